Background: an optimization exercise with open tools, aiming at small area, a short achievable clock period and few clock cycles. Do not read the settings as production practice.
RTL that was checked went through simulation tests only; none was proved equivalent to the original.
Order is by start time. A run may have started before the one above it ended, and the first run may already hold edits.
Not every run is shown, and edits may drop behaviour that the tests do not exercise.
For runs 4, 5, 7, 8, 11 and 12, only the layout was checked, not whether the RTL still works.
No activity file was given, so power comes from the tool's default toggle rates.

[flow/constraint.sdc]
create_clock -name core_clock -period 8.0 [get_ports {clk}]
set_input_delay 1.6000 -clock core_clock [delete_from_list [all_inputs] [get_ports {clk}]]
set_output_delay 1.6000 -clock core_clock [all_outputs]
set_load 0.01 [all_outputs]
[flow/run.sh]
#!/bin/bash
# synth_recipe.tcl (not shown) runs the flow's synth.tcl, then flattens the netlist and writes it again
# the make line also repeats each setting of config.mk as NAME=value (left out here)
make -C /OpenROAD-flow-scripts/flow DESIGN_CONFIG=/design/flow/config.mk WORK_HOME=/design/flow/orfs CLKGATE_MAP_FILE= SYNTH_SCRIPT=/design/flow/synth_recipe.tcl finish
[flow/design.v]
module crc8_framer (
    input  wire         clk,
    input  wire         rst,
    input  wire         rx_valid,
    input  wire [7:0]   rx_data,
    output wire         rx_ready,
    output wire         tx_valid,
    output wire [7:0]   tx_data,
    input  wire         tx_ready,
    input  wire         cmd_valid,
    output wire         cmd_ready,
    input  wire [7:0]   cmd_code,
    input  wire [7:0]   cmd_arg,
    input  wire [151:0] cmd_pkt,
    output reg          res_valid,
    output reg          res_ok,
    output reg  [31:0]  res_word,
    output reg  [151:0] res_pkt,
    output wire         pkt_avail,
    output wire         q_full
);
    function [7:0] crc8_bit;
        input [7:0] c;
        input       d;
        reg         fb;
        begin
            fb       = c[7] ^ d;
            crc8_bit = {c[6:0], 1'b0} ^ (fb ? 8'h07 : 8'h00);
        end
    endfunction
    function [7:0] crc8_byte;
        input [7:0] c;
        input [7:0] b;
        integer     i;
        reg   [7:0] t;
        begin
            t = c ^ b;
            for (i = 0; i < 8; i = i + 1)
                t = {t[6:0], 1'b0} ^ (t[7] ? 8'h07 : 8'h00);
            crc8_byte = t;
        end
    endfunction
    localparam [151:0] ACK_PKT  = {8'h5A, {16{8'hFF}}, 8'h01, 8'h10};
    localparam [151:0] RETX_PKT = {8'h48, {16{8'hFF}}, 8'h02, 8'h10};
    localparam [2:0] S_IDLE = 3'd0,    
                     S_DISP = 3'd1,    
                     S_TX   = 3'd2,    
                     S_EXEC = 3'd3,    
                     S_CRC  = 3'd4;    
    reg [2:0]   state;
    reg         prefer_cmd;            
    reg [4:0]   rx_pos;                
    reg [151:0] rx_pkt;
    reg [7:0]   rx_crc;                
    reg [151:0] tx_buf;
    reg [4:0]   tx_idx;
    reg         tx_for_cmd;            
    reg [151:0] last_tx;
    reg         last_tx_valid;
    reg [151:0] q_mem [0:7];
    reg [2:0]   q_rd;
    reg [2:0]   q_wr;
    reg [31:0]  cnt_corrupt;
    reg [31:0]  cnt_qfull;
    reg [31:0]  cnt_tx [0:12];
    reg [31:0]  cnt_rx [0:12];
    reg [7:0]   crc_acc;
    reg [7:0]   c_code;
    reg [7:0]   c_arg;
    reg [151:0] c_pkt;
    reg [151:0] work;
    reg [4:0]   work_idx;
    reg [7:0]   work_crc;
    assign pkt_avail = (q_rd != q_wr);
    assign q_full    = ((q_wr + 3'd1) == q_rd);
    wire idle      = (state == S_IDLE);
    wire take_cmd  = idle && cmd_valid && (prefer_cmd || !rx_valid);
    assign cmd_ready = idle && (prefer_cmd || !rx_valid);
    assign rx_ready  = idle && !take_cmd;
    assign tx_valid = (state == S_TX);
    assign tx_data  = tx_buf[tx_idx*8 +: 8];
    wire [7:0] rx_type  = rx_pkt[15:8];
    wire [7:0] tx_type  = tx_buf[15:8];
    wire [7:0] rx_crcb  = rx_pkt[151:144];
    wire [7:0] work_b   = work[work_idx*8 +: 8];
    function [31:0] stat_read;
        input [7:0] sel;
        begin
            if (sel == 8'd0)
                stat_read = cnt_corrupt;
            else if (sel == 8'd1)
                stat_read = cnt_qfull;
            else if (sel >= 8'd16 && sel <= 8'd28)
                stat_read = cnt_tx[sel[3:0]];
            else if (sel >= 8'd32 && sel <= 8'd44)
                stat_read = cnt_rx[sel[3:0]];
            else
                stat_read = 32'd0;
        end
    endfunction
    task do_setup;
        integer k;
        begin
            rx_pos        <= 5'd0;
            last_tx_valid <= 1'b0;
            q_rd          <= 3'd0;
            q_wr          <= 3'd0;
            cnt_corrupt   <= 32'd0;
            cnt_qfull     <= 32'd0;
            for (k = 0; k < 13; k = k + 1) begin
                cnt_tx[k] <= 32'd0;
                cnt_rx[k] <= 32'd0;
            end
            crc_acc       <= 8'h00;
        end
    endtask
    task start_tx;
        input [151:0] p;
        input         for_cmd;
        begin
            tx_buf     <= p;
            tx_idx     <= 5'd0;
            tx_for_cmd <= for_cmd;
            state      <= S_TX;
        end
    endtask
    task finish_cmd;
        input        ok;
        input [31:0] word;
        begin
            res_valid <= 1'b1;
            res_ok    <= ok;
            res_word  <= word;
            state     <= S_IDLE;
        end
    endtask
    always @(posedge clk) begin
        res_valid <= 1'b0;
        if (rst) begin
            state      <= S_IDLE;
            prefer_cmd <= 1'b0;
            do_setup;
        end else begin
            case (state)
            S_IDLE: begin
                if (take_cmd) begin
                    c_code     <= cmd_code;
                    c_arg      <= cmd_arg;
                    c_pkt      <= cmd_pkt;
                    prefer_cmd <= 1'b0;
                    state      <= S_EXEC;
                end else if (rx_valid) begin
                    rx_pkt[rx_pos*8 +: 8] <= rx_data;
                    if (rx_pos == 5'd0)
                        rx_crc <= crc8_byte(8'h00, rx_data);
                    else if (rx_pos != 5'd18)
                        rx_crc <= crc8_byte(rx_crc, rx_data);
                    if (rx_pos == 5'd18) begin
                        rx_pos <= 5'd0;
                        state  <= S_DISP;
                    end else begin
                        rx_pos <= rx_pos + 5'd1;
                    end
                end
            end
            S_DISP: begin
                prefer_cmd <= 1'b1;
                if (rx_crc != rx_crcb) begin
                    cnt_corrupt <= cnt_corrupt + 32'd1;
                    start_tx(RETX_PKT, 1'b0);
                end else begin
                    if (rx_type <= 8'd12)
                        cnt_rx[rx_type[3:0]] <= cnt_rx[rx_type[3:0]] + 32'd1;
                    if (rx_type == 8'd2) begin
                        if (last_tx_valid)
                            start_tx(last_tx, 1'b0);
                        else
                            state <= S_IDLE;
                    end else if (rx_type == 8'd1) begin
                        state <= S_IDLE;
                    end else if (!q_full) begin
                        q_mem[q_wr] <= rx_pkt;
                        q_wr        <= q_wr + 3'd1;
                        start_tx(ACK_PKT, 1'b0);
                    end else begin
                        cnt_qfull <= cnt_qfull + 32'd1;
                        start_tx(RETX_PKT, 1'b0);
                    end
                end
            end
            S_TX: begin
                if (tx_ready) begin
                    if (tx_idx == 5'd18) begin
                        last_tx       <= tx_buf;
                        last_tx_valid <= 1'b1;
                        if (tx_type <= 8'd12)
                            cnt_tx[tx_type[3:0]] <= cnt_tx[tx_type[3:0]] + 32'd1;
                        if (tx_for_cmd)
                            finish_cmd(1'b1, 32'd0);
                        else
                            state <= S_IDLE;
                    end else begin
                        tx_idx <= tx_idx + 5'd1;
                    end
                end
            end
            S_EXEC: begin
                case (c_code)
                8'h00: begin                                   
                    do_setup;
                    finish_cmd(1'b1, 32'd0);
                end
                8'h10: finish_cmd(1'b1, 32'd0);                
                8'h20: finish_cmd(1'b1, {31'd0, pkt_avail});   
                8'h30: begin                                   
                    if (pkt_avail) begin
                        res_pkt <= q_mem[q_rd];
                        q_rd    <= q_rd + 3'd1;
                        finish_cmd(1'b1, 32'd0);
                    end else begin
                        finish_cmd(1'b0, 32'd0);
                    end
                end
                8'h40: start_tx(c_pkt, 1'b1);                  
                8'h50: begin                                   
                    work     <= {8'h00, {16{8'hFF}}, c_arg, 8'h10};
                    work_idx <= 5'd0;
                    work_crc <= 8'h00;
                    state    <= S_CRC;
                end
                8'h60: finish_cmd(1'b1, stat_read(c_arg));     
                8'h70, 8'h71: begin                            
                    work     <= c_pkt;
                    work_idx <= 5'd0;
                    work_crc <= 8'h00;
                    state    <= S_CRC;
                end
                8'h80: begin                                   
                    crc_acc <= 8'h00;
                    finish_cmd(1'b1, 32'd0);
                end
                8'h81: begin                                   
                    crc_acc <= crc8_bit(crc_acc, c_arg[0]);
                    finish_cmd(1'b1, 32'd0);
                end
                8'h82: begin                                   
                    crc_acc <= crc8_byte(crc_acc, c_arg);
                    finish_cmd(1'b1, 32'd0);
                end
                8'h83: finish_cmd(1'b1, {24'd0, crc_acc});     
                default: finish_cmd(1'b0, 32'd0);              
                endcase
            end
            S_CRC: begin
                if (work_idx == 5'd18) begin
                    case (c_code)
                    8'h50: begin
                        res_pkt <= {work_crc, work[143:0]};
                        finish_cmd(1'b1, 32'd0);
                    end
                    8'h70:   finish_cmd(1'b1, {24'd0, work_crc});
                    default: finish_cmd(1'b1, {31'd0, work_crc == work[151:144]});
                    endcase
                end else begin
                    work_crc <= crc8_byte(work_crc, work_b);
                    work_idx <= work_idx + 5'd1;
                end
            end
            default: state <= S_IDLE;
            endcase
        end
    end
endmodule
[flow/config.mk]
export PLATFORM = sky130hd
export DESIGN_NAME = crc8_framer
export DESIGN_NICKNAME = crc8_framer
export VERILOG_FILES = /design/flow/design.v
export SDC_FILE = /design/flow/constraint.sdc
export NUM_CORES = 4
export LEC_CHECK = 0
export CAP_MARGIN = 20
export CORE_MARGIN = 2
export CORE_UTILIZATION = 40
export SLEW_MARGIN = 20
==> summary.txt, run 1 <==
Outcome
  – Status: no timing/DRC/antenna violations

Clocking
  – Worst-path clk slew: 60 ps
  – # Post-CTS Setup Buffers: 0
  – Clock Latency Late Sink: 980 ps
  – Clock root buffer: clkbuf_16
  – CTS buffer count: 358
  – CTS sink cnt: 3,332
  – Post-CTS Hold Buffers: 0
  – Worst-case clock buffer depth: 4
  – # H-tree levels: 5
  – Post-cts sizing count: 0
  – CTS tree: built

Run
  – Max-cap violations: 0

Placement
  – Final HPWL DP: 275,000 um
  – Routability cong.: 0.890
  – DP Area: 0.152 mm^2
  – DP Cell Count: 13,100
  – DP Worst Slack: 2310 ps
  – I/O Buffers: 379

Timing
  – Final worst setup slack: 1990 ps
  – Fin. max-slew vios: 0
  – Maximum clock rate: 166 MHz
  – Rel. slew slack: 18.8%
  – RSZ-0062 raised after global routing: false
  – Fin crit share: 75.1%
  – Min cycle time layout: 6010 ps
  – Final setup violation count: 0
  – Slew @ Worst Pin: 1210 ps
  – Final hold vios: 0
  – Setup Skew: 112 ps

Floorplanning
  – Initial Util: 40.1%
  – # rows: 219
  – Num ports: 380
  – Area of the die: 0.361 mm^2
  – Die Wd: 601 um
  – Die Y: 601 um
  – Core Area: 0.355 mm^2

Synth
  – Synth async-reset ratio: 0%
  – Sequential area share after synthesis: 69.6%
  – Gate Count Post-Synth: 8,149
  – EDFF count, synth: 3,228
  – Mapped Area: 0.142 mm^2
  – Primary FF master, synth: edfxtp_1
  – Yosys cell types: 73
  – Synth Area per Inst: 17.5 um^2
  – Yosys reg bits: 3,332
  – Syn. warnings: 1

Routing
  – TritonRoute pass-1 iters: 6
  – DRC Markers: 0
  – Drt initial violations: 9,277
  – Vias: 80,300
  – Detail-routed net length per standard cell: 31.5 um
  – DRT Wirelength: 433,000 um
  – Vias/cell: 5.84
  – Antenna Nets Post-Route: 0

Setup path
  – Worst Path Max Fanout: 36
  – CP max stage delay: 710 ps
  – CP Capture Type: output pin
  – Crit path top cell by count: mux4_2
  – Critical path required time: 6400 ps
  – R2R depth: 10
  – Slowest CP cell: edfxtp_1
  – Cell Chain, Critical Path: buf_4 > mux4_2 > mux4_2 > inv_1 > o22ai_1 > clkdlybuf4s50_1
  – Setup crit start kind: flop
  – WS Path Type: flop to output pin
  – CP Data Arrival Time: 4410 ps

Hold path
  – WHS Path Cells: 0
  – Hold crit path type: flop to flop

Layout
  – Multi-input gate area: 0.0416 mm^2
  – FF+latch area: 0.0991 mm^2
  – P&R area growth vs syn: 15.0%
  – Final instance count without filler cells: 13,800
  – Share of layout cells above drive strength 1: 21.7%
  – Nets: 8,888
  – Post-route cell area: 0.164 mm^2
  – # fillers: 30,400

Pwr
  – Total power per unit cell area: 231 mW/mm^2
  – Leak pwr: 51.9 nW
  – VDD IR max: 0.187 mV

GRT
  – Vias in the first global route: 80,300
  – Total GRT Usage: 23.4%
  – First-pass GRT wire length: 607,000 um
  – Largest net degree at the start of global routing: 173
  – Initial antenna violation count: 34
  – Grt total ovfl: 0
-- routing by layer --
| layer | GRT usage (%) | routed length, um | vias to the layer above |
|---|---|---|---|
| li1 | - | - | 33200 |
| met1 | 30.2 | 162000 | 42400 |
| met2 | 38.3 | 210000 | 3976 |
| met3 | 3.69 | 34700 | 735 |
| met4 | 12.5 | 25800 | 6 |
| met5 | 0 | 36 | - |
-- final cells by class --
class                           instances  area share (%)
Sequential cell                      3332            60.5
Tap cell                             4751            3.63
Inverter                              102           0.237
Antenna cell                           29          0.0443
Clock buffer                          450            5.79
Clock inverter                        190           0.944
Multi-Input combinational cell       4337            25.4
Timing Repair Buffer                  560            3.38
-- sequential cells by signal, summed over array words and instances, names as in the netlist, 5 cells and up, named ones only --
name,cells
crc_acc,8
cnt_corrupt,32
rx_pkt,152
work_crc,8
c_pkt,152
c_code,8
work_idx,5
cnt_tx,512
c_arg,8
res_pkt,152
cnt_rx,512
q_mem,1216
cnt_qfull,32
rx_crc,8
last_tx,152
rx_pos,5
res_word,32
work,152
tx_buf,152
tx_idx,5
-- cells by family (layout without fill, tap and decap cells) --
kind of cell	count (synthesis)	count (layout)	synth area share, %
flip-flops	3332	3332	69.6
AND/OR/NAND/NOR	1844	1844	5.65
multiplexers	1239	1239	17.2
AO/OA/AOI/OAI	825	825	4.03
buffers and inverters	671	1302	2.07
XOR/XNOR	221	221	1.36
adder cells (fa/ha/maj)	16	16	0.141
other	1	221	0.00263
-- path summary, 6_finish.rpt --
| check | endpoint | start | slack [ps] |
|---|---|---|---|
| worst max-delay path | tx_data[0] | tx_idx[0]$_SDFFCE_PN0P_ | 1990 |
| worst min-delay path | last_tx[116]$_DFFE_PP_ | tx_buf[116]$_DFFE_PP_ | 370 |
| worst max register to register | cnt_tx[15][29]$_DFFE_PP_ | flop | 2210 |
| worst min register to register | last_tx[116]$_DFFE_PP_ | tx_buf[116]$_DFFE_PP_ | 370 |
-- cells in the final DEF, fill, tap and decap left out, types with 24 or more instances in the layout --
cell type,count
xor2_1,99
xnor2_1,95
clkinv_2,71
mux2i_1,217
mux2_2,72
o22a_1,131
clkbuf_16,365
dfxtp_1,91
a21oi_1,127
a22o_1,139
edfxtp_1,3228
buf_4,145
mux4_2,927
nand3_1,71
nor2_1,967
conb_1,192
buf_12,32
nand2_1,398
clkdlybuf4s50_1,370
a22oi_1,100
nand4_1,33
o21ai_0,220
nor3_1,25
diode_2,29
and2_1,31
clkinv_1,70
or2_2,134
inv_1,100
clkbuf_1,83
xnor2_2,24
-- worst max-delay path: cells and delay by family (launching register included) --
family / cells / cell delay, ps
DFF: 1 / 710
muxes: 2 / 1160
AOI/OAI and AO/OA: 1 / 190
buffers and inverters: 3 / 1310
-- cells in the mapped netlist, types with 77 or more instances --
cell type | count | share of area [%]
a22o_1 | 139 | 0.86
dfxtp_1 | 104 | 1.5
or2_2 | 134 | 0.59
edfxtp_1 | 3228 | 68
nand3_1 | 77 | 0.27
xnor2_1 | 119 | 0.73
nor2_1 | 980 | 2.6
xor2_1 | 102 | 0.63
o21ai_0 | 221 | 0.78
mux4_2 | 927 | 15
a21oi_1 | 128 | 0.45
clkbuf_1 | 391 | 1.0
mux2i_1 | 217 | 1.5
nand2_1 | 418 | 1.1
a22oi_1 | 100 | 0.53
inv_1 | 101 | 0.27
o22a_1 | 131 | 0.81
buf_1 | 89 | 0.23
-- per-stage QoR --
step / hold WS (ps) / total power, mW / utilization (%) / setup TNS [ps]
CTS: 363 / 38.0 / 46.0 / 0
detailed placement: 433 / 22.2 / 42.9 / 0
global route: 382 / 38.8 / 46.1 / 0
global placement: 427 / 22.1 / 42.9 / 0
floorplan: 421 / 21.3 / - / -1847890
finish: 372 / 37.8 / 46.1 / 0
-- power by group --
group / switching, mW / total (mW) / internal [mW]
registers: 0.325 / 19.8 / 19.5
clock network: 6.90 / 15.9 / 9.02
logic: 1.23 / 2.06 / 0.833
Testbench counts, summed over its fixed seeds: cycles 21,912.
==> inputs of run 2 (changes only) <==
==> flow/design.v (replaced) <==
module crc8_framer (
    input  wire         clk,
    input  wire         rst,
    input  wire         rx_valid,
    input  wire [7:0]   rx_data,
    output wire         rx_ready,
    output wire         tx_valid,
    output wire [7:0]   tx_data,
    input  wire         tx_ready,
    input  wire         cmd_valid,
    output wire         cmd_ready,
    input  wire [7:0]   cmd_code,
    input  wire [7:0]   cmd_arg,
    input  wire [151:0] cmd_pkt,
    output reg          res_valid,
    output reg          res_ok,
    output reg  [31:0]  res_word,
    output reg  [151:0] res_pkt,
    output wire         pkt_avail,
    output wire         q_full
);
    function [7:0] crc8_byte;
        input [7:0] c;
        input [7:0] b;
        integer     i;
        reg   [7:0] t;
        begin
            t = c ^ b;
            for (i = 0; i < 8; i = i + 1)
                t = {t[6:0], 1'b0} ^ (t[7] ? 8'h07 : 8'h00);
            crc8_byte = t;
        end
    endfunction
    function [7:0] crc18;
        input [143:0] p;
        integer       i;
        reg   [7:0]   c;
        begin
            c = 8'h00;
            for (i = 0; i < 18; i = i + 1)
                c = crc8_byte(c, p[i*8 +: 8]);
            crc18 = c;
        end
    endfunction
    function [151:0] ctrl_pkt;
        input [7:0] t;
        reg [143:0] p;
        begin
            p        = {{16{8'hFF}}, t, 8'h10};
            ctrl_pkt = {crc18(p), p};
        end
    endfunction
    localparam [1:0] T_ACK = 2'd0, T_RETX = 2'd1, T_DATA = 2'd2;
    reg         rx_ready_q, cmd_ready_q;
    reg         pkt_avail_q, q_full_q;
    reg  [4:0]  pos;                  
    reg         cmd_turn;             
    reg         rb_v;
    reg  [7:0]  rb_d;
    reg  [18:0] rb_lane;
    reg  [7:0]  rx_crc;               
    reg  [7:0]  rx_type;
    reg  [151:0] stg;                 
    reg  [47:0] stg_a, stg_b;         
    reg         fpar;                 
    reg         c_v;
    reg  [7:0]  c_code, c_arg;
    reg  [151:0] c_pkt;
    reg  [151:0] qr [0:6];
    reg  [6:0]  qph;                  
    reg  [6:0]  q_rd, q_wr;           
    reg  [2:0]  q_cnt;
    reg         ins_pend, ins_par;
    reg  [6:0]  ins_slot;
    reg         rd_pend, rd_full;
    reg  [6:0]  rd_slot;
    reg  [31:0] cr [0:27];
    reg  [4:0]  cph;                  
    reg  [2:0]  pend [0:27];
    reg  [27:0] zf;                   
    reg         st_pend;
    reg  [4:0]  st_k;
    reg  [2:0]  st_snap;
    reg  [1:0]  fq [0:3];
    reg  [1:0]  f_rd, f_wr;
    reg  [2:0]  f_cnt;
    reg         tx_valid_q;
    reg  [7:0]  tx_data_q;
    reg  [18:0] t_oh;                 
    reg  [151:0] dreg;                
    reg  [1:0]  last_tag;
    reg         last_v;
    reg  [7:0]  crc_acc;
    integer k;
    assign rx_ready  = rx_ready_q;
    assign cmd_ready = cmd_ready_q;
    assign pkt_avail = pkt_avail_q;
    assign q_full    = q_full_q;
    assign tx_valid  = tx_valid_q;
    assign tx_data   = tx_data_q;
    wire rx_fire  = rx_valid & rx_ready_q;
    wire cmd_fire = cmd_valid & cmd_ready_q;
    wire x_setup  = c_v & (c_code == 8'h00);
    wire [4:0] pos_e  = x_setup ? 5'd0 : pos;
    wire       pos_18 = (pos_e == 5'd18);
    wire       rx_last = rx_fire & pos_18;           
    wire [4:0] pos_n  = rx_fire ? (pos_18 ? 5'd0 : pos_e + 5'd1) : pos_e;
    reg  [18:0] pos_oh;
    always @(*) begin
        pos_oh = 19'd0;
        pos_oh[pos_e] = 1'b1;
    end
    wire disp    = rb_v & rb_lane[18];
    wire crc_ok  = (rx_crc == rb_d);
    wire t_ack   = (rx_type == 8'd1);
    wire t_retx  = (rx_type == 8'd2);
    wire t_le12  = (rx_type <= 8'd12);
    wire t_data  = !t_ack && !t_retx;
    wire is_full = (q_cnt == 3'd7);
    wire d_store = disp & crc_ok & t_data & !is_full;
    wire d_qfull = disp & crc_ok & t_data &  is_full;
    wire d_push  = disp & (!crc_ok | (t_retx & last_v) | t_data);
    wire [1:0] d_tag = !crc_ok ? T_RETX : t_retx ? last_tag : is_full ? T_RETX : T_ACK;
    wire x_send  = c_v & (c_code == 8'h40);
    wire x_read  = c_v & (c_code == 8'h30) & (q_cnt != 3'd0);
    wire x_stat  = c_v & (c_code == 8'h60);
    reg        s_ok;
    reg  [4:0] s_k;
    always @(*) begin
        s_ok = 1'b1;
        s_k  = 5'd0;
        if (c_arg == 8'd0)                          s_k = 5'd0;
        else if (c_arg == 8'd1)                     s_k = 5'd1;
        else if (c_arg >= 8'd16 && c_arg <= 8'd28)  s_k = c_arg[4:0] - 5'd14;
        else if (c_arg >= 8'd32 && c_arg <= 8'd44)  s_k = c_arg[4:0] + 5'd15;
        else                                        s_ok = 1'b0;
    end
    wire       push     = d_push | x_send;
    wire [1:0] push_tag = x_send ? T_DATA : d_tag;
    wire [7:0] push_type = x_send ? c_pkt[15:8] :
                           (push_tag == T_ACK)  ? 8'd1 :
                           (push_tag == T_RETX) ? 8'd2 : dreg[15:8];
    wire [1:0] htag    = fq[f_rd];
    wire [1:0] f_rd1   = f_rd + 2'd1;
    wire [1:0] ntag    = fq[f_rd1];
    wire       tx_fire = tx_valid_q & tx_ready;
    wire       tx_end  = tx_fire & t_oh[18];
    wire       tx_start = !tx_valid_q & (f_cnt != 3'd0);
    wire       pop     = tx_end;
    wire [2:0] f_cnt_n = f_cnt + {2'd0, push} - {2'd0, pop};
    reg  [3:0] f_has_data;
    always @(*) begin
        for (k = 0; k < 4; k = k + 1)
            f_has_data[k] = (fq[k] == T_DATA) &&
                            (((k[1:0] - f_rd) & 2'd3) < f_cnt[1:0] || f_cnt[2]);
    end
    wire data_busy_n = ((|f_has_data) & !(tx_end & (htag == T_DATA) &
                        (f_has_data == (4'd1 << f_rd)))) | (push & push_tag == T_DATA);
    reg  [7:0] nb_data;
    always @(*) begin
        nb_data = 8'h00;
        for (k = 0; k < 18; k = k + 1)
            nb_data = nb_data | ({8{t_oh[k]}} & dreg[(k+1)*8 +: 8]);
    end
    wire [7:0] nb_const = t_oh[0]  ? ((htag == T_ACK) ? 8'h01 : 8'h02) :
                          t_oh[17] ? ((htag == T_ACK) ? 8'h5A : 8'h48) : 8'hFF;
    wire [7:0] nb    = (htag == T_DATA) ? nb_data : nb_const;
    wire [7:0] b0_h  = (htag == T_DATA) ? dreg[7:0] : 8'h10;
    wire [7:0] b0_n  = (ntag == T_DATA) ? dreg[7:0] : 8'h10;
    reg [27:0] ev;
    always @(*) begin
        ev = 28'd0;
        if (disp & !crc_ok) ev[0] = 1'b1;
        if (d_qfull)        ev[1] = 1'b1;
        if (disp & crc_ok & t_le12) ev[5'd15 + rx_type[3:0]] = 1'b1;
        if (push & (push_type <= 8'd12)) ev[5'd2 + push_type[3:0]] = 1'b1;
    end
    wire [2:0]  pend_port = pend[cph];
    wire        zf_port   = zf[cph];
    wire [31:0] port_base = zf_port ? 32'd0 : cr[27];
    wire [31:0] port_new  = port_base + {29'd0, pend_port};
    wire [31:0] stat_val  = port_base + {29'd0, st_pend ? st_snap : pend_port};
    wire st_act = st_pend | (x_stat & s_ok);
    wire [4:0] st_tk = st_pend ? st_k : s_k;
    wire st_hit = st_act & (cph == st_tk);
    wire [151:0] stg_view = {stg[151:48], ins_par ? stg_b : stg_a};
    wire         ins_hit  = ins_pend & |(qph & ins_slot);
    wire [151:0] q_in     = ins_hit ? stg_view : qr[6];
    wire       rd_act = rd_pend | x_read;
    wire [6:0] rd_tgt = rd_pend ? rd_slot : q_rd;
    wire       rd_hit = rd_act & |(qph & rd_tgt);
    wire [2:0] q_cnt_n = q_cnt + {2'd0, d_store} - {2'd0, x_read};
    wire rd_pend_n = rd_act & !rd_hit;
    wire rd_full_n = rd_pend ? rd_full : is_full;
    wire st_pend_n = st_act & !st_hit;
    wire turn_n    = (pos_n == 5'd18) & pos_18 & rx_ready_q & !rx_valid & cmd_valid;
    wire cmd_ready_n = !cmd_fire & !rd_pend_n & !st_pend_n & !rx_last &
                       !((pos_n == 5'd18) & !turn_n) &
                       (f_cnt_n <= 3'd3) & !data_busy_n;
    wire rx_ready_n  = (pos_n != 5'd18) |
                       (!turn_n & (f_cnt_n <= 3'd2) &
                        !(rd_pend_n & rd_full_n) &
                        !(cmd_fire & (q_cnt_n == 3'd7)));
    always @(posedge clk) begin
        qr[0] <= q_in;
        for (k = 1; k < 7; k = k + 1)
            qr[k] <= qr[k-1];
        cr[0] <= port_new;
        for (k = 1; k < 28; k = k + 1)
            cr[k] <= cr[k-1];
        rb_d  <= rx_data;
        rb_lane <= pos_oh;
        c_pkt <= cmd_pkt;
        if (cmd_ready_q) begin
            c_code <= cmd_code;
            c_arg  <= cmd_arg;
        end
        if (rb_v) begin
            for (k = 6; k < 19; k = k + 1)
                if (rb_lane[k]) stg[k*8 +: 8] <= rb_d;
            for (k = 0; k < 6; k = k + 1)
                if (rb_lane[k]) begin
                    if (fpar) stg_b[k*8 +: 8] <= rb_d;
                    else      stg_a[k*8 +: 8] <= rb_d;
                end
            rx_crc <= crc8_byte(rb_lane[0] ? 8'h00 : rx_crc, rb_d);
            if (rb_lane[1]) rx_type <= rb_d;
        end
        res_pkt <= (c_v & (c_code == 8'h50)) ? ctrl_pkt(c_arg) : q_in;
        res_ok  <= 1'b1;
        res_word <= 32'd0;
        res_valid <= 1'b0;
        if (rst) begin
            rx_ready_q  <= 1'b0;
            cmd_ready_q <= 1'b0;
            pkt_avail_q <= 1'b0;
            q_full_q    <= 1'b0;
            pos      <= 5'd0;
            cmd_turn <= 1'b0;
            rb_v     <= 1'b0;
            fpar     <= 1'b0;
            c_v      <= 1'b0;
            qph      <= 7'd1;
            q_rd     <= 7'd1;
            q_wr     <= 7'd1;
            q_cnt    <= 3'd0;
            ins_pend <= 1'b0;
            rd_pend  <= 1'b0;
            cph      <= 5'd0;
            for (k = 0; k < 28; k = k + 1)
                pend[k] <= 3'd0;
            zf       <= {28{1'b1}};
            st_pend  <= 1'b0;
            f_rd     <= 2'd0;
            f_wr     <= 2'd0;
            f_cnt    <= 3'd0;
            tx_valid_q <= 1'b0;
            last_v   <= 1'b0;
            crc_acc  <= 8'h00;
        end else begin
            rx_ready_q  <= rx_ready_n;
            cmd_ready_q <= cmd_ready_n;
            pkt_avail_q <= (q_cnt_n != 3'd0);
            q_full_q    <= (q_cnt_n == 3'd7);
            pos      <= pos_n;
            cmd_turn <= turn_n;
            rb_v     <= rx_fire;
            c_v      <= cmd_fire;
            qph      <= {qph[5:0], qph[6]};
            cph      <= (cph == 5'd27) ? 5'd0 : cph + 5'd1;
            q_cnt <= q_cnt_n;
            if (ins_hit) ins_pend <= 1'b0;
            if (disp) fpar <= !fpar;
            if (d_store) begin
                ins_pend <= 1'b1;
                ins_slot <= q_wr;
                ins_par  <= fpar;
                q_wr     <= {q_wr[5:0], q_wr[6]};
            end
            if (x_read) begin
                rd_slot <= q_rd;
                rd_full <= is_full;
                q_rd    <= {q_rd[5:0], q_rd[6]};
            end
            rd_pend <= rd_pend_n;
            for (k = 0; k < 28; k = k + 1) begin
                pend[k] <= ((cph == k[4:0]) ? 3'd0 : pend[k]) + {2'd0, ev[k]};
                if (cph == k[4:0]) zf[k] <= 1'b0;
            end
            st_pend <= st_pend_n;
            if (!st_pend) begin
                st_k    <= s_k;
                st_snap <= pend[s_k];
            end
            if (push) begin
                fq[f_wr] <= push_tag;
                f_wr     <= f_wr + 2'd1;
                last_tag <= push_tag;
                last_v   <= 1'b1;
            end
            if (x_send)
                dreg <= c_pkt;
            if (pop)
                f_rd <= f_rd + 2'd1;
            f_cnt <= f_cnt_n;
            if (tx_start) begin
                tx_valid_q <= 1'b1;
                tx_data_q  <= b0_h;
                t_oh       <= 19'd1;
            end else if (tx_fire) begin
                if (!t_oh[18]) begin
                    tx_data_q <= nb;
                    t_oh      <= {t_oh[17:0], 1'b0};
                end else if (f_cnt >= 3'd2) begin
                    tx_data_q <= b0_n;
                    t_oh      <= 19'd1;
                end else begin
                    tx_valid_q <= 1'b0;
                end
            end
            if (c_v) begin
                case (c_code)
                8'h00: begin                                    
                    res_valid <= 1'b1;
                    q_rd     <= 7'd1;
                    q_wr     <= 7'd1;
                    q_cnt    <= 3'd0;
                    pkt_avail_q <= 1'b0;
                    q_full_q <= 1'b0;
                    ins_pend <= 1'b0;
                    last_v   <= 1'b0;
                    for (k = 0; k < 28; k = k + 1)
                        pend[k] <= 3'd0;
                    zf       <= {28{1'b1}};
                    crc_acc  <= 8'h00;
                end
                8'h10, 8'h40, 8'h50: res_valid <= 1'b1;        
                8'h20: begin                                    
                    res_valid <= 1'b1;
                    res_word  <= {31'd0, q_cnt != 3'd0};
                end
                8'h30: begin                                    
                    if (q_cnt == 3'd0) begin
                        res_valid <= 1'b1;
                        res_ok    <= 1'b0;
                    end
                end
                8'h60: begin                                    
                    if (!s_ok)
                        res_valid <= 1'b1;
                end
                8'h70: begin                                    
                    res_valid <= 1'b1;
                    res_word  <= {24'd0, crc18(c_pkt[143:0])};
                end
                8'h71: begin                                    
                    res_valid <= 1'b1;
                    res_word  <= {31'd0, crc18(c_pkt[143:0]) == c_pkt[151:144]};
                end
                8'h80: begin                                    
                    res_valid <= 1'b1;
                    crc_acc   <= 8'h00;
                end
                8'h81: begin                                    
                    res_valid <= 1'b1;
                    crc_acc   <= {crc_acc[6:0], 1'b0} ^ ((crc_acc[7] ^ c_arg[0]) ? 8'h07 : 8'h00);
                end
                8'h82: begin                                    
                    res_valid <= 1'b1;
                    crc_acc   <= crc8_byte(crc_acc, c_arg);
                end
                8'h83: begin                                    
                    res_valid <= 1'b1;
                    res_word  <= {24'd0, crc_acc};
                end
                default: begin                                  
                    res_valid <= 1'b1;
                    res_ok    <= 1'b0;
                end
                endcase
            end
            if (rd_hit)
                res_valid <= 1'b1;
            if (st_hit) begin
                res_valid <= 1'b1;
                res_word  <= stat_val;
            end
        end
    end
endmodule
==> run 2 against run 1 <==
Compared with the run above: final cell count down 32%; core utilization up 2.7 points; still clean on timing, DRC and antenna; global-route usage down 5.7 points; clock-buffer cell count down 31; largest cell class unchanged; cell area down 38%; hold slack worse by 82 ps; first-iteration DRC count down 68%; non-clock buffer count down 40; die area down 41%; register-to-register slack worse by 2000 ps; clock skew down 61 ps.
==> summary.txt, run 2 <==
GRT
  – First-pass GRT wire length: 281,000 um (-54%)
  – Vias in the first global route: 42,800 (-47%)
  – Largest net degree at the start of global routing: 129 (-25%)
  – Initial antenna violation count: 9 (-74%)
  – Grt total ovfl: 0 (unchanged)
  – Total GRT Usage: 17.8% (-5.7 points)

Timing
  – Fin crit share: 97.1% (+22 points)
  – Setup Skew: 51.4 ps (-60.5 ps)
  – Fin. max-slew vios: 0 (unchanged)
  – Min cycle time layout: 7770 ps (+1760 ps)
  – Rel. slew slack: 28.5% (+9.7 points)
  – Slew @ Worst Pin: 1070 ps (-144 ps)
  – RSZ-0062 raised after global routing: true
  – Final hold vios: 0 (unchanged)
  – Maximum clock rate: 129 MHz (-23%)
  – Final setup violation count: 0 (unchanged)

Clocking
  – CTS sink cnt: 2,945 (-12%)
  – Clock root buffer: clkbuf_16
  – Worst-path clk slew: 60 ps (about the same)
  – CTS tree: built
  – Worst-case clock buffer depth: 4 (unchanged)
  – CTS buffer count: 301 (-16%)
  – # H-tree levels: 5 (unchanged)
  – Clock Latency Late Sink: 930 ps (-50 ps)
  – Post-CTS Hold Buffers: 0 (unchanged)

Synth
  – Mapped Area: 0.0839 mm^2 (-41%)
  – Synth area leader: dfxtp_1
  – Synth Area per Inst: 15.0 um^2 (-14%)
  – Yosys cell types: 77 (+5.5%)
  – Area share of fa/ha/maj cells after synthesis: 1.63% (+1.5 points)
  – Top cells by area, synth: dfxtp_1 60%, edfxtp_1 16%, xnor2_1 3.3%
  – Synth cell count leaders: 2,500 x dfxtp_1, 445 x edfxtp_1, 315 x xnor2_1
  – Simple-Gate Fraction of Synth Area: 6.33% (+0.68 points)
  – Syn. warnings: 4 (+3)
  – Primary FF master, synth: dfxtp_1
  – Largest family of logic cells by synthesized area: XOR/XNOR gates
  – Sequential area share after synthesis: 75.6% (+6.0 points)
  – Yosys reg bits: 2,945 (-12%)
  – Synth top area share: 59.6% (-8.5 points)
  – XOR/XNOR Fraction of Synth Area: 9.30% (+7.9 points)
  – Mux cell area share after synthesis: 2.79% (-14 points)
  – Post-synthesis compound-gate area fraction: 3.50% (-0.53 points)
  – Gate Count Post-Synth: 5,590 (-31%)
  – Synth async-reset ratio: 0% (unchanged)
  – Most frequent cell after synthesis: dfxtp_1
  – EDFF count, synth: 445 (-86%)

Setup path
  – CP Data Arrival Time: 8560 ps (+4150 ps)
  – WS Path Type: flop to flop
  – Critical path required time: 8800 ps (+2400 ps)
  – Setup crit start kind: flop
  – CP Capture Type: flop
  – R2R Setup Slk: 230 ps (-1980 ps)
  – Worst Path Max Fanout: 5 (-86%)

Layout
  – P&R area growth vs syn: 21.7%
  – Commonest non-fill, non-tap cells in the layout: 2,489 x dfxtp_1, 445 x edfxtp_1, 378 x clkdlybuf4s50_1
  – FF+latch area: 0.0634 mm^2 (-36%)
  – # fillers: 17,900 (-41%)
  – Nets: 6,556 (-26%)
  – Share of layout cells above drive strength 1: 13.3% (-8.4 points)
  – Max reg flops: 1,064 (-13%)
  – Final instance count without filler cells: 9,297 (-32%)
  – Commonest non-fill, non-tap cell in the layout: dfxtp_1
  – Largest reg by FF count: qr
  – Top Registers: qr: 1064 flops, cr: 896 flops
  – Multi-input gate area: 0.0201 mm^2 (-52%)

Routing
  – Top routing layer in use: met4
  – Wl on met1: 89,100 um (-45%)
  – Met3 Wirelength: 10,300 um (-70%)
  – Routed wl met2: 85,300 um (-59%)
  – TritonRoute pass-1 iters: 6 (unchanged)
  – Detail-routed net length per standard cell: 20.5 um (-35%)
  – Vias/cell: 4.55 (-22%)
  – Vias: 42,300 (-47%)
  – Drt initial violations: 2,926 (-68%)
  – DRT Wirelength: 190,000 um (-56%)
  – Antenna Nets Post-Route: 0 (unchanged)
  – DRC Markers: 0 (unchanged)

Run
  – Max-cap violations: 0 (unchanged)

Outcome
  – Status: no timing/DRC/antenna violations

Floorplanning
  – # rows: 168 (-23%)
  – Die Wd: 462 um (-23%)
  – Num ports: 380 (unchanged)
  – Initial Util: 40.1% (about the same)
  – Die Y: 462 um (-23%)
  – Area of the die: 0.213 mm^2 (-41%)
  – Core Area: 0.209 mm^2 (-41%)

Placement
  – Final HPWL DP: 132,000 um (-52%)
  – I/O Buffers: 379 (unchanged)
  – Routability cong.: 0.891 (+0.11%)
  – DP Cell Count: 8,766 (-33%)

Hold path
  – Hold crit path type: flop to flop
==> run 2: cell types whose count changed in the layout (fill, tap and decap cells not counted), sizes merged, moves of 196 or more <==
cell | before | now
edfxtp | 3228 | 445
dfxtp | 104 | 2500
mux4 | 950 | 11
nor2 | 980 | 294
xnor2 | 119 | 335
nand2 | 418 | 222
==> run 2: layout make-up <==
cell class                 count  share of cell area [%]
antenna                        1                 0.00245
clock buffer                 419                    8.52
clock inverter               107                    1.28
inverter                      53                   0.195
multi-input combinational   2447                    19.7
sequential                  2945                    62.1
tap                         2805                    3.44
timing repair buffer         520                    4.76
==> run 2: worst max-delay path, cell delays in order (launching register included) <==
cell and delay, ps:
dfxtp_2 380, xnor3_1 440, xnor3_2 450, xnor2_2 240, xnor3_2 510, xnor3_2 520, xnor2_2 190, xnor3_2 490
xnor3_1 400, xor3_1 490, buf_4 140, xnor3_1 310, xnor2_4 300, xnor3_2 520, xnor3_1 360, xnor3_2 280
xnor3_1 280, xnor3_2 430, buf_4 170, xnor2_1 130, a222oi_1 320, a2bb2oi_1 230, o21ai_1 80
==> run 2: cells by family after synthesis <==
logic type	count (synthesis)
AO/OA/AOI/OAI	443
AND/OR/NAND/NOR	1071
adder cells (fa/ha/maj)	107
XOR/XNOR	621
flip-flops	2945
multiplexers	205
buffers and inverters	198
==> run 2: stage by stage <==
step	utilization (%)	setup WS, ps	TNS, ps	cell area (um^2)	hold slack, ps
floorplan	-	242	0	83900	310
global placement	43.9	-160	-239	91800	310
detailed placement	43.9	-199	-477	91800	312
CTS	48.7	4.74	0	102000	287
global route	48.8	-7.21	-7.21	102000	290
finish	48.8	232	0	102000	291
==> run 2: per-layer routing <==
layer / global-route usage [%] / vias up
met3: 3.38 / 354
met1: 24.9 / 20600
met4: 5.66 / 0
met5: 0 / -
li1: - / 20200
met2: 27.8 / 1187
==> run 2: what timing repair did <==
item,CTS,global route
pin swaps,3,15
setup buffers,0,4
gates resized for setup,13,49
endpoints found under the setup margin,7,7
==> run 2: path summary, 6_finish.rpt <==
path                                        start                endpoint  depth (start not counted)
worst min-delay path            cr[12][5]$_DFF_P_       cr[13][5]$_DFF_P_                          0
worst min register to register  cr[12][5]$_DFF_P_       cr[13][5]$_DFF_P_                          0
worst max register to register   c_pkt[6]$_DFF_P_  res_word[0]$_SDFF_PP0_                         22
worst max-delay path             c_pkt[6]$_DFF_P_  res_word[0]$_SDFF_PP0_                         22
Testbench counts for the RTL of run 2, summed over its fixed seeds: cycles 10,068.
Power of run 2 is left out: the tool's default activity adds up to more than one toggle a clock period on the data nets, which glitch-free logic cannot reach.
==> inputs of run 3 (changes only) <==
--- a/flow/design.v
+++ b/flow/design.v
@@ -65,7 +65,9 @@
     reg         fpar;                 
     reg         c_v;
     reg  [7:0]  c_code, c_arg;
-    reg  [151:0] c_pkt;
+    reg         cb_busy;
+    reg  [4:0]  cb_n;                 
+    reg  [7:0]  cb_crc;
     reg  [151:0] qr [0:6];
     reg  [6:0]  qph;                  
     reg  [6:0]  q_rd, q_wr;           
@@ -81,9 +83,10 @@
     reg         st_pend;
     reg  [4:0]  st_k;
     reg  [2:0]  st_snap;
-    reg  [1:0]  fq [0:3];
-    reg  [1:0]  f_rd, f_wr;
-    reg  [2:0]  f_cnt;
+    reg  [1:0]  fq [0:7];
+    reg  [2:0]  f_rd, f_wr;
+    reg  [3:0]  f_cnt;
+    reg  [3:0]  f_ndata;              
     reg         tx_valid_q;
     reg  [7:0]  tx_data_q;
     reg  [18:0] t_oh;                 
@@ -124,6 +127,10 @@
     wire x_send  = c_v & (c_code == 8'h40);
     wire x_read  = c_v & (c_code == 8'h30) & (q_cnt != 3'd0);
     wire x_stat  = c_v & (c_code == 8'h60);
+    wire x_crc   = c_v & ((c_code == 8'h70) | (c_code == 8'h71));
+    wire cb_step = x_crc | (cb_busy & (cb_n != 5'd18));
+    wire cb_done = cb_busy & (cb_n == 5'd18);
+    wire [7:0] cb_next = crc8_byte(cb_busy ? cb_crc : 8'h00, res_pkt[7:0]);
     reg        s_ok;
     reg  [4:0] s_k;
     always @(*) begin
@@ -137,25 +144,25 @@
     end
     wire       push     = d_push | x_send;
     wire [1:0] push_tag = x_send ? T_DATA : d_tag;
-    wire [7:0] push_type = x_send ? c_pkt[15:8] :
+    wire [7:0] push_type = x_send ? res_pkt[15:8] :
                            (push_tag == T_ACK)  ? 8'd1 :
                            (push_tag == T_RETX) ? 8'd2 : dreg[15:8];
     wire [1:0] htag    = fq[f_rd];
-    wire [1:0] f_rd1   = f_rd + 2'd1;
+    wire [2:0] f_rd1   = f_rd + 3'd1;
     wire [1:0] ntag    = fq[f_rd1];
     wire       tx_fire = tx_valid_q & tx_ready;
     wire       tx_end  = tx_fire & t_oh[18];
-    wire       tx_start = !tx_valid_q & (f_cnt != 3'd0);
     wire       pop     = tx_end;
-    wire [2:0] f_cnt_n = f_cnt + {2'd0, push} - {2'd0, pop};
-    reg  [3:0] f_has_data;
-    always @(*) begin
-        for (k = 0; k < 4; k = k + 1)
-            f_has_data[k] = (fq[k] == T_DATA) &&
-                            (((k[1:0] - f_rd) & 2'd3) < f_cnt[1:0] || f_cnt[2]);
-    end
-    wire data_busy_n = ((|f_has_data) & !(tx_end & (htag == T_DATA) &
-                        (f_has_data == (4'd1 << f_rd)))) | (push & push_tag == T_DATA);
+    wire [3:0] f_cnt_n = f_cnt + {3'd0, push} - {3'd0, pop};
+    wire [3:0] f_ndata_n = f_ndata + {3'd0, push & (push_tag == T_DATA)}
+                                   - {3'd0, pop & (htag == T_DATA)};
+    wire data_busy_n = (f_ndata_n != 4'd0);
+    wire       st_idle = !tx_valid_q;
+    wire       st_q    = st_idle ? (f_cnt != 4'd0) : (tx_end & (f_cnt >= 4'd2));
+    wire       tx_go   = st_q | ((st_idle | tx_end) & push);
+    wire [7:0] b0_push = x_send ? res_pkt[7:0] : (push_tag == T_DATA) ? dreg[7:0] : 8'h10;
+    wire [1:0] go_tag  = st_idle ? htag : ntag;
+    wire [7:0] b0_go   = !st_q ? b0_push : (go_tag == T_DATA) ? dreg[7:0] : 8'h10;
     reg  [7:0] nb_data;
     always @(*) begin
         nb_data = 8'h00;
@@ -165,8 +172,6 @@
     wire [7:0] nb_const = t_oh[0]  ? ((htag == T_ACK) ? 8'h01 : 8'h02) :
                           t_oh[17] ? ((htag == T_ACK) ? 8'h5A : 8'h48) : 8'hFF;
     wire [7:0] nb    = (htag == T_DATA) ? nb_data : nb_const;
-    wire [7:0] b0_h  = (htag == T_DATA) ? dreg[7:0] : 8'h10;
-    wire [7:0] b0_n  = (ntag == T_DATA) ? dreg[7:0] : 8'h10;
     reg [27:0] ev;
     always @(*) begin
         ev = 28'd0;
@@ -194,11 +199,12 @@
     wire rd_full_n = rd_pend ? rd_full : is_full;
     wire st_pend_n = st_act & !st_hit;
     wire turn_n    = (pos_n == 5'd18) & pos_18 & rx_ready_q & !rx_valid & cmd_valid;
-    wire cmd_ready_n = !cmd_fire & !rd_pend_n & !st_pend_n & !rx_last &
+    wire cb_busy_n   = x_crc | (cb_busy & !cb_done);
+    wire cmd_ready_n = !cmd_fire & !rd_pend_n & !st_pend_n & !cb_busy_n & !rx_last &
                        !((pos_n == 5'd18) & !turn_n) &
-                       (f_cnt_n <= 3'd3) & !data_busy_n;
+                       (f_cnt_n <= 4'd7) & !data_busy_n;
     wire rx_ready_n  = (pos_n != 5'd18) |
-                       (!turn_n & (f_cnt_n <= 3'd2) &
+                       (!turn_n & (f_cnt_n <= 4'd6) &
                         !(rd_pend_n & rd_full_n) &
                         !(cmd_fire & (q_cnt_n == 3'd7)));
     always @(posedge clk) begin
@@ -210,7 +216,6 @@
             cr[k] <= cr[k-1];
         rb_d  <= rx_data;
         rb_lane <= pos_oh;
-        c_pkt <= cmd_pkt;
         if (cmd_ready_q) begin
             c_code <= cmd_code;
             c_arg  <= cmd_arg;
@@ -226,13 +231,24 @@
             rx_crc <= crc8_byte(rb_lane[0] ? 8'h00 : rx_crc, rb_d);
             if (rb_lane[1]) rx_type <= rb_d;
         end
-        res_pkt <= (c_v & (c_code == 8'h50)) ? ctrl_pkt(c_arg) : q_in;
+        if (cmd_ready_q)
+            res_pkt <= cmd_pkt;
+        else if (cb_step)
+            res_pkt <= {res_pkt[7:0], res_pkt[151:8]};
+        else if (c_v & (c_code == 8'h50))
+            res_pkt <= ctrl_pkt(c_arg);
+        else
+            res_pkt <= q_in;
+        if (cb_step) begin
+            cb_crc <= cb_next;
+            cb_n   <= cb_busy ? cb_n + 5'd1 : 5'd1;
+        end
         res_ok  <= 1'b1;
         res_word <= 32'd0;
         res_valid <= 1'b0;
         if (rst) begin
-            rx_ready_q  <= 1'b0;
-            cmd_ready_q <= 1'b0;
+            rx_ready_q  <= 1'b1;
+            cmd_ready_q <= 1'b1;
             pkt_avail_q <= 1'b0;
             q_full_q    <= 1'b0;
             pos      <= 5'd0;
@@ -246,14 +262,16 @@
             q_cnt    <= 3'd0;
             ins_pend <= 1'b0;
             rd_pend  <= 1'b0;
+            cb_busy  <= 1'b0;
             cph      <= 5'd0;
             for (k = 0; k < 28; k = k + 1)
                 pend[k] <= 3'd0;
             zf       <= {28{1'b1}};
             st_pend  <= 1'b0;
-            f_rd     <= 2'd0;
-            f_wr     <= 2'd0;
-            f_cnt    <= 3'd0;
+            f_rd     <= 3'd0;
+            f_wr     <= 3'd0;
+            f_cnt    <= 4'd0;
+            f_ndata  <= 4'd0;
             tx_valid_q <= 1'b0;
             last_v   <= 1'b0;
             crc_acc  <= 8'h00;
@@ -294,26 +312,24 @@
             end
             if (push) begin
                 fq[f_wr] <= push_tag;
-                f_wr     <= f_wr + 2'd1;
+                f_wr     <= f_wr + 3'd1;
                 last_tag <= push_tag;
                 last_v   <= 1'b1;
             end
             if (x_send)
-                dreg <= c_pkt;
+                dreg <= res_pkt;
             if (pop)
-                f_rd <= f_rd + 2'd1;
+                f_rd <= f_rd + 3'd1;
             f_cnt <= f_cnt_n;
-            if (tx_start) begin
+            f_ndata <= f_ndata_n;
+            if (tx_go) begin
                 tx_valid_q <= 1'b1;
-                tx_data_q  <= b0_h;
+                tx_data_q  <= b0_go;
                 t_oh       <= 19'd1;
             end else if (tx_fire) begin
                 if (!t_oh[18]) begin
                     tx_data_q <= nb;
                     t_oh      <= {t_oh[17:0], 1'b0};
-                end else if (f_cnt >= 3'd2) begin
-                    tx_data_q <= b0_n;
-                    t_oh      <= 19'd1;
                 end else begin
                     tx_valid_q <= 1'b0;
                 end
@@ -349,14 +365,7 @@
                     if (!s_ok)
                         res_valid <= 1'b1;
                 end
-                8'h70: begin                                    
-                    res_valid <= 1'b1;
-                    res_word  <= {24'd0, crc18(c_pkt[143:0])};
-                end
-                8'h71: begin                                    
-                    res_valid <= 1'b1;
-                    res_word  <= {31'd0, crc18(c_pkt[143:0]) == c_pkt[151:144]};
-                end
+                8'h70, 8'h71: ;                                 
                 8'h80: begin                                    
                     res_valid <= 1'b1;
                     crc_acc   <= 8'h00;
@@ -381,6 +390,14 @@
             end
             if (rd_hit)
                 res_valid <= 1'b1;
+            if (x_crc)
+                cb_busy <= 1'b1;
+            if (cb_done) begin
+                cb_busy   <= 1'b0;
+                res_valid <= 1'b1;
+                res_word  <= (c_code == 8'h70) ? {24'd0, cb_crc} :
+                                                 {31'd0, cb_crc == res_pkt[7:0]};
+            end
             if (st_hit) begin
                 res_valid <= 1'b1;
                 res_word  <= stat_val;
==> run 3 against run 2 <==
Compared with the run above: still clean on timing, DRC and antenna; critical path depth is 4 lower; hold slack worse by 27 ps; cell area is 7.4% lower; final cell count is 3.9% lower; register-to-register slack better by 2500 ps; flip-flop and latch count is 122 lower; global-route usage is 3.1 points higher; die area is 6.5% lower; highest routed layer is now met5.
==> summary.txt, run 3 <==
Pwr
  – Leak pwr: 36.3 nW
  – Seq pwr share: 50.1%
  – VDD IR max: 0.192 mV
  – Sw Pwr: 7.61 mW
  – Total power per unit cell area: 333 mW/mm^2
  – Clock Power Share: 41.9%
  – Gate power share: 8.0%
  – P_int: 23.9 mW
  – Sw Ratio: 24.2%

Timing
  – Maximum clock rate: 191 MHz (+48%)
  – Final hold vios: 0 (unchanged)
  – WHS: 264 ps (-26.9 ps)
  – RSZ-0062 raised after global routing: false
  – Final worst setup slack: 2770 ps (+2530 ps)
  – Min cycle time layout: 5230 ps (-2530 ps)
  – Slew @ Worst Pin: 1340 ps (+271 ps)
  – Setup TNS Final: 0 ps (unchanged)
  – Fin crit share: 65.4% (-32 points)
  – Final setup violation count: 0 (unchanged)
  – Rel. slew slack: 10.6% (-18 points)
  – Fin. max-slew vios: 0 (unchanged)
  – Setup Skew: 81.6 ps (+30.3 ps)

Floorplanning
  – Initial Util: 40.3% (+0.13 points)
  – Die Wd: 447 um (-3.3%)
  – Num ports: 380 (unchanged)
  – Area of the die: 0.200 mm^2 (-6.5%)
  – # rows: 162 (-3.6%)
  – Core Area: 0.195 mm^2 (-6.9%)
  – Die Y: 447 um (-3.3%)

Layout
  – Largest reg by FF count: qr
  – Nets: 6,378 (-2.7%)
  – Commonest non-fill, non-tap cell in the layout: dfxtp_1
  – P&R area growth vs syn: 20.6%
  – Share of layout cells above drive strength 1: 10.6% (-2.6 points)
  – Top Registers: qr: 1064 flops, cr: 896 flops
  – Commonest non-fill, non-tap cells in the layout: 2,348 x dfxtp_1, 466 x edfxtp_1, 378 x clkdlybuf4s50_1
  – Max reg flops: 1,064 (unchanged)
  – Final instance count without filler cells: 8,931 (-3.9%)
  – Post-route cell area: 0.0945 mm^2 (-7.4%)

Clocking
  – # H-tree levels: 5 (unchanged)
  – # Post-CTS Setup Buffers: 0 (unchanged)
  – CTS tree: built
  – Clock Latency Late Sink: 930 ps (about the same)
  – Worst-path clk slew: 60 ps (about the same)
  – Post-CTS Hold Buffers: 0 (unchanged)
  – Worst-case clock buffer depth: 4 (unchanged)
  – Clock root buffer: clkbuf_16
  – Post-cts sizing count: 0 (-13)
  – CTS buffer count: 293 (-2.7%)
  – CTS sink cnt: 2,823 (-4.1%)

Setup path
  – Critical path required time: 8740 ps (-60 ps)
  – Setup crit start: cph[0]$_SDFF_PP0_
  – R2R depth: 18 (-18%)
  – WS Path Type: flop to flop
  – CP Capture Type: flop
  – Setup crit start kind: flop
  – R2R Path Start: cph[0]$_SDFF_PP0_
  – Worst Path Max Fanout: 13 (+8)
  – CP Data Arrival Time: 5970 ps (-2590 ps)

Hold path
  – Hold crit path type: flop to flop
  – WHS Path Cells: 0 (unchanged)
  – Worst Hold Launch: qr[4][101]$_DFF_P_

GRT
  – Initial antenna violation count: 13 (+4)
  – Total GRT Usage: 20.9% (+3.1 points)
  – Vias in the first global route: 43,000 (+0.45%)
  – Largest net degree at the start of global routing: 153 (+19%)
  – First-pass GRT wire length: 301,000 um (+7.3%)
  – Grt total ovfl: 0 (unchanged)

Synth
  – Top cells by area, synth: dfxtp_1 60%, edfxtp_1 18%, nand2_1 1.8%
  – Synth cell count leaders: 2,357 x dfxtp_1, 466 x edfxtp_1, 372 x nand2_1
  – Synth area leader: dfxtp_1
  – EDFF count, synth: 466 (+4.7%)
  – Yosys cell types: 86 (+12%)
  – Sequential area share after synthesis: 78.0% (+2.5 points)
  – Synth Area per Inst: 14.0 um^2 (-6.6%)
  – Synth async-reset ratio: 0% (unchanged)
  – Mapped Area: 0.0784 mm^2 (-6.6%)
  – Syn. warnings: 4 (unchanged)
  – Primary FF master, synth: dfxtp_1
  – Synth top area share: 60.2% (+0.54 points)
  – Yosys reg bits: 2,823 (-4.1%)
  – Most frequent cell after synthesis: dfxtp_1
  – Gate Count Post-Synth: 5,591 (+0.018%)

Placement
  – Final HPWL DP: 149,000 um (+12%)
  – DP Worst Slack: 2790 ps (+2990 ps)
  – DP Area: 0.0851 mm^2 (-7.3%)
  – DP Cell Count: 8,420 (-3.9%)
  – I/O Buffers: 379 (unchanged)
  – Routability cong.: 0.918 (+3.1%)

Routing
  – TritonRoute pass-1 iters: 6 (unchanged)
  – Antenna Nets Post-Route: 0 (unchanged)
  – Vias: 43,700 (+3.3%)
  – DRT Wirelength: 212,000 um (+11%)
  – DRC Markers: 0 (unchanged)
  – Vias/cell: 4.89 (+7.5%)
  – Drt initial violations: 3,525 (+20%)
  – Detail-routed net length per standard cell: 23.7 um (+16%)

Outcome
  – Status: no timing/DRC/antenna violations

Run
  – Max-cap violations: 0 (unchanged)
-- run 3: cell types whose count changed in the layout (fill, tap and decap cells not counted), moves of 31 or more --
cell / before / now
xnor3_1: 95 / 0
o21ai_0: 77 / 234
and2_1: 128 / 54
and3_1: 22 / 82
xnor3_2: 36 / 0
nor2_1: 293 / 324
nand2_1: 221 / 371
dfxtp_1: 2489 / 2348
buf_4: 140 / 38
xnor2_1: 298 / 111
o22ai_1: 17 / 135
nand2b_1: 144 / 16
-- run 3: worst paths after layout --
| path | to | slack (ps) |
|---|---|---|
| worst min-delay path | qr[5][101]$_DFF_P_ | 260 |
| worst min register to register | qr[5][101]$_DFF_P_ | 260 |
| worst max-delay path | res_word[30]$_SDFF_PP0_ | 2770 |
| worst max register to register | res_word[30]$_SDFF_PP0_ | 2770 |
-- run 3: layout make-up --
| class | instances | area (um^2) |
|---|---|---|
| Multi-Input combinational cell | 2485 | 16200 |
| Fill cell | 16800 | 100000 |
| Clock inverter | 91 | 833 |
| Sequential cell | 2823 | 61200 |
| Tap cell | 2624 | 3280 |
| Clock buffer | 412 | 8610 |
| Inverter | 69 | 259 |
| Antenna cell | 8 | 20.0 |
| Timing Repair Buffer | 419 | 4110 |
-- run 3: power groups by stage --
stage / sequential (mW) / clock [mW] / combinational, mW
final: 15.8 / 13.2 / 2.52
after global routing: 15.8 / 14.1 / 2.72
after floorplan: 15.6 / 0 / 1.37
after global placement: 16.1 / 0 / 2.49
after CTS: 15.8 / 13.5 / 2.51
after detailed placement: 16.1 / 0 / 2.50
-- run 3: layer usage --
layer / global-route usage, % / vias to the layer above / routed length [um]
met5: 0 / - / 10
met4: 8.88 / 2 / 8850
met3: 3.50 / 383 / 11100
met2: 34.2 / 1404 / 100000
met1: 27.4 / 21600 / 92000
li1: - / 20300 / -
-- run 3: logic make-up after synthesis --
| kind of cell | Yosys count | synth area share [%] |
|---|---|---|
| adder cells (fa/ha/maj) | 106 | 1.74 |
| XOR/XNOR | 221 | 2.47 |
| flip-flops | 2823 | 78.0 |
| AO/OA/AOI/OAI | 786 | 6.41 |
| AND/OR/NAND/NOR | 1166 | 6.95 |
| buffers and inverters | 283 | 1.38 |
| multiplexers | 206 | 3.03 |
-- run 3: critical path, stage by stage, from the launching register on --
cell,delay [ps]
dfxtp_1,760
inv_1,170
ha_1,350
nand2b_1,470
nor2_1,240
a22oi_1,280
nand4_1,190
nor2_1,170
nand2_1,70
o22a_1,250
mux2_2,290
ha_1,310
nor2b_1,210
o21a_1,280
nor2b_1,320
nand2_1,240
nor3_1,220
xor2_1,170
nor3_1,60
-- run 3: metrics by stage --
stage | power [mW] | utilization (%)
2_1_floorplan | 17.0 | -
6_report | 31.5 | 48.5
3_5_place_dp | 18.6 | 43.7
5_1_grt | 32.5 | 48.5
4_1_cts | 31.8 | 48.5
3_3_place_gp | 18.6 | 43.7
Testbench counts for the RTL of run 3, summed over its fixed seeds: cycles 9,983.
==> inputs of run 4 (changes only) <==
--- a/flow/design.v
+++ b/flow/design.v
@@ -207,6 +207,12 @@
                        (!turn_n & (f_cnt_n <= 4'd6) &
                         !(rd_pend_n & rd_full_n) &
                         !(cmd_fire & (q_cnt_n == 3'd7)));
+    wire c_known = (c_code == 8'h00) | (c_code == 8'h10) | (c_code == 8'h20) |
+                   (c_code == 8'h30) | (c_code == 8'h40) | (c_code == 8'h50) |
+                   (c_code == 8'h60) | (c_code == 8'h70) | (c_code == 8'h71) |
+                   (c_code == 8'h80) | (c_code == 8'h81) | (c_code == 8'h82) |
+                   (c_code == 8'h83);
+    wire c_imm   = c_v & !x_read & !x_crc & !(x_stat & s_ok);   
     always @(posedge clk) begin
         qr[0] <= q_in;
         for (k = 1; k < 7; k = k + 1)
@@ -243,8 +249,43 @@
             cb_crc <= cb_next;
             cb_n   <= cb_busy ? cb_n + 5'd1 : 5'd1;
         end
-        res_ok  <= 1'b1;
-        res_word <= 32'd0;
+        res_ok <= !(c_v & (!c_known | ((c_code == 8'h30) & (q_cnt == 3'd0))));
+        if (st_pend | x_stat)
+            res_word <= stat_val & {32{s_ok | st_pend}};
+        else if (cb_busy)
+            res_word <= (c_code == 8'h70) ? {24'd0, cb_crc} :
+                                            {31'd0, cb_crc == res_pkt[7:0]};
+        else if (c_code == 8'h83)
+            res_word <= {24'd0, crc_acc};
+        else
+            res_word <= {31'd0, q_cnt != 3'd0};
+        if (d_store) begin
+            ins_slot <= q_wr;
+            ins_par  <= fpar;
+        end
+        if (x_read) begin
+            rd_slot <= q_rd;
+            rd_full <= is_full;
+        end
+        if (!st_pend) begin
+            st_k    <= s_k;
+            st_snap <= pend[s_k];
+        end
+        if (push) begin
+            fq[f_wr] <= push_tag;
+            last_tag <= push_tag;
+        end
+        if (x_send)
+            dreg <= res_pkt;
+        if (tx_go) begin
+            tx_data_q <= b0_go;
+            t_oh      <= 19'd1;
+        end else if (tx_fire) begin
+            tx_data_q <= nb;
+            t_oh      <= {t_oh[17:0], 1'b0};
+        end
+    end
+    always @(posedge clk) begin
         res_valid <= 1'b0;
         if (rst) begin
             rx_ready_q  <= 1'b1;
@@ -291,103 +332,49 @@
             if (disp) fpar <= !fpar;
             if (d_store) begin
                 ins_pend <= 1'b1;
-                ins_slot <= q_wr;
-                ins_par  <= fpar;
                 q_wr     <= {q_wr[5:0], q_wr[6]};
             end
-            if (x_read) begin
-                rd_slot <= q_rd;
-                rd_full <= is_full;
+            if (x_read)
                 q_rd    <= {q_rd[5:0], q_rd[6]};
-            end
             rd_pend <= rd_pend_n;
             for (k = 0; k < 28; k = k + 1) begin
                 pend[k] <= ((cph == k[4:0]) ? 3'd0 : pend[k]) + {2'd0, ev[k]};
                 if (cph == k[4:0]) zf[k] <= 1'b0;
             end
             st_pend <= st_pend_n;
-            if (!st_pend) begin
-                st_k    <= s_k;
-                st_snap <= pend[s_k];
-            end
             if (push) begin
-                fq[f_wr] <= push_tag;
                 f_wr     <= f_wr + 3'd1;
-                last_tag <= push_tag;
                 last_v   <= 1'b1;
             end
-            if (x_send)
-                dreg <= res_pkt;
             if (pop)
                 f_rd <= f_rd + 3'd1;
             f_cnt <= f_cnt_n;
             f_ndata <= f_ndata_n;
-            if (tx_go) begin
+            if (tx_go)
                 tx_valid_q <= 1'b1;
-                tx_data_q  <= b0_go;
-                t_oh       <= 19'd1;
-            end else if (tx_fire) begin
-                if (!t_oh[18]) begin
-                    tx_data_q <= nb;
-                    t_oh      <= {t_oh[17:0], 1'b0};
-                end else begin
-                    tx_valid_q <= 1'b0;
-                end
-            end
-            if (c_v) begin
-                case (c_code)
-                8'h00: begin                                    
-                    res_valid <= 1'b1;
-                    q_rd     <= 7'd1;
-                    q_wr     <= 7'd1;
-                    q_cnt    <= 3'd0;
-                    pkt_avail_q <= 1'b0;
-                    q_full_q <= 1'b0;
-                    ins_pend <= 1'b0;
-                    last_v   <= 1'b0;
-                    for (k = 0; k < 28; k = k + 1)
-                        pend[k] <= 3'd0;
-                    zf       <= {28{1'b1}};
-                    crc_acc  <= 8'h00;
-                end
-                8'h10, 8'h40, 8'h50: res_valid <= 1'b1;        
-                8'h20: begin                                    
-                    res_valid <= 1'b1;
-                    res_word  <= {31'd0, q_cnt != 3'd0};
-                end
-                8'h30: begin                                    
-                    if (q_cnt == 3'd0) begin
-                        res_valid <= 1'b1;
-                        res_ok    <= 1'b0;
-                    end
-                end
-                8'h60: begin                                    
-                    if (!s_ok)
-                        res_valid <= 1'b1;
-                end
-                8'h70, 8'h71: ;                                 
-                8'h80: begin                                    
-                    res_valid <= 1'b1;
-                    crc_acc   <= 8'h00;
-                end
-                8'h81: begin                                    
-                    res_valid <= 1'b1;
-                    crc_acc   <= {crc_acc[6:0], 1'b0} ^ ((crc_acc[7] ^ c_arg[0]) ? 8'h07 : 8'h00);
-                end
-                8'h82: begin                                    
-                    res_valid <= 1'b1;
-                    crc_acc   <= crc8_byte(crc_acc, c_arg);
-                end
-                8'h83: begin                                    
-                    res_valid <= 1'b1;
-                    res_word  <= {24'd0, crc_acc};
-                end
-                default: begin                                  
-                    res_valid <= 1'b1;
-                    res_ok    <= 1'b0;
-                end
-                endcase
-            end
+            else if (tx_end)
+                tx_valid_q <= 1'b0;
+            if (c_imm)
+                res_valid <= 1'b1;
+            if (x_setup) begin
+                q_rd     <= 7'd1;
+                q_wr     <= 7'd1;
+                q_cnt    <= 3'd0;
+                pkt_avail_q <= 1'b0;
+                q_full_q <= 1'b0;
+                ins_pend <= 1'b0;
+                last_v   <= 1'b0;
+                for (k = 0; k < 28; k = k + 1)
+                    pend[k] <= 3'd0;
+                zf       <= {28{1'b1}};
+                crc_acc  <= 8'h00;
+            end
+            if (c_v & (c_code == 8'h80))
+                crc_acc <= 8'h00;
+            if (c_v & (c_code == 8'h81))
+                crc_acc <= {crc_acc[6:0], 1'b0} ^ ((crc_acc[7] ^ c_arg[0]) ? 8'h07 : 8'h00);
+            if (c_v & (c_code == 8'h82))
+                crc_acc <= crc8_byte(crc_acc, c_arg);
             if (rd_hit)
                 res_valid <= 1'b1;
             if (x_crc)
@@ -395,13 +382,9 @@
             if (cb_done) begin
                 cb_busy   <= 1'b0;
                 res_valid <= 1'b1;
-                res_word  <= (c_code == 8'h70) ? {24'd0, cb_crc} :
-                                                 {31'd0, cb_crc == res_pkt[7:0]};
             end
-            if (st_hit) begin
+            if (st_hit)
                 res_valid <= 1'b1;
-                res_word  <= stat_val;
-            end
         end
     end
 endmodule
--- a/flow/config.mk
+++ b/flow/config.mk
@@ -5,7 +5,9 @@
 export SDC_FILE = /design/flow/constraint.sdc
 export NUM_CORES = 4
 export LEC_CHECK = 0
+export ABC_CLOCK_PERIOD_IN_PS = 2500
 export CAP_MARGIN = 20
 export CORE_MARGIN = 2
-export CORE_UTILIZATION = 40
+export CORE_UTILIZATION = 50
+export SETUP_SLACK_MARGIN = 4.5
 export SLEW_MARGIN = 20
==> run 4 against run 3 <==
Compared with the run above: critical path type unchanged; global-route usage increased by 5.4 points; via count rose by 2.3%; hold slack improved by 21 ps; critical path depth increased by 1; sequential share of layout area is 1.1 points lower.
==> summary.txt, run 4 <==
Clocking
  – Worst-path clk slew: 70 ps (about the same)
  – Worst-case clock buffer depth: 4 (unchanged)
  – CTS buffer count: 283 (-3.4%)
  – Post-CTS Hold Buffers: 0 (unchanged)
  – CTS sink cnt: 2,823 (unchanged)
  – Clock Latency Late Sink: 890 ps (-40 ps)
  – CTS tree: built
  – # H-tree levels: 5 (unchanged)
  – Clock root buffer: clkbuf_16

Placement
  – DP Area: 0.0844 mm^2 (-0.81%)
  – DP Worst Slack: 3210 ps (+420 ps)
  – Final HPWL DP: 143,000 um (-3.6%)
  – I/O Buffers: 379 (unchanged)
  – Routability cong.: 0.942 (+2.6%)

Floorplanning
  – Die Wd: 400 um (-11%)
  – # rows: 145 (-10%)
  – Area of the die: 0.160 mm^2 (-20%)
  – Core Area: 0.156 mm^2 (-20%)
  – Initial Util: 50.2% (+10 points)
  – Num ports: 380 (unchanged)
  – Die Y: 400 um (-11%)

Layout
  – Post-route cell area: 0.0964 mm^2 (+1.9%)
  – Largest reg by FF count: qr
  – Max reg flops: 1,064 (unchanged)
  – Nets: 6,523 (+2.3%)
  – P&R area growth vs syn: 23.1%
  – Final core occ: 61.8% (+13 points)
  – Commonest non-fill, non-tap cell in the layout: dfxtp_1
  – # fillers: 12,000 (-29%)
  – Share of layout cells above drive strength 1: 17.6% (+6.9 points)
  – Top Registers: qr: 1064 flops, cr: 896 flops
  – Commonest non-fill, non-tap cells in the layout: 2,233 x dfxtp_1, 442 x edfxtp_1, 431 x nand2_1

Routing
  – Detail-routed net length per standard cell: 25.1 um (+5.9%)
  – Antenna Nets Post-Route: 0 (unchanged)
  – TritonRoute pass-1 iters: 6 (unchanged)
  – DRC Markers: 0 (unchanged)
  – Vias/cell: 5.25 (+7.3%)
  – Drt initial violations: 4,397 (+25%)
  – DRT Wirelength: 214,000 um (+1.0%)
  – Vias: 44,700 (+2.3%)

Setup path
  – Worst path depth: 19 (+1)
  – R2R depth: 19 (+1)
  – Setup crit start kind: flop
  – R2R Path Start: cph[1]$_SDFF_PP0_
  – Slowest CP cell: dfxtp_4
  – Worst Path Max Fanout: 7 (-6)
  – Crit path max-delay family: compound AO/OA/AOI/OAI gates
  – CP max stage delay: 400 ps (-360 ps)
  – WS Path Type: flop to flop
  – Worst Path Buf+Inv: 3 (+2)
  – Setup crit start: cph[1]$_SDFF_PP0_
  – CP endpoint: res_word[29]$_SDFF_PP0_
  – CP Data Arrival Time: 4540 ps (-1430 ps)
  – FF-to-FF End: res_word[29]$_SDFF_PP0_
  – Cell Chain, Critical Path: inv_4 > ha_4 > nand2b_4 > nor2_4 > a22o_1 > a221oi_2 > nand4_1 > o31a_1 > mux2_4 > ha_4 > a21o_1 > a21oi_2 > buf_6 > nor3b_2 > nand4_1 > buf_4 > nor2_4 > xor2_1 > nor2_1
  – R2R Setup Slk: 4250 ps (+1480 ps)
  – CP Capture Type: flop
  – Critical path required time: 8780 ps (+40 ps)

Pwr
  – VDD IR max: 0.221 mV (+15%)
  – Total power: 29.0 mW (-7.9%)
  – Total power per unit cell area: 301 mW/mm^2 (-9.7%)
  – Leak pwr: 37.4 nW (+3.0%)

Timing
  – Maximum clock rate: 266 MHz (+39%)
  – Fin crit share: 46.9% (-19 points)
  – Fin. max-slew vios: 0 (unchanged)
  – Rel. slew slack: 29.8% (+19 points)
  – RSZ-0062 raised after global routing: true
  – Final hold vios: 0 (unchanged)
  – Setup Skew: 68.1 ps (-13.6 ps)
  – Slew @ Worst Pin: 1040 ps (-298 ps)
  – Final setup violation count: 0 (unchanged)
  – Final worst setup slack: 4250 ps (+1480 ps)
  – Min cycle time layout: 3750 ps (-1480 ps)
  – Setup TNS Final: 0 ps (unchanged)

GRT
  – Initial antenna violation count: 26 (+13)
  – First-pass GRT wire length: 302,000 um (about the same)
  – Vias in the first global route: 42,600 (-0.89%)
  – Total GRT Usage: 26.3% (+5.4 points)
  – Largest net degree at the start of global routing: 148 (-3.3%)
  – Grt total ovfl: 0 (unchanged)

Synth
  – Most frequent cell after synthesis: dfxtp_1
  – Synth async-reset ratio: 0% (unchanged)
  – Primary FF master, synth: dfxtp_1
  – Mapped Area: 0.0783 mm^2 (-0.17%)
  – Synth area leader: dfxtp_1
  – Yosys reg bits: 2,823 (unchanged)
  – Synth cell count leaders: 2,381 x dfxtp_1, 449 x nand2_1, 442 x edfxtp_1
  – Synth Area per Inst: 14.0 um^2 (-0.40%)
  – Sequential area share after synthesis: 77.9% (-0.17 points)
  – Gate Count Post-Synth: 5,604 (+0.23%)
  – Yosys cell types: 83 (-3.5%)
  – Top cells by area, synth: dfxtp_1 61%, edfxtp_1 17%, nand2_1 2.2%
  – Synth top area share: 60.9% (+0.72 points)
  – Syn. warnings: 4 (unchanged)
  – EDFF count, synth: 442 (-5.2%)

Hold path
  – Hold crit path type: flop to flop
  – Worst Hold Launch: qr[1][114]$_DFF_P_
  – WHS Path Cells: 0 (unchanged)

Run
  – Max-cap violations: 0 (unchanged)

Outcome
  – Status: no timing/DRC/antenna violations
-- run 4: cell families after synthesis --
group,after synthesis,share of synthesized area [%]
compound gates,770,6.22
xor+xnor,225,2.55
fa+ha+maj,106,1.74
buf+inv,279,1.38
flops,2823,77.9
mux,217,3.17
simple gates,1184,7.08
-- run 4: power by group --
part | switching [mW] | internal (mW)
registers | 0.251 | 14.7
logic | 0.607 | 0.519
clock network | 5.26 | 7.69
total | 6.11 | 22.9
-- run 4: metal layers --
layer,wire [um],GRT usage (%),up-vias
met4,7880,9.39,6
met1,95000,37.5,22000
met2,95400,40.5,1753
li1,-,-,20600
met3,15700,4.77,413
met5,39,0,-
-- run 4: what timing repair did --
item / CTS / global route
pin swaps: 48 / 54
setup endpoints to repair: 379 / 121
resized for setup: 424 / 138
setup buffers: 87 / 49
cloned: 5 / 2
-- run 4: worst min-delay path by stage --
stage	end	slack, ps
5_1_grt	cr[18][9]$_DFF_P_	280
3_5_place_dp	cr[13][24]$_DFF_P_	310
2_1_floorplan	cr[10][0]$_DFF_P_	310
6_report	qr[2][114]$_DFF_P_	280
4_1_cts	qr[3][150]$_DFF_P_	280
3_3_place_gp	qr[6][51]$_DFF_P_	310
-- run 4: layout make-up --
cell class / count / area, um^2 / area share [%]
antenna: 11 / 27.5 / 0.0286
clock buffer: 395 / 8220 / 8.53
clock inverter: 101 / 977 / 1.01
inverter: 62 / 290 / 0.301
multi-input combinational: 2505 / 17600 / 18.3
sequential: 2823 / 61300 / 63.6
tap: 2058 / 2570 / 2.67
timing repair buffer: 559 / 5380 / 5.58
timing repair inverter: 2 / 17.5 / 0.0182
-- run 4: metrics by stage --
step	std cells	hold slack (ps)
after global placement	7866	310
after detailed placement	7866	312
after floorplan	5604	310
final	8516	285
after global routing	8506	281
after CTS	8454	277
==> inputs of run 5 (changes only) <==
--- a/flow/design.v
+++ b/flow/design.v
@@ -78,6 +78,10 @@
     reg  [6:0]  rd_slot;
     reg  [31:0] cr [0:27];
     reg  [4:0]  cph;                  
+    reg  [27:0] cph_oh;               
+    reg  [2:0]  ppq;                  
+    reg         zfq;                  
+    reg         st_add;               
     reg  [2:0]  pend [0:27];
     reg  [27:0] zf;                   
     reg         st_pend;
@@ -180,11 +184,22 @@
         if (disp & crc_ok & t_le12) ev[5'd15 + rx_type[3:0]] = 1'b1;
         if (push & (push_type <= 8'd12)) ev[5'd2 + push_type[3:0]] = 1'b1;
     end
-    wire [2:0]  pend_port = pend[cph];
-    wire        zf_port   = zf[cph];
-    wire [31:0] port_base = zf_port ? 32'd0 : cr[27];
-    wire [31:0] port_new  = port_base + {29'd0, pend_port};
-    wire [31:0] stat_val  = port_base + {29'd0, st_pend ? st_snap : pend_port};
+    wire [31:0] port_base = zfq ? 32'd0 : cr[27];
+    wire [31:0] port_new  = port_base + {29'd0, ppq};
+    reg  [2:0]  pend_n [0:27];
+    reg  [27:0] zf_n;
+    reg  [2:0]  ppq_n;
+    reg         zfq_n;
+    always @(*) begin
+        ppq_n = 3'd0;
+        zfq_n = 1'b0;
+        for (k = 0; k < 28; k = k + 1) begin
+            pend_n[k] = x_setup ? 3'd0 : (cph_oh[k] ? 3'd0 : pend[k]) + {2'd0, ev[k]};
+            zf_n[k]   = x_setup | (zf[k] & !cph_oh[k]);
+            ppq_n = ppq_n | ({3{cph_oh[(k+27)%28]}} & pend_n[k]);
+            zfq_n = zfq_n | (cph_oh[(k+27)%28] & zf_n[k]);
+        end
+    end
     wire st_act = st_pend | (x_stat & s_ok);
     wire [4:0] st_tk = st_pend ? st_k : s_k;
     wire st_hit = st_act & (cph == st_tk);
@@ -197,7 +212,7 @@
     wire [2:0] q_cnt_n = q_cnt + {2'd0, d_store} - {2'd0, x_read};
     wire rd_pend_n = rd_act & !rd_hit;
     wire rd_full_n = rd_pend ? rd_full : is_full;
-    wire st_pend_n = st_act & !st_hit;
+    wire st_pend_n = (st_act & !st_hit) | st_hit;    
     wire turn_n    = (pos_n == 5'd18) & pos_18 & rx_ready_q & !rx_valid & cmd_valid;
     wire cb_busy_n   = x_crc | (cb_busy & !cb_done);
     wire cmd_ready_n = !cmd_fire & !rd_pend_n & !st_pend_n & !cb_busy_n & !rx_last &
@@ -250,8 +265,10 @@
             cb_n   <= cb_busy ? cb_n + 5'd1 : 5'd1;
         end
         res_ok <= !(c_v & (!c_known | ((c_code == 8'h30) & (q_cnt == 3'd0))));
-        if (st_pend | x_stat)
-            res_word <= stat_val & {32{s_ok | st_pend}};
+        if (st_add)
+            res_word <= res_word + {29'd0, st_snap};
+        else if (st_pend | x_stat)
+            res_word <= port_base & {32{s_ok | st_pend}};
         else if (cb_busy)
             res_word <= (c_code == 8'h70) ? {24'd0, cb_crc} :
                                             {31'd0, cb_crc == res_pkt[7:0]};
@@ -305,6 +322,10 @@
             rd_pend  <= 1'b0;
             cb_busy  <= 1'b0;
             cph      <= 5'd0;
+            cph_oh   <= 28'd1;
+            ppq      <= 3'd0;
+            zfq      <= 1'b1;
+            st_add   <= 1'b0;
             for (k = 0; k < 28; k = k + 1)
                 pend[k] <= 3'd0;
             zf       <= {28{1'b1}};
@@ -327,6 +348,9 @@
             c_v      <= cmd_fire;
             qph      <= {qph[5:0], qph[6]};
             cph      <= (cph == 5'd27) ? 5'd0 : cph + 5'd1;
+            cph_oh   <= {cph_oh[26:0], cph_oh[27]};
+            ppq      <= ppq_n;
+            zfq      <= zfq_n;
             q_cnt <= q_cnt_n;
             if (ins_hit) ins_pend <= 1'b0;
             if (disp) fpar <= !fpar;
@@ -337,11 +361,11 @@
             if (x_read)
                 q_rd    <= {q_rd[5:0], q_rd[6]};
             rd_pend <= rd_pend_n;
-            for (k = 0; k < 28; k = k + 1) begin
-                pend[k] <= ((cph == k[4:0]) ? 3'd0 : pend[k]) + {2'd0, ev[k]};
-                if (cph == k[4:0]) zf[k] <= 1'b0;
-            end
-            st_pend <= st_pend_n;
+            for (k = 0; k < 28; k = k + 1)
+                pend[k] <= pend_n[k];
+            zf      <= zf_n;
+            st_pend <= st_act & !st_hit;
+            st_add  <= st_hit;
             if (push) begin
                 f_wr     <= f_wr + 3'd1;
                 last_v   <= 1'b1;
@@ -364,9 +388,6 @@
                 q_full_q <= 1'b0;
                 ins_pend <= 1'b0;
                 last_v   <= 1'b0;
-                for (k = 0; k < 28; k = k + 1)
-                    pend[k] <= 3'd0;
-                zf       <= {28{1'b1}};
                 crc_acc  <= 8'h00;
             end
             if (c_v & (c_code == 8'h80))
@@ -383,7 +404,7 @@
                 cb_busy   <= 1'b0;
                 res_valid <= 1'b1;
             end
-            if (st_hit)
+            if (st_add)
                 res_valid <= 1'b1;
         end
     end
==> run 5 against run 4 <==
Compared with the run above: flip-flop and latch count increased by 33; die area grew 1.2%; via count is essentially flat; clock-buffer cell count is 15 higher; first-iteration DRC count shrank 7.9%.
==> summary.txt, run 5 <==
Layout
  – Nets: 6,555 (+0.49%)
  – Largest reg by FF count: qr
  – Max reg flops: 1,064 (unchanged)
  – Commonest non-fill, non-tap cells in the layout: 2,272 x dfxtp_1, 442 x edfxtp_1, 372 x nand2_1
  – P&R area growth vs syn: 21.9%
  – Commonest non-fill, non-tap cell in the layout: dfxtp_1
  – Top Registers: qr: 1064 flops, cr: 896 flops
  – Share of layout cells above drive strength 1: 15.9% (-1.7 points)

Routing
  – Vias/cell: 5.24 (-0.28%)
  – Antenna Nets Post-Route: 0 (unchanged)
  – TritonRoute pass-1 iters: 8 (+2)
  – Vias: 44,700 (+0.074%)
  – DRC Markers: 0 (unchanged)
  – Detail-routed net length per standard cell: 24.7 um (-1.8%)
  – DRT Wirelength: 211,000 um (-1.4%)
  – Drt initial violations: 4,051 (-7.9%)

GRT
  – Grt total ovfl: 0 (unchanged)
  – Initial antenna violation count: 19 (-27%)
  – Vias in the first global route: 43,500 (+2.1%)
  – First-pass GRT wire length: 302,000 um (+0.30%)
  – Total GRT Usage: 25.8% (-0.54 points)
  – Largest net degree at the start of global routing: 217 (+47%)

Floorplanning
  – Num ports: 380 (unchanged)
  – Die Y: 402 um (+0.62%)
  – # rows: 146 (+0.69%)
  – Initial Util: 50.2% (about the same)
  – Die Wd: 402 um (+0.62%)
  – Core Area: 0.158 mm^2 (+1.3%)
  – Area of the die: 0.162 mm^2 (+1.2%)

Pwr
  – Sw Pwr: 5.99 mW (-2.0%)
  – P_int: 23.0 mW (+0.65%)
  – Gate power share: 3.1% (-0.8 points)
  – Leak pwr: 37.7 nW (+1.0%)
  – Clock Power Share: 45.6% (+0.9 points)
  – Seq pwr share: 51.3% (about the same)
  – Sw Ratio: 20.7% (-0.44 points)
  – VDD IR max: 0.243 mV (+10%)
  – Total power per unit cell area: 300 mW/mm^2 (-0.17%)

Timing
  – WHS: 269 ps (-15.6 ps)
  – Setup Skew: 78.7 ps (+10.7 ps)
  – Final hold vios: 0 (unchanged)
  – Maximum clock rate: 231 MHz (-13%)
  – Final setup violation count: 0 (unchanged)
  – Fin. max-slew vios: 0 (unchanged)
  – Slew @ Worst Pin: 1110 ps (+70.9 ps)
  – Min cycle time layout: 4340 ps (+583 ps)
  – Fin crit share: 54.2% (+7.3 points)
  – Rel. slew slack: 25.7% (-4.2 points)
  – RSZ-0062 raised after global routing: true
  – Setup TNS Final: 0 ps (unchanged)

Setup path
  – Setup crit start kind: flop
  – CP Data Arrival Time: 5080 ps (+540 ps)
  – FF-to-FF End: ppq[2]$_SDFF_PP0_
  – Critical path required time: 8750 ps (-30 ps)
  – CP endpoint: ppq[2]$_SDFF_PP0_
  – Worst Path Max Fanout: 4 (-3)
  – CP Capture Type: flop
  – R2R Setup Slk: 3660 ps (-580 ps)
  – WS Path Type: flop to flop
  – R2R Path Start: rx_type[6]$_DFFE_PP_
  – R2R depth: 17 (-2)
  – Setup crit start: rx_type[6]$_DFFE_PP_

Placement
  – Final HPWL DP: 140,000 um (-2.2%)
  – Routability cong.: 0.929 (-1.4%)
  – I/O Buffers: 379 (unchanged)

Synth
  – Sequential area share after synthesis: 77.7% (-0.12 points)
  – Gate Count Post-Synth: 5,670 (+1.2%)
  – Synth area leader: dfxtp_1
  – Mapped Area: 0.0792 mm^2 (+1.2%)
  – Most frequent cell after synthesis: dfxtp_1
  – Syn. warnings: 5 (+1)
  – EDFF count, synth: 442 (unchanged)
  – Synth cell count leaders: 2,414 x dfxtp_1, 442 x edfxtp_1, 382 x nand2_1
  – Synth top area share: 61.0% (+0.085 points)
  – Yosys reg bits: 2,856 (+1.2%)
  – Top cells by area, synth: dfxtp_1 61%, edfxtp_1 17%, nand2_1 1.8%
  – Primary FF master, synth: dfxtp_1
  – Yosys cell types: 89 (+7.2%)
  – Synth async-reset ratio: 0% (unchanged)
  – Synth Area per Inst: 14.0 um^2 (about the same)

Hold path
  – WHS Path Cells: 0 (unchanged)
  – Hold crit path type: flop to flop

Clocking
  – # H-tree levels: 5 (unchanged)
  – Clock root buffer: clkbuf_16
  – Clock Latency Late Sink: 930 ps (+40 ps)
  – Worst-case clock buffer depth: 4 (unchanged)
  – Worst-path clk slew: 60 ps (about the same)
  – CTS tree: built
  – Post-CTS Hold Buffers: 0 (unchanged)
  – CTS buffer count: 289 (+2.1%)
  – CTS sink cnt: 2,856 (+1.2%)

Run
  – Max-cap violations: 0 (unchanged)

Outcome
  – Status: no timing/DRC/antenna violations
## run 5: cell count changes after synthesis, sizes merged, moves of 13 or more
| cell | delta |
|---|---|
| dfxtp | +33 |
| and2 | -41 |
| nor2 | -15 |
| xor2 | -21 |
| nand3 | -22 |
| nor2b | +105 |
| a21oi | -15 |
| o21ai | +30 |
| buf | +13 |
| inv | +33 |
| nand2 | -67 |
## run 5: per-layer routing
layer	GRT usage, %	up-vias	routed length (um)
li1	-	20700	-
met1	36.8	22100	95200
met2	39.8	1591	94800
met3	5.27	325	15000
met4	7.63	2	6040
met5	0	-	13
## run 5: power groups by stage
stage | registers (mW) | logic [mW] | clock network [mW]
after floorplan | 15.1 | 0.418 | 0
after global placement | 15.2 | 0.775 | 0
after detailed placement | 15.2 | 0.777 | 0
after CTS | 14.9 | 0.872 | 13.5
after global routing | 14.9 | 0.971 | 14.1
final | 14.9 | 0.908 | 13.2
## run 5: worst min path at each step
stage,from,slack (ps),end
floorplan,cr[9][0]$_DFF_P_,310,cr[10][0]$_DFF_P_
global placement,qr[4][85]$_DFF_P_,310,qr[5][85]$_DFF_P_
detailed placement,cr[14][0]$_DFF_P_,310,cr[15][0]$_DFF_P_
CTS,qr[2][101]$_DFF_P_,260,qr[3][101]$_DFF_P_
global route,qr[2][101]$_DFF_P_,260,qr[3][101]$_DFF_P_
finish,qr[2][101]$_DFF_P_,270,qr[3][101]$_DFF_P_
## run 5: worst max-delay path, stage by stage, from the launching register on
cell	delay [ps]
edfxtp_1	410
nor4_4	280
buf_4	180
nand2_2	90
nor4_4	270
buf_4	170
mux2_4	300
a21oi_4	190
buf_4	180
nand2_1	130
nor4_1	440
ha_1	240
ha_1	170
xnor2_1	150
nand2_1	100
a22o_1	210
or4_1	470
o31a_1	250
## run 5: stage by stage
step / area (um^2) / utilization, % / power, mW / cells / setup WS [ps]
finish: 96600 / 61.2 / 29.0 / 8546 / 3660
CTS: 96000 / 60.8 / 29.2 / 8523 / 3760
detailed placement: 85300 / 54.1 / 16.0 / 7942 / 2670
floorplan: 79400 / - / 15.5 / 5670 / 3560
global route: 96600 / 61.2 / 29.9 / 8545 / 3500
global placement: 85300 / 54.1 / 16.0 / 7942 / 2710
## run 5: logic make-up after synthesis
kind of cell	Yosys count	synth area share, %
compound gates	801	6.47
xor+xnor	208	2.30
fa+ha+maj	107	1.74
buf+inv	316	1.55
flops	2856	77.7
mux	225	3.12
simple gates	1157	7.09
## run 5: layout make-up
cell class / count / area, um^2
flip-flops and latches: 2856 / 61900
fillers: 12200 / 61200
multi-input cells: 2501 / 17300
clock buffers: 410 / 8440
repair buffers: 522 / 5010
well taps: 2072 / 2590
clock inverters: 87 / 957
inverters: 94 / 374
repair inverters: 3 / 26.3
diodes: 1 / 2.50
## run 5: what timing repair did
action	CTS	global route
pin swaps	33	30
resized for setup	398	94
gates cloned	7	0
setup buffers	77	22
setup endpoints to repair	496	95
==> inputs of run 6 (changes only) <==
--- a/flow/design.v
+++ b/flow/design.v
@@ -42,14 +42,6 @@
             crc18 = c;
         end
     endfunction
-    function [151:0] ctrl_pkt;
-        input [7:0] t;
-        reg [143:0] p;
-        begin
-            p        = {{16{8'hFF}}, t, 8'h10};
-            ctrl_pkt = {crc18(p), p};
-        end
-    endfunction
     localparam [1:0] T_ACK = 2'd0, T_RETX = 2'd1, T_DATA = 2'd2;
     reg         rx_ready_q, cmd_ready_q;
     reg         pkt_avail_q, q_full_q;
@@ -131,10 +123,17 @@
     wire x_send  = c_v & (c_code == 8'h40);
     wire x_read  = c_v & (c_code == 8'h30) & (q_cnt != 3'd0);
     wire x_stat  = c_v & (c_code == 8'h60);
+    wire mk      = (c_code == 8'h50);
     wire x_crc   = c_v & ((c_code == 8'h70) | (c_code == 8'h71));
-    wire cb_step = x_crc | (cb_busy & (cb_n != 5'd18));
+    wire x_cb    = x_crc | (c_v & mk);
+    wire cb_step = x_cb | (cb_busy & ((cb_n != 5'd18) | mk));
     wire cb_done = cb_busy & (cb_n == 5'd18);
-    wire [7:0] cb_next = crc8_byte(cb_busy ? cb_crc : 8'h00, res_pkt[7:0]);
+    wire [4:0] cb_k = cb_busy ? cb_n : 5'd0;
+    wire [7:0] mk_b = (cb_k == 5'd0)  ? 8'h10 :
+                      (cb_k == 5'd1)  ? c_arg :
+                      (cb_k == 5'd18) ? cb_crc : 8'hFF;
+    wire [7:0] cb_b = mk ? mk_b : res_pkt[7:0];
+    wire [7:0] cb_next = crc8_byte(cb_busy ? cb_crc : 8'h00, cb_b);
     reg        s_ok;
     reg  [4:0] s_k;
     always @(*) begin
@@ -214,7 +213,7 @@
     wire rd_full_n = rd_pend ? rd_full : is_full;
     wire st_pend_n = (st_act & !st_hit) | st_hit;    
     wire turn_n    = (pos_n == 5'd18) & pos_18 & rx_ready_q & !rx_valid & cmd_valid;
-    wire cb_busy_n   = x_crc | (cb_busy & !cb_done);
+    wire cb_busy_n   = x_cb | (cb_busy & !cb_done);
     wire cmd_ready_n = !cmd_fire & !rd_pend_n & !st_pend_n & !cb_busy_n & !rx_last &
                        !((pos_n == 5'd18) & !turn_n) &
                        (f_cnt_n <= 4'd7) & !data_busy_n;
@@ -227,7 +226,7 @@
                    (c_code == 8'h60) | (c_code == 8'h70) | (c_code == 8'h71) |
                    (c_code == 8'h80) | (c_code == 8'h81) | (c_code == 8'h82) |
                    (c_code == 8'h83);
-    wire c_imm   = c_v & !x_read & !x_crc & !(x_stat & s_ok);   
+    wire c_imm   = c_v & !x_read & !x_cb & !(x_stat & s_ok);    
     always @(posedge clk) begin
         qr[0] <= q_in;
         for (k = 1; k < 7; k = k + 1)
@@ -255,9 +254,7 @@
         if (cmd_ready_q)
             res_pkt <= cmd_pkt;
         else if (cb_step)
-            res_pkt <= {res_pkt[7:0], res_pkt[151:8]};
-        else if (c_v & (c_code == 8'h50))
-            res_pkt <= ctrl_pkt(c_arg);
+            res_pkt <= {cb_b, res_pkt[151:8]};
         else
             res_pkt <= q_in;
         if (cb_step) begin
@@ -398,7 +395,7 @@
                 crc_acc <= crc8_byte(crc_acc, c_arg);
             if (rd_hit)
                 res_valid <= 1'b1;
-            if (x_crc)
+            if (x_cb)
                 cb_busy <= 1'b1;
             if (cb_done) begin
                 cb_busy   <= 1'b0;
--- a/flow/config.mk
+++ b/flow/config.mk
@@ -9,5 +9,5 @@
 export CAP_MARGIN = 20
 export CORE_MARGIN = 2
 export CORE_UTILIZATION = 50
-export SETUP_SLACK_MARGIN = 4.5
+export SETUP_SLACK_MARGIN = 5
 export SLEW_MARGIN = 20
==> run 6 against run 5 <==
Compared with the run above: hold slack improved by 7.4 ps; flip-flop and latch count is the same; area after synthesis is 0.21% higher; combinational power grew 28%; clock-buffer cell count down 19; critical path depth unchanged; clock skew shrank 17 ps; critical endpoint unchanged.
==> summary.txt, run 6 <==
Floorplanning
  – Num ports: 380 (unchanged)
  – Core Area: 0.158 mm^2 (+0.12%)
  – # rows: 146 (unchanged)
  – Area of the die: 0.162 mm^2 (+0.20%)
  – Initial Util: 50.3% (about the same)
  – Die Y: 403 um (+0.10%)
  – Die Wd: 403 um (+0.10%)

Routing
  – DRC Markers: 0 (unchanged)
  – Drt initial violations: 4,869 (+20%)
  – Wl on met1: 104,000 um (+8.8%)
  – Vias/cell: 5.30 (+1.2%)
  – Routed wl met2: 94,400 um (-0.46%)
  – DRT Wirelength: 227,000 um (+7.6%)
  – TritonRoute pass-1 iters: 8 (unchanged)
  – Detail-routed net length per standard cell: 25.9 um (+5.0%)
  – Vias: 46,400 (+3.7%)
  – Met3 Wirelength: 20,000 um (+33%)
  – Top routing layer in use: met5
  – Antenna Nets Post-Route: 0 (unchanged)

Layout
  – Largest reg by FF count: qr
  – Share of layout cells above drive strength 1: 24.3% (+8.4 points)
  – Final instance count without filler cells: 8,756 (+2.5%)
  – P&R area growth vs syn: 26.4%
  – Commonest non-fill, non-tap cell in the layout: dfxtp_1
  – Top Registers: qr: 1064 flops, cr: 896 flops
  – Max reg flops: 1,064 (unchanged)
  – Nets: 6,743 (+2.9%)
  – # fillers: 11,700 (-4.2%)
  – Multi-input gate area: 0.0184 mm^2 (+6.3%)
  – FF+latch area: 0.0623 mm^2 (+0.64%)
  – Commonest non-fill, non-tap cells in the layout: 2,215 x dfxtp_1, 442 x edfxtp_1, 345 x nand2_1

Pwr
  – Gate power share: 4.0% (+0.9 points)
  – P_int: 23.1 mW (+0.40%)
  – Seq pwr share: 50.8% (-0.5 points)
  – Sw Pwr: 6.15 mW (+2.6%)
  – Clock Power Share: 45.2% (-0.4 points)
  – VDD IR max: 0.217 mV (-11%)
  – Leak pwr: 40.2 nW (+6.5%)
  – Sw Ratio: 21.0% (+0.36 points)
  – Total power per unit cell area: 292 mW/mm^2 (-2.9%)

Synth
  – Syn. warnings: 5 (unchanged)
  – Synth async-reset ratio: 0% (unchanged)
  – Primary FF master, synth: dfxtp_1
  – Gate Count Post-Synth: 5,620 (-0.88%)
  – Synth top area share: 60.9% (-0.13 points)
  – Yosys reg bits: 2,856 (unchanged)
  – Synth cell count leaders: 2,414 x dfxtp_1, 442 x edfxtp_1, 357 x nand2_1
  – EDFF count, synth: 442 (unchanged)
  – Most frequent cell after synthesis: dfxtp_1
  – Synth area leader: dfxtp_1
  – Sequential area share after synthesis: 77.6% (-0.16 points)
  – Mapped Area: 0.0794 mm^2 (+0.21%)
  – Synth Area per Inst: 14.1 um^2 (+1.1%)
  – Yosys cell types: 95 (+6.7%)
  – Top cells by area, synth: dfxtp_1 61%, edfxtp_1 17%, mux2i_1 2.7%

Setup path
  – WS Path Type: flop to flop
  – Crit path max-delay family: simple AND/OR/NAND/NOR gates
  – Setup crit start: rx_type[7]$_DFFE_PP_
  – CP Data Arrival Time: 4910 ps (-170 ps)
  – R2R depth: 17 (unchanged)
  – Cell Chain, Critical Path: or4_4 > nor4_4 > nand4_1 > or2_1 > a31oi_4 > or2_4 > o22ai_4 > ha_4 > ha_4 > nor2b_1 > o21ai_1 > o21ai_1 > a211oi_2 > o2111ai_1 > nor4bb_2 > and2_1 > nor2_1
  – R2R Path Start: rx_type[7]$_DFFE_PP_
  – Setup crit start kind: flop
  – Worst Path Buf+Inv: 0 (-3)
  – CP max stage delay: 570 ps (+100 ps)
  – Critical path required time: 8720 ps (-30 ps)
  – R2R Setup Slk: 3810 ps (+150 ps)
  – CP endpoint: ppq[2]$_SDFF_PP0_
  – Slowest CP cell: or4_4
  – Worst path depth: 17 (unchanged)
  – FF-to-FF End: ppq[2]$_SDFF_PP0_
  – Worst Path Max Fanout: 4 (unchanged)
  – CP Capture Type: flop

Placement
  – Final HPWL DP: 148,000 um (+5.8%)
  – Routability cong.: 0.996 (+7.3%)
  – I/O Buffers: 379 (unchanged)
  – DP Cell Count: 7,903 (-0.49%)

Clocking
  – Worst-path clk slew: 60 ps (about the same)
  – Worst-case clock buffer depth: 4 (unchanged)
  – # H-tree levels: 5 (unchanged)
  – Clock root buffer: clkbuf_16
  – CTS buffer count: 287 (-0.69%)
  – Clock Latency Late Sink: 900 ps (-30 ps)
  – CTS sink cnt: 2,856 (unchanged)
  – CTS tree: built

Timing
  – Slew @ Worst Pin: 1130 ps (+17.0 ps)
  – Maximum clock rate: 239 MHz (+3.5%)
  – Fin crit share: 52.4% (-1.8 points)
  – Final hold vios: 0 (unchanged)
  – Rel. slew slack: 24.0% (-1.6 points)
  – Setup Skew: 61.3 ps (-17.4 ps)
  – Final setup violation count: 0 (unchanged)
  – RSZ-0062 raised after global routing: true
  – Min cycle time layout: 4190 ps (-146 ps)
  – Setup TNS Final: 0 ps (unchanged)
  – Fin. max-slew vios: 0 (unchanged)

GRT
  – First-pass GRT wire length: 316,000 um (+4.5%)
  – Vias in the first global route: 43,700 (+0.43%)
  – Grt total ovfl: 0 (unchanged)
  – Initial antenna violation count: 23 (+4)
  – Total GRT Usage: 27.4% (+1.6 points)
  – Largest net degree at the start of global routing: 189 (-13%)

Hold path
  – Hold crit path type: flop to flop

Run
  – Max-cap violations: 0 (unchanged)

Outcome
  – Status: no timing/DRC/antenna violations
==> run 6: changes by cell type after synthesis, sizes merged, moves of 10 or more <==
| cell | previous run | this run |
|---|---|---|
| o22ai | 148 | 17 |
| mux2i | 92 | 213 |
| nand2 | 382 | 358 |
| nand3 | 52 | 72 |
| nor2b | 144 | 125 |
| clkbuf | 180 | 165 |
| nand2b | 21 | 36 |
| ha | 102 | 90 |
| or3 | 29 | 18 |
| mux2 | 128 | 118 |
| nor3 | 35 | 45 |
| xnor2 | 135 | 125 |
==> run 6: metal layers <==
| layer | vias to the layer above | global-route usage [%] |
|---|---|---|
| met4 | 4 | 10.5 |
| met2 | 2063 | 38.7 |
| met1 | 22900 | 41.2 |
| met5 | - | 0 |
| met3 | 429 | 5.52 |
| li1 | 21000 | - |
==> run 6: timing repair <==
action                                 in CTS  in global routing
resized for setup                        1515                187
setup buffers                             260                 75
hold buffers                                0                  0
pin swaps                                  57                 77
setup endpoints to repair                 613                300
endpoints found under the hold margin       0                  0
cloned                                      7                  4
==> run 6: cells by family (layout without fill, tap and decap cells) <==
group,Yosys count,after routing,synth area share (%)
xor+xnor,197,197,2.17
flops,2856,2856,77.6
fa+ha+maj,95,95,1.54
compound gates,684,685,5.54
buf+inv,296,1353,1.49
simple gates,1156,1157,7.17
mux,336,336,4.50
other cells,0,5,0
==> run 6: how the worst min path moves through the flow <==
stage	end	cells past startpoint	slack [ps]	start
floorplan	cr[10][0]$_DFF_P_	0	310	cr[9][0]$_DFF_P_
global placement	qr[3][3]$_DFF_P_	0	310	qr[2][3]$_DFF_P_
detailed placement	cr[18][24]$_DFF_P_	0	310	cr[17][24]$_DFF_P_
CTS	cr[13][23]$_DFF_P_	0	270	cr[12][23]$_DFF_P_
global route	qr[5][50]$_DFF_P_	0	280	qr[4][50]$_DFF_P_
finish	cr[13][23]$_DFF_P_	0	280	cr[12][23]$_DFF_P_
==> run 6: final cells by class <==
cell class	count	share of cell area (%)
antenna	5	0.0125
clock buffer	391	8.22
clock inverter	110	1.14
inverter	89	0.373
multi-input combinational	2470	18.3
sequential	2856	62.1
tap	2072	2.58
timing repair buffer	758	7.20
timing repair inverter	5	0.0436
==> run 6: through the flow <==
stage	hold slack, ps	cell area, um^2	power, mW	util (%)	worst slack [ps]
floorplan	310	79800	15.5	-	4150
global placement	309	85600	16.1	54.2	3110
detailed placement	312	85600	16.1	54.2	2960
CTS	272	98700	29.4	62.5	3880
global route	282	100000	30.1	63.5	3610
finish	276	100000	29.3	63.5	3810
==> run 6: power groups by stage <==
stage | Combinational (mW) | Sequential [mW] | Clock [mW]
after floorplan | 0.416 | 15.1 | 0
after global placement | 0.785 | 15.3 | 0
after detailed placement | 0.790 | 15.3 | 0
after CTS | 1.10 | 14.9 | 13.4
after global routing | 1.21 | 14.9 | 14.0
final | 1.16 | 14.9 | 13.2
Testbench counts for the RTL of run 6, summed over its fixed seeds: cycles 9,983.
==> inputs of run 7 (changes only) <==
--- a/flow/design.v
+++ b/flow/design.v
@@ -42,6 +42,14 @@
             crc18 = c;
         end
     endfunction
+    function [151:0] ctrl_pkt;
+        input [7:0] t;
+        reg [143:0] p;
+        begin
+            p        = {{16{8'hFF}}, t, 8'h10};
+            ctrl_pkt = {crc18(p), p};
+        end
+    endfunction
     localparam [1:0] T_ACK = 2'd0, T_RETX = 2'd1, T_DATA = 2'd2;
     reg         rx_ready_q, cmd_ready_q;
     reg         pkt_avail_q, q_full_q;
@@ -51,12 +59,16 @@
     reg  [7:0]  rb_d;
     reg  [18:0] rb_lane;
     reg  [7:0]  rx_crc;               
-    reg  [7:0]  rx_type;
+    reg  [3:0]  rx_type;              
+    reg         ty_ack, ty_retx, ty_le12;
+    reg         rx_ok;                
     reg  [151:0] stg;                 
     reg  [47:0] stg_a, stg_b;         
     reg         fpar;                 
     reg         c_v;
     reg  [7:0]  c_code, c_arg;
+    reg         s_ok;                 
+    reg  [4:0]  s_k;                  
     reg         cb_busy;
     reg  [4:0]  cb_n;                 
     reg  [7:0]  cb_crc;
@@ -85,9 +97,11 @@
     reg  [3:0]  f_ndata;              
     reg         tx_valid_q;
     reg  [7:0]  tx_data_q;
-    reg  [18:0] t_oh;                 
+    reg  [4:0]  t_idx;                
     reg  [151:0] dreg;                
     reg  [1:0]  last_tag;
+    reg         dt_le12;              
+    reg  [3:0]  dt_t;
     reg         last_v;
     reg  [7:0]  crc_acc;
     integer k;
@@ -110,11 +124,11 @@
         pos_oh[pos_e] = 1'b1;
     end
     wire disp    = rb_v & rb_lane[18];
-    wire crc_ok  = (rx_crc == rb_d);
-    wire t_ack   = (rx_type == 8'd1);
-    wire t_retx  = (rx_type == 8'd2);
-    wire t_le12  = (rx_type <= 8'd12);
-    wire t_data  = !t_ack && !t_retx;
+    wire [7:0] rx_crc_n = rb_v ? crc8_byte(rb_lane[0] ? 8'h00 : rx_crc, rb_d) : rx_crc;
+    wire crc_ok  = rx_ok;
+    wire t_retx  = ty_retx;
+    wire t_le12  = ty_le12;
+    wire t_data  = !ty_ack && !ty_retx;
     wire is_full = (q_cnt == 3'd7);
     wire d_store = disp & crc_ok & t_data & !is_full;
     wire d_qfull = disp & crc_ok & t_data &  is_full;
@@ -123,38 +137,33 @@
     wire x_send  = c_v & (c_code == 8'h40);
     wire x_read  = c_v & (c_code == 8'h30) & (q_cnt != 3'd0);
     wire x_stat  = c_v & (c_code == 8'h60);
-    wire mk      = (c_code == 8'h50);
     wire x_crc   = c_v & ((c_code == 8'h70) | (c_code == 8'h71));
-    wire x_cb    = x_crc | (c_v & mk);
-    wire cb_step = x_cb | (cb_busy & ((cb_n != 5'd18) | mk));
+    wire cb_step = x_crc | (cb_busy & (cb_n != 5'd18));
     wire cb_done = cb_busy & (cb_n == 5'd18);
-    wire [4:0] cb_k = cb_busy ? cb_n : 5'd0;
-    wire [7:0] mk_b = (cb_k == 5'd0)  ? 8'h10 :
-                      (cb_k == 5'd1)  ? c_arg :
-                      (cb_k == 5'd18) ? cb_crc : 8'hFF;
-    wire [7:0] cb_b = mk ? mk_b : res_pkt[7:0];
-    wire [7:0] cb_next = crc8_byte(cb_busy ? cb_crc : 8'h00, cb_b);
-    reg        s_ok;
-    reg  [4:0] s_k;
+    wire [7:0] cb_next = crc8_byte(cb_busy ? cb_crc : 8'h00, res_pkt[7:0]);
+    reg        a_ok;
+    reg  [4:0] a_k;
     always @(*) begin
-        s_ok = 1'b1;
-        s_k  = 5'd0;
-        if (c_arg == 8'd0)                          s_k = 5'd0;
-        else if (c_arg == 8'd1)                     s_k = 5'd1;
-        else if (c_arg >= 8'd16 && c_arg <= 8'd28)  s_k = c_arg[4:0] - 5'd14;
-        else if (c_arg >= 8'd32 && c_arg <= 8'd44)  s_k = c_arg[4:0] + 5'd15;
-        else                                        s_ok = 1'b0;
+        a_ok = 1'b1;
+        a_k  = 5'd0;
+        if (cmd_arg == 8'd0)                            a_k = 5'd0;
+        else if (cmd_arg == 8'd1)                       a_k = 5'd1;
+        else if (cmd_arg >= 8'd16 && cmd_arg <= 8'd28)  a_k = cmd_arg[4:0] - 5'd14;
+        else if (cmd_arg >= 8'd32 && cmd_arg <= 8'd44)  a_k = cmd_arg[4:0] + 5'd15;
+        else                                            a_ok = 1'b0;
     end
     wire       push     = d_push | x_send;
     wire [1:0] push_tag = x_send ? T_DATA : d_tag;
-    wire [7:0] push_type = x_send ? res_pkt[15:8] :
-                           (push_tag == T_ACK)  ? 8'd1 :
-                           (push_tag == T_RETX) ? 8'd2 : dreg[15:8];
+    wire       pt_le12 = x_send ? (res_pkt[15:8] <= 8'd12) :
+                         (push_tag == T_DATA) ? dt_le12 : 1'b1;
+    wire [3:0] pt_t    = x_send ? res_pkt[11:8] :
+                         (push_tag == T_ACK)  ? 4'd1 :
+                         (push_tag == T_RETX) ? 4'd2 : dt_t;
     wire [1:0] htag    = fq[f_rd];
     wire [2:0] f_rd1   = f_rd + 3'd1;
     wire [1:0] ntag    = fq[f_rd1];
     wire       tx_fire = tx_valid_q & tx_ready;
-    wire       tx_end  = tx_fire & t_oh[18];
+    wire       tx_end  = tx_fire & (t_idx == 5'd18);
     wire       pop     = tx_end;
     wire [3:0] f_cnt_n = f_cnt + {3'd0, push} - {3'd0, pop};
     wire [3:0] f_ndata_n = f_ndata + {3'd0, push & (push_tag == T_DATA)}
@@ -170,18 +179,18 @@
     always @(*) begin
         nb_data = 8'h00;
         for (k = 0; k < 18; k = k + 1)
-            nb_data = nb_data | ({8{t_oh[k]}} & dreg[(k+1)*8 +: 8]);
+            nb_data = nb_data | ({8{t_idx == k}} & dreg[(k+1)*8 +: 8]);
     end
-    wire [7:0] nb_const = t_oh[0]  ? ((htag == T_ACK) ? 8'h01 : 8'h02) :
-                          t_oh[17] ? ((htag == T_ACK) ? 8'h5A : 8'h48) : 8'hFF;
+    wire [7:0] nb_const = (t_idx == 5'd0)  ? ((htag == T_ACK) ? 8'h01 : 8'h02) :
+                          (t_idx == 5'd17) ? ((htag == T_ACK) ? 8'h5A : 8'h48) : 8'hFF;
     wire [7:0] nb    = (htag == T_DATA) ? nb_data : nb_const;
     reg [27:0] ev;
     always @(*) begin
         ev = 28'd0;
         if (disp & !crc_ok) ev[0] = 1'b1;
         if (d_qfull)        ev[1] = 1'b1;
-        if (disp & crc_ok & t_le12) ev[5'd15 + rx_type[3:0]] = 1'b1;
-        if (push & (push_type <= 8'd12)) ev[5'd2 + push_type[3:0]] = 1'b1;
+        if (disp & crc_ok & t_le12) ev[5'd15 + rx_type] = 1'b1;
+        if (push & pt_le12) ev[5'd2 + pt_t] = 1'b1;
     end
     wire [31:0] port_base = zfq ? 32'd0 : cr[27];
     wire [31:0] port_new  = port_base + {29'd0, ppq};
@@ -193,7 +202,8 @@
         ppq_n = 3'd0;
         zfq_n = 1'b0;
         for (k = 0; k < 28; k = k + 1) begin
-            pend_n[k] = x_setup ? 3'd0 : (cph_oh[k] ? 3'd0 : pend[k]) + {2'd0, ev[k]};
+            pend_n[k] = (x_setup ? 3'd0 : (cph_oh[k] ? 3'd0 : pend[k]) + {2'd0, ev[k]}) &
+                        ((k >= 2 && k <= 14) ? 3'b111 : 3'b011);
             zf_n[k]   = x_setup | (zf[k] & !cph_oh[k]);
             ppq_n = ppq_n | ({3{cph_oh[(k+27)%28]}} & pend_n[k]);
             zfq_n = zfq_n | (cph_oh[(k+27)%28] & zf_n[k]);
@@ -213,20 +223,21 @@
     wire rd_full_n = rd_pend ? rd_full : is_full;
     wire st_pend_n = (st_act & !st_hit) | st_hit;    
     wire turn_n    = (pos_n == 5'd18) & pos_18 & rx_ready_q & !rx_valid & cmd_valid;
-    wire cb_busy_n   = x_cb | (cb_busy & !cb_done);
+    wire cb_busy_n   = x_crc | (cb_busy & !cb_done);
     wire cmd_ready_n = !cmd_fire & !rd_pend_n & !st_pend_n & !cb_busy_n & !rx_last &
                        !((pos_n == 5'd18) & !turn_n) &
-                       (f_cnt_n <= 4'd7) & !data_busy_n;
+                       (f_cnt <= 4'd6) & (f_ndata == 4'd0) & !x_send &
+                       !(disp & last_v & (last_tag == T_DATA));
     wire rx_ready_n  = (pos_n != 5'd18) |
-                       (!turn_n & (f_cnt_n <= 4'd6) &
+                       (!turn_n & (f_cnt <= 4'd5) &
                         !(rd_pend_n & rd_full_n) &
-                        !(cmd_fire & (q_cnt_n == 3'd7)));
+                        !(cmd_fire & is_full));
     wire c_known = (c_code == 8'h00) | (c_code == 8'h10) | (c_code == 8'h20) |
                    (c_code == 8'h30) | (c_code == 8'h40) | (c_code == 8'h50) |
                    (c_code == 8'h60) | (c_code == 8'h70) | (c_code == 8'h71) |
                    (c_code == 8'h80) | (c_code == 8'h81) | (c_code == 8'h82) |
                    (c_code == 8'h83);
-    wire c_imm   = c_v & !x_read & !x_cb & !(x_stat & s_ok);    
+    wire c_imm   = c_v & !x_read & !x_crc & !(x_stat & s_ok);   
     always @(posedge clk) begin
         qr[0] <= q_in;
         for (k = 1; k < 7; k = k + 1)
@@ -239,7 +250,10 @@
         if (cmd_ready_q) begin
             c_code <= cmd_code;
             c_arg  <= cmd_arg;
+            s_ok   <= a_ok;
+            s_k    <= a_k;
         end
+        rx_ok <= (rx_crc_n == rx_data);
         if (rb_v) begin
             for (k = 6; k < 19; k = k + 1)
                 if (rb_lane[k]) stg[k*8 +: 8] <= rb_d;
@@ -248,13 +262,20 @@
                     if (fpar) stg_b[k*8 +: 8] <= rb_d;
                     else      stg_a[k*8 +: 8] <= rb_d;
                 end
-            rx_crc <= crc8_byte(rb_lane[0] ? 8'h00 : rx_crc, rb_d);
-            if (rb_lane[1]) rx_type <= rb_d;
+            rx_crc <= rx_crc_n;
+            if (rb_lane[1]) begin
+                rx_type <= rb_d[3:0];
+                ty_ack  <= (rb_d == 8'd1);
+                ty_retx <= (rb_d == 8'd2);
+                ty_le12 <= (rb_d <= 8'd12);
+            end
         end
         if (cmd_ready_q)
             res_pkt <= cmd_pkt;
         else if (cb_step)
-            res_pkt <= {cb_b, res_pkt[151:8]};
+            res_pkt <= {res_pkt[7:0], res_pkt[151:8]};
+        else if (c_v & (c_code == 8'h50))
+            res_pkt <= ctrl_pkt(c_arg);
         else
             res_pkt <= q_in;
         if (cb_step) begin
@@ -289,14 +310,17 @@
             fq[f_wr] <= push_tag;
             last_tag <= push_tag;
         end
-        if (x_send)
-            dreg <= res_pkt;
+        if (x_send) begin
+            dreg    <= res_pkt;
+            dt_le12 <= (res_pkt[15:8] <= 8'd12);
+            dt_t    <= res_pkt[11:8];
+        end
         if (tx_go) begin
             tx_data_q <= b0_go;
-            t_oh      <= 19'd1;
+            t_idx     <= 5'd0;
         end else if (tx_fire) begin
             tx_data_q <= nb;
-            t_oh      <= {t_oh[17:0], 1'b0};
+            t_idx     <= t_idx + 5'd1;
         end
     end
     always @(posedge clk) begin
@@ -395,7 +419,7 @@
                 crc_acc <= crc8_byte(crc_acc, c_arg);
             if (rd_hit)
                 res_valid <= 1'b1;
-            if (x_cb)
+            if (x_crc)
                 cb_busy <= 1'b1;
             if (cb_done) begin
                 cb_busy   <= 1'b0;
--- a/flow/config.mk
+++ b/flow/config.mk
@@ -5,9 +5,8 @@
 export SDC_FILE = /design/flow/constraint.sdc
 export NUM_CORES = 4
 export LEC_CHECK = 0
-export ABC_CLOCK_PERIOD_IN_PS = 2500
 export CAP_MARGIN = 20
 export CORE_MARGIN = 2
 export CORE_UTILIZATION = 50
-export SETUP_SLACK_MARGIN = 5
+export SETUP_SLACK_MARGIN = 4.5
 export SLEW_MARGIN = 20
==> run 7 against run 6 <==
Compared with the run above: still clean; global-route usage down 3.4 points; power rose by 0.32%; combinational power shrank 3%; first-iteration DRC count shrank 21%; hold slack worse by 28 ps; worst setup slack improved by 620 ps; register-to-register slack better by 620 ps; die area fell by 0.35%; critical path depth fell by 1; clock-buffer cell count rose by 18; critical endpoint unchanged.
==> summary.txt, run 7 <==
Setup path
  – Setup crit start kind: flop
  – CP Capture Type: flop
  – Worst Path Max Fanout: 4 (unchanged)
  – R2R depth: 16 (-1)
  – CP Data Arrival Time: 4270 ps (-640 ps)
  – Critical path required time: 8690 ps (-30 ps)
  – WS Path Type: flop to flop

Floorplanning
  – Area of the die: 0.161 mm^2 (-0.35%)
  – Die Y: 402 um (-0.18%)
  – Num ports: 380 (unchanged)
  – Core Area: 0.157 mm^2 (-0.80%)
  – Initial Util: 50.5% (+0.22 points)
  – # rows: 145 (-0.68%)
  – Die Wd: 402 um (-0.18%)

Synth
  – Mapped Area: 0.0791 mm^2 (-0.36%)
  – Most frequent cell after synthesis: dfxtp_1
  – Synth area leader: dfxtp_1
  – Simple-Gate Fraction of Synth Area: 7.08% (-0.094 points)
  – Area share of fa/ha/maj cells after synthesis: 1.44% (-0.11 points)
  – Synth top area share: 60.4% (-0.49 points)
  – Largest family of logic cells by synthesized area: simple AND/OR/NAND/NOR gates
  – Synth async-reset ratio: 0% (unchanged)
  – Gate Count Post-Synth: 5,676 (+1.0%)
  – Post-synthesis compound-gate area fraction: 6.52% (+0.98 points)
  – Yosys reg bits: 2,834 (-0.77%)
  – Top cells by area, synth: dfxtp_1 60%, edfxtp_1 17%, mux2_2 1.9%
  – XOR/XNOR Fraction of Synth Area: 2.54% (+0.36 points)
  – Sequential area share after synthesis: 77.4% (-0.20 points)
  – Synth cell count leaders: 2,386 x dfxtp_1, 448 x edfxtp_1, 372 x nand2_1
  – Syn. warnings: 5 (unchanged)
  – Primary FF master, synth: dfxtp_1
  – EDFF count, synth: 448 (+1.4%)
  – Synth Area per Inst: 13.9 um^2 (-1.3%)
  – Mux cell area share after synthesis: 3.24% (-1.3 points)
  – Yosys cell types: 96 (+1.1%)

Timing
  – Slew @ Worst Pin: 967 ps (-164 ps)
  – RSZ-0062 raised after global routing: true
  – Setup Skew: 85.8 ps (+24.5 ps)
  – Maximum clock rate: 280 MHz (+17%)
  – Min cycle time layout: 3570 ps (-617 ps)
  – Final setup violation count: 0 (unchanged)
  – Rel. slew slack: 33.9% (+9.8 points)
  – Fin. max-slew vios: 0 (unchanged)
  – Setup TNS Final: 0 ps (unchanged)
  – Final hold vios: 0 (unchanged)
  – Fin crit share: 44.7% (-7.7 points)

Pwr
  – Total power per unit cell area: 306 mW/mm^2 (+5.1%)
  – Total power: 29.4 mW (+0.32%)
  – VDD IR max: 0.219 mV (+0.86%)
  – Leak pwr: 37.0 nW (-7.9%)

Clocking
  – Worst-path clk slew: 60 ps (about the same)
  – CTS sink cnt: 2,834 (-0.77%)
  – CTS tree: built
  – Clock root buffer: clkbuf_16
  – Clock Latency Late Sink: 900 ps (about the same)
  – Post-CTS Hold Buffers: 0 (unchanged)
  – # H-tree levels: 5 (unchanged)
  – Worst-case clock buffer depth: 4 (unchanged)
  – CTS buffer count: 287 (unchanged)

Layout
  – P&R area growth vs syn: 21.1%
  – Max reg flops: 1,064 (unchanged)
  – Commonest non-fill, non-tap cell in the layout: dfxtp_1
  – Nets: 6,480 (-3.9%)
  – Share of layout cells above drive strength 1: 14.8% (-9.4 points)
  – Commonest non-fill, non-tap cells in the layout: 2,226 x dfxtp_1, 448 x edfxtp_1, 366 x nand2_1
  – Final core occ: 61.1% (-2.4 points)
  – Largest reg by FF count: qr
  – Top Registers: qr: 1064 flops, cr: 896 flops, res_pkt: 152 flops

GRT
  – Grt total ovfl: 0 (unchanged)
  – Vias in the first global route: 42,600 (-2.5%)
  – Total GRT Usage: 24.0% (-3.4 points)
  – Initial antenna violation count: 22 (-4.3%)
  – First-pass GRT wire length: 285,000 um (-9.7%)
  – Largest net degree at the start of global routing: 88 (-53%)

Placement
  – I/O Buffers: 379 (unchanged)
  – Routability cong.: 0.907 (-8.9%)
  – Final HPWL DP: 131,000 um (-12%)

Run
  – Max-cap violations: 0 (unchanged)

Hold path
  – WHS Path Cells: 0 (unchanged)
  – Hold crit path type: flop to flop

Routing
  – DRC Markers: 0 (unchanged)
  – TritonRoute pass-1 iters: 6 (-2)
  – Drt initial violations: 3,843 (-21%)
  – Vias: 44,100 (-5.0%)
  – Vias/cell: 5.19 (-2.0%)
  – DRT Wirelength: 197,000 um (-13%)
  – Antenna Nets Post-Route: 0 (unchanged)
  – Detail-routed net length per standard cell: 23.2 um (-10%)

Outcome
  – Status: no timing/DRC/antenna violations
-- run 7: cell count changes in the layout (fill, tap and decap cells not counted), moves of 106 or more --
cell and delta:
buf_6 -202, buf_4 -255, dfxtp_4 -116, o22ai_1 +134, clkdlybuf4s50_1 +110, mux2i_1 -106
-- run 7: power by group --
part	total, mW	switching [mW]	leakage, nW	internal (mW)
Sequential	14.8	0.197	23.4	14.6
Combinational	1.12	0.659	8.84	0.461
Clock	13.5	5.31	4.76	8.15
-- run 7: metal layers --
metal | up-vias | routed length [um] | part of all wire (%) | global-route usage [%]
met5 | - | 11 | 0.0056 | 0
met4 | 2 | 5110 | 2.6 | 7.34
met3 | 326 | 15300 | 7.7 | 5.67
met2 | 1609 | 87200 | 44 | 36.2
met1 | 21500 | 89600 | 45 | 34.3
li1 | 20600 | - | - | -
-- run 7: layout make-up --
type,instances,area (um^2)
clock inverter,91,1120
sequential,2834,61600
multi-input combinational,2515,17000
inverter,105,429
timing repair inverter,2,17.5
tap,2058,2570
clock buffer,409,8570
timing repair buffer,466,4500
antenna,6,15.0
fill,12100,60900
-- run 7: logic make-up after synthesis --
logic type                 Yosys count
adders and majority gates           88
and+or+nand+nor                   1146
AOI/OAI and AO/OA                  823
muxes                              232
DFF                               2834
xor gates and xnor gates           225
buffers and inverters              328
-- run 7: timing repair --
| action | in CTS | in global routing |
|---|---|---|
| setup endpoints to repair | 388 | 107 |
| pin swaps | 21 | 22 |
| hold endpoints to repair | 0 | 0 |
| setup buffers | 23 | 8 |
| resized for setup | 366 | 64 |
| gates cloned | 2 | 2 |
-- run 7: final timing paths --
check	startpoint	to	slack (ps)
min reg2reg	cr[14][5]$_DFF_P_	cr[15][5]$_DFF_P_	250
max	c_code[3]$_DFFE_PP_	ppq[2]$_SDFF_PP0_	4430
min	cr[14][5]$_DFF_P_	cr[15][5]$_DFF_P_	250
max reg2reg	c_code[3]$_DFFE_PP_	ppq[2]$_SDFF_PP0_	4430
-- run 7: worst max-delay path, cell delays in order, from the launching register on --
cell       delay [ps]
edfxtp_1          440
nor4b_4           430
nand4_4           140
buf_12            190
and3_4            180
a21oi_4           130
nor2b_4           220
nand2_4           110
nor2_1            210
ha_1              190
ha_1              190
xnor2_2           140
nand2_1            80
a222oi_1          220
nand4b_1          240
a2111oi_4         250
nor2_1             70
-- run 7: metrics by stage --
stage	worst slack [ps]	hold WS, ps	std cells	instance area [um^2]
after floorplan	4500	310	5676	79200
after global placement	3330	310	7942	84900
after detailed placement	3210	312	7944	84900
after CTS	4490	247	8469	95400
after global routing	4300	253	8482	95800
final	4430	248	8486	95800
==> inputs of run 8 (changes only) <==
--- a/flow/config.mk
+++ b/flow/config.mk
@@ -8,5 +8,6 @@
 export CAP_MARGIN = 20
 export CORE_MARGIN = 2
 export CORE_UTILIZATION = 50
+export CTS_BUF_LIST = sky130_fd_sc_hd__clkbuf_8
 export SETUP_SLACK_MARGIN = 4.5
 export SLEW_MARGIN = 20
==> run 8 against run 7 <==
Compared with the run above: core utilization down 0.81 points; wire length rose by 0.21%; sequential share of layout area increased by 0.88 points; combinational power hardly changed; die area stayed put; cell area decreased by 1.3%; largest power group unchanged; synthesized cell count unchanged; global-route usage grew 0.057 points; register-to-register slack worse by 60 ps; final cell count increased by 3.2%; hold slack got worse by 6.2 ps.
==> summary.txt, run 8 <==
Outcome
  – Status: no timing/DRC/antenna violations

Setup path
  – Critical path required time: 8800 ps (+110 ps)
  – CP Capture Type: flop
  – Setup crit start kind: flop
  – CP endpoint: ppq[2]$_SDFF_PP0_
  – WS Path Type: flop to flop
  – Setup crit start: c_code[2]$_DFFE_PP_
  – CP Data Arrival Time: 4430 ps (+160 ps)
  – R2R Setup Slk: 4370 ps (-60 ps)
  – FF-to-FF End: ppq[2]$_SDFF_PP0_
  – R2R depth: 17 (+1)
  – Worst Path Max Fanout: 4 (unchanged)
  – R2R Path Start: c_code[2]$_DFFE_PP_

Timing
  – RSZ-0062 raised after global routing: true
  – Rel. slew slack: 29.0% (-4.9 points)
  – Setup TNS Final: 0 ps (unchanged)
  – Setup Skew: 131 ps (+44.8 ps)
  – Fin crit share: 45.4% (+0.71 points)
  – Min cycle time layout: 3630 ps (+56.4 ps)
  – Fin. max-slew vios: 0 (unchanged)
  – Final setup violation count: 0 (unchanged)
  – Maximum clock rate: 276 MHz (-1.6%)
  – Final worst setup slack: 4370 ps (-56.4 ps)
  – Final hold vios: 0 (unchanged)
  – Slew @ Worst Pin: 1060 ps (+94.6 ps)

Clocking
  – CTS sink cnt: 2,834 (unchanged)
  – # H-tree levels: 5 (unchanged)
  – Clock root buffer: clkbuf_8
  – Worst-case clock buffer depth: 4 (unchanged)
  – Clock Latency Late Sink: 1060 ps (+160 ps)
  – Post-CTS Hold Buffers: 0 (unchanged)
  – CTS tree: built
  – Worst-path clk slew: 60 ps (about the same)
  – CTS buffer count: 432 (+51%)

Synth
  – Yosys cell types: 96 (unchanged)
  – Largest family of logic cells by synthesized area: simple AND/OR/NAND/NOR gates
  – Synth top area share: 60.4% (unchanged)
  – Post-synthesis compound-gate area fraction: 6.52% (unchanged)
  – Synth area leader: dfxtp_1
  – Synth Area per Inst: 13.9 um^2 (unchanged)
  – Most frequent cell after synthesis: dfxtp_1
  – Synth async-reset ratio: 0% (unchanged)
  – EDFF count, synth: 448 (unchanged)
  – Synth cell count leaders: 2,386 x dfxtp_1, 448 x edfxtp_1, 372 x nand2_1
  – Gate Count Post-Synth: 5,676 (unchanged)
  – XOR/XNOR Fraction of Synth Area: 2.54% (unchanged)
  – Simple-Gate Fraction of Synth Area: 7.08% (unchanged)
  – Yosys reg bits: 2,834 (unchanged)
  – Syn. warnings: 5 (unchanged)
  – Mapped Area: 0.0791 mm^2 (unchanged)
  – Primary FF master, synth: dfxtp_1
  – Sequential area share after synthesis: 77.4% (unchanged)
  – Top cells by area, synth: dfxtp_1 60%, edfxtp_1 17%, mux2_2 1.9%
  – Mux cell area share after synthesis: 3.24% (unchanged)
  – Area share of fa/ha/maj cells after synthesis: 1.44% (unchanged)

Floorplanning
  – Die Y: 402 um (unchanged)
  – Die Wd: 402 um (unchanged)
  – Initial Util: 50.5% (unchanged)
  – Num ports: 380 (unchanged)
  – Area of the die: 0.161 mm^2 (unchanged)
  – # rows: 145 (unchanged)
  – Core Area: 0.157 mm^2 (unchanged)

Routing
  – Detail-routed net length per standard cell: 22.6 um (-2.9%)
  – TritonRoute pass-1 iters: 7 (+1)
  – DRC Markers: 0 (unchanged)
  – DRT Wirelength: 198,000 um (+0.21%)
  – Vias/cell: 5.13 (-1.2%)
  – Vias: 44,900 (+1.9%)
  – Drt initial violations: 3,892 (+1.3%)
  – Met3 Wirelength: 15,200 um (-0.42%)
  – Wl on met1: 89,700 um (+0.16%)
  – Antenna Nets Post-Route: 0 (unchanged)
  – Top routing layer in use: met5
  – Routed wl met2: 87,000 um (-0.17%)

GRT
  – Grt total ovfl: 0 (unchanged)
  – Largest net degree at the start of global routing: 88 (unchanged)
  – First-pass GRT wire length: 286,000 um (+0.31%)
  – Initial antenna violation count: 21 (-4.5%)
  – Total GRT Usage: 24.0% (+0.057 points)
  – Vias in the first global route: 43,600 (+2.4%)

Pwr
  – Seq pwr share: 53.6% (+3.2 points)
  – Sw Ratio: 22.1% (+1.1 points)
  – Total power per unit cell area: 292 mW/mm^2 (-4.7%)
  – P_int: 21.5 mW (-7.3%)
  – Clock Power Share: 42.5% (-3.3 points)
  – Sw Pwr: 6.10 mW (-0.97%)
  – VDD IR max: 0.168 mV (-23%)
  – Gate power share: 4.0% (+0.2 points)
  – Leak pwr: 37.5 nW (+1.4%)

Layout
  – Largest reg by FF count: qr
  – Final instance count without filler cells: 8,756 (+3.2%)
  – Multi-input gate area: 0.0169 mm^2 (-0.75%)
  – Max reg flops: 1,064 (unchanged)
  – Share of layout cells above drive strength 1: 16.4% (+1.6 points)
  – Top Registers: qr: 1064 flops, cr: 896 flops, res_pkt: 152 flops
  – FF+latch area: 0.0616 mm^2 (about the same)
  – Commonest non-fill, non-tap cells in the layout: 2,228 x dfxtp_1, 543 x clkbuf_8, 448 x edfxtp_1
  – Post-route cell area: 0.0946 mm^2 (-1.3%)
  – Nets: 6,615 (+2.1%)
  – P&R area growth vs syn: 19.5%
  – Commonest non-fill, non-tap cell in the layout: dfxtp_1
  – # fillers: 12,400 (+2.6%)

Placement
  – DP Cell Count: 7,944 (unchanged)
  – DP Worst Slack: 3210 ps (unchanged)
  – Routability cong.: 0.907 (unchanged)
  – I/O Buffers: 379 (unchanged)
  – Final HPWL DP: 131,000 um (unchanged)
  – DP Area: 0.0849 mm^2 (unchanged)

Run
  – Max-cap violations: 0 (unchanged)

Hold path
  – Hold crit path type: flop to flop
## run 8: cell counts after synthesis
Identical to the previous run, type by type.
## run 8: worst min path at each step
stage / from / endpoint / cells after the start
2_1_floorplan: cr[9][0]$_DFF_P_ / cr[10][0]$_DFF_P_ / 0
3_3_place_gp: qr[4][17]$_DFF_P_ / qr[5][17]$_DFF_P_ / 0
3_5_place_dp: cr[11][24]$_DFF_P_ / cr[12][24]$_DFF_P_ / 0
4_1_cts: qr[5][128]$_DFF_P_ / qr[6][128]$_DFF_P_ / 0
5_1_grt: qr[5][126]$_DFF_P_ / qr[6][126]$_DFF_P_ / 0
6_report: cr[20][5]$_DFF_P_ / cr[21][5]$_DFF_P_ / 0
## run 8: metrics by stage
stage | power, mW | utilization, % | hold WS [ps]
final | 27.6 | 60.3 | 242
after global placement | 16.2 | 54.2 | 310
after global routing | 28.6 | 60.3 | 221
after CTS | 27.9 | 60.0 | 233
after detailed placement | 16.2 | 54.2 | 312
after floorplan | 15.6 | - | 310
## run 8: area by class of cell
type / instances / share of cell area (%)
timing repair buffer: 456 / 4.48
sequential: 2834 / 65.1
clock buffer: 543 / 7.90
clock inverter: 234 / 1.40
inverter: 105 / 0.451
multi-input combinational: 2516 / 17.9
antenna: 9 / 0.0238
tap: 2058 / 2.72
timing repair inverter: 1 / 0.00926
## run 8: cells by family after synthesis
| logic type | count (synthesis) |
|---|---|
| muxes | 232 |
| adders and majority gates | 88 |
| buffers and inverters | 328 |
| DFF | 2834 |
| AOI/OAI and AO/OA | 823 |
| and+or+nand+nor | 1146 |
| xor gates and xnor gates | 225 |
## run 8: critical path, stage by stage, from the launching register on
cell and delay [ps]:
edfxtp_1 440, nor4b_4 420, nand4_4 190, buf_12 200
and3_4 180, a21oi_4 140, nor2b_4 230, nand2_4 110
o22ai_4 160, ha_4 170, ha_4 150, nor2_1 50
mux2_2 290, nand2_1 60, o21ai_0 90, nand4b_1 220
a2111oi_2 300, nor2_1 70
## run 8: timing repair
action	4_1_cts	5_1_grt
gates cloned	2	1
gates resized for setup	470	70
endpoints found under the setup margin	401	98
pin swaps	3	21
setup buffers	9	14
## run 8: power groups by stage
stage,clock network [mW],registers [mW],logic (mW)
floorplan,0,15.0,0.569
global placement,0,15.1,1.09
detailed placement,0,15.1,1.09
CTS,12.0,14.8,1.08
global route,12.7,14.8,1.17
finish,11.7,14.8,1.09
## run 8: routing by layer
| layer | up-vias | track usage (%) |
|---|---|---|
| li1 | 21000 | - |
| met4 | 2 | 8.38 |
| met1 | 22000 | 34.3 |
| met5 | - | 0 |
| met2 | 1674 | 36.0 |
| met3 | 308 | 5.58 |
==> inputs of run 9 (changes only) <==
--- a/flow/design.v
+++ b/flow/design.v
@@ -66,7 +66,9 @@
     reg  [47:0] stg_a, stg_b;         
     reg         fpar;                 
     reg         c_v;
-    reg  [7:0]  c_code, c_arg;
+    reg  [7:0]  c_arg;
+    reg         cd_setup, cd_read, cd_send, cd_mk, cd_stat, cd_crc, cd_crc70,
+                cd_clr, cd_bit, cd_byte, cd_get, cd_known;
     reg         s_ok;                 
     reg  [4:0]  s_k;                  
     reg         cb_busy;
@@ -113,7 +115,7 @@
     assign tx_data   = tx_data_q;
     wire rx_fire  = rx_valid & rx_ready_q;
     wire cmd_fire = cmd_valid & cmd_ready_q;
-    wire x_setup  = c_v & (c_code == 8'h00);
+    wire x_setup  = c_v & cd_setup;
     wire [4:0] pos_e  = x_setup ? 5'd0 : pos;
     wire       pos_18 = (pos_e == 5'd18);
     wire       rx_last = rx_fire & pos_18;           
@@ -134,10 +136,10 @@
     wire d_qfull = disp & crc_ok & t_data &  is_full;
     wire d_push  = disp & (!crc_ok | (t_retx & last_v) | t_data);
     wire [1:0] d_tag = !crc_ok ? T_RETX : t_retx ? last_tag : is_full ? T_RETX : T_ACK;
-    wire x_send  = c_v & (c_code == 8'h40);
-    wire x_read  = c_v & (c_code == 8'h30) & (q_cnt != 3'd0);
-    wire x_stat  = c_v & (c_code == 8'h60);
-    wire x_crc   = c_v & ((c_code == 8'h70) | (c_code == 8'h71));
+    wire x_send  = c_v & cd_send;
+    wire x_read  = c_v & cd_read & (q_cnt != 3'd0);
+    wire x_stat  = c_v & cd_stat;
+    wire x_crc   = c_v & cd_crc;
     wire cb_step = x_crc | (cb_busy & (cb_n != 5'd18));
     wire cb_done = cb_busy & (cb_n == 5'd18);
     wire [7:0] cb_next = crc8_byte(cb_busy ? cb_crc : 8'h00, res_pkt[7:0]);
@@ -184,13 +186,15 @@
     wire [7:0] nb_const = (t_idx == 5'd0)  ? ((htag == T_ACK) ? 8'h01 : 8'h02) :
                           (t_idx == 5'd17) ? ((htag == T_ACK) ? 8'h5A : 8'h48) : 8'hFF;
     wire [7:0] nb    = (htag == T_DATA) ? nb_data : nb_const;
+    reg        e_cor, e_qf, e_rx, e_tx;
+    reg  [3:0] e_rxt, e_txt;
     reg [27:0] ev;
     always @(*) begin
         ev = 28'd0;
-        if (disp & !crc_ok) ev[0] = 1'b1;
-        if (d_qfull)        ev[1] = 1'b1;
-        if (disp & crc_ok & t_le12) ev[5'd15 + rx_type] = 1'b1;
-        if (push & pt_le12) ev[5'd2 + pt_t] = 1'b1;
+        if (e_cor) ev[0] = 1'b1;
+        if (e_qf)  ev[1] = 1'b1;
+        if (e_rx)  ev[5'd15 + e_rxt] = 1'b1;
+        if (e_tx)  ev[5'd2 + e_txt] = 1'b1;
     end
     wire [31:0] port_base = zfq ? 32'd0 : cr[27];
     wire [31:0] port_new  = port_base + {29'd0, ppq};
@@ -232,11 +236,6 @@
                        (!turn_n & (f_cnt <= 4'd5) &
                         !(rd_pend_n & rd_full_n) &
                         !(cmd_fire & is_full));
-    wire c_known = (c_code == 8'h00) | (c_code == 8'h10) | (c_code == 8'h20) |
-                   (c_code == 8'h30) | (c_code == 8'h40) | (c_code == 8'h50) |
-                   (c_code == 8'h60) | (c_code == 8'h70) | (c_code == 8'h71) |
-                   (c_code == 8'h80) | (c_code == 8'h81) | (c_code == 8'h82) |
-                   (c_code == 8'h83);
     wire c_imm   = c_v & !x_read & !x_crc & !(x_stat & s_ok);   
     always @(posedge clk) begin
         qr[0] <= q_in;
@@ -248,7 +247,22 @@
         rb_d  <= rx_data;
         rb_lane <= pos_oh;
         if (cmd_ready_q) begin
-            c_code <= cmd_code;
+            cd_setup <= (cmd_code == 8'h00);
+            cd_read  <= (cmd_code == 8'h30);
+            cd_send  <= (cmd_code == 8'h40);
+            cd_mk    <= (cmd_code == 8'h50);
+            cd_stat  <= (cmd_code == 8'h60);
+            cd_crc   <= (cmd_code == 8'h70) | (cmd_code == 8'h71);
+            cd_crc70 <= (cmd_code == 8'h70);
+            cd_clr   <= (cmd_code == 8'h80);
+            cd_bit   <= (cmd_code == 8'h81);
+            cd_byte  <= (cmd_code == 8'h82);
+            cd_get   <= (cmd_code == 8'h83);
+            cd_known <= (cmd_code == 8'h00) | (cmd_code == 8'h10) | (cmd_code == 8'h20) |
+                        (cmd_code == 8'h30) | (cmd_code == 8'h40) | (cmd_code == 8'h50) |
+                        (cmd_code == 8'h60) | (cmd_code == 8'h70) | (cmd_code == 8'h71) |
+                        (cmd_code == 8'h80) | (cmd_code == 8'h81) | (cmd_code == 8'h82) |
+                        (cmd_code == 8'h83);
             c_arg  <= cmd_arg;
             s_ok   <= a_ok;
             s_k    <= a_k;
@@ -274,7 +288,7 @@
             res_pkt <= cmd_pkt;
         else if (cb_step)
             res_pkt <= {res_pkt[7:0], res_pkt[151:8]};
-        else if (c_v & (c_code == 8'h50))
+        else if (c_v & cd_mk)
             res_pkt <= ctrl_pkt(c_arg);
         else
             res_pkt <= q_in;
@@ -282,15 +296,15 @@
             cb_crc <= cb_next;
             cb_n   <= cb_busy ? cb_n + 5'd1 : 5'd1;
         end
-        res_ok <= !(c_v & (!c_known | ((c_code == 8'h30) & (q_cnt == 3'd0))));
+        res_ok <= !(c_v & (!cd_known | (cd_read & (q_cnt == 3'd0))));
         if (st_add)
             res_word <= res_word + {29'd0, st_snap};
         else if (st_pend | x_stat)
             res_word <= port_base & {32{s_ok | st_pend}};
         else if (cb_busy)
-            res_word <= (c_code == 8'h70) ? {24'd0, cb_crc} :
+            res_word <= cd_crc70 ? {24'd0, cb_crc} :
                                             {31'd0, cb_crc == res_pkt[7:0]};
-        else if (c_code == 8'h83)
+        else if (cd_get)
             res_word <= {24'd0, crc_acc};
         else
             res_word <= {31'd0, q_cnt != 3'd0};
@@ -310,6 +324,8 @@
             fq[f_wr] <= push_tag;
             last_tag <= push_tag;
         end
+        e_rxt <= rx_type;
+        e_txt <= pt_t;
         if (x_send) begin
             dreg    <= res_pkt;
             dt_le12 <= (res_pkt[15:8] <= 8'd12);
@@ -335,6 +351,10 @@
             rb_v     <= 1'b0;
             fpar     <= 1'b0;
             c_v      <= 1'b0;
+            e_cor    <= 1'b0;
+            e_qf     <= 1'b0;
+            e_rx     <= 1'b0;
+            e_tx     <= 1'b0;
             qph      <= 7'd1;
             q_rd     <= 7'd1;
             q_wr     <= 7'd1;
@@ -367,6 +387,10 @@
             cmd_turn <= turn_n;
             rb_v     <= rx_fire;
             c_v      <= cmd_fire;
+            e_cor    <= disp & !crc_ok;
+            e_qf     <= d_qfull;
+            e_rx     <= disp & crc_ok & t_le12;
+            e_tx     <= push & pt_le12;
             qph      <= {qph[5:0], qph[6]};
             cph      <= (cph == 5'd27) ? 5'd0 : cph + 5'd1;
             cph_oh   <= {cph_oh[26:0], cph_oh[27]};
@@ -411,11 +435,11 @@
                 last_v   <= 1'b0;
                 crc_acc  <= 8'h00;
             end
-            if (c_v & (c_code == 8'h80))
+            if (c_v & cd_clr)
                 crc_acc <= 8'h00;
-            if (c_v & (c_code == 8'h81))
+            if (c_v & cd_bit)
                 crc_acc <= {crc_acc[6:0], 1'b0} ^ ((crc_acc[7] ^ c_arg[0]) ? 8'h07 : 8'h00);
-            if (c_v & (c_code == 8'h82))
+            if (c_v & cd_byte)
                 crc_acc <= crc8_byte(crc_acc, c_arg);
             if (rd_hit)
                 res_valid <= 1'b1;
--- a/flow/config.mk
+++ b/flow/config.mk
@@ -8,6 +8,5 @@
 export CAP_MARGIN = 20
 export CORE_MARGIN = 2
 export CORE_UTILIZATION = 50
-export CTS_BUF_LIST = sky130_fd_sc_hd__clkbuf_8
 export SETUP_SLACK_MARGIN = 4.5
 export SLEW_MARGIN = 20
==> run 9 against run 8 <==
Compared with the run above: highest routed layer unchanged; core utilization up 0.38 points; final cell count down 3.3%; clock power increased by 14%; power increased by 8.7%; combinational power increased by 43%; flip-flop and latch count up 16; still clean; critical path type unchanged; global-route usage is 0.33 points lower; critical endpoint is now res_pkt[145]$_DFF_P_.
==> summary.txt, run 9 <==
Timing
  – Setup Skew: 84.7 ps (-45.9 ps)
  – Final hold vios: 0 (unchanged)
  – Fin crit share: 43.6% (-1.7 points)
  – Rel. slew slack: 25.7% (-3.3 points)
  – Slew @ Worst Pin: 1110 ps (+52.9 ps)
  – Fin. max-slew vios: 0 (unchanged)
  – WHS: 277 ps (+35.4 ps)
  – RSZ-0062 raised after global routing: true
  – Final setup violation count: 0 (unchanged)
  – Setup TNS Final: 0 ps (unchanged)
  – Maximum clock rate: 287 MHz (+4.0%)
  – Min cycle time layout: 3490 ps (-139 ps)

Clocking
  – Worst-case clock buffer depth: 4 (unchanged)
  – Clock Latency Late Sink: 910 ps (-150 ps)
  – # H-tree levels: 5 (unchanged)
  – CTS sink cnt: 2,850 (+0.56%)
  – Post-CTS Hold Buffers: 0 (unchanged)
  – Worst-path clk slew: 70 ps (about the same)
  – CTS buffer count: 290 (-33%)
  – CTS tree: built
  – Clock root buffer: clkbuf_16

Hold path
  – Min-Delay Endpoint: cr[19][20]$_DFF_P_
  – WHS Path Cells: 0 (unchanged)
  – Worst Hold Launch: cr[18][20]$_DFF_P_
  – Hold crit path type: flop to flop

GRT
  – Grt met1 use: 35.3% (+0.99 points)
  – Initial antenna violation count: 25 (+19%)
  – Vias in the first global route: 42,100 (-3.4%)
  – First-pass GRT wire length: 282,000 um (-1.6%)
  – Met2 Track Usage GR: 34.8% (-1.1 points)
  – M3 GR Usage: 4.93% (-0.66 points)
  – Grt total ovfl: 0 (unchanged)
  – Total GRT Usage: 23.7% (-0.33 points)
  – Grt peak-use layer: met1
  – Largest net degree at the start of global routing: 146 (+66%)

Pwr
  – Leak pwr: 37.0 nW (-1.3%)
  – Total power per unit cell area: 316 mW/mm^2 (+8.1%)
  – VDD IR max: 0.226 mV (+35%)

Setup path
  – Critical path required time: 8720 ps (-80 ps)
  – WS Path Type: flop to flop
  – R2R Path Start: ins_slot[1]$_DFFE_PP_
  – R2R Setup Slk: 4510 ps (+140 ps)
  – R2R depth: 8 (-9)
  – FF-to-FF End: res_pkt[145]$_DFF_P_
  – Worst Path Max Fanout: 145 (+141)
  – CP Capture Type: flop
  – Setup crit start kind: flop
  – CP Data Arrival Time: 4210 ps (-220 ps)

Layout
  – Max reg flops: 1,064 (unchanged)
  – Share of layout cells above drive strength 1: 11.7% (-4.7 points)
  – Commonest non-fill, non-tap cell in the layout: dfxtp_1
  – Top Registers: qr: 1064 flops, cr: 896 flops, res_pkt: 152 flops
  – Commonest non-fill, non-tap cells in the layout: 2,255 x dfxtp_1, 452 x edfxtp_1, 416 x nand2_1
  – Largest reg by FF count: qr
  – Nets: 6,457 (-2.4%)
  – P&R area growth vs syn: 20.2%
  – # fillers: 12,100 (-2.3%)

Synth
  – Mapped Area: 0.0790 mm^2 (-0.11%)
  – Sequential area share after synthesis: 77.9% (+0.54 points)
  – Mux cell area share after synthesis: 3.32% (+0.083 points)
  – XOR/XNOR Fraction of Synth Area: 2.33% (-0.20 points)
  – Area share of fa/ha/maj cells after synthesis: 1.47% (+0.033 points)
  – Gate Count Post-Synth: 5,681 (+0.088%)
  – Most frequent cell after synthesis: dfxtp_1
  – Syn. warnings: 5 (unchanged)
  – Post-synthesis compound-gate area fraction: 6.23% (-0.30 points)
  – Synth top area share: 60.7% (+0.37 points)
  – Primary FF master, synth: dfxtp_1
  – Top cells by area, synth: dfxtp_1 61%, edfxtp_1 17%, nand2_1 2.0%
  – Synth async-reset ratio: 0% (unchanged)
  – Yosys cell types: 83 (-14%)
  – Simple-Gate Fraction of Synth Area: 7.16% (+0.079 points)
  – Yosys reg bits: 2,850 (+0.56%)
  – Synth Area per Inst: 13.9 um^2 (-0.19%)
  – Synth cell count leaders: 2,398 x dfxtp_1, 452 x edfxtp_1, 421 x nand2_1
  – Synth area leader: dfxtp_1
  – Largest family of logic cells by synthesized area: simple AND/OR/NAND/NOR gates
  – EDFF count, synth: 452 (+0.89%)

Run
  – Max-cap violations: 0 (unchanged)

Placement
  – Final HPWL DP: 130,000 um (-0.18%)
  – I/O Buffers: 379 (unchanged)
  – Routability cong.: 0.911 (+0.43%)

Routing
  – TritonRoute pass-1 iters: 6 (-1)
  – Drt initial violations: 4,284 (+10%)
  – Detail-routed net length per standard cell: 23.1 um (+2.3%)
  – Vias: 43,900 (-2.3%)
  – Vias/cell: 5.18 (+1.0%)
  – DRT Wirelength: 195,000 um (-1.0%)
  – Antenna Nets Post-Route: 0 (unchanged)
  – DRC Markers: 0 (unchanged)

Floorplanning
  – # rows: 145 (unchanged)
  – Initial Util: 50.5% (about the same)
  – Die Y: 402 um (about the same)
  – Num ports: 380 (unchanged)
  – Area of the die: 0.161 mm^2 (-0.11%)
  – Core Area: 0.157 mm^2 (-0.12%)
  – Die Wd: 402 um (about the same)

Outcome
  – Status: no timing/DRC/antenna violations
==> run 9: stage by stage <==
stage | setup WS [ps] | power [mW] | cell area, um^2 | utilization [%] | std cells
final | 4510 | 30.0 | 95000 | 60.7 | 8470
after global routing | 4410 | 31.0 | 95000 | 60.7 | 8465
after CTS | 4360 | 30.3 | 94900 | 60.6 | 8458
after detailed placement | 3770 | 17.0 | 85100 | 54.4 | 7944
after global placement | 3840 | 17.0 | 85100 | 54.4 | 7944
after floorplan | 3210 | 16.1 | 79200 | - | 5681
==> run 9: power breakdown <==
group | switching, mW | total [mW] | internal [mW]
sequential | 0.363 | 15.2 | 14.8
combinational | 0.936 | 1.56 | 0.622
clock | 5.29 | 13.3 | 7.99
==> run 9: final cells by class <==
type | instances | area, um^2 | area share [%]
inverters | 96 | 367 | 0.386
flip-flops and latches | 2850 | 61900 | 65.1
multi-input cells | 2517 | 16500 | 17.3
repair buffers | 431 | 4170 | 4.39
clock buffers | 422 | 8650 | 9.10
clock inverters | 88 | 897 | 0.944
well taps | 2058 | 2570 | 2.71
diodes | 8 | 20.0 | 0.0211
==> run 9: timing repair <==
item | CTS | global route
setup buffers | 4 | 2
gates cloned | 0 | 2
pin swaps | 0 | 1
resized for setup | 252 | 20
endpoints found under the setup margin | 322 | 101
==> run 9: logic make-up (layout without fill, tap and decap cells) <==
logic type | count (synthesis) | after routing
buffers and inverters | 316 | 1037
other | 0 | 8
DFF | 2850 | 2850
muxes | 239 | 239
xor gates and xnor gates | 202 | 202
AOI/OAI and AO/OA | 797 | 797
adders and majority gates | 90 | 90
and+or+nand+nor | 1187 | 1189
==> run 9: routing by layer <==
metal  vias up  routed length [um]
li1      20600                   -
met1     21500               92300
met2      1452               84200
met3       329               14200
met4        12                4780
met5         -                  86
==> run 9: worst max-delay path, stage by stage, from the launching register on <==
cell and delay [ps]:
edfxtp_1 380, a222oi_1 520, a31oi_4 170, buf_12 250
mux2_1 570, nand2_1 90, a21oi_1 60, a211oi_1 910
a21oi_1 60
==> run 9: worst max path at each step <==
stage / start / to / slack [ps]
6_report: ins_slot[1]$_DFFE_PP_ / res_pkt[145]$_DFF_P_ / 4510
5_1_grt: t_idx[2]$_SDFFE_PN0P_ / tx_data_q[1]$_DFFE_PP_ / 4410
4_1_cts: res_pkt[1]$_DFF_P_ / res_pkt[1] / 4360
3_5_place_dp: tx_ready / f_ndata[1]$_SDFF_PP0_ / 3770
3_3_place_gp: tx_ready / f_ndata[1]$_SDFF_PP0_ / 3840
2_1_floorplan: cd_send$_DFFE_PP_ / f_ndata[1]$_SDFF_PP0_ / 3210
Testbench counts for the RTL of run 9, summed over its fixed seeds: cycles 9,983.
==> inputs of run 10 (changes only) <==
--- a/flow/config.mk
+++ b/flow/config.mk
@@ -8,5 +8,5 @@
 export CAP_MARGIN = 20
 export CORE_MARGIN = 2
 export CORE_UTILIZATION = 50
-export SETUP_SLACK_MARGIN = 4.5
+export SETUP_SLACK_MARGIN = 5
 export SLEW_MARGIN = 20
==> run 10 against run 9 <==
Compared with the run above: first-iteration DRC count up 2.3%; final cell count increased by 2.1%; power up 0.77%; clock power about the same; wire length rose by 3.9%; worst setup slack gained 300 ps; synthesized cell count unchanged; sequential power is essentially flat; core utilization is 1.3 points higher; clock skew decreased by 2.0 ps; flip-flop and latch count unchanged; largest cell class unchanged.
==> summary.txt, run 10 <==
Routing
  – DRC Markers: 0 (unchanged)
  – Drt initial violations: 4,382 (+2.3%)
  – Detail-routed net length per standard cell: 23.5 um (+1.7%)
  – Vias: 45,000 (+2.6%)
  – TritonRoute pass-1 iters: 6 (unchanged)
  – DRT Wirelength: 203,000 um (+3.9%)
  – Vias/cell: 5.20 (+0.46%)
  – Antenna Nets Post-Route: 0 (unchanged)

Synth
  – Gate Count Post-Synth: 5,681 (unchanged)
  – Yosys cell types: 83 (unchanged)
  – Synth area leader: dfxtp_1
  – Synth cell count leaders: 2,398 x dfxtp_1, 452 x edfxtp_1, 421 x nand2_1
  – Synth async-reset ratio: 0% (unchanged)
  – Largest family of logic cells by synthesized area: simple AND/OR/NAND/NOR gates
  – Synth Area per Inst: 13.9 um^2 (unchanged)
  – XOR/XNOR Fraction of Synth Area: 2.33% (unchanged)
  – EDFF count, synth: 452 (unchanged)
  – Syn. warnings: 5 (unchanged)
  – Mux cell area share after synthesis: 3.32% (unchanged)
  – Synth top area share: 60.7% (unchanged)
  – Post-synthesis compound-gate area fraction: 6.23% (unchanged)
  – Area share of fa/ha/maj cells after synthesis: 1.47% (unchanged)
  – Mapped Area: 0.0790 mm^2 (unchanged)
  – Simple-Gate Fraction of Synth Area: 7.16% (unchanged)
  – Sequential area share after synthesis: 77.9% (unchanged)
  – Top cells by area, synth: dfxtp_1 61%, edfxtp_1 17%, nand2_1 2.0%
  – Primary FF master, synth: dfxtp_1
  – Yosys reg bits: 2,850 (unchanged)
  – Most frequent cell after synthesis: dfxtp_1

Pwr
  – Total power per unit cell area: 311 mW/mm^2 (-1.4%)
  – Leak pwr: 38.2 nW (+3.2%)
  – VDD IR max: 0.229 mV (+1.2%)
  – Total power: 30.2 mW (+0.77%)

Timing
  – WHS: 277 ps (+0.0480 ps)
  – Slew @ Worst Pin: 1090 ps (-23.8 ps)
  – Min cycle time layout: 3190 ps (-301 ps)
  – Maximum clock rate: 314 MHz (+9.4%)
  – Fin crit share: 39.9% (-3.8 points)
  – Final hold vios: 0 (unchanged)
  – RSZ-0062 raised after global routing: true
  – Rel. slew slack: 27.0% (+1.3 points)
  – Final worst setup slack: 4810 ps (+301 ps)
  – Setup Skew: 82.7 ps (-2.02 ps)
  – Setup TNS Final: 0 ps (unchanged)
  – Fin. max-slew vios: 0 (unchanged)
  – Final setup violation count: 0 (unchanged)

Clocking
  – Worst-path clk slew: 60 ps (about the same)
  – # H-tree levels: 5 (unchanged)
  – Clock root buffer: clkbuf_16
  – CTS tree: built
  – CTS buffer count: 290 (unchanged)
  – Clock Latency Late Sink: 910 ps (about the same)
  – CTS sink cnt: 2,850 (unchanged)
  – Post-CTS Hold Buffers: 0 (unchanged)
  – Worst-case clock buffer depth: 4 (unchanged)

Setup path
  – Crit path max-delay family: flip-flops
  – FF-to-FF End: res_pkt[147]$_DFF_P_
  – Worst Path Max Fanout: 1 (-99%)
  – Setup crit start: tx_data_q[1]$_DFFE_PP_
  – WS Path Type: flop to output pin
  – R2R depth: 8 (unchanged)
  – R2R Path Start: ins_slot[1]$_DFFE_PP_
  – Worst Path Buf+Inv: 1 (unchanged)
  – Slowest CP cell: edfxtp_1
  – CP Capture Type: output pin
  – Setup crit start kind: flop
  – Critical path required time: 6400 ps (-2320 ps)
  – CP endpoint: tx_data[1]
  – Worst path depth: 1 (-7)
  – CP max stage delay: 520 ps (-390 ps)
  – CP Data Arrival Time: 1590 ps (-2620 ps)
  – Cell Chain, Critical Path: buf_2
  – R2R Setup Slk: 5010 ps (+500 ps)

Floorplanning
  – Area of the die: 0.161 mm^2 (unchanged)
  – # rows: 145 (unchanged)
  – Die Wd: 402 um (unchanged)
  – Die Y: 402 um (unchanged)
  – Core Area: 0.157 mm^2 (unchanged)
  – Initial Util: 50.5% (unchanged)
  – Num ports: 380 (unchanged)

GRT
  – Total GRT Usage: 24.6% (+0.90 points)
  – Initial antenna violation count: 22 (-12%)
  – Grt total ovfl: 0 (unchanged)
  – Largest net degree at the start of global routing: 82 (-44%)
  – First-pass GRT wire length: 291,000 um (+3.3%)
  – Vias in the first global route: 43,100 (+2.4%)

Layout
  – Post-route cell area: 0.0971 mm^2 (+2.2%)
  – Commonest non-fill, non-tap cell in the layout: dfxtp_1
  – Nets: 6,639 (+2.8%)
  – Top Registers: qr: 1064 flops, cr: 896 flops, res_pkt: 152 flops
  – Multi-input gate area: 0.0167 mm^2 (+1.6%)
  – P&R area growth vs syn: 22.9%
  – Commonest non-fill, non-tap cells in the layout: 2,196 x dfxtp_1, 452 x edfxtp_1, 412 x nand2_1
  – Final instance count without filler cells: 8,652 (+2.1%)
  – FF+latch area: 0.0622 mm^2 (+0.56%)
  – Final core occ: 62.0% (+1.3 points)
  – # fillers: 12,000 (-1.6%)
  – Max reg flops: 1,064 (unchanged)
  – Largest reg by FF count: qr
  – Share of layout cells above drive strength 1: 18.6% (+6.9 points)

Run
  – Max-cap violations: 0 (unchanged)

Placement
  – DP Area: 0.0851 mm^2 (unchanged)
  – DP Cell Count: 7,944 (unchanged)
  – Final HPWL DP: 130,000 um (unchanged)
  – DP Worst Slack: 3770 ps (unchanged)
  – I/O Buffers: 379 (unchanged)
  – Routability cong.: 0.911 (unchanged)

Hold path
  – Hold crit path type: flop to flop

Outcome
  – Status: no timing/DRC/antenna violations
## run 10: repair_timing
| item | CTS | global route |
|---|---|---|
| gates cloned | 4 | 2 |
| setup buffers | 170 | 14 |
| setup endpoints to repair | 491 | 178 |
| pin swaps | 10 | 5 |
| gates resized for setup | 1367 | 46 |
## run 10: worst min path at each step
stage,start,end,slack [ps],depth (start not counted)
2_1_floorplan,cr[9][0]$_DFF_P_,cr[10][0]$_DFF_P_,310,0
3_3_place_gp,cr[11][6]$_DFF_P_,cr[12][6]$_DFF_P_,310,0
3_5_place_dp,cr[20][25]$_DFF_P_,cr[21][25]$_DFF_P_,310,0
4_1_cts,cr[18][20]$_DFF_P_,cr[19][20]$_DFF_P_,270,0
5_1_grt,qr[5][76]$_DFF_P_,qr[6][76]$_DFF_P_,290,0
6_report,cr[18][20]$_DFF_P_,cr[19][20]$_DFF_P_,280,0
## run 10: area by class of cell
| type | instances | area share (%) |
|---|---|---|
| multi-input combinational | 2518 | 17.2 |
| inverter | 96 | 0.385 |
| sequential | 2850 | 64.1 |
| clock inverter | 88 | 0.924 |
| clock buffer | 422 | 8.91 |
| timing repair inverter | 1 | 0.00515 |
| tap | 2058 | 2.65 |
| timing repair buffer | 611 | 5.82 |
| antenna | 8 | 0.0206 |
## run 10: metal layers
layer / vias up / part of all wire (%) / GRT usage, %
met3: 338 / 7.7 / 5.09
met5: - / 0.033 / 0
met1: 22100 / 47 / 36.5
met4: 10 / 2.5 / 7.11
li1: 20900 / - / -
met2: 1615 / 43 / 36.4
## run 10: cell families (layout without fill, tap and decap cells)
group / after synthesis / in the layout
flip-flops: 2850 / 2850
buffers and inverters: 316 / 1218
AO/OA/AOI/OAI: 797 / 797
other: 0 / 8
multiplexers: 239 / 239
adder cells (fa/ha/maj): 90 / 90
XOR/XNOR: 202 / 202
AND/OR/NAND/NOR: 1187 / 1190
## run 10: where the power goes
part	switching [mW]	leakage [nW]	internal, mW
clock network	5.30	4.69	7.99
logic	1.11	9.90	0.756
registers	0.269	23.6	14.8
total	6.68	38.2	23.6
==> inputs of run 11 (changes only) <==
--- a/flow/design.v
+++ b/flow/design.v
@@ -99,6 +99,7 @@
     reg  [3:0]  f_ndata;              
     reg         tx_valid_q;
     reg  [7:0]  tx_data_q;
+    reg  [7:0]  tx_data_o;            
     reg  [4:0]  t_idx;                
     reg  [151:0] dreg;                
     reg  [1:0]  last_tag;
@@ -112,7 +113,7 @@
     assign pkt_avail = pkt_avail_q;
     assign q_full    = q_full_q;
     assign tx_valid  = tx_valid_q;
-    assign tx_data   = tx_data_q;
+    assign tx_data   = tx_data_o;
     wire rx_fire  = rx_valid & rx_ready_q;
     wire cmd_fire = cmd_valid & cmd_ready_q;
     wire x_setup  = c_v & cd_setup;
@@ -331,6 +332,7 @@
             dt_le12 <= (res_pkt[15:8] <= 8'd12);
             dt_t    <= res_pkt[11:8];
         end
+        tx_data_o <= tx_go ? b0_go : tx_fire ? nb : tx_data_q;
         if (tx_go) begin
             tx_data_q <= b0_go;
             t_idx     <= 5'd0;
==> run 11 against run 10 <==
Compared with the run above: die area grew 0.81%; combinational power up 7%; global-route usage is 0.28 points lower; synthesized cell count up 1.0%; hold slack better by 3.1 ps; wire length fell by 0.37%; worst setup slack got worse by 34 ps; critical endpoint is now tx_data[5]; via count is 0.59% higher; power is 0.16% higher.
==> summary.txt, run 11 <==
Timing
  – Final setup violation count: 0 (unchanged)
  – Final hold vios: 0 (unchanged)
  – Setup Skew: 71.4 ps (-11.3 ps)
  – Fin. max-slew vios: 0 (unchanged)
  – Slew @ Worst Pin: 1040 ps (-54.9 ps)
  – Min cycle time layout: 3220 ps (+33.6 ps)
  – Setup TNS Final: 0 ps (unchanged)
  – RSZ-0062 raised after global routing: true
  – Maximum clock rate: 310 MHz (-1.0%)
  – Fin crit share: 40.3% (+0.42 points)
  – Rel. slew slack: 30.2% (+3.2 points)

Synth
  – Sequential area share after synthesis: 77.3% (-0.63 points)
  – Synth area leader: dfxtp_1
  – Yosys reg bits: 2,850 (unchanged)
  – Synth cell count leaders: 2,398 x dfxtp_1, 452 x edfxtp_1, 408 x nand2_1
  – Mapped Area: 0.0797 mm^2 (+0.82%)
  – Gate Count Post-Synth: 5,738 (+1.0%)
  – Synth top area share: 60.2% (-0.49 points)
  – Top cells by area, synth: dfxtp_1 60%, edfxtp_1 17%, mux2_2 2.0%
  – Primary FF master, synth: dfxtp_1
  – Syn. warnings: 5 (unchanged)
  – Synth async-reset ratio: 0% (unchanged)
  – Synth Area per Inst: 13.9 um^2 (-0.19%)
  – Most frequent cell after synthesis: dfxtp_1
  – Yosys cell types: 97 (+17%)
  – EDFF count, synth: 452 (unchanged)

Floorplanning
  – # rows: 146 (+0.69%)
  – Area of the die: 0.163 mm^2 (+0.81%)
  – Die Y: 403 um (+0.40%)
  – Die Wd: 403 um (+0.40%)
  – Num ports: 380 (unchanged)
  – Initial Util: 50.3% (-0.17 points)
  – Core Area: 0.158 mm^2 (+1.2%)

Layout
  – Max reg flops: 1,064 (unchanged)
  – Largest reg by FF count: qr
  – Final core occ: 61.7% (-0.38 points)
  – Share of layout cells above drive strength 1: 20.0% (+1.4 points)
  – Nets: 6,698 (+0.89%)
  – P&R area growth vs syn: 22.5%
  – Commonest non-fill, non-tap cells in the layout: 2,203 x dfxtp_1, 452 x edfxtp_1, 403 x nand2_1
  – Top Registers: qr: 1064 flops, cr: 896 flops, res_pkt: 152 flops
  – # fillers: 12,100 (+0.93%)
  – Commonest non-fill, non-tap cell in the layout: dfxtp_1

Routing
  – DRC Markers: 0 (unchanged)
  – Antenna Nets Post-Route: 0 (unchanged)
  – Top routing layer in use: met5
  – Wl on met1: 93,800 um (-0.75%)
  – Routed wl met2: 87,000 um (-1.0%)
  – Detail-routed net length per standard cell: 23.2 um (-1.1%)
  – DRT Wirelength: 202,000 um (-0.37%)
  – Met3 Wirelength: 15,400 um (-1.6%)
  – Drt initial violations: 4,648 (+6.1%)
  – TritonRoute pass-1 iters: 7 (+1)
  – Vias: 45,300 (+0.59%)
  – Vias/cell: 5.20 (-0.14%)

Clocking
  – CTS sink cnt: 2,850 (unchanged)
  – Post-CTS Hold Buffers: 0 (unchanged)
  – CTS buffer count: 287 (-1.0%)
  – # H-tree levels: 5 (unchanged)
  – CTS tree: built
  – Worst-case clock buffer depth: 4 (unchanged)
  – Clock Latency Late Sink: 920 ps (about the same)
  – Clock root buffer: clkbuf_16
  – Worst-path clk slew: 60 ps (about the same)

Run
  – Max-cap violations: 0 (unchanged)

Setup path
  – CP max stage delay: 540 ps (+20 ps)
  – WS Path Type: flop to output pin
  – CP Capture Type: output pin
  – Setup crit start kind: flop
  – R2R Path Start: e_txt[1]$_DFF_P_
  – Cell Chain, Critical Path: buf_2
  – Slowest CP cell: edfxtp_1
  – Setup crit start: tx_data_q[5]$_DFFE_PP_
  – Worst Path Max Fanout: 1 (unchanged)
  – Crit path max-delay family: flip-flops
  – Worst Path Buf+Inv: 1 (unchanged)
  – CP Data Arrival Time: 1620 ps (+30 ps)
  – Critical path required time: 6400 ps (about the same)

GRT
  – Grt total ovfl: 0 (unchanged)
  – First-pass GRT wire length: 291,000 um (about the same)
  – Vias in the first global route: 43,300 (+0.47%)
  – Largest net degree at the start of global routing: 130 (+59%)
  – Total GRT Usage: 24.3% (-0.28 points)
  – Initial antenna violation count: 25 (+14%)

Hold path
  – Worst Hold Launch: cr[19][16]$_DFF_P_
  – Hold crit path type: flop to flop

Pwr
  – VDD IR max: 0.240 mV (+5.0%)
  – Leak pwr: 38.3 nW (+0.19%)
  – Total power per unit cell area: 310 mW/mm^2 (-0.38%)

Placement
  – I/O Buffers: 379 (unchanged)
  – Routability cong.: 0.927 (+1.8%)
  – Final HPWL DP: 132,000 um (+1.3%)

Outcome
  – Status: no timing/DRC/antenna violations
[run 11: layer usage]
| metal | vias up | GRT usage [%] |
|---|---|---|
| met3 | 292 | 4.76 |
| met4 | 4 | 8.34 |
| met2 | 1655 | 35.7 |
| met5 | - | 0 |
| li1 | 21100 | - |
| met1 | 22200 | 36.0 |
[run 11: worst paths after layout]
check                                     endpoint  slack (ps)  cells after the start
worst max-delay path                    tx_data[5]        4780                      1
worst min-delay path            cr[20][16]$_DFF_P_         280                      0
worst max register to register   ppq[1]$_SDFF_PP0_        5080                     13
worst min register to register  cr[20][16]$_DFF_P_         280                      0
[run 11: cells by family after synthesis]
| kind of cell | count (synthesis) | share of synthesized area (%) |
|---|---|---|
| flip-flops | 2850 | 77.3 |
| buffers and inverters | 319 | 1.52 |
| multiplexers | 223 | 3.12 |
| AO/OA/AOI/OAI | 819 | 6.52 |
| adder cells (fa/ha/maj) | 90 | 1.46 |
| XOR/XNOR | 228 | 2.71 |
| AND/OR/NAND/NOR | 1209 | 7.41 |
[run 11: area by class of cell]
type                       count  area, um^2  area share (%)
antenna                        8        20.0          0.0205
clock buffer                 379        8140            8.34
clock inverter               118        1210            1.24
inverter                      98         377           0.386
multi-input combinational   2571       17300            17.7
sequential                  2850       62200            63.7
tap                         2072        2590            2.65
timing repair buffer         618        5780            5.92
timing repair inverter         1        5.00         0.00513
[run 11: where the power goes]
group	total, mW	switching [mW]	internal (mW)
Combinational	2.01	1.17	0.839
Clock	13.2	5.32	7.84
Sequential	15.1	0.304	14.8
Total	30.3	6.80	23.5
[run 11: repair_timing]
item                                     CTS  global route
cloned                                     2             3
setup buffers                            171            17
endpoints found under the setup margin   405           273
pin swaps                                  8            11
gates resized for setup                 1383            36
[run 11: stage by stage]
step / power (mW) / cells / hold WS [ps] / instance area, um^2 / setup slack (ps)
after floorplan: 16.2 / 5738 / 310 / 79800 / 3130
after global placement: 17.1 / 8017 / 309 / 85800 / 4010
after detailed placement: 17.2 / 8017 / 312 / 85800 / 3970
after CTS: 30.5 / 8687 / 279 / 97300 / 4760
after global routing: 31.3 / 8708 / 286 / 97600 / 4780
final: 30.3 / 8715 / 280 / 97600 / 4780
==> inputs of run 12 (changes only) <==
--- a/flow/config.mk
+++ b/flow/config.mk
@@ -7,6 +7,7 @@
 export LEC_CHECK = 0
 export CAP_MARGIN = 20
 export CORE_MARGIN = 2
-export CORE_UTILIZATION = 50
+export CORE_UTILIZATION = 65
+export PLACE_DENSITY = 0.72
 export SETUP_SLACK_MARGIN = 5
 export SLEW_MARGIN = 20
==> run 12 against run 11 <==
Compared with the run above: flip-flop and latch count unchanged; largest cell class unchanged; synthesized cell count unchanged; clock-buffer cell count decreased by 54; clock skew increased by 27 ps.
==> summary.txt, run 12 <==
Outcome
  – Status: no timing/DRC/antenna violations

Clocking
  – CTS tree: built
  – Worst-path clk slew: 70 ps (about the same)
  – CTS buffer count: 239 (-17%)
  – CTS sink cnt: 2,850 (unchanged)
  – Worst-case clock buffer depth: 3 (-1)
  – Clock Latency Late Sink: 910 ps (about the same)
  – Clock root buffer: clkbuf_16
  – # H-tree levels: 4 (-1)
  – Post-CTS Hold Buffers: 0 (unchanged)

Placement
  – DP Cell Count: 7,564 (-5.7%)
  – Routability cong.: 0.986 (+6.3%)
  – Final HPWL DP: 128,000 um (-2.9%)
  – I/O Buffers: 379 (unchanged)

Setup path
  – Cell Chain, Critical Path: buf_2
  – CP endpoint: tx_data[1]
  – R2R Path Start: e_txt[0]$_DFF_P_
  – FF-to-FF End: ppq[1]$_SDFF_PP0_
  – Slowest CP cell: edfxtp_1
  – R2R depth: 13 (unchanged)
  – Worst path depth: 1 (unchanged)
  – Worst Path Buf+Inv: 1 (unchanged)
  – Worst Path Max Fanout: 1 (unchanged)
  – Critical path required time: 6400 ps (about the same)
  – CP Data Arrival Time: 1600 ps (-20 ps)
  – CP Capture Type: output pin
  – Crit path max-delay family: flip-flops
  – WS Path Type: flop to output pin
  – R2R Setup Slk: 5040 ps (-40 ps)
  – Setup crit start: tx_data_q[1]$_DFFE_PP_
  – Setup crit start kind: flop
  – CP max stage delay: 560 ps (+20 ps)

Layout
  – Top Registers: qr: 1064 flops, cr: 896 flops, res_pkt: 152 flops
  – Commonest non-fill, non-tap cell in the layout: dfxtp_1
  – Final core occ: 78.7% (+17 points)
  – Nets: 6,633 (-0.97%)
  – P&R area growth vs syn: 20.3%
  – Largest reg by FF count: qr
  – Final instance count without filler cells: 8,216 (-5.7%)
  – Share of layout cells above drive strength 1: 19.2% (-0.77 points)
  – Commonest non-fill, non-tap cells in the layout: 2,209 x dfxtp_1, 452 x edfxtp_1, 405 x nand2_1
  – Max reg flops: 1,064 (unchanged)

Floorplanning
  – # rows: 128 (-12%)
  – Die Wd: 354 um (-12%)
  – Num ports: 380 (unchanged)
  – Initial Util: 65.5% (+15 points)
  – Die Y: 354 um (-12%)
  – Area of the die: 0.125 mm^2 (-23%)
  – Core Area: 0.122 mm^2 (-23%)

GRT
  – Grt total ovfl: 0 (unchanged)
  – Total GRT Usage: 33.5% (+9.2 points)
  – First-pass GRT wire length: 308,000 um (+6.0%)
  – Largest net degree at the start of global routing: 219 (+68%)
  – Vias in the first global route: 46,900 (+8.2%)
  – Initial antenna violation count: 25 (unchanged)

Timing
  – Slew @ Worst Pin: 1360 ps (+327 ps)
  – Maximum clock rate: 312 MHz (+0.67%)
  – WHS: 252 ps (-28.1 ps)
  – Fin crit share: 40.0% (-0.27 points)
  – Final hold vios: 0 (unchanged)
  – Setup Skew: 98.6 ps (+27.2 ps)
  – Rel. slew slack: 9.16% (-21 points)
  – Min cycle time layout: 3200 ps (-21.5 ps)
  – Final setup violation count: 0 (unchanged)
  – Setup TNS Final: 0 ps (unchanged)
  – RSZ-0062 raised after global routing: true
  – Fin. max-slew vios: 0 (unchanged)

Synth
  – Mapped Area: 0.0797 mm^2 (unchanged)
  – Synth Area per Inst: 13.9 um^2 (unchanged)
  – Sequential area share after synthesis: 77.3% (unchanged)
  – Synth top area share: 60.2% (unchanged)
  – Yosys cell types: 97 (unchanged)
  – Most frequent cell after synthesis: dfxtp_1
  – Gate Count Post-Synth: 5,738 (unchanged)
  – Yosys reg bits: 2,850 (unchanged)
  – Synth area leader: dfxtp_1
  – Synth cell count leaders: 2,398 x dfxtp_1, 452 x edfxtp_1, 408 x nand2_1
  – Syn. warnings: 5 (unchanged)
  – Synth async-reset ratio: 0% (unchanged)
  – Top cells by area, synth: dfxtp_1 60%, edfxtp_1 17%, mux2_2 2.0%
  – EDFF count, synth: 452 (unchanged)
  – Primary FF master, synth: dfxtp_1

Routing
  – Vias/cell: 5.73 (+10%)
  – DRC Markers: 0 (unchanged)
  – Drt initial violations: 5,179 (+11%)
  – DRT Wirelength: 213,000 um (+5.4%)
  – Detail-routed net length per standard cell: 26.0 um (+12%)
  – Antenna Nets Post-Route: 0 (unchanged)
  – Vias: 47,100 (+3.9%)
  – TritonRoute pass-1 iters: 6 (-1)

Pwr
  – VDD IR max: 0.281 mV (+17%)
  – Leak pwr: 37.7 nW (-1.5%)
  – Total power per unit cell area: 309 mW/mm^2 (-0.31%)
  – Total power: 29.6 mW (-2.2%)

Run
  – Max-cap violations: 0 (unchanged)

Hold path
  – Hold crit path type: flop to flop
==> run 12: final cells by class <==
type | instances | area [um^2]
sequential | 2850 | 62200
fill | 6815 | 25900
timing repair buffer | 603 | 5160
clock inverter | 133 | 1820
inverter | 98 | 377
tap | 1625 | 2030
antenna | 12 | 30.0
clock buffer | 325 | 6930
multi-input combinational | 2570 | 17300
==> run 12: logic make-up (layout without fill, tap and decap cells) <==
group	count (synthesis)	in the layout	synth area share, %
compound gates	819	819	6.52
xor+xnor	228	228	2.71
other cells	0	12	0
flops	2850	2850	77.3
buf+inv	319	1159	1.52
simple gates	1209	1210	7.41
fa+ha+maj	90	90	1.46
mux	223	223	3.12
==> run 12: metrics by stage <==
step	area (um^2)	setup slack [ps]
floorplan	79800	3130
global placement	85200	4010
detailed placement	85200	3960
CTS	95500	4790
global route	95800	4800
finish	95800	4800
==> run 12: repair_timing <==
action,in CTS,in global routing
pin swaps,8,16
gates resized for setup,1271,39
setup buffers,169,10
setup endpoints to repair,394,162
cloned,1,1
==> run 12: how the worst min path moves through the flow <==
stage	from	end	cells past startpoint
final	cr[5][1]$_DFF_P_	cr[6][1]$_DFF_P_	0
after global routing	cr[8][8]$_DFF_P_	cr[9][8]$_DFF_P_	0
after CTS	cr[5][1]$_DFF_P_	cr[6][1]$_DFF_P_	0
after detailed placement	cr[22][28]$_DFF_P_	cr[23][28]$_DFF_P_	0
after global placement	qr[4][149]$_DFF_P_	qr[5][149]$_DFF_P_	0
after floorplan	cr[9][0]$_DFF_P_	cr[10][0]$_DFF_P_	0
==> run 12: power by group <==
part | switching [mW] | internal (mW)
Combinational | 1.19 | 0.790
Clock | 5.46 | 7.10
Sequential | 0.284 | 14.8
==> run 12: layer usage <==
metal	part of all wire [%]	vias up	GRT usage (%)
li1	-	21000	-
met1	41	23300	46.2
met2	47	2324	53.0
met3	8.2	451	5.93
met4	4.1	8	13.6
met5	0.027	-	0
==> inputs of run 13 (changes only) <==
--- a/flow/design.v
+++ b/flow/design.v
@@ -98,9 +98,8 @@
     reg  [3:0]  f_cnt;
     reg  [3:0]  f_ndata;              
     reg         tx_valid_q;
-    reg  [7:0]  tx_data_q;
-    reg  [7:0]  tx_data_o;            
-    reg  [4:0]  t_idx;                
+    reg  [7:0]  tx_data_q;            
+    reg  [4:0]  t_idx;
     reg  [151:0] dreg;                
     reg  [1:0]  last_tag;
     reg         dt_le12;              
@@ -113,7 +112,7 @@
     assign pkt_avail = pkt_avail_q;
     assign q_full    = q_full_q;
     assign tx_valid  = tx_valid_q;
-    assign tx_data   = tx_data_o;
+    assign tx_data   = tx_data_q;
     wire rx_fire  = rx_valid & rx_ready_q;
     wire cmd_fire = cmd_valid & cmd_ready_q;
     wire x_setup  = c_v & cd_setup;
@@ -178,14 +177,16 @@
     wire [7:0] b0_push = x_send ? res_pkt[7:0] : (push_tag == T_DATA) ? dreg[7:0] : 8'h10;
     wire [1:0] go_tag  = st_idle ? htag : ntag;
     wire [7:0] b0_go   = !st_q ? b0_push : (go_tag == T_DATA) ? dreg[7:0] : 8'h10;
+    wire [4:0] n_idx = tx_fire ? t_idx + 5'd1 : t_idx;
     reg  [7:0] nb_data;
     always @(*) begin
         nb_data = 8'h00;
-        for (k = 0; k < 18; k = k + 1)
-            nb_data = nb_data | ({8{t_idx == k}} & dreg[(k+1)*8 +: 8]);
+        for (k = 0; k < 19; k = k + 1)
+            nb_data = nb_data | ({8{n_idx == k}} & dreg[k*8 +: 8]);
     end
-    wire [7:0] nb_const = (t_idx == 5'd0)  ? ((htag == T_ACK) ? 8'h01 : 8'h02) :
-                          (t_idx == 5'd17) ? ((htag == T_ACK) ? 8'h5A : 8'h48) : 8'hFF;
+    wire [7:0] nb_const = (n_idx == 5'd0)  ? 8'h10 :
+                          (n_idx == 5'd1)  ? ((htag == T_ACK) ? 8'h01 : 8'h02) :
+                          (n_idx == 5'd18) ? ((htag == T_ACK) ? 8'h5A : 8'h48) : 8'hFF;
     wire [7:0] nb    = (htag == T_DATA) ? nb_data : nb_const;
     reg        e_cor, e_qf, e_rx, e_tx;
     reg  [3:0] e_rxt, e_txt;
@@ -332,14 +333,11 @@
             dt_le12 <= (res_pkt[15:8] <= 8'd12);
             dt_t    <= res_pkt[11:8];
         end
-        tx_data_o <= tx_go ? b0_go : tx_fire ? nb : tx_data_q;
-        if (tx_go) begin
-            tx_data_q <= b0_go;
+        tx_data_q <= tx_go ? b0_go : nb;
+        if (tx_go)
             t_idx     <= 5'd0;
-        end else if (tx_fire) begin
-            tx_data_q <= nb;
+        else if (tx_fire)
             t_idx     <= t_idx + 5'd1;
-        end
     end
     always @(posedge clk) begin
         res_valid <= 1'b0;
--- a/flow/config.mk
+++ b/flow/config.mk
@@ -7,7 +7,6 @@
 export LEC_CHECK = 0
 export CAP_MARGIN = 20
 export CORE_MARGIN = 2
-export CORE_UTILIZATION = 65
-export PLACE_DENSITY = 0.72
+export CORE_UTILIZATION = 50
 export SETUP_SLACK_MARGIN = 5
 export SLEW_MARGIN = 20
==> run 13 against run 12 <==
Compared with the run above: core utilization is 17 points lower; hold slack better by 26 ps; via count is 4.6% lower; sequential share of layout area is 1.3 points lower; critical path depth is 1 higher; worst setup slack better by 110 ps; power is 1.3% higher; flip-flop and latch count stayed put; clock skew is 16 ps lower; sequential power hardly changed; still clean on timing, DRC and antenna.
==> summary.txt, run 13 <==
Outcome
  – Status: no timing/DRC/antenna violations

Pwr
  – Gate power share: 6.2% (-0.5 points)
  – Sw Pwr: 6.61 mW (-4.7%)
  – P_int: 23.4 mW (+3.1%)
  – Clock Power Share: 43.7% (+1.3 points)
  – VDD IR max: 0.222 mV (-21%)
  – Leak pwr: 38.3 nW (+1.6%)
  – Seq pwr share: 50.0% (-0.9 points)
  – Total power per unit cell area: 307 mW/mm^2 (-0.76%)
  – Sw Ratio: 22.0% (-1.4 points)

Layout
  – P&R area growth vs syn: 23.4%
  – Commonest non-fill, non-tap cell in the layout: dfxtp_1
  – Commonest non-fill, non-tap cells in the layout: 2,194 x dfxtp_1, 444 x edfxtp_1, 374 x nand2_1
  – Multi-input gate area: 0.0170 mm^2 (-1.4%)
  – # fillers: 12,100 (+77%)
  – Nets: 6,666 (+0.50%)
  – Top Registers: qr: 1064 flops, cr: 896 flops, res_pkt: 152 flops
  – FF+latch area: 0.0622 mm^2 (about the same)
  – Largest reg by FF count: qr
  – Share of layout cells above drive strength 1: 20.8% (+1.5 points)
  – Max reg flops: 1,064 (unchanged)

Synth
  – Sequential area share after synthesis: 77.6% (+0.35 points)
  – Synth cell count leaders: 2,406 x dfxtp_1, 444 x edfxtp_1, 379 x nand2_1
  – Synth Area per Inst: 14.0 um^2 (+0.82%)
  – EDFF count, synth: 444 (-1.8%)
  – Synth top area share: 60.8% (+0.56 points)
  – Syn. warnings: 5 (unchanged)
  – Primary FF master, synth: dfxtp_1
  – Top cells by area, synth: dfxtp_1 61%, edfxtp_1 17%, mux2_2 1.8%
  – Synth async-reset ratio: 0% (unchanged)
  – Gate Count Post-Synth: 5,658 (-1.4%)
  – Yosys cell types: 91 (-6.2%)
  – Mapped Area: 0.0792 mm^2 (-0.59%)
  – Synth area leader: dfxtp_1
  – Yosys reg bits: 2,850 (unchanged)
  – Most frequent cell after synthesis: dfxtp_1

Timing
  – Final setup violation count: 0 (unchanged)
  – Maximum clock rate: 324 MHz (+3.6%)
  – Fin. max-slew vios: 0 (unchanged)
  – Setup TNS Final: 0 ps (unchanged)
  – Slew @ Worst Pin: 1030 ps (-330 ps)
  – Min cycle time layout: 3090 ps (-113 ps)
  – Final worst setup slack: 4910 ps (+113 ps)
  – Rel. slew slack: 31.1% (+22 points)
  – RSZ-0062 raised after global routing: true
  – Final hold vios: 0 (unchanged)
  – Setup Skew: 82.8 ps (-15.8 ps)
  – Fin crit share: 38.6% (-1.4 points)

Setup path
  – Crit path max-delay family: flip-flops
  – Critical path required time: 6400 ps (about the same)
  – WS Path Type: flop to output pin
  – CP Data Arrival Time: 1490 ps (-110 ps)
  – CP Capture Type: output pin
  – Slowest CP cell: dfxtp_2
  – Setup crit start kind: flop
  – Worst Path Max Fanout: 2 (+1)
  – Cell Chain, Critical Path: buf_8 > buf_6
  – Worst Path Buf+Inv: 2 (+1)
  – CP max stage delay: 340 ps (-220 ps)

GRT
  – First-pass GRT wire length: 302,000 um (-2.1%)
  – Total GRT Usage: 25.8% (-7.7 points)
  – Grt total ovfl: 0 (unchanged)
  – Vias in the first global route: 43,700 (-6.9%)
  – Largest net degree at the start of global routing: 101 (-54%)
  – Initial antenna violation count: 14 (-44%)

Routing
  – Detail-routed net length per standard cell: 24.5 um (-5.5%)
  – DRC Markers: 0 (unchanged)
  – Drt initial violations: 3,755 (-27%)
  – Vias: 44,900 (-4.6%)
  – DRT Wirelength: 213,000 um (about the same)
  – TritonRoute pass-1 iters: 6 (unchanged)
  – Vias/cell: 5.17 (-9.8%)
  – Antenna Nets Post-Route: 0 (unchanged)

Floorplanning
  – Die Wd: 402 um (+14%)
  – Area of the die: 0.162 mm^2 (+29%)
  – Num ports: 380 (unchanged)
  – Core Area: 0.158 mm^2 (+30%)
  – # rows: 146 (+14%)
  – Initial Util: 50.2% (-15 points)
  – Die Y: 402 um (+14%)

Clocking
  – Worst-case clock buffer depth: 4 (+1)
  – Clock Latency Late Sink: 930 ps (+20 ps)
  – Clock root buffer: clkbuf_16
  – CTS buffer count: 288 (+21%)
  – CTS tree: built
  – CTS sink cnt: 2,850 (unchanged)
  – # H-tree levels: 5 (+1)
  – Worst-path clk slew: 70 ps (about the same)

Placement
  – I/O Buffers: 379 (unchanged)
  – Final HPWL DP: 136,000 um (+6.5%)
  – DP Worst Slack: 2860 ps (-1110 ps)
  – Routability cong.: 0.911 (-7.6%)

Hold path
  – Hold crit path type: flop to flop

Run
  – Max-cap violations: 0 (unchanged)
-- run 13: logic make-up after synthesis --
group,count (synthesis),synth area share (%)
AND/OR/NAND/NOR,1169,7.33
AO/OA/AOI/OAI,809,6.52
flip-flops,2850,77.6
multiplexers,210,2.92
XOR/XNOR,222,2.60
adder cells (fa/ha/maj),87,1.42
buffers and inverters,311,1.57
-- run 13: final cells by class --
class,count,area share [%]
Antenna cell,9,0.0230
Clock buffer,401,8.50
Clock inverter,99,1.05
Inverter,94,0.399
Multi-Input combinational cell,2500,17.4
Sequential cell,2850,63.6
Tap cell,2072,2.65
Timing Repair Buffer,662,6.33
Timing Repair inverter,2,0.0281
-- run 13: per-stage QoR --
stage | power, mW | instances | hold slack (ps) | utilization [%] | area [um^2]
finish | 30.0 | 8689 | 279 | 62.0 | 97800
global placement | 16.9 | 7948 | 309 | 54.1 | 85300
global route | 31.0 | 8683 | 268 | 61.9 | 97800
floorplan | 16.0 | 5658 | 310 | - | 79400
detailed placement | 16.9 | 7948 | 312 | 54.1 | 85300
CTS | 30.2 | 8646 | 271 | 61.6 | 97200
-- run 13: path summary, 6_finish.rpt --
check / start / slack (ps) / depth (start not counted) / endpoint
worst max-delay path: res_pkt[50]$_DFF_P_ / 4910 / 2 / res_pkt[50]
worst min-delay path: qr[1][143]$_DFF_P_ / 280 / 0 / qr[2][143]$_DFF_P_
worst max register to register: e_rxt[1]$_DFF_P_ / 4920 / 11 / ppq[1]$_SDFF_PP0_
worst min register to register: qr[1][143]$_DFF_P_ / 280 / 0 / qr[2][143]$_DFF_P_
-- run 13: routing by layer --
layer	share of wire, %	vias to the layer above	GRT usage (%)
met1	44	22200	35.2
met2	47	1372	42.0
met4	3.1	2	8.82
met5	0.0094	-	0
met3	5.5	311	4.15
li1	-	21000	-
-- run 13: worst reg2reg max path: cells and delay by family, from the launching register on --
kind                       cells  cell delay (ps)
adders and majority gates      3              760
DFF                            1              380
AOI/OAI and AO/OA              5             1180
and+or+nand+nor                2              530
buffers and inverters          1               80
-- run 13: power by group through the flow --
stage	clock, mW	sequential, mW	combinational [mW]
5_1_grt	14.0	15.0	1.96
2_1_floorplan	0	15.2	0.739
3_3_place_gp	0	15.4	1.48
3_5_place_dp	0	15.4	1.49
6_report	13.1	15.0	1.87
4_1_cts	13.4	15.0	1.81
-- run 13: repair_timing --
item	CTS	global route
gates resized for setup	1458	52
pin swaps	19	24
setup endpoints to repair	461	131
hold buffers	0	0
setup buffers	194	31
gates cloned	4	3
hold endpoints to repair	0	0
Testbench counts for the RTL of run 13, summed over its fixed seeds: cycles 9,983.
==> inputs of run 14 (changes only) <==
--- a/flow/config.mk
+++ b/flow/config.mk
@@ -7,6 +7,7 @@
 export LEC_CHECK = 0
 export CAP_MARGIN = 20
 export CORE_MARGIN = 2
-export CORE_UTILIZATION = 50
+export CORE_UTILIZATION = 65
+export PLACE_DENSITY = 0.72
 export SETUP_SLACK_MARGIN = 5
 export SLEW_MARGIN = 20
==> run 14 against run 13 <==
Compared with the run above: area after synthesis unchanged; die area decreased by 23%; clock power decreased by 6%; register-to-register slack improved by 40 ps; clock-buffer cell count decreased by 51; now fails the layout checks on antenna violations.
==> summary.txt, run 14 <==
Routing
  – Vias/cell: 5.71 (+10%)
  – DRC Markers: 0 (unchanged)
  – Vias: 46,500 (+3.7%)
  – Detail-routed net length per standard cell: 26.7 um (+9.1%)
  – Antenna Nets Post-Route: 1 (+1)
  – TritonRoute pass-1 iters: 8 (+2)
  – Drt initial violations: 4,883 (+30%)
  – DRT Wirelength: 218,000 um (+2.3%)

Setup path
  – Setup crit start kind: flop
  – Slowest CP cell: dfxtp_2
  – R2R Path Start: e_txt[0]$_DFF_P_
  – R2R depth: 12 (+1)
  – CP Data Arrival Time: 3750 ps (+2260 ps)
  – FF-to-FF End: ppq[1]$_SDFF_PP0_
  – Critical path required time: 8710 ps (+2310 ps)
  – CP Capture Type: flop
  – Cell Chain, Critical Path: and2_4 > ha_4 > buf_4 > nand4b_1 > o22ai_2 > ha_2 > ha_1 > a22o_1 > a221oi_2 > nand4_1 > a221oi_2 > a31oi_1
  – Worst Path Max Fanout: 7 (+5)
  – R2R Setup Slk: 4960 ps (+40 ps)
  – WS Path Type: flop to flop
  – Crit path top cell by count: a221oi_2
  – CP max stage delay: 330 ps (about the same)

Timing
  – Fin. max-slew vios: 0 (unchanged)
  – Rel. slew slack: 31.0% (-0.10 points)
  – Setup TNS Final: 0 ps (unchanged)
  – Final setup violation count: 0 (unchanged)
  – WHS: 261 ps (-18.2 ps)
  – Min cycle time layout: 3040 ps (-50.1 ps)
  – Fin crit share: 38.0% (-0.63 points)
  – RSZ-0062 raised after global routing: true
  – Final hold vios: 0 (unchanged)
  – Slew @ Worst Pin: 1030 ps (-0.705 ps)
  – Maximum clock rate: 329 MHz (+1.6%)
  – Setup Skew: 73.2 ps (-9.60 ps)

Clocking
  – CTS sink cnt: 2,850 (unchanged)
  – CTS buffer count: 240 (-17%)
  – Worst-case clock buffer depth: 3 (-1)
  – Clock root buffer: clkbuf_16
  – CTS tree: built
  – # H-tree levels: 4 (-1)
  – Worst-path clk slew: 70 ps (about the same)
  – Clock Latency Late Sink: 860 ps (-70 ps)

Floorplanning
  – Initial Util: 65.3% (+15 points)
  – Die Wd: 353 um (-12%)
  – Die Y: 353 um (-12%)
  – Core Area: 0.121 mm^2 (-23%)
  – Area of the die: 0.125 mm^2 (-23%)
  – Num ports: 380 (unchanged)
  – # rows: 128 (-12%)

Synth
  – Area share of fa/ha/maj cells after synthesis: 1.42% (unchanged)
  – Gate Count Post-Synth: 5,658 (unchanged)
  – Syn. warnings: 5 (unchanged)
  – Primary FF master, synth: dfxtp_1
  – Mapped Area: 0.0792 mm^2 (unchanged)
  – Most frequent cell after synthesis: dfxtp_1
  – Post-synthesis compound-gate area fraction: 6.52% (unchanged)
  – Yosys reg bits: 2,850 (unchanged)
  – EDFF count, synth: 444 (unchanged)
  – Synth async-reset ratio: 0% (unchanged)
  – Synth cell count leaders: 2,406 x dfxtp_1, 444 x edfxtp_1, 379 x nand2_1
  – XOR/XNOR Fraction of Synth Area: 2.60% (unchanged)
  – Largest family of logic cells by synthesized area: simple AND/OR/NAND/NOR gates
  – Synth Area per Inst: 14.0 um^2 (unchanged)
  – Synth area leader: dfxtp_1
  – Top cells by area, synth: dfxtp_1 61%, edfxtp_1 17%, mux2_2 1.8%
  – Synth top area share: 60.8% (unchanged)
  – Sequential area share after synthesis: 77.6% (unchanged)
  – Mux cell area share after synthesis: 2.92% (unchanged)
  – Yosys cell types: 91 (unchanged)
  – Simple-Gate Fraction of Synth Area: 7.33% (unchanged)

Layout
  – Nets: 6,568 (-1.5%)
  – Final core occ: 78.5% (+17 points)
  – Max reg flops: 1,064 (unchanged)
  – Share of layout cells above drive strength 1: 20.1% (-0.71 points)
  – Commonest non-fill, non-tap cell in the layout: dfxtp_1
  – P&R area growth vs syn: 20.3%
  – Top Registers: qr: 1064 flops, cr: 896 flops, res_pkt: 152 flops
  – Commonest non-fill, non-tap cells in the layout: 2,195 x dfxtp_1, 444 x edfxtp_1, 375 x nand2_1
  – Largest reg by FF count: qr
  – # fillers: 6,588 (-45%)

Placement
  – Final HPWL DP: 129,000 um (-5.6%)
  – I/O Buffers: 379 (unchanged)
  – Routability cong.: 0.927 (+1.8%)

Hold path
  – Worst Hold Launch: cr[15][8]$_DFF_P_
  – WHS Path Cells: 0 (unchanged)
  – Hold crit path type: flop to flop
  – Min-Delay Endpoint: cr[16][8]$_DFF_P_

Pwr
  – Seq pwr share: 51.7% (+1.7 points)
  – Leak pwr: 37.5 nW (-2.2%)
  – VDD IR max: 0.307 mV (+38%)
  – Sw Pwr: 6.66 mW (+0.79%)
  – Total power: 29.0 mW (-3.4%)
  – P_int: 22.3 mW (-4.6%)
  – Total power per unit cell area: 304 mW/mm^2 (-0.87%)
  – Gate power share: 5.8% (-0.4 points)
  – Clock Power Share: 42.5% (-1.2 points)
  – Sw Ratio: 23.0% (+0.95 points)

GRT
  – Total GRT Usage: 34.4% (+8.6 points)
  – Grt total ovfl: 0 (unchanged)
  – Initial antenna violation count: 22 (+8)
  – Largest net degree at the start of global routing: 124 (+23%)
  – Vias in the first global route: 46,900 (+7.5%)
  – First-pass GRT wire length: 315,000 um (+4.2%)

Run
  – Max-cap violations: 0 (unchanged)

Outcome
  – SO Faults: antenna violations
  – Status: failed layout checks
[run 14: cell types whose count changed in the layout (fill, tap and decap cells not counted), moves of 4 or more]
cell	change
clkinv_2	+7
clkbuf_16	-43
buf_8	-6
clkbuf_1	-14
buf_4	-28
diode_2	+4
inv_4	+4
buf_2	+108
buf_6	-122
clkinv_16	+8
ha_1	-4
clkbuf_8	+5
clkinv_1	-12
[run 14: logic make-up after synthesis]
family / after synthesis
DFF: 2850
and+or+nand+nor: 1169
AOI/OAI and AO/OA: 809
buffers and inverters: 311
xor gates and xnor gates: 222
muxes: 210
adders and majority gates: 87
[run 14: power by group through the flow]
stage / Combinational (mW) / Clock [mW] / Sequential [mW]
2_1_floorplan: 0.739 / 0 / 15.2
3_3_place_gp: 1.37 / 0 / 15.4
3_5_place_dp: 1.39 / 0 / 15.4
4_1_cts: 1.63 / 12.4 / 15.0
5_1_grt: 1.77 / 12.9 / 15.0
6_report: 1.69 / 12.3 / 15.0
[run 14: worst max path at each step]
stage                                  endpoint  slack [ps]  cells after the start           startpoint
final                         ppq[1]$_SDFF_PP0_        4960                     12     e_txt[0]$_DFF_P_
after floorplan           f_ndata[2]$_SDFF_PP0_        4610                     11             tx_ready
after detailed placement   tx_data_q[1]$_DFF_P_        2820                      8             tx_ready
after CTS                           res_pkt[60]        4950                      1  res_pkt[60]$_DFF_P_
after global placement     tx_data_q[1]$_DFF_P_        2790                      8             tx_ready
after global routing          ppq[1]$_SDFF_PP0_        4900                     12     e_txt[0]$_DFF_P_
[run 14: per-stage QoR]
stage | cells | setup slack (ps) | instance area, um^2
2_1_floorplan | 5658 | 4610 | 79400
3_3_place_gp | 7487 | 2790 | 84600
3_5_place_dp | 7487 | 2820 | 84600
4_1_cts | 8127 | 4950 | 95000
5_1_grt | 8141 | 4900 | 95300
6_report | 8151 | 4960 | 95300
[run 14: critical path: cells and delay by family (launching register included)]
family                   cells  cell delay, ps
AO/OA/AOI/OAI                5            1050
adder cells (fa/ha/maj)      3             790
AND/OR/NAND/NOR              3             620
flip-flops                   1             330
buffers and inverters        1             140
[run 14: routing by layer]
metal	up-vias	share of wire [%]	global-route usage [%]
met5	-	0.032	0
met4	12	5.1	15.8
met3	523	7.1	6.26
met2	2059	49	57.6
met1	23100	39	44.0
li1	20800	-	-
[run 14: area by class of cell]
class	instances	area (um^2)	area share [%]
multi-input cells	2499	17100	17.9
clock inverters	105	1260	1.32
repair buffers	614	5030	5.27
clock buffers	350	7270	7.63
inverters	94	390	0.410
well taps	1625	2030	2.13
diodes	13	32.5	0.0341
flip-flops and latches	2850	62200	65.3
repair inverters	1	16.3	0.0171
[run 14: what timing repair did]
item                                    4_1_cts  5_1_grt
hold buffers                                  0        0
setup buffers                               182       10
pin swaps                                    25       19
endpoints found under the setup margin      456      100
resized for setup                          1312       48
gates cloned                                  3        1
==> inputs of run 15 (changes only) <==
--- a/flow/config.mk
+++ b/flow/config.mk
@@ -8,6 +8,8 @@
 export CAP_MARGIN = 20
 export CORE_MARGIN = 2
 export CORE_UTILIZATION = 65
+export CTS_CLUSTER_DIAMETER = 100
+export CTS_CLUSTER_SIZE = 24
 export PLACE_DENSITY = 0.72
 export SETUP_SLACK_MARGIN = 5
 export SLEW_MARGIN = 20
==> run 15 against run 14 <==
Compared with the run above: now clean on timing, DRC and antenna; sequential power hardly changed; register-to-register slack better by 50 ps; critical endpoint is now tx_data_q[1]$_DFF_P_; fmax is 0.41% higher; via count decreased by 3.9%; largest cell class unchanged; critical path type is now input port to flop; combinational power hardly changed; clock-buffer cell count is 148 lower; cell area down 4.7%; synthesized cell count unchanged; critical path depth is 4 lower; first-iteration DRC count is 4.3% lower.
==> summary.txt, run 15 <==
Synth
  – Primary FF master, synth: dfxtp_1
  – Yosys reg bits: 2,850 (unchanged)
  – Post-synthesis compound-gate area fraction: 6.52% (unchanged)
  – Simple-Gate Fraction of Synth Area: 7.33% (unchanged)
  – Synth area leader: dfxtp_1
  – Syn. warnings: 5 (unchanged)
  – Mapped Area: 0.0792 mm^2 (unchanged)
  – Synth top area share: 60.8% (unchanged)
  – Sequential area share after synthesis: 77.6% (unchanged)
  – Most frequent cell after synthesis: dfxtp_1
  – Mux cell area share after synthesis: 2.92% (unchanged)
  – Largest family of logic cells by synthesized area: simple AND/OR/NAND/NOR gates
  – EDFF count, synth: 444 (unchanged)
  – Yosys cell types: 91 (unchanged)
  – Top cells by area, synth: dfxtp_1 61%, edfxtp_1 17%, mux2_2 1.8%
  – Synth cell count leaders: 2,406 x dfxtp_1, 444 x edfxtp_1, 379 x nand2_1
  – Area share of fa/ha/maj cells after synthesis: 1.42% (unchanged)
  – Synth Area per Inst: 14.0 um^2 (unchanged)
  – XOR/XNOR Fraction of Synth Area: 2.60% (unchanged)
  – Gate Count Post-Synth: 5,658 (unchanged)
  – Synth async-reset ratio: 0% (unchanged)

Layout
  – # fillers: 7,462 (+13%)
  – Final instance count without filler cells: 7,912 (-2.9%)
  – Largest reg by FF count: qr
  – Commonest non-fill, non-tap cell in the layout: dfxtp_1
  – FF+latch area: 0.0622 mm^2 (about the same)
  – Commonest non-fill, non-tap cells in the layout: 2,194 x dfxtp_1, 444 x edfxtp_1, 375 x nand2_1
  – Nets: 6,471 (-1.5%)
  – Post-route cell area: 0.0908 mm^2 (-4.7%)
  – Top Registers: qr: 1064 flops, cr: 896 flops, res_pkt: 152 flops
  – Max reg flops: 1,064 (unchanged)
  – Final core occ: 74.8% (-3.7 points)
  – P&R area growth vs syn: 14.6%
  – Multi-input gate area: 0.0171 mm^2 (+0.33%)
  – Share of layout cells above drive strength 1: 17.0% (-3.0 points)

Setup path
  – Worst Path Max Fanout: 8 (+1)
  – Setup crit start kind: input port
  – Critical path required time: 8660 ps (-50 ps)
  – FF-to-FF End: ppq[1]$_SDFF_PP0_
  – Worst Path Buf+Inv: 1 (unchanged)
  – R2R Setup Slk: 5010 ps (+50 ps)
  – CP Data Arrival Time: 3690 ps (-60 ps)
  – WS Path Type: input port to flop
  – R2R depth: 12 (unchanged)
  – R2R Path Start: e_txt[1]$_DFF_P_
  – Cell Chain, Critical Path: buf_12 > nand3_2 > or3_4 > and4_4 > a222oi_1 > nand3_1 > o31ai_4 > a31oi_1
  – Crit path max-delay family: simple AND/OR/NAND/NOR gates
  – Slowest CP cell: a222oi_1
  – CP Capture Type: flop
  – CP max stage delay: 500 ps (+170 ps)

Clocking
  – # H-tree levels: 4 (unchanged)
  – Clock Latency Late Sink: 810 ps (-50 ps)
  – CTS tree: built
  – Clock root buffer: clkbuf_16
  – Worst-path clk slew: 90 ps (+20 ps)
  – Worst-case clock buffer depth: 3 (unchanged)
  – CTS buffer count: 137 (-43%)
  – CTS sink cnt: 2,850 (unchanged)

Hold path
  – Hold crit path type: flop to flop
  – Worst Hold Launch: qr[5][111]$_DFF_P_
  – Min-Delay Endpoint: qr[6][111]$_DFF_P_
  – WHS Path Cells: 0 (unchanged)

Placement
  – Routability cong.: 0.927 (unchanged)
  – DP Area: 0.0846 mm^2 (unchanged)
  – I/O Buffers: 379 (unchanged)
  – Final HPWL DP: 129,000 um (unchanged)
  – DP Cell Count: 7,487 (unchanged)
  – DP Worst Slack: 2820 ps (unchanged)

Floorplanning
  – Die Wd: 353 um (unchanged)
  – # rows: 128 (unchanged)
  – Area of the die: 0.125 mm^2 (unchanged)
  – Die Y: 353 um (unchanged)
  – Initial Util: 65.3% (unchanged)
  – Core Area: 0.121 mm^2 (unchanged)
  – Num ports: 380 (unchanged)

GRT
  – Initial antenna violation count: 19 (-14%)
  – Total GRT Usage: 31.8% (-2.6 points)
  – First-pass GRT wire length: 291,000 um (-7.4%)
  – Grt total ovfl: 0 (unchanged)
  – Largest net degree at the start of global routing: 124 (unchanged)
  – Vias in the first global route: 44,200 (-5.8%)

Routing
  – Detail-routed net length per standard cell: 25.5 um (-4.6%)
  – Vias: 44,700 (-3.9%)
  – DRC Markers: 0 (unchanged)
  – Antenna Nets Post-Route: 0 (-1)
  – TritonRoute pass-1 iters: 6 (-2)
  – DRT Wirelength: 202,000 um (-7.4%)
  – Drt initial violations: 4,672 (-4.3%)
  – Vias/cell: 5.65 (-1.0%)

Timing
  – Final worst setup slack: 4970 ps (+12.4 ps)
  – Fin crit share: 37.8% (-0.15 points)
  – RSZ-0062 raised after global routing: true
  – WHS: 304 ps (+43.4 ps)
  – Setup Skew: 59.9 ps (-13.3 ps)
  – Final setup violation count: 0 (unchanged)
  – Fin. max-slew vios: 0 (unchanged)
  – Min cycle time layout: 3030 ps (-12.4 ps)
  – Slew @ Worst Pin: 1040 ps (+9.20 ps)
  – Rel. slew slack: 30.4% (-0.63 points)
  – Setup TNS Final: 0 ps (unchanged)
  – Maximum clock rate: 330 MHz (+0.41%)
  – Final hold vios: 0 (unchanged)

Pwr
  – Total power: 24.4 mW (-16%)
  – Total power per unit cell area: 268 mW/mm^2 (-12%)
  – Leak pwr: 35.2 nW (-6.2%)
  – VDD IR max: 0.290 mV (-5.5%)

Outcome
  – Status: no timing/DRC/antenna violations

Run
  – Max-cap violations: 0 (unchanged)
-- run 15: cell counts after synthesis --
Identical to the previous run, type by type.
-- run 15: where the power goes --
group	internal (mW)	switching [mW]
Combinational	0.655	1.02
Clock	3.30	4.40
Sequential	14.8	0.217
-- run 15: metal layers --
metal  GRT usage, %  vias to the layer above  part of all wire, %
met5              0                        -                0.039
met4           12.6                       14                  4.3
met3           5.26                      407                  6.6
met2           52.6                     1677                   48
met1           42.4                    22200                   41
li1               -                    20400                    -
-- run 15: worst max-delay path by stage --
stage | start | to | slack [ps] | cells past startpoint
2_1_floorplan | tx_ready | f_ndata[2]$_SDFF_PP0_ | 4610 | 11
3_3_place_gp | tx_ready | tx_data_q[1]$_DFF_P_ | 2790 | 8
3_5_place_dp | tx_ready | tx_data_q[1]$_DFF_P_ | 2820 | 8
4_1_cts | e_txt[0]$_DFF_P_ | ppq[1]$_SDFF_PP0_ | 4970 | 12
5_1_grt | cb_n[0]$_SDFFCE_PN1P_ | res_pkt[150]$_DFF_P_ | 4890 | 11
6_report | tx_ready | tx_data_q[1]$_DFF_P_ | 4970 | 8
-- run 15: repair_timing --
action,CTS,global route
gates cloned,2,1
pin swaps,23,18
resized for setup,1196,102
setup endpoints to repair,451,138
setup buffers,182,17
hold buffers,0,0
-- run 15: kinds of logic after synthesis --
family                   Yosys count
AND/OR/NAND/NOR                 1169
multiplexers                     210
adder cells (fa/ha/maj)           87
AO/OA/AOI/OAI                    809
XOR/XNOR                         222
buffers and inverters            311
flip-flops                      2850
-- run 15: worst register-to-register path: stages, from the launching register on --
cell,delay (ps)
dfxtp_2,330
and2_4,170
ha_4,220
or4bb_4,540
o22ai_4,220
ha_4,180
ha_4,190
a22oi_2,140
nand2_1,80
a221oi_2,180
nand4_1,220
a221oi_2,220
a31oi_1,140
-- run 15: area by class of cell --
| type | instances | share of cell area (%) |
|---|---|---|
| Sequential cell | 2850 | 68.5 |
| Multi-Input combinational cell | 2498 | 18.9 |
| Timing Repair Buffer | 621 | 5.51 |
| Clock buffer | 202 | 4.07 |
| Tap cell | 1625 | 2.24 |
| Inverter | 94 | 0.430 |
| Clock inverter | 16 | 0.351 |
| Timing Repair inverter | 1 | 0.0179 |
| Antenna cell | 5 | 0.0138 |
==> inputs of run 16 (changes only) <==
--- a/flow/config.mk
+++ b/flow/config.mk
@@ -13,3 +13,4 @@
 export PLACE_DENSITY = 0.72
 export SETUP_SLACK_MARGIN = 5
 export SLEW_MARGIN = 20
+export TNS_END_PERCENT = 10
==> run 16 against run 15 <==
Compared with the run above: register-to-register slack worse by 110 ps; largest cell class unchanged; fmax shrank 3.8%; still clean on timing, DRC and antenna; wire length fell by 1.6%; global-route usage decreased by 0.34 points; clock-buffer cell count up 3; via count decreased by 2.4%; hold slack got worse by 11 ps; worst setup slack worse by 120 ps; flip-flop and latch count unchanged; highest routed layer unchanged; synthesized cell count stayed put; clock skew increased by 6.7 ps; critical endpoint is now tx_data_q[2]$_DFF_P_; area after synthesis unchanged.
==> summary.txt, run 16 <==
Timing
  – Final hold vios: 0 (unchanged)
  – Fin. max-slew vios: 0 (unchanged)
  – Maximum clock rate: 318 MHz (-3.8%)
  – RSZ-0062 raised after global routing: true
  – Final worst setup slack: 4860 ps (-118 ps)
  – Setup Skew: 66.6 ps (+6.74 ps)
  – Setup TNS Final: 0 ps (unchanged)
  – Min cycle time layout: 3140 ps (+118 ps)
  – WHS: 293 ps (-11.1 ps)
  – Fin crit share: 39.3% (+1.5 points)
  – Rel. slew slack: 37.1% (+6.7 points)
  – Slew @ Worst Pin: 944 ps (-97.9 ps)
  – Final setup violation count: 0 (unchanged)

Synth
  – Mux cell area share after synthesis: 2.92% (unchanged)
  – Sequential area share after synthesis: 77.6% (unchanged)
  – Synth cell count leaders: 2,406 x dfxtp_1, 444 x edfxtp_1, 379 x nand2_1
  – Synth async-reset ratio: 0% (unchanged)
  – Mapped Area: 0.0792 mm^2 (unchanged)
  – Yosys cell types: 91 (unchanged)
  – Largest family of logic cells by synthesized area: simple AND/OR/NAND/NOR gates
  – XOR/XNOR Fraction of Synth Area: 2.60% (unchanged)
  – Synth top area share: 60.8% (unchanged)
  – Syn. warnings: 5 (unchanged)
  – Top cells by area, synth: dfxtp_1 61%, edfxtp_1 17%, mux2_2 1.8%
  – Area share of fa/ha/maj cells after synthesis: 1.42% (unchanged)
  – Simple-Gate Fraction of Synth Area: 7.33% (unchanged)
  – EDFF count, synth: 444 (unchanged)
  – Synth Area per Inst: 14.0 um^2 (unchanged)
  – Primary FF master, synth: dfxtp_1
  – Most frequent cell after synthesis: dfxtp_1
  – Yosys reg bits: 2,850 (unchanged)
  – Synth area leader: dfxtp_1
  – Gate Count Post-Synth: 5,658 (unchanged)
  – Post-synthesis compound-gate area fraction: 6.52% (unchanged)

Pwr
  – Total power per unit cell area: 270 mW/mm^2 (+0.81%)
  – Sw Ratio: 23.2% (+0.047 points)
  – Seq pwr share: 62.0% (+0.5 points)
  – Leak pwr: 34.7 nW (-1.4%)
  – Total power: 24.3 mW (-0.23%)
  – VDD IR max: 0.273 mV (-6.0%)
  – Clock Power Share: 31.8% (+0.2 points)
  – Sw Pwr: 5.64 mW (about the same)
  – Gate power share: 6.2% (-0.7 points)
  – P_int: 18.7 mW (-0.29%)

GRT
  – Largest net degree at the start of global routing: 94 (-24%)
  – Grt total ovfl: 0 (unchanged)
  – First-pass GRT wire length: 288,000 um (-1.1%)
  – Vias in the first global route: 43,500 (-1.5%)
  – Initial antenna violation count: 11 (-8)
  – Total GRT Usage: 31.5% (-0.34 points)

Routing
  – Vias/cell: 5.61 (-0.62%)
  – Vias: 43,600 (-2.4%)
  – Antenna Nets Post-Route: 0 (unchanged)
  – Drt initial violations: 4,464 (-4.5%)
  – DRC Markers: 0 (unchanged)
  – TritonRoute pass-1 iters: 7 (+1)
  – DRT Wirelength: 199,000 um (-1.6%)
  – Detail-routed net length per standard cell: 25.6 um (+0.14%)

Hold path
  – Worst Hold Launch: qr[3][121]$_DFF_P_
  – WHS Path Cells: 0 (unchanged)
  – Hold crit path type: flop to flop
  – Min-Delay Endpoint: qr[4][121]$_DFF_P_

Setup path
  – CP Capture Type: flop
  – WS Path Type: input port to flop
  – R2R depth: 12 (unchanged)
  – Crit path top cell by count: buf_6
  – CP Data Arrival Time: 3830 ps (+140 ps)
  – FF-to-FF End: ppq[1]$_SDFF_PP0_
  – Slowest CP cell: o41ai_4
  – Setup crit start kind: input port
  – Worst Path Max Fanout: 9 (+1)
  – R2R Setup Slk: 4900 ps (-110 ps)
  – R2R Path Start: e_txt[1]$_DFF_P_
  – Setup crit start: tx_ready
  – CP max stage delay: 510 ps (about the same)
  – Cell Chain, Critical Path: buf_6 > and3_4 > mux2i_4 > buf_6 > a211oi_2 > buf_4 > a222oi_1 > nand4_1 > o41ai_4 > a21oi_1
  – Critical path required time: 8690 ps (+30 ps)

Layout
  – P&R area growth vs syn: 13.4%
  – Top Registers: qr: 1064 flops, cr: 896 flops, res_pkt: 152 flops
  – Commonest non-fill, non-tap cells in the layout: 2,217 x dfxtp_1, 444 x edfxtp_1, 373 x nand2_1
  – Share of layout cells above drive strength 1: 12.1% (-4.9 points)
  – Largest reg by FF count: qr
  – Nets: 6,330 (-2.2%)
  – Max reg flops: 1,064 (unchanged)
  – Commonest non-fill, non-tap cell in the layout: dfxtp_1

Clocking
  – CTS tree: built
  – CTS buffer count: 137 (unchanged)
  – CTS sink cnt: 2,850 (unchanged)
  – Post-CTS Hold Buffers: 0 (unchanged)
  – Clock Latency Late Sink: 820 ps (about the same)
  – Clock root buffer: clkbuf_16
  – Worst-case clock buffer depth: 3 (unchanged)
  – # H-tree levels: 4 (unchanged)
  – Worst-path clk slew: 90 ps (about the same)

Floorplanning
  – # rows: 128 (unchanged)
  – Initial Util: 65.3% (unchanged)
  – Num ports: 380 (unchanged)
  – Core Area: 0.121 mm^2 (unchanged)
  – Die Y: 353 um (unchanged)
  – Area of the die: 0.125 mm^2 (unchanged)
  – Die Wd: 353 um (unchanged)

Run
  – Max-cap violations: 0 (unchanged)

Placement
  – Final HPWL DP: 128,000 um (-0.45%)
  – I/O Buffers: 379 (unchanged)
  – Routability cong.: 0.933 (+0.69%)
  – DP Worst Slack: 2710 ps (-113 ps)

Outcome
  – Status: no timing/DRC/antenna violations
[run 16: cell counts after synthesis]
Identical to the previous run, type by type.
[run 16: layout make-up]
class,instances,area [um^2]
diodes,2,5.00
fillers,7696,31500
inverters,94,388
multi-input cells,2498,17000
repair buffers,479,4330
flip-flops and latches,2850,62000
clock buffers,205,3690
repair inverters,2,32.5
clock inverters,18,408
well taps,1625,2030
[run 16: through the flow]
stage               cell area (um^2)  std cells  util, %
floorplan                      79300       5658        -
global placement               84600       7488     69.7
detailed placement             84600       7488     69.7
CTS                            89500       7757     73.8
global route                   89900       7773     74.0
finish                         89900       7773     74.0
[run 16: logic make-up after synthesis]
family | after synthesis
adder cells (fa/ha/maj) | 87
AO/OA/AOI/OAI | 809
XOR/XNOR | 222
buffers and inverters | 311
multiplexers | 210
flip-flops | 2850
AND/OR/NAND/NOR | 1169
[run 16: power by group through the flow]
stage                     Clock (mW)  Combinational [mW]  Sequential, mW
after global routing            8.33                1.59            15.1
after detailed placement           0                1.40            15.4
final                           7.73                1.51            15.1
after CTS                       7.82                1.47            15.0
after floorplan                    0               0.735            15.2
after global placement             0                1.39            15.4
[run 16: what timing repair did]
action,CTS,global route
setup buffers,44,12
setup endpoints to repair,482,338
cloned,2,1
resized for setup,669,106
pin swaps,12,13
[run 16: worst max-delay path by stage]
stage | end | cells past startpoint
2_1_floorplan | f_ndata[2]$_SDFF_PP0_ | 11
3_3_place_gp | tx_data_q[2]$_DFF_P_ | 8
3_5_place_dp | tx_data_q[2]$_DFF_P_ | 8
4_1_cts | ppq[1]$_SDFF_PP0_ | 12
5_1_grt | res_pkt[143] | 1
6_report | tx_data_q[2]$_DFF_P_ | 10
[run 16: per-layer routing]
layer	routed length, um	GRT usage (%)	share of wire [%]	vias to the layer above
li1	-	-	-	20200
met1	81500	41.5	41	21500
met2	96600	52.7	49	1587
met3	12400	4.80	6.2	365
met4	8230	12.5	4.1	4
met5	39	0	0.020	-
[run 16: critical path: cells and delay by family]
kind | cells | cell delay (ps)
compound gates | 4 | 990
simple gates | 2 | 510
buf+inv | 3 | 470
mux | 1 | 250
==> inputs of run 17 (changes only) <==
==> flow/config.mk (replaced) <==
export PLATFORM = sky130hd
export DESIGN_NAME = crc8_framer
export DESIGN_NICKNAME = crc8_framer
export VERILOG_FILES = /design/flow/design.v
export SDC_FILE = /design/flow/constraint.sdc
export NUM_CORES = 4
export LEC_CHECK = 0
export CAP_MARGIN = 10
export CORE_MARGIN = 2
export CORE_UTILIZATION = 65
export CTS_CLUSTER_DIAMETER = 90
export CTS_CLUSTER_SIZE = 28
export PLACE_DENSITY = 0.72
export SETUP_SLACK_MARGIN = 5
export SLEW_MARGIN = 10
==> run 17 against run 16 <==
Compared with the run above: final cell count is 1.3% higher; highest routed layer unchanged; largest cell class unchanged; synthesized cell count stayed put; flip-flop and latch count stayed put; largest power group unchanged; still clean; critical endpoint is now ppq[1]$_SDFF_PP0_; combinational power is 13% higher; power is 2.9% lower; wire length is 0.44% higher; worst setup slack better by 110 ps; clock-buffer cell count is 33 lower.
==> summary.txt, run 17 <==
Outcome
  – Status: no timing/DRC/antenna violations

Pwr
  – Clock Power Share: 29.3% (-2.5 points)
  – Total power: 23.6 mW (-2.9%)
  – VDD IR max: 0.271 mV (-0.75%)
  – Leak pwr: 34.8 nW (+0.36%)
  – Sw Pwr: 5.43 mW (-3.7%)
  – Sw Ratio: 23.0% (-0.20 points)
  – Gate power share: 7.3% (+1.1 points)
  – P_int: 18.2 mW (-2.6%)
  – Total power per unit cell area: 261 mW/mm^2 (-3.4%)
  – Seq pwr share: 63.5% (+1.5 points)

Timing
  – Maximum clock rate: 330 MHz (+3.7%)
  – Setup Skew: 47.3 ps (-19.3 ps)
  – Fin. max-slew vios: 0 (unchanged)
  – RSZ-0062 raised after global routing: true
  – Rel. slew slack: 23.3% (-14 points)
  – Setup TNS Final: 0 ps (unchanged)
  – Final worst setup slack: 4970 ps (+113 ps)
  – Final setup violation count: 0 (unchanged)
  – Slew @ Worst Pin: 1150 ps (+207 ps)
  – Final hold vios: 0 (unchanged)
  – Min cycle time layout: 3030 ps (-113 ps)
  – Fin crit share: 37.9% (-1.4 points)

Setup path
  – Worst Path Max Fanout: 3 (-6)
  – CP Capture Type: flop
  – Crit path top cell by count: ha_4
  – Setup crit start kind: flop
  – Slowest CP cell: or4bb_4
  – FF-to-FF End: ppq[1]$_SDFF_PP0_
  – CP Data Arrival Time: 3690 ps (-140 ps)
  – Cell Chain, Critical Path: and2_4 > ha_4 > or4bb_4 > o22ai_4 > ha_4 > ha_4 > a22oi_2 > nand2_1 > a221oi_2 > nand4_1 > a221oi_2 > a31oi_1
  – CP endpoint: ppq[1]$_SDFF_PP0_
  – Critical path required time: 8660 ps (-30 ps)
  – R2R Setup Slk: 4970 ps (+70 ps)
  – CP max stage delay: 540 ps (+30 ps)
  – R2R Path Start: e_txt[0]$_DFF_P_
  – WS Path Type: flop to flop
  – R2R depth: 12 (unchanged)
  – Setup crit start: e_txt[0]$_DFF_P_

Routing
  – Antenna Nets Post-Route: 0 (unchanged)
  – DRC Markers: 0 (unchanged)
  – Detail-routed net length per standard cell: 25.4 um (-0.83%)
  – TritonRoute pass-1 iters: 6 (-1)
  – Vias/cell: 5.63 (+0.32%)
  – DRT Wirelength: 200,000 um (+0.44%)
  – Vias: 44,300 (+1.6%)
  – Drt initial violations: 4,730 (+6.0%)

Placement
  – I/O Buffers: 379 (unchanged)
  – Final HPWL DP: 129,000 um (+0.45%)
  – Routability cong.: 0.927 (-0.69%)
  – DP Worst Slack: 2820 ps (+113 ps)

Layout
  – Commonest non-fill, non-tap cells in the layout: 2,197 x dfxtp_1, 444 x edfxtp_1, 375 x nand2_1
  – Largest reg by FF count: qr
  – P&R area growth vs syn: 14.0%
  – Nets: 6,443 (+1.8%)
  – Commonest non-fill, non-tap cell in the layout: dfxtp_1
  – Max reg flops: 1,064 (unchanged)
  – Share of layout cells above drive strength 1: 16.3% (+4.2 points)
  – Top Registers: qr: 1064 flops, cr: 896 flops, res_pkt: 152 flops

GRT
  – Grt total ovfl: 0 (unchanged)
  – Initial antenna violation count: 18 (+7)
  – Vias in the first global route: 43,300 (-0.54%)
  – Largest net degree at the start of global routing: 124 (+32%)
  – Total GRT Usage: 31.4% (-0.10 points)
  – First-pass GRT wire length: 288,000 um (-0.28%)

Clocking
  – Worst-path clk slew: 110 ps (+20 ps)
  – CTS tree: built
  – CTS buffer count: 113 (-18%)
  – Worst-case clock buffer depth: 3 (unchanged)
  – Clock root buffer: clkbuf_16
  – # H-tree levels: 3 (-1)
  – CTS sink cnt: 2,850 (unchanged)
  – Clock Latency Late Sink: 780 ps (-40 ps)
  – Post-CTS Hold Buffers: 0 (unchanged)

Synth
  – Yosys reg bits: 2,850 (unchanged)
  – Synth Area per Inst: 14.0 um^2 (unchanged)
  – Syn. warnings: 5 (unchanged)
  – Most frequent cell after synthesis: dfxtp_1
  – Sequential area share after synthesis: 77.6% (unchanged)
  – Top cells by area, synth: dfxtp_1 61%, edfxtp_1 17%, mux2_2 1.8%
  – Synth cell count leaders: 2,406 x dfxtp_1, 444 x edfxtp_1, 379 x nand2_1
  – Synth area leader: dfxtp_1
  – Synth async-reset ratio: 0% (unchanged)
  – Mapped Area: 0.0792 mm^2 (unchanged)
  – Yosys cell types: 91 (unchanged)
  – Gate Count Post-Synth: 5,658 (unchanged)
  – Synth top area share: 60.8% (unchanged)
  – EDFF count, synth: 444 (unchanged)
  – Primary FF master, synth: dfxtp_1

Floorplanning
  – Area of the die: 0.125 mm^2 (unchanged)
  – Num ports: 380 (unchanged)
  – Die Wd: 353 um (unchanged)
  – # rows: 128 (unchanged)
  – Die Y: 353 um (unchanged)
  – Initial Util: 65.3% (unchanged)
  – Core Area: 0.121 mm^2 (unchanged)

Hold path
  – Worst Hold Launch: qr[1][127]$_DFF_P_
  – Hold crit path type: flop to flop

Run
  – Max-cap violations: 0 (unchanged)
==> run 17: cell count changes in the layout (fill, tap and decap cells not counted), moves of 10 or more <==
cell             before   now
clkbuf_16           137   117
dfxtp_1            2217  2197
buf_6                16     6
buf_4                95   232
dfxtp_4             114   164
dlygate4sd2_1       144     0
buf_2                21   114
dfxtp_2              75    45
clkdlybuf4s15_2       2    56
==> run 17: final cells by class <==
class / count / area (um^2)
antenna: 6 / 15.0
fill: 7559 / 31100
inverter: 94 / 390
clock inverter: 10 / 224
tap: 1625 / 2030
multi-input combinational: 2498 / 17100
timing repair buffer: 617 / 5250
timing repair inverter: 1 / 16.3
clock buffer: 172 / 3070
sequential: 2850 / 62200
==> run 17: through the flow <==
stage          cell area (um^2)  hold WS, ps  utilization, %  cells
3_5_place_dp              84600          312            69.7   7487
6_report                  90300          309            74.4   7873
2_1_floorplan             79400          310               -   5658
3_3_place_gp              84600          309            69.7   7487
4_1_cts                   90000          290            74.1   7847
5_1_grt                   90300          294            74.4   7871
==> run 17: worst min path at each step <==
stage	endpoint	slack, ps	cells after the start
final	qr[2][127]$_DFF_P_	310	0
after global routing	qr[2][127]$_DFF_P_	290	0
after CTS	qr[1][84]$_DFF_P_	290	0
after detailed placement	cr[1][21]$_DFF_P_	310	0
after global placement	cr[7][1]$_DFF_P_	310	0
after floorplan	cr[10][0]$_DFF_P_	310	0
==> run 17: worst max-delay path, delay by kind of cell, from the launching register on <==
kind	cells	cell delay (ps)
AO/OA/AOI/OAI	5	920
adder cells (fa/ha/maj)	3	600
flip-flops	1	340
AND/OR/NAND/NOR	4	1030
==> run 17: power by group through the flow <==
stage          logic, mW  registers (mW)  clock network, mW
5_1_grt             1.80            15.0               7.46
3_5_place_dp        1.39            15.4                  0
4_1_cts             1.65            15.0               6.97
6_report            1.71            15.0               6.91
3_3_place_gp        1.37            15.4                  0
2_1_floorplan      0.739            15.2                  0
==> run 17: logic make-up (layout without fill, tap and decap cells) <==
logic type      Yosys count  in the layout  synth area share (%)
compound gates          809            809                  6.52
simple gates           1169           1170                  7.33
flops                  2850           2850                  77.6
buf+inv                 311            894                  1.57
xor+xnor                222            222                  2.60
other cells               0              6                     0
fa+ha+maj                87             87                  1.42
mux                     210            210                  2.92
==> run 17: per-layer routing <==
metal | GRT usage (%) | wire (um) | vias up
met5 | 0 | 64 | -
met4 | 10.8 | 7430 | 12
met3 | 4.50 | 12200 | 346
met2 | 52.7 | 97200 | 1552
met1 | 42.2 | 82800 | 22000
li1 | - | - | 20400
==> run 17: repair_timing <==
action                                  4_1_cts  5_1_grt
cloned                                        2        3
endpoints found under the setup margin      449      124
setup buffers                               176       17
pin swaps                                    20       30
resized for setup                          1149       89
==> inputs of run 18 (changes only) <==
--- a/flow/config.mk
+++ b/flow/config.mk
@@ -5,11 +5,11 @@
 export SDC_FILE = /design/flow/constraint.sdc
 export NUM_CORES = 4
 export LEC_CHECK = 0
-export CAP_MARGIN = 10
+export CAP_MARGIN = 20
 export CORE_MARGIN = 2
 export CORE_UTILIZATION = 65
 export CTS_CLUSTER_DIAMETER = 90
 export CTS_CLUSTER_SIZE = 28
 export PLACE_DENSITY = 0.72
 export SETUP_SLACK_MARGIN = 5
-export SLEW_MARGIN = 10
+export SLEW_MARGIN = 20
==> run 18 against run 17 <==
Compared with the run above: still clean on timing, DRC and antenna; die area unchanged; clock skew stayed put; synthesized cell count unchanged; wire length did not move; sequential power about the same; critical endpoint unchanged; highest routed layer unchanged.
==> summary.txt, run 18 <==
Layout
  – P&R area growth vs syn: 14.0% (unchanged)
  – Largest reg by FF count: qr
  – Commonest non-fill, non-tap cell in the layout: dfxtp_1
  – Multi-input gate area: 0.0171 mm^2 (unchanged)
  – FF+latch area: 0.0622 mm^2 (unchanged)
  – Top Registers: qr: 1064 flops, cr: 896 flops, res_pkt: 152 flops
  – Max reg flops: 1,064 (unchanged)
  – Share of layout cells above drive strength 1: 16.3% (unchanged)
  – Nets: 6,443 (unchanged)
  – # fillers: 7,559 (unchanged)
  – Commonest non-fill, non-tap cells in the layout: 2,197 x dfxtp_1, 444 x edfxtp_1, 375 x nand2_1

Setup path
  – Worst Path Max Fanout: 3 (unchanged)
  – WS Path Type: flop to flop
  – CP Data Arrival Time: 3690 ps (about the same)
  – Setup crit start kind: flop
  – CP Capture Type: flop
  – Critical path required time: 8660 ps (about the same)

Routing
  – Drt initial violations: 4,730 (unchanged)
  – DRT Wirelength: 200,000 um (unchanged)
  – Antenna Nets Post-Route: 0 (unchanged)
  – TritonRoute pass-1 iters: 6 (unchanged)
  – DRC Markers: 0 (unchanged)
  – Vias: 44,300 (unchanged)
  – Detail-routed net length per standard cell: 25.4 um (unchanged)
  – Vias/cell: 5.63 (unchanged)

Synth
  – Top cells by area, synth: dfxtp_1 61%, edfxtp_1 17%, mux2_2 1.8%
  – Gate Count Post-Synth: 5,658 (unchanged)
  – Synth async-reset ratio: 0% (unchanged)
  – Most frequent cell after synthesis: dfxtp_1
  – Synth Area per Inst: 14.0 um^2 (unchanged)
  – Yosys reg bits: 2,850 (unchanged)
  – Synth cell count leaders: 2,406 x dfxtp_1, 444 x edfxtp_1, 379 x nand2_1
  – Yosys cell types: 91 (unchanged)
  – Primary FF master, synth: dfxtp_1
  – EDFF count, synth: 444 (unchanged)
  – Synth area leader: dfxtp_1
  – Sequential area share after synthesis: 77.6% (unchanged)
  – Synth top area share: 60.8% (unchanged)
  – Syn. warnings: 5 (unchanged)
  – Mapped Area: 0.0792 mm^2 (unchanged)

Timing
  – Fin crit share: 37.9% (unchanged)
  – Min cycle time layout: 3030 ps (unchanged)
  – Final hold vios: 0 (unchanged)
  – Setup TNS Final: 0 ps (unchanged)
  – Slew @ Worst Pin: 1150 ps (unchanged)
  – Final setup violation count: 0 (unchanged)
  – Setup Skew: 47.3 ps (unchanged)
  – Maximum clock rate: 330 MHz (unchanged)
  – Fin. max-slew vios: 0 (unchanged)
  – RSZ-0062 raised after global routing: true
  – Rel. slew slack: 23.3% (unchanged)

Clocking
  – Clock root buffer: clkbuf_16
  – # H-tree levels: 3 (unchanged)
  – Worst-case clock buffer depth: 3 (unchanged)
  – Worst-path clk slew: 110 ps (about the same)
  – CTS sink cnt: 2,850 (unchanged)
  – CTS tree: built
  – CTS buffer count: 113 (unchanged)
  – Post-CTS Hold Buffers: 0 (unchanged)
  – Clock Latency Late Sink: 780 ps (about the same)

GRT
  – First-pass GRT wire length: 288,000 um (unchanged)
  – Grt total ovfl: 0 (unchanged)
  – Largest net degree at the start of global routing: 124 (unchanged)
  – Vias in the first global route: 43,300 (unchanged)
  – Initial antenna violation count: 18 (unchanged)
  – Total GRT Usage: 31.4% (unchanged)

Floorplanning
  – Num ports: 380 (unchanged)
  – Die Wd: 353 um (unchanged)
  – Die Y: 353 um (unchanged)
  – Initial Util: 65.3% (unchanged)
  – # rows: 128 (unchanged)
  – Area of the die: 0.125 mm^2 (unchanged)
  – Core Area: 0.121 mm^2 (unchanged)

Pwr
  – Clock Power Share: 29.3% (about the same)
  – Seq pwr share: 63.5% (about the same)
  – Gate power share: 7.3% (about the same)
  – Leak pwr: 34.8 nW (unchanged)
  – VDD IR max: 0.271 mV (unchanged)
  – Sw Pwr: 5.43 mW (unchanged)
  – Total power: 23.6 mW (unchanged)
  – Sw Ratio: 23.0% (unchanged)
  – Total power per unit cell area: 261 mW/mm^2 (unchanged)
  – P_int: 18.2 mW (unchanged)

Placement
  – Final HPWL DP: 129,000 um (unchanged)
  – Routability cong.: 0.927 (unchanged)
  – I/O Buffers: 379 (unchanged)

Run
  – Max-cap violations: 0 (unchanged)

Outcome
  – Status: no timing/DRC/antenna violations

Hold path
  – Hold crit path type: flop to flop
[run 18: per-layer routing]
metal | part of all wire [%] | global-route usage (%)
met1 | 41 | 42.2
met2 | 49 | 52.7
met3 | 6.1 | 4.50
met4 | 3.7 | 10.8
met5 | 0.032 | 0
[run 18: power by group through the flow]
| stage | Combinational (mW) | Sequential (mW) | Clock [mW] |
|---|---|---|---|
| 6_report | 1.71 | 15.0 | 6.91 |
| 5_1_grt | 1.80 | 15.0 | 7.46 |
| 4_1_cts | 1.65 | 15.0 | 6.97 |
| 3_5_place_dp | 1.39 | 15.4 | 0 |
| 3_3_place_gp | 1.37 | 15.4 | 0 |
| 2_1_floorplan | 0.739 | 15.2 | 0 |
[run 18: worst paths after layout]
| check | to | start | cells after the start | slack (ps) |
|---|---|---|---|---|
| hold / removal | qr[2][127]$_DFF_P_ | qr[1][127]$_DFF_P_ | 0 | 310 |
| hold reg to reg | qr[2][127]$_DFF_P_ | qr[1][127]$_DFF_P_ | 0 | 310 |
| setup / recovery | ppq[1]$_SDFF_PP0_ | e_txt[0]$_DFF_P_ | 12 | 4970 |
| setup reg to reg | ppq[1]$_SDFF_PP0_ | e_txt[0]$_DFF_P_ | 12 | 4970 |
[run 18: kinds of logic (layout without fill, tap and decap cells)]
family / count (synthesis) / in the layout / share of synthesized area, %
mux: 210 / 210 / 2.92
simple gates: 1169 / 1170 / 7.33
xor+xnor: 222 / 222 / 2.60
compound gates: 809 / 809 / 6.52
other cells: 0 / 6 / 0
flops: 2850 / 2850 / 77.6
fa+ha+maj: 87 / 87 / 1.42
buf+inv: 311 / 894 / 1.57
[run 18: area by class of cell]
type                    count  share of cell area, %
diodes                      6                 0.0166
repair inverters            1                 0.0180
inverters                  94                  0.432
clock buffers             172                   3.40
repair buffers            617                   5.81
well taps                1625                   2.25
flip-flops and latches   2850                   68.8
multi-input cells        2498                   19.0
clock inverters            10                  0.248
[run 18: stage by stage]
step	hold WS [ps]	utilization, %	worst slack [ps]	area, um^2	cells
global placement	309	69.7	2790	84600	7487
CTS	290	74.1	4920	90000	7847
detailed placement	312	69.7	2820	84600	7487
global route	294	74.4	4880	90300	7871
finish	309	74.4	4970	90300	7873
floorplan	310	-	4610	79400	5658
[run 18: what timing repair did]
item	in CTS	in global routing
cloned	2	3
setup buffers	176	17
pin swaps	20	30
gates resized for setup	1149	89
endpoints found under the setup margin	449	124
[run 18: critical path: stages (launching register included)]
cell	delay (ps)
dfxtp_2	340
and2_4	170
ha_4	210
or4bb_4	540
o22ai_4	220
ha_4	190
ha_4	200
a22oi_2	170
nand2_1	90
a221oi_2	180
nand4_1	230
a221oi_2	230
a31oi_1	120
==> inputs of run 19 (changes only) <==
--- a/flow/config.mk
+++ b/flow/config.mk
@@ -7,9 +7,9 @@
 export LEC_CHECK = 0
 export CAP_MARGIN = 20
 export CORE_MARGIN = 2
-export CORE_UTILIZATION = 65
+export CORE_UTILIZATION = 70
 export CTS_CLUSTER_DIAMETER = 90
 export CTS_CLUSTER_SIZE = 28
-export PLACE_DENSITY = 0.72
+export PLACE_DENSITY = 0.76
 export SETUP_SLACK_MARGIN = 5
 export SLEW_MARGIN = 20
==> run 19 against run 18 <==
Compared with the run above: critical path depth decreased by 1; via count increased by 3.9%; wire length increased by 7.3%; non-clock buffer count increased by 17; highest routed layer unchanged; largest cell class unchanged; area after synthesis unchanged; clock skew increased by 8.2 ps; largest power group unchanged; combinational power increased by 3%; register-to-register slack got worse by 20 ps.
==> summary.txt, run 19 <==
Outcome
  – Status: no timing/DRC/antenna violations

Clocking
  – Clock Latency Late Sink: 780 ps (about the same)
  – Worst-case clock buffer depth: 3 (unchanged)
  – CTS tree: built
  – # H-tree levels: 3 (unchanged)
  – Post-CTS Hold Buffers: 0 (unchanged)
  – Clock root buffer: clkbuf_16
  – Worst-path clk slew: 110 ps (about the same)
  – CTS buffer count: 113 (unchanged)
  – CTS sink cnt: 2,850 (unchanged)

Setup path
  – CP Data Arrival Time: 3660 ps (-30 ps)
  – Critical path required time: 8610 ps (-50 ps)
  – Slowest CP cell: dfxtp_2
  – CP Capture Type: flop
  – Crit path max-delay family: compound AO/OA/AOI/OAI gates
  – Worst path depth: 11 (-1)
  – Cell Chain, Critical Path: inv_1 > ha_1 > nand2b_1 > o22ai_1 > ha_1 > ha_1 > a22o_1 > a221oi_2 > nand4_1 > a221oi_2 > a31oi_1
  – Worst Path Buf+Inv: 1 (+1)
  – Setup crit start kind: flop
  – CP max stage delay: 400 ps (-140 ps)
  – WS Path Type: flop to flop
  – Crit path top cell by count: ha_1
  – Worst Path Max Fanout: 6 (+3)
  – R2R depth: 11 (-1)

Run
  – Max-cap violations: 0 (unchanged)

Synth
  – Synth Area per Inst: 14.0 um^2 (unchanged)
  – Yosys reg bits: 2,850 (unchanged)
  – Mapped Area: 0.0792 mm^2 (unchanged)
  – Top cells by area, synth: dfxtp_1 61%, edfxtp_1 17%, mux2_2 1.8%
  – Synth async-reset ratio: 0% (unchanged)
  – Synth cell count leaders: 2,406 x dfxtp_1, 444 x edfxtp_1, 379 x nand2_1
  – EDFF count, synth: 444 (unchanged)
  – Primary FF master, synth: dfxtp_1
  – Gate Count Post-Synth: 5,658 (unchanged)
  – Most frequent cell after synthesis: dfxtp_1
  – Syn. warnings: 5 (unchanged)
  – Yosys cell types: 91 (unchanged)
  – Sequential area share after synthesis: 77.6% (unchanged)
  – Synth area leader: dfxtp_1
  – Synth top area share: 60.8% (unchanged)

Timing
  – Final worst setup slack: 4940 ps (-24.5 ps)
  – Fin crit share: 38.2% (+0.31 points)
  – Final hold vios: 0 (unchanged)
  – Fin. max-slew vios: 0 (unchanged)
  – Min cycle time layout: 3060 ps (+24.5 ps)
  – Slew @ Worst Pin: 1030 ps (-117 ps)
  – Setup TNS Final: 0 ps (unchanged)
  – Rel. slew slack: 30.9% (+7.6 points)
  – WHS: 294 ps (-14.8 ps)
  – Setup Skew: 55.5 ps (+8.18 ps)
  – RSZ-0062 raised after global routing: true
  – Maximum clock rate: 327 MHz (-0.80%)
  – Final setup violation count: 0 (unchanged)

GRT
  – Vias in the first global route: 45,600 (+5.4%)
  – Initial antenna violation count: 18 (unchanged)
  – Largest net degree at the start of global routing: 188 (+52%)
  – Grt total ovfl: 0 (unchanged)
  – Total GRT Usage: 36.2% (+4.8 points)
  – First-pass GRT wire length: 306,000 um (+6.5%)

Pwr
  – Leak pwr: 34.9 nW (+0.32%)
  – Total power: 23.7 mW (+0.56%)
  – VDD IR max: 0.304 mV (+12%)
  – Total power per unit cell area: 262 mW/mm^2 (+0.35%)

Layout
  – Largest reg by FF count: qr
  – Final core occ: 80.5% (+6.2 points)
  – Nets: 6,460 (+0.26%)
  – P&R area growth vs syn: 14.2%
  – Post-route cell area: 0.0905 mm^2 (+0.21%)
  – Commonest non-fill, non-tap cells in the layout: 2,203 x dfxtp_1, 444 x edfxtp_1, 376 x nand2_1
  – Max reg flops: 1,064 (unchanged)
  – Share of layout cells above drive strength 1: 16.3% (about the same)
  – Top Registers: qr: 1064 flops, cr: 896 flops, res_pkt: 152 flops
  – Commonest non-fill, non-tap cell in the layout: dfxtp_1
  – Final instance count without filler cells: 7,760 (-1.4%)

Routing
  – DRC Markers: 0 (unchanged)
  – Vias: 46,100 (+3.9%)
  – Vias/cell: 5.94 (+5.4%)
  – Detail-routed net length per standard cell: 27.6 um (+8.9%)
  – TritonRoute pass-1 iters: 6 (unchanged)
  – DRT Wirelength: 214,000 um (+7.3%)
  – Antenna Nets Post-Route: 0 (unchanged)
  – Drt initial violations: 4,892 (+3.4%)

Placement
  – DP Area: 0.0845 mm^2 (-0.14%)
  – DP Cell Count: 7,367 (-1.6%)
  – Routability cong.: 0.955 (+3.1%)
  – DP Worst Slack: 2790 ps (-27.5 ps)
  – I/O Buffers: 379 (unchanged)
  – Final HPWL DP: 133,000 um (+3.4%)

Floorplanning
  – Core Area: 0.112 mm^2 (-7.5%)
  – Area of the die: 0.116 mm^2 (-7.1%)
  – # rows: 123 (-3.9%)
  – Die Y: 340 um (-3.6%)
  – Initial Util: 70.5% (+5.3 points)
  – Num ports: 380 (unchanged)
  – Die Wd: 340 um (-3.6%)

Hold path
  – WHS Path Cells: 0 (unchanged)
  – Hold crit path type: flop to flop
run 19: logic make-up after synthesis:
kind of cell / count (synthesis) / synth area share [%]
xor+xnor: 222 / 2.60
buf+inv: 311 / 1.57
fa+ha+maj: 87 / 1.42
mux: 210 / 2.92
flops: 2850 / 77.6
compound gates: 809 / 6.52
simple gates: 1169 / 7.33
run 19: final timing paths:
check,start,to,slack (ps)
max,e_rxt[1]$_DFF_P_,ppq[1]$_SDFF_PP0_,4940
min,qr[3][13]$_DFF_P_,qr[4][13]$_DFF_P_,290
max reg2reg,e_rxt[1]$_DFF_P_,ppq[1]$_SDFF_PP0_,4940
min reg2reg,qr[3][13]$_DFF_P_,qr[4][13]$_DFF_P_,290
run 19: area by class of cell:
class                      instances  area (um^2)
inverter                          94          394
timing repair inverter             1         16.3
sequential                      2850        62200
antenna                            4         10.0
clock buffer                     170         3090
timing repair buffer             634         5600
multi-input combinational       2498        17100
tap                             1500         1880
fill                            5801        21900
clock inverter                     9          201
run 19: report_power, final:
| part | switching, mW | leakage [nW] | internal (mW) |
|---|---|---|---|
| sequential | 0.216 | 23.6 | 14.8 |
| combinational | 1.06 | 9.73 | 0.701 |
| clock | 4.25 | 1.57 | 2.74 |
| total | 5.53 | 34.9 | 18.2 |
run 19: metal layers:
layer  wire (um)  global-route usage (%)
met1       81800                    46.9
met2      106000                    61.4
met3       15900                    4.90
met4       10900                    16.2
met5         111                       0
run 19: what timing repair did:
| item | 4_1_cts | 5_1_grt |
|---|---|---|
| gates resized for setup | 1105 | 65 |
| gates cloned | 1 | 2 |
| pin swaps | 25 | 28 |
| setup buffers | 177 | 30 |
| setup endpoints to repair | 434 | 177 |
==> inputs of run 20 (changes only) <==
--- a/flow/config.mk
+++ b/flow/config.mk
@@ -5,11 +5,12 @@
 export SDC_FILE = /design/flow/constraint.sdc
 export NUM_CORES = 4
 export LEC_CHECK = 0
+export ABC_CLOCK_PERIOD_IN_PS = 2000
 export CAP_MARGIN = 20
 export CORE_MARGIN = 2
-export CORE_UTILIZATION = 70
+export CORE_UTILIZATION = 65
 export CTS_CLUSTER_DIAMETER = 90
 export CTS_CLUSTER_SIZE = 28
-export PLACE_DENSITY = 0.76
+export PLACE_DENSITY = 0.72
 export SETUP_SLACK_MARGIN = 5
 export SLEW_MARGIN = 20
==> run 20 against run 19 <==
Compared with the run above: final cell count rose by 1.5%; hold slack better by 15 ps; clock-buffer cell count grew 2; sequential share of layout area is 0.12 points higher; fmax up 0.81%; synthesized cell count unchanged.
==> summary.txt, run 20 <==
Synth
  – Top cells by area, synth: dfxtp_1 61%, edfxtp_1 17%, mux2_2 1.8%
  – EDFF count, synth: 444 (unchanged)
  – XOR/XNOR Fraction of Synth Area: 2.60% (unchanged)
  – Mux cell area share after synthesis: 2.92% (unchanged)
  – Synth cell count leaders: 2,406 x dfxtp_1, 444 x edfxtp_1, 379 x nand2_1
  – Yosys reg bits: 2,850 (unchanged)
  – Synth top area share: 60.8% (unchanged)
  – Primary FF master, synth: dfxtp_1
  – Gate Count Post-Synth: 5,658 (unchanged)
  – Synth area leader: dfxtp_1
  – Most frequent cell after synthesis: dfxtp_1
  – Mapped Area: 0.0792 mm^2 (unchanged)
  – Synth async-reset ratio: 0% (unchanged)
  – Yosys cell types: 91 (unchanged)
  – Largest family of logic cells by synthesized area: simple AND/OR/NAND/NOR gates
  – Area share of fa/ha/maj cells after synthesis: 1.42% (unchanged)
  – Sequential area share after synthesis: 77.6% (unchanged)
  – Post-synthesis compound-gate area fraction: 6.52% (unchanged)
  – Syn. warnings: 5 (unchanged)
  – Synth Area per Inst: 14.0 um^2 (unchanged)
  – Simple-Gate Fraction of Synth Area: 7.33% (unchanged)

Timing
  – WHS: 309 ps (+14.8 ps)
  – Maximum clock rate: 330 MHz (+0.81%)
  – RSZ-0062 raised after global routing: true
  – Slew @ Worst Pin: 1150 ps (+117 ps)
  – Final hold vios: 0 (unchanged)
  – Fin crit share: 37.9% (-0.31 points)
  – Min cycle time layout: 3030 ps (-24.5 ps)
  – Setup TNS Final: 0 ps (unchanged)
  – Final setup violation count: 0 (unchanged)
  – Fin. max-slew vios: 0 (unchanged)
  – Rel. slew slack: 23.3% (-7.6 points)
  – Setup Skew: 47.3 ps (-8.18 ps)

Layout
  – Max reg flops: 1,064 (unchanged)
  – Commonest non-fill, non-tap cells in the layout: 2,197 x dfxtp_1, 444 x edfxtp_1, 375 x nand2_1
  – Share of layout cells above drive strength 1: 16.3% (about the same)
  – Top Registers: qr: 1064 flops, cr: 896 flops, res_pkt: 152 flops
  – Nets: 6,443 (-0.26%)
  – P&R area growth vs syn: 14.0%
  – Final core occ: 74.4% (-6.2 points)
  – Final instance count without filler cells: 7,873 (+1.5%)
  – Commonest non-fill, non-tap cell in the layout: dfxtp_1
  – Largest reg by FF count: qr

Clocking
  – CTS tree: built
  – Worst-case clock buffer depth: 3 (unchanged)
  – CTS sink cnt: 2,850 (unchanged)
  – CTS buffer count: 113 (unchanged)
  – Clock root buffer: clkbuf_16
  – Worst-path clk slew: 110 ps (about the same)
  – # H-tree levels: 3 (unchanged)
  – Clock Latency Late Sink: 780 ps (about the same)

Pwr
  – Total power: 23.6 mW (-0.55%)
  – P_int: 18.2 mW (-0.21%)
  – Leak pwr: 34.8 nW (-0.32%)
  – Seq pwr share: 63.5% (+0.4 points)
  – Clock Power Share: 29.3% (-0.2 points)
  – Gate power share: 7.3% (about the same)
  – Total power per unit cell area: 261 mW/mm^2 (-0.35%)
  – Sw Pwr: 5.43 mW (-1.7%)
  – VDD IR max: 0.271 mV (-11%)
  – Sw Ratio: 23.0% (-0.26 points)

Outcome
  – Status: no timing/DRC/antenna violations

GRT
  – Vias in the first global route: 43,300 (-5.1%)
  – Total GRT Usage: 31.4% (-4.8 points)
  – Grt total ovfl: 0 (unchanged)
  – Largest net degree at the start of global routing: 124 (-34%)
  – First-pass GRT wire length: 288,000 um (-6.1%)
  – Initial antenna violation count: 18 (unchanged)

Floorplanning
  – Die Y: 353 um (+3.7%)
  – Core Area: 0.121 mm^2 (+8.1%)
  – Initial Util: 65.3% (-5.3 points)
  – Die Wd: 353 um (+3.7%)
  – # rows: 128 (+4.1%)
  – Num ports: 380 (unchanged)
  – Area of the die: 0.125 mm^2 (+7.6%)

Setup path
  – CP Capture Type: flop
  – Cell Chain, Critical Path: and2_4 > ha_4 > or4bb_4 > o22ai_4 > ha_4 > ha_4 > a22oi_2 > nand2_1 > a221oi_2 > nand4_1 > a221oi_2 > a31oi_1
  – CP max stage delay: 540 ps (+140 ps)
  – Crit path top cell by count: ha_4
  – Setup crit start kind: flop
  – Worst Path Max Fanout: 3 (-3)
  – Critical path required time: 8660 ps (+50 ps)
  – Slowest CP cell: or4bb_4
  – WS Path Type: flop to flop
  – CP Data Arrival Time: 3690 ps (+30 ps)

Routing
  – DRC Markers: 0 (unchanged)
  – TritonRoute pass-1 iters: 6 (unchanged)
  – DRT Wirelength: 200,000 um (-6.8%)
  – Drt initial violations: 4,730 (-3.3%)
  – Vias: 44,300 (-3.8%)
  – Antenna Nets Post-Route: 0 (unchanged)
  – Detail-routed net length per standard cell: 25.4 um (-8.2%)
  – Vias/cell: 5.63 (-5.2%)

Placement
  – Final HPWL DP: 129,000 um (-3.3%)
  – DP Cell Count: 7,487 (+1.6%)
  – Routability cong.: 0.927 (-3.0%)
  – I/O Buffers: 379 (unchanged)

Run
  – Max-cap violations: 0 (unchanged)

Hold path
  – Hold crit path type: flop to flop
-- run 20: cell families (layout without fill, tap and decap cells) --
group | count (synthesis) | after routing
flip-flops | 2850 | 2850
AO/OA/AOI/OAI | 809 | 809
AND/OR/NAND/NOR | 1169 | 1170
other | 0 | 6
adder cells (fa/ha/maj) | 87 | 87
buffers and inverters | 311 | 894
XOR/XNOR | 222 | 222
multiplexers | 210 | 210
-- run 20: cell type report --
class	instances	area, um^2
Inverter	94	390
Timing Repair Buffer	617	5250
Clock inverter	10	224
Clock buffer	172	3070
Tap cell	1625	2030
Antenna cell	6	15.0
Sequential cell	2850	62200
Fill cell	7559	31100
Timing Repair inverter	1	16.3
Multi-Input combinational cell	2498	17100
-- run 20: final timing paths --
| path | start | end | slack, ps | cells past startpoint |
|---|---|---|---|---|
| worst max register to register | e_txt[0]$_DFF_P_ | ppq[1]$_SDFF_PP0_ | 4970 | 12 |
| worst max-delay path | e_txt[0]$_DFF_P_ | ppq[1]$_SDFF_PP0_ | 4970 | 12 |
| worst min register to register | qr[1][127]$_DFF_P_ | qr[2][127]$_DFF_P_ | 310 | 0 |
| worst min-delay path | qr[1][127]$_DFF_P_ | qr[2][127]$_DFF_P_ | 310 | 0 |
-- run 20: metal layers --
layer  global-route usage [%]  vias to the layer above  share of wire [%]
li1                         -                    20400                  -
met1                     42.2                    22000                 41
met2                     52.7                     1552                 49
met3                     4.50                      346                6.1
met4                     10.8                       12                3.7
met5                        0                        -              0.032
-- run 20: critical path: cells and delay by family (launching register included) --
family          cells  cell delay [ps]
simple gates        4             1030
compound gates      5              920
fa+ha+maj           3              600
flops               1              340
-- run 20: through the flow --
stage | setup slack, ps | instance area (um^2)
CTS | 4920 | 90000
finish | 4970 | 90300
global route | 4880 | 90300
floorplan | 4610 | 79400
detailed placement | 2820 | 84600
global placement | 2790 | 84600
-- run 20: timing repair --
action | CTS | global route
setup buffers | 176 | 17
cloned | 2 | 3
endpoints found under the setup margin | 449 | 124
endpoints found under the hold margin | 0 | 0
gates resized for setup | 1149 | 89
hold buffers | 0 | 0
pin swaps | 20 | 30
-- run 20: power by group through the flow --
stage	Combinational, mW	Sequential, mW	Clock [mW]
finish	1.71	15.0	6.91
detailed placement	1.39	15.4	0
CTS	1.65	15.0	6.97
global placement	1.37	15.4	0
global route	1.80	15.0	7.46
floorplan	0.739	15.2	0
==> inputs of run 21 (changes only) <==
--- a/flow/config.mk
+++ b/flow/config.mk
@@ -5,12 +5,11 @@
 export SDC_FILE = /design/flow/constraint.sdc
 export NUM_CORES = 4
 export LEC_CHECK = 0
-export ABC_CLOCK_PERIOD_IN_PS = 2000
 export CAP_MARGIN = 20
 export CORE_MARGIN = 2
 export CORE_UTILIZATION = 65
 export CTS_CLUSTER_DIAMETER = 90
 export CTS_CLUSTER_SIZE = 28
-export PLACE_DENSITY = 0.72
+export PLACE_DENSITY = 0.66
 export SETUP_SLACK_MARGIN = 5
 export SLEW_MARGIN = 20
==> run 21 against run 20 <==
Compared with the run above: wire length shrank 1.6%; non-clock buffer count increased by 18; clock power barely moved; first-iteration DRC count shrank 7.3%; sequential share of layout area is 0.051 points higher; area after synthesis stayed put; still clean on timing, DRC and antenna; flip-flop and latch count unchanged; final cell count rose by 0.22%; fmax down 1.7%; global-route usage shrank 0.25 points; power is 0.13% higher; worst setup slack worse by 52 ps.
==> summary.txt, run 21 <==
Clocking
  – CTS tree: built
  – Post-CTS Hold Buffers: 0 (unchanged)
  – CTS sink cnt: 2,850 (unchanged)
  – Worst-case clock buffer depth: 3 (unchanged)
  – # H-tree levels: 3 (unchanged)
  – Clock Latency Late Sink: 790 ps (about the same)
  – CTS buffer count: 113 (unchanged)
  – Worst-path clk slew: 110 ps (about the same)
  – Clock root buffer: clkbuf_16

Floorplanning
  – Die Wd: 353 um (unchanged)
  – Die Y: 353 um (unchanged)
  – Initial Util: 65.3% (unchanged)
  – Core Area: 0.121 mm^2 (unchanged)
  – Num ports: 380 (unchanged)
  – # rows: 128 (unchanged)
  – Area of the die: 0.125 mm^2 (unchanged)

Pwr
  – Sw Ratio: 23.1% (+0.043 points)
  – Total power: 23.6 mW (+0.13%)
  – Leak pwr: 34.9 nW (+0.18%)
  – Clock Power Share: 29.3% (about the same)
  – Sw Pwr: 5.45 mW (+0.32%)
  – Gate power share: 7.3% (about the same)
  – P_int: 18.2 mW (about the same)
  – VDD IR max: 0.241 mV (-11%)
  – Seq pwr share: 63.3% (-0.2 points)
  – Total power per unit cell area: 262 mW/mm^2 (+0.19%)

Timing
  – Final hold vios: 0 (unchanged)
  – Slew @ Worst Pin: 1050 ps (-102 ps)
  – Fin. max-slew vios: 0 (unchanged)
  – Maximum clock rate: 324 MHz (-1.7%)
  – Min cycle time layout: 3080 ps (+52.5 ps)
  – Final worst setup slack: 4920 ps (-52.5 ps)
  – Fin crit share: 38.5% (+0.66 points)
  – Rel. slew slack: 30.1% (+6.8 points)
  – RSZ-0062 raised after global routing: true
  – Setup Skew: 66.2 ps (+18.9 ps)
  – Final setup violation count: 0 (unchanged)
  – Setup TNS Final: 0 ps (unchanged)

GRT
  – Largest net degree at the start of global routing: 99 (-20%)
  – Vias in the first global route: 43,500 (+0.52%)
  – Total GRT Usage: 31.1% (-0.25 points)
  – Initial antenna violation count: 20 (+2)
  – First-pass GRT wire length: 287,000 um (-0.32%)
  – Grt total ovfl: 0 (unchanged)

Routing
  – Detail-routed net length per standard cell: 24.9 um (-1.8%)
  – Drt initial violations: 4,386 (-7.3%)
  – DRC Markers: 0 (unchanged)
  – Vias: 44,200 (-0.26%)
  – TritonRoute pass-1 iters: 8 (+2)
  – Vias/cell: 5.61 (-0.47%)
  – DRT Wirelength: 196,000 um (-1.6%)
  – Antenna Nets Post-Route: 0 (unchanged)

Setup path
  – WS Path Type: flop to flop
  – Setup crit start kind: flop
  – Critical path required time: 8640 ps (-20 ps)
  – CP Data Arrival Time: 3720 ps (+30 ps)
  – R2R Path Start: e_tx$_SDFF_PP0_
  – Cell Chain, Critical Path: or3b_2 > nor3b_1 > ha_1 > ha_1 > xnor2_1 > nand2_1 > a222oi_1 > nand3_1 > o21a_1
  – Slowest CP cell: or3b_2
  – R2R Setup Slk: 4920 ps (-50 ps)
  – CP Capture Type: flop
  – FF-to-FF End: ppq[2]$_SDFF_PP0_
  – R2R depth: 9 (-3)
  – Crit path top cell by count: ha_1
  – CP max stage delay: 530 ps (about the same)
  – Worst Path Max Fanout: 7 (+4)

Placement
  – Final HPWL DP: 128,000 um (-0.59%)
  – DP Worst Slack: 2780 ps (-35.2 ps)
  – I/O Buffers: 379 (unchanged)
  – Routability cong.: 0.911 (-1.8%)
  – DP Cell Count: 7,488 (+0.013%)

Synth
  – EDFF count, synth: 444 (unchanged)
  – Gate Count Post-Synth: 5,658 (unchanged)
  – Synth cell count leaders: 2,406 x dfxtp_1, 444 x edfxtp_1, 379 x nand2_1
  – Synth area leader: dfxtp_1
  – Sequential area share after synthesis: 77.6% (unchanged)
  – Yosys reg bits: 2,850 (unchanged)
  – Synth Area per Inst: 14.0 um^2 (unchanged)
  – Most frequent cell after synthesis: dfxtp_1
  – Synth async-reset ratio: 0% (unchanged)
  – Yosys cell types: 91 (unchanged)
  – Syn. warnings: 5 (unchanged)
  – Synth top area share: 60.8% (unchanged)
  – Mapped Area: 0.0792 mm^2 (unchanged)
  – Primary FF master, synth: dfxtp_1
  – Top cells by area, synth: dfxtp_1 61%, edfxtp_1 17%, mux2_2 1.8%

Layout
  – FF+latch area: 0.0622 mm^2 (about the same)
  – Commonest non-fill, non-tap cell in the layout: dfxtp_1
  – P&R area growth vs syn: 13.9% (about the same)
  – # fillers: 7,604 (+0.60%)
  – Share of layout cells above drive strength 1: 16.4% (+0.094 points)
  – Nets: 6,460 (+0.26%)
  – Max reg flops: 1,064 (unchanged)
  – Top Registers: qr: 1064 flops, cr: 896 flops, res_pkt: 152 flops
  – Commonest non-fill, non-tap cells in the layout: 2,195 x dfxtp_1, 444 x edfxtp_1, 376 x nand2_1
  – Multi-input gate area: 0.0170 mm^2 (-0.74%)
  – Final instance count without filler cells: 7,890 (+0.22%)
  – Largest reg by FF count: qr

Outcome
  – Status: no timing/DRC/antenna violations

Run
  – Max-cap violations: 0 (unchanged)

Hold path
  – Worst Hold Launch: qr[3][75]$_DFF_P_
  – WHS Path Cells: 0 (unchanged)
  – Min-Delay Endpoint: qr[4][75]$_DFF_P_
  – Hold crit path type: flop to flop
-- run 21: stage by stage --
| step | util, % | hold slack, ps | instance area [um^2] |
|---|---|---|---|
| CTS | 74.0 | 268 | 89800 |
| detailed placement | 69.7 | 312 | 84700 |
| global route | 74.3 | 288 | 90200 |
| floorplan | - | 310 | 79400 |
| global placement | 69.7 | 310 | 84600 |
| finish | 74.3 | 287 | 90300 |
-- run 21: area by class of cell --
type                            instances  share of cell area (%)
Clock inverter                         11                   0.284
Timing Repair inverter                  1                  0.0180
Clock buffer                          173                    3.38
Sequential cell                      2850                    68.9
Tap cell                             1625                    2.25
Inverter                               94                   0.433
Timing Repair Buffer                  635                    5.87
Multi-Input combinational cell       2497                    18.8
Antenna cell                            4                  0.0111
-- run 21: worst max path at each step --
stage,startpoint,end
2_1_floorplan,tx_ready,f_ndata[2]$_SDFF_PP0_
3_3_place_gp,tx_ready,tx_data_q[1]$_DFF_P_
3_5_place_dp,tx_ready,tx_data_q[1]$_DFF_P_
4_1_cts,t_idx[3]$_SDFF_PN0_,tx_data_q[1]$_DFF_P_
5_1_grt,e_rxt[1]$_DFF_P_,ppq[1]$_SDFF_PP0_
6_report,e_tx$_SDFF_PP0_,ppq[2]$_SDFF_PP0_
-- run 21: timing repair --
action / CTS / global route
gates resized for setup: 1140 / 81
setup endpoints to repair: 376 / 162
cloned: 1 / 0
setup buffers: 172 / 41
endpoints found under the hold margin: 0 / 0
pin swaps: 12 / 29
-- run 21: routing by layer --
layer	wire length [um]	track usage, %	up-vias
li1	-	-	20400
met1	81200	42.0	21800
met2	94100	51.9	1644
met3	13400	5.07	370
met4	7580	10.3	18
met5	103	0	-
-- run 21: cell families (layout without fill, tap and decap cells) --
| kind of cell | after synthesis | in the layout | synth area share (%) |
|---|---|---|---|
| multiplexers | 210 | 210 | 2.92 |
| XOR/XNOR | 222 | 222 | 2.60 |
| AO/OA/AOI/OAI | 809 | 809 | 6.52 |
| other | 0 | 4 | 0 |
| buffers and inverters | 311 | 914 | 1.57 |
| flip-flops | 2850 | 2850 | 77.6 |
| AND/OR/NAND/NOR | 1169 | 1169 | 7.33 |
| adder cells (fa/ha/maj) | 87 | 87 | 1.42 |
-- run 21: critical path: cells and delay by family (launching register included) --
kind,cells,cell delay [ps]
xor+xnor,1,170
fa+ha+maj,2,460
compound gates,2,640
simple gates,4,1160
flops,1,480
-- run 21: power groups by stage --
stage	combinational, mW	clock, mW	sequential [mW]
2_1_floorplan	0.739	0	15.2
3_3_place_gp	1.37	0	15.4
3_5_place_dp	1.39	0	15.4
4_1_cts	1.64	7.01	15.0
5_1_grt	1.83	7.49	15.0
6_report	1.74	6.92	15.0

[afterwards: timing with drivers on the ports]
No port has a modelled driver above. Below, the same layouts with a new extraction and two added sets of constraints.
Step 1, drivers: a clkbuf_16 drives clk and a buf_2 each remaining input, both assumed.
Step 2 times the ports against the registers' clock, not the clock port: input delays grow and output delays shrink by t, the midpoint of the rising clock arrivals with the driver on.
Three values: ideal ports, drivers, drivers and shift; two values: the first two.
run | shift t [ns] | setup WS [ns] | worst slew at a driven data input, ns | cell pins on the clock port's net
run 1 | 1.040 | 1.992 / 1.872 / 2.209 | 0.35 | 1
run 2 | 0.982 | 0.232 / 0.232 / 0.232 | 0.12 | 1
run 3 | 0.972 | 2.765 / 2.765 / 2.765 | 0.15 | 1
run 4 | 0.942 | 4.247 / 4.247 / 3.987 | 0.13 | 1
run 5 | 0.964 | 3.664 / 3.664 / 3.275 | 0.13 | 1
run 6 | 0.957 | 3.810 / 3.810 / 3.567 | 0.11 | 1
run 7 | 0.942 | 4.427 / 4.427 / 3.728 | 0.14 | 1
run 8 | 1.076 | 4.371 / 4.371 / 3.612 | 0.15 | 1
run 9 | 0.948 | 4.510 / 4.450 / 3.604 | 0.16 | 1
run 10 | 0.951 | 4.811 / 4.728 / 4.158 | 0.16 | 1
run 11 | 0.964 | 4.777 / 4.697 / 4.102 | 0.19 | 1
run 12 | 0.924 | 4.799 / 4.722 / 4.242 | 0.20 | 1
run 13 | 0.960 | 4.911 / 4.831 / 3.925 | 0.20 | 1
run 14 | 0.900 | 4.961 / 4.904 / 4.004 | 0.19 | 1
run 15 | 0.858 | 4.974 / 4.856 / 3.998 | 0.20 | 1
run 16 | 0.865 | 4.856 / 4.770 / 3.905 | 0.16 | 1
run 17 | 0.845 | 4.969 / 4.823 / 3.978 | 0.25 | 1
run 18 | 0.845 | 4.969 / 4.823 / 3.978 | 0.25 | 1
run 19 | 0.829 | 4.944 / 4.835 / 4.006 | 0.23 | 1
run 20 | 0.845 | 4.969 / 4.823 / 3.978 | 0.25 | 1
run 21 | 0.833 | 4.916 / 4.900 / 4.067 | 0.16 | 1
